This design comes from an exercise in tuning for small area, a short achievable clock period and few clock cycles on the open sky130 flow, not from production work. At most, simulation tests tie the RTL to the original design; equivalence was not proved. Order is by start time. A run may have started before the one above it ended, and the first run may already hold edits. Not every run is shown, and edits may drop behaviour that the tests do not exercise. The RTL of runs 2 to 5, 8 to 11, 16 and 17 was laid out without a check of its function. Power and IR drop assume default switching activity.

File: run.sh
#!/bin/bash
# synth_recipe.tcl (not shown) runs the flow's synth.tcl, then flattens the netlist and writes it again
# the make line also repeats each setting of config.mk as NAME=value (left out here)
make -C /OpenROAD-flow-scripts/flow DESIGN_CONFIG=/design/flow/config.mk WORK_HOME=/design/flow/orfs CLKGATE_MAP_FILE= SYNTH_SCRIPT=/design/flow/synth_recipe.tcl finish
File: config.mk
export PLATFORM = sky130hd
export DESIGN_NAME = ccb
export DESIGN_NICKNAME = ccb
export VERILOG_FILES = /design/flow/design.v
export SDC_FILE = /design/flow/constraint.sdc
export NUM_CORES = 4
export LEC_CHECK = 0
export CAP_MARGIN = 20
export CELL_PAD_IN_SITES_DETAIL_PLACEMENT = 1
export CELL_PAD_IN_SITES_GLOBAL_PLACEMENT = 1
export CORE_MARGIN = 2
export CORE_UTILIZATION = 40
export SETUP_SLACK_MARGIN = 1.0
export SLEW_MARGIN = 20
File: constraint.sdc
create_clock -name core_clock -period 14.0 [get_ports {clk}]
set_input_delay 2.8000 -clock core_clock [delete_from_list [all_inputs] [get_ports {clk}]]
set_output_delay 2.8000 -clock core_clock [all_outputs]
set_load 0.01 [all_outputs]
File: design.v
module ccb (
    input  wire         clk,
    input  wire         rst,           
    input  wire         cmd_valid,
    output wire         cmd_ready,
    input  wire [31:0]  cmd_data,
    output reg          rsp_valid,
    output reg  [2:0]   rsp_status,
    output reg  [31:0]  rsp_value,
    input  wire         edge_valid,
    input  wire [31:0]  edge_data,
    input  wire [29:0]  pin_i,
    input  wire [63:0]  time_i,
    output reg          ev_valid,
    output reg          ev_pulse,
    output reg  [2:0]   ev_ch,
    output reg  [15:0]  ev_val,
    output wire [127:0] duty_o,
    output reg  [29:0]  pin_oe,
    output reg  [89:0]  pin_ch,
    output wire         err_o
);
    localparam integer N         = 8;
    localparam [15:0]  WRAP      = 16'd12500;
    localparam [15:0]  FADE_STEP = 16'd1000;
    localparam [63:0]  WINDOW    = 64'd100000;
    localparam [7:0]   PIN_MAX   = 8'd29;
    localparam [4:0] OP_RESET = 5'h01, OP_ISINIT = 5'h02, OP_SETLED = 5'h03,
                     OP_SETSNS = 5'h04, OP_SETPOL = 5'h05, OP_SETPOLL = 5'h06,
                     OP_GETPOLL = 5'h07, OP_STEST = 5'h08, OP_PROCESS = 5'h09,
                     OP_EDGE = 5'h0A, OP_GEDGE = 5'h0B, OP_DRAIN = 5'h0C,
                     OP_RESOLVE = 5'h0D, OP_RETARGET = 5'h0E, OP_TICK = 5'h0F,
                     OP_POLL = 5'h10;
    localparam [2:0] ST_OK = 3'd0, ST_ILLEGAL = 3'd1, ST_RESERVED = 3'd2,
                     ST_BADCH = 3'd3;
    localparam [1:0] S_IDLE = 2'd0, S_OPS = 2'd1, S_EXEC = 2'd2, S_RESP = 2'd3;
    reg  [N-1:0]         pending;
    reg                  poll_en;
    reg                  init;
    reg                  err;
    reg  [N-1:0][7:0]    led_pin;
    reg  [N-1:0][7:0]    sns_pin;
    reg  [N-1:0]         active_low;
    reg  [N-1:0][15:0]   cur;
    reg  [N-1:0][15:0]   tgt;
    reg  [N-1:0]         fading;
    reg  [N-1:0]         door_open;
    reg  [N-1:0][63:0]   last_trig;
    reg  [N-1:0]         ts_valid;
    reg  [N-1:0]         last_raw;
    reg  [N-1:0][15:0]   duty;
    reg  [1:0]   state;
    reg  [31:0]  hdr;           
    reg  [2:0]   status;        
    reg  [1:0]   ops_left;      
    reg  [31:0]  opw0;          
    reg  [31:0]  opw1;          
    reg  [1:0]   ph;            
    reg  [2:0]   ci;            
    reg          half;          
    reg  [N-1:0] drained;       
    wire [4:0] hop = hdr[31:27];
    wire [4:0] hch = hdr[26:22];
    wire       hb  = hdr[21];
    assign cmd_ready = (state == S_IDLE) || (state == S_OPS);
    assign err_o     = err;
    genvar g;
    generate
        for (g = 0; g < N; g = g + 1) begin : g_duty
            assign duty_o[16*g +: 16] = duty[g];
        end
    endgenerate
    function automatic valid_pin(input [7:0] p);
        valid_pin = (p <= PIN_MAX);
    endfunction
    function automatic [31:0] legal_mask(input [4:0] op);
        case (op)
            OP_EDGE, OP_TICK:                 legal_mask = 32'hF83FFFFF;   
            OP_RETARGET, OP_RESOLVE, OP_POLL: legal_mask = 32'hF81FFFFF;   
            OP_SETPOLL:                       legal_mask = 32'hFFDFFFFF;   
            OP_GEDGE:                         legal_mask = 32'hFFFF00F0;   
            default:                          legal_mask = 32'hFFFFFFFF;   
        endcase
    endfunction
    function automatic [1:0] num_ops(input [4:0] op);
        case (op)
            OP_RESOLVE, OP_POLL, OP_SETLED, OP_SETSNS: num_ops = 2'd2;
            OP_SETPOL:                                 num_ops = 2'd1;
            default:                                   num_ops = 2'd0;
        endcase
    endfunction
    function automatic has_channel(input [4:0] op);
        has_channel = (op == OP_EDGE) || (op == OP_TICK) || (op == OP_RETARGET) ||
                      (op == OP_RESOLVE) || (op == OP_POLL);
    endfunction
    function automatic [2:0] hdr_status(input [31:0] w);
        reg [4:0] op;
        begin
            op = w[31:27];
            if (op == 5'h00 || op >= 5'h11)
                hdr_status = ST_ILLEGAL;
            else if ((w & legal_mask(op)) != {op, 27'd0})
                hdr_status = ST_RESERVED;
            else if (has_channel(op) && w[26:22] >= N)
                hdr_status = ST_BADCH;
            else
                hdr_status = ST_OK;
        end
    endfunction
    function automatic [N-1:0] gedge_mask(input [7:0] p);
        integer c;
        begin
            gedge_mask = {N{1'b0}};
            for (c = 0; c < N; c = c + 1)
                if (valid_pin(sns_pin[c]) && sns_pin[c] == p)
                    gedge_mask[c] = 1'b1;
        end
    endfunction
    function automatic [15:0] fade_step(input [15:0] c, input [15:0] t);
        reg [16:0] up;
        reg [16:0] dn;
        begin
            up = {1'b0, c} + {1'b0, FADE_STEP};
            dn = {1'b0, c} - {1'b0, FADE_STEP};
            if (c < t)
                fade_step = (up > {1'b0, t}) ? t : up[15:0];
            else if (c > t)
                fade_step = (dn[16] || dn < {1'b0, t}) ? t : dn[15:0];
            else
                fade_step = c;
        end
    endfunction
    reg [N-1:0] edge_bits;
    always @(*) begin
        edge_bits = {N{1'b0}};
        if (edge_valid && hdr_status(edge_data) == ST_OK) begin
            if (edge_data[31:27] == OP_EDGE)
                edge_bits[edge_data[24:22]] = 1'b1;
            else if (edge_data[31:27] == OP_GEDGE)
                edge_bits = gedge_mask(edge_data[15:8]);
        end
    end
    wire        accept     = cmd_valid && cmd_ready;
    wire [2:0]  new_status = hdr_status(cmd_data);
    wire [4:0]  new_op     = cmd_data[31:27];
    wire        hdr_last   = accept && state == S_IDLE &&
                             (new_status == ST_ILLEGAL || num_ops(new_op) == 2'd0);
    wire        do_drain   = hdr_last && new_status == ST_OK &&
                             (new_op == OP_DRAIN || new_op == OP_PROCESS);
    wire        do_reset   = hdr_last && new_status == ST_OK && new_op == OP_RESET;
    wire        sns_last   = accept && state == S_OPS && ops_left == 2'd1 &&
                             hop == OP_SETSNS && status == ST_OK;
    wire [63:0] sns_word   = {cmd_data, opw0};
    reg         sns_all_ok;
    integer     k;
    always @(*) begin
        sns_all_ok = 1'b1;
        for (k = 0; k < N; k = k + 1)
            if (!valid_pin(sns_word[8*k +: 8])) sns_all_ok = 1'b0;
    end
    wire [2:0] sel = has_channel(hop) ? hch[2:0] : ci;
    wire [15:0] f_next = fade_step(cur[sel], tgt[sel]);
    reg  [2:0]  rc;
    reg         rraw;
    reg  [63:0] rnow;
    wire [63:0] elapsed  = rnow - last_trig[rc];
    wire        reject   = ts_valid[rc] && (elapsed < WINDOW);
    wire        logical  = active_low[rc] ? ~rraw : rraw;
    wire        r_accept = !reject && (logical != door_open[rc]);
    wire [7:0]  rpin     = sns_pin[rc];
    wire        pin_lvl  = pin_i[rpin[4:0]];
    always @(*) begin
        rc   = sel;
        rraw = pin_lvl;
        rnow = time_i;
        if (hop == OP_RESOLVE || hop == OP_POLL) begin
            rraw = hb;
            rnow = {opw1, opw0};
        end
    end
    integer p, c2;
    always @(*) begin
        pin_oe = 30'd0;
        pin_ch = 90'd0;
        for (p = 0; p < 30; p = p + 1)
            for (c2 = N - 1; c2 >= 0; c2 = c2 - 1)
                if (valid_pin(led_pin[c2]) && led_pin[c2] == p) begin
                    pin_oe[p]         = 1'b1;
                    pin_ch[3*p +: 3]  = c2[2:0];
                end
    end
    wire [63:0] led_word = {opw1, opw0};
    reg         led_all_ok;
    integer     j;
    always @(*) begin
        led_all_ok = 1'b1;
        for (j = 0; j < N; j = j + 1)
            if (!valid_pin(led_word[8*j +: 8])) led_all_ok = 1'b0;
    end
    reg sns_all_ok_q;
    always @(posedge clk) begin
        if (rst)           sns_all_ok_q <= 1'b0;
        else if (sns_last) sns_all_ok_q <= sns_all_ok;
    end
    integer c;
    wire last_ch = (ci == N - 1);
    task automatic retarget(input [2:0] ch, input on);
        reg [15:0] t;
        begin
            t = on ? WRAP : 16'd0;
            if (t != tgt[ch]) begin
                tgt[ch]    <= t;
                fading[ch] <= 1'b1;
            end
        end
    endtask
    task automatic emit(input pulse, input [2:0] ch, input [15:0] v);
        begin
            ev_valid <= 1'b1;
            ev_pulse <= pulse;
            ev_ch    <= ch;
            ev_val   <= v;
        end
    endtask
    task automatic respond(input [2:0] st, input [31:0] v);
        begin
            rsp_valid  <= 1'b1;
            rsp_status <= st;
            rsp_value  <= (st == ST_OK) ? v : 32'd0;
            if (st != ST_OK) err <= 1'b1;
            state      <= S_RESP;
        end
    endtask
    task automatic reset_state;
        begin
            pending <= {N{1'b0}};
            poll_en <= 1'b0;
            err     <= 1'b0;
            init    <= 1'b1;    
            for (c = 0; c < N; c = c + 1) begin
                led_pin[c]    <= 8'd10 + c[7:0];
                sns_pin[c]    <= 8'd2 + c[7:0];
                active_low[c] <= 1'b1;
                cur[c]        <= 16'd0;
                tgt[c]        <= 16'd0;
                fading[c]     <= 1'b0;
                door_open[c]  <= 1'b0;
                last_trig[c]  <= 64'd0;
                ts_valid[c]   <= 1'b0;
                last_raw[c]   <= 1'b1;
                duty[c]       <= 16'd0;
            end
        end
    endtask
    always @(posedge clk) begin
        if (rst) begin
            reset_state();
            state      <= S_IDLE;
            hdr        <= 32'd0;
            status     <= ST_OK;
            ops_left   <= 2'd0;
            opw0       <= 32'd0;
            opw1       <= 32'd0;
            ph         <= 2'd0;
            ci         <= 3'd0;
            half       <= 1'b0;
            drained    <= {N{1'b0}};
            rsp_valid  <= 1'b0;
            rsp_status <= 3'd0;
            rsp_value  <= 32'd0;
            ev_valid   <= 1'b0;
            ev_pulse   <= 1'b0;
            ev_ch      <= 3'd0;
            ev_val     <= 16'd0;
        end else begin
            ev_valid  <= 1'b0;
            rsp_valid <= 1'b0;
            if (do_drain) begin
                drained <= pending | edge_bits;
                pending <= {N{1'b0}};
            end else begin
                pending <= pending | edge_bits;
            end
            case (state)
            S_IDLE: if (accept) begin
                hdr      <= cmd_data;
                status   <= new_status;
                ph       <= 2'd0;
                ci       <= 3'd0;
                half     <= 1'b0;
                if (new_status != ST_ILLEGAL && num_ops(new_op) != 2'd0) begin
                    ops_left <= num_ops(new_op);
                    state    <= S_OPS;
                end else if (new_status != ST_OK) begin
                    respond(new_status, 32'd0);
                end else begin
                    if (do_reset) reset_state();
                    state <= S_EXEC;
                end
            end
            S_OPS: if (accept) begin
                ops_left <= ops_left - 2'd1;
                if (ops_left == num_ops(hop)) opw0 <= cmd_data;
                else                          opw1 <= cmd_data;
                if (hop == OP_SETPOL && cmd_data[31:N] != 0 && status == ST_OK)
                    status <= ST_RESERVED;
                if (ops_left == 2'd1) begin
                    if (status != ST_OK || (hop == OP_SETPOL && cmd_data[31:N] != 0)) begin
                        respond(status == ST_OK ? ST_RESERVED : status, 32'd0);
                    end else begin
                        if (sns_last && sns_all_ok) begin
                            for (c = 0; c < N; c = c + 1)
                                if (sns_word[8*c +: 8] != sns_pin[c]) begin
                                    sns_pin[c]   <= sns_word[8*c +: 8];
                                    last_trig[c] <= 64'd0;
                                    ts_valid[c]  <= 1'b0;
                                end
                        end
                        state <= S_EXEC;
                    end
                end
            end
            S_EXEC: begin
                case (hop)
                OP_ISINIT:  respond(ST_OK, {31'd0, init});
                OP_GETPOLL: respond(ST_OK, {31'd0, poll_en});
                OP_SETPOLL: begin
                    poll_en <= hb;
                    respond(ST_OK, 32'd0);
                end
                OP_SETPOL: begin
                    for (c = 0; c < N; c = c + 1) active_low[c] <= opw0[c];
                    respond(ST_OK, 32'd0);
                end
                OP_EDGE: begin
                    pending[sel] <= 1'b1;
                    respond(ST_OK, 32'd0);
                end
                OP_GEDGE: begin
                    pending <= pending | edge_bits | gedge_mask(hdr[15:8]);
                    respond(ST_OK, 32'd0);
                end
                OP_DRAIN: respond(ST_OK, {{(32-N){1'b0}}, drained});
                OP_RETARGET: begin
                    retarget(sel, hb);
                    respond(ST_OK, 32'd0);
                end
                OP_SETSNS: begin
                    respond(ST_OK, {31'd0, sns_all_ok_q});
                end
                OP_RESOLVE: begin
                    if (r_accept) begin
                        last_trig[sel] <= rnow;
                        ts_valid[sel]  <= 1'b1;
                        door_open[sel] <= logical;
                        respond(ST_OK, {30'd0, 1'b1, logical});
                    end else begin
                        respond(ST_OK, 32'd0);
                    end
                end
                OP_POLL: begin
                    last_raw[sel] <= rraw;
                    if (rraw != last_raw[sel] && r_accept) begin
                        last_trig[sel] <= rnow;
                        ts_valid[sel]  <= 1'b1;
                        door_open[sel] <= logical;
                        retarget(sel, logical);
                        respond(ST_OK, {30'd0, 1'b1, logical});
                    end else begin
                        respond(ST_OK, 32'd0);
                    end
                end
                OP_TICK: begin
                    if (fading[sel]) begin
                        cur[sel]  <= f_next;
                        duty[sel] <= f_next;
                        if (f_next == tgt[sel])
                            fading[sel] <= 1'b0;
                        emit(1'b0, sel, f_next);
                    end
                    respond(ST_OK, 32'd0);
                end
                OP_PROCESS: begin
                    ci <= ci + 3'd1;
                    case (ph)
                    2'd0: begin    
                        if (drained[sel] && valid_pin(sns_pin[sel]) && r_accept) begin
                            last_trig[sel] <= rnow;
                            ts_valid[sel]  <= 1'b1;
                            door_open[sel] <= logical;
                            retarget(sel, logical);
                        end
                        if (last_ch) ph <= 2'd1;
                    end
                    2'd1: begin    
                        if (poll_en && valid_pin(sns_pin[sel])) begin
                            last_raw[sel] <= rraw;
                            if (rraw != last_raw[sel] && r_accept) begin
                                last_trig[sel] <= rnow;
                                ts_valid[sel]  <= 1'b1;
                                door_open[sel] <= logical;
                                retarget(sel, logical);
                            end
                        end
                        if (last_ch) ph <= 2'd2;
                    end
                    default: begin    
                        if (fading[sel]) begin
                            cur[sel]  <= f_next;
                            duty[sel] <= f_next;
                            if (f_next == tgt[sel])
                                fading[sel] <= 1'b0;
                            emit(1'b0, sel, f_next);
                        end
                        if (last_ch) respond(ST_OK, 32'd0);
                    end
                    endcase
                end
                OP_RESET: begin
                    if (ph == 2'd0) begin
                        emit(1'b0, sel, 16'd0);
                        ci <= ci + 3'd1;
                        if (last_ch) ph <= 2'd1;
                    end else begin
                        half <= ~half;
                        if (valid_pin(led_pin[sel])) begin
                            if (!half) emit(1'b1, sel, 16'd0);
                            else       emit(1'b0, sel, cur[sel]);
                        end
                        if (half) begin
                            ci <= ci + 3'd1;
                            if (last_ch) respond(ST_OK, {31'd0, init});
                        end
                    end
                end
                OP_STEST: begin
                    half <= ~half;
                    if (valid_pin(led_pin[sel])) begin
                        if (!half) begin
                            emit(1'b0, sel, WRAP);
                        end else begin
                            emit(1'b0, sel, 16'd0);
                            duty[sel] <= 16'd0;
                        end
                    end
                    if (half) begin
                        ci <= ci + 3'd1;
                        if (last_ch) respond(ST_OK, 32'd0);
                    end
                end
                OP_SETLED: begin
                    if (!led_all_ok) begin
                        respond(ST_OK, 32'd0);
                    end else begin
                        if (led_word[8*ci +: 8] != led_pin[sel]) begin
                            half <= ~half;
                            if (!half) begin
                                led_pin[sel] <= led_word[8*ci +: 8];
                                emit(1'b1, sel, 16'd0);
                            end
                        end
                        if (half) begin
                            emit(1'b0, sel, cur[sel]);
                            duty[sel] <= cur[sel];
                            half     <= 1'b0;
                        end
                        if (half || led_word[8*ci +: 8] == led_pin[sel]) begin
                            ci <= ci + 3'd1;
                            if (last_ch) respond(ST_OK, 32'd1);
                        end
                    end
                end
                default: respond(ST_OK, 32'd0);
                endcase
            end
            default: begin    
                state <= S_IDLE;
            end
            endcase
        end
    end
endmodule
==> key figures, run 1 <==
Yosys
  • Synthesized cell area: 0.0707 sq mm
  • Synth unique cells: 126
  • Sequential share of the synthesized area: 34.2%
  • Yosys warnings: 1
  • Mapped Avg Cell Area: 8.02 sq um
  • Mapped Cells: 8818
  • Top area cells in the synthesized netlist: dfxtp_1, nand2_1, nor2_1
  • Synth area leader: dfxtp_1
  • Post-synthesis async set-or-reset flop share: 0%
  • Ys flop type: dfxtp_1
  • Register bit total from synthesis: 1209
  • Number of flops mapped to enable cells by yosys: 0
  • Share of the synthesized area in the top cell type: 34.2%

Clocking
  • CTS buffer count: 142
  • Clk slew on worst S/H paths: 60 ps
  • CTS tree: built
  • Post-CTS Setup Bufs: 0
  • Hold Buf Count CTS: 0
  • Num Clock Sinks: 1209
  • Clock Tree Buf Depth: 3
  • Post-CTS resize count: 0
  • Skew-Pair Late Insertion Delay: 840 ps
  • CTS root buffer: clkbuf_16
  • H-tree Lvls: 4

Drt
  • Via Count: 74.3k
  • M1 WL: 144000 um
  • Vias per Instance: 6.57
  • Post-detailed-route count of antenna-violating nets: 0
  • WL per Instance: 31.7 um
  • DRT iter0 DRCs: 7372
  • Met2 routed WL: 167000 um
  • Final wirelength: 359000 um
  • Wire length on met3: 24500 um
  • DRC viols: 0
  • Top Layer Used: met5
  • Iteration count of the initial detailed-routing pass: 9

Floorplan
  • Height of the die: 425 um
  • Total die area: 0.180 sq mm
  • Die Width: 425 um
  • Initial core utilization: 40.2%
  • Placement row count: 154
  • Core area: 0.176 sq mm
  • I/O Pins: 469

Timing
  • Slew margin rel.: 20.1%
  • Setup TNS: 0 ps
  • Max Fclk: 81.8 MHz
  • RSZ-0062 raised after global routing: no
  • Crit path time final: 12220 ps
  • Slew @ Worst Pin: 1200 ps
  • Worst Slack Setup Final: 1780 ps
  • Final Max Slew Viols: 0
  • Period utilization: 87.3%
  • Hold slack: 448 ps
  • Hold Fails Final Rpt: 0
  • Final setup viols: 0
  • Clk_skew: 60.1 ps

Worst setup path
  • Crit path launch type: flip-flop
  • Worst EP required: 14670 ps
  • Critical Path AT: 12890 ps
  • Crit path max-delay cell type: nor4_4
  • Setup Crit Path Kind: reg2reg
  • Worst setup EP type: flip-flop
  • CP peak stage delay: 840 ps
  • Worst-path maximum fanout: 75

Place
  • DP HPWL: 251000 um
  • Placement Setup Slack: 2100 ps
  • Gpl congestion: 0.962
  • Placed cells: 11.0k
  • I/O Buffers: 444

Outcome
  • Status: timing/DRC/antenna clean

Final layout
  • Final non-filler cell total: 11.3k
  • Fillers: 20.8k
  • Layout cell share with drive strength beyond 1: 7.87%
  • Area growth syn-to-layout: 15.6%
  • Nets: 9135

Min path
  • Worst Hold Class: reg2reg

Global routing
  • Initial antenna violation count: 17
  • Overflow after GRT: 0
  • First-pass GRT wire length: 519000 um
  • Largest net degree at the start of global routing: 221
  • Vias in the first global route: 74.8k
  • Tot GR Track Use: 38.3%

Run
  • Max-cap violations: 0

Power
  • Worst vdd ir: 0.106 mV
  • Static Leak: 28.3 nW
  • PwrDens: 140 mW/mm^2
-- area by class of cell --
class	instances	area (sq um)	area share [%]
sequential	1209	24200	29.6
tap	2340	2930	3.58
timing repair buffer	627	5910	7.23
inverter	165	641	0.783
antenna	5	12.5	0.0153
multi-input combinational	6706	43100	52.7
clock buffer	210	4220	5.16
clock inverter	50	806	0.985
-- final timing paths --
path	to	depth (start not counted)	from	slack, ps
worst min register to register	tgt[45]	2	tgt[45]	450
worst max register to register	last_trig[450]	27	hdr[27]	1780
worst min-delay path	tgt[45]	2	tgt[45]	450
worst max-delay path	last_trig[450]	27	hdr[27]	1780
-- critical path, delay by kind of cell (launching register included) --
family / cells / cell delay, ps
AO/OA/AOI/OAI: 11 / 3480
adder cells (fa/ha/maj): 1 / 490
buffers and inverters: 3 / 1490
flip-flops: 1 / 720
AND/OR/NAND/NOR: 12 / 5630
-- synthesized netlist by cell type (25+ instances only) --
cell type	n
nand2_1	1269
dfxtp_1	1209
nor2_1	856
clkbuf_1	514
a21oi_1	453
o21ai_0	367
nand3_1	273
o2bb2ai_1	264
a22oi_1	219
a22o_1	216
mux2i_1	187
nor3_1	157
and3_1	156
xnor2_1	156
inv_1	152
buf_2	135
a31oi_1	131
ha_1	122
xor2_1	119
nand4_1	117
a211oi_1	104
nand2b_1	104
a222oi_1	86
a21o_1	84
a311oi_1	83
a21boi_1	70
o22ai_1	64
and2_1	63
nor4_1	63
mux4_2	60
o2bb2ai_2	60
o21a_1	59
a2bb2oi_1	51
buf_1	51
nor2b_1	48
buf_4	44
or3_1	44
nor3b_1	42
nand3b_1	33
o211ai_1	32
a221o_1	30
o21ai_1	29
a32oi_1	27
or2_2	25
-- layer usage --
| metal | vias up | GRT usage (%) |
|---|---|---|
| li1 | 32400 | - |
| met3 | 978 | 5.80 |
| met5 | - | 0 |
| met1 | 37700 | 47.6 |
| met4 | 12 | 22.2 |
| met2 | 3222 | 63.0 |
-- cell families (layout without fill, tap and decap cells) --
logic type | after synthesis | after routing | share of synthesized area (%)
xor gates and xnor gates | 278 | 278 | 3.50
muxes | 268 | 268 | 4.93
and+or+nand+nor | 3329 | 3329 | 21.6
other | 1 | 29 | 0.00530
adders and majority gates | 122 | 122 | 2.16
AOI/OAI and AO/OA | 2685 | 2685 | 28.0
DFF | 1209 | 1209 | 34.2
buffers and inverters | 926 | 1052 | 5.54
-- flip-flops by register name (all words and copies together), names as in the netlist, 16 cells and up --
| signal | flops |
|---|---|
| hdr | 17 |
| ev_val | 16 |
| last_trig | 512 |
| sns_pin | 64 |
| cur | 128 |
| opw0 | 32 |
| tgt | 128 |
| duty | 128 |
| opw1 | 32 |
| led_pin | 64 |
-- where the power goes --
| part | internal, W | total [W] | switching (W) |
|---|---|---|---|
| Combinational | 0.000993 | 0.00380 | 0.00281 |
| Sequential | 0.00350 | 0.00365 | 0.000150 |
| Clock | 0.00237 | 0.00403 | 0.00166 |
| Total | 0.00686 | 0.0115 | 0.00462 |
-- layout by cell type (no fill, tap or decap), types with 39 or more instances in the layout --
master,Yosys,routed
nand2_1,1269,1266
dfxtp_1,1209,1208
nor2_1,856,843
a21oi_1,453,452
clkdlybuf4s50_1,0,443
o21ai_0,367,366
nand3_1,273,272
o2bb2ai_1,264,264
a22oi_1,219,219
a22o_1,216,211
mux2i_1,187,186
buf_4,44,174
and3_1,156,156
xnor2_1,156,156
inv_1,152,151
nor3_1,157,149
clkbuf_16,0,144
a31oi_1,131,130
ha_1,122,120
xor2_1,119,119
nand4_1,117,117
nand2b_1,104,104
a211oi_1,104,103
a222oi_1,86,86
a311oi_1,83,83
a21o_1,84,82
a21boi_1,70,70
o22ai_1,64,64
and2_1,63,62
mux4_2,60,60
o2bb2ai_2,60,60
nor4_1,63,59
o21a_1,59,58
a2bb2oi_1,51,51
nor2b_1,48,47
nor3b_1,42,42
or3_1,44,39
-- through the flow --
step / utilization, % / total power, W / area, sq um
after CTS: 46.5 / 0.0114 / 81700
after detailed placement: 43.6 / 0.00741 / 76700
after global routing: 46.5 / 0.0118 / 81800
after floorplan: - / 0.00588 / 70800
after global placement: 43.6 / 0.00738 / 76700
final: 46.5 / 0.0115 / 81800
Testbench counts, summed over its fixed seeds: cycles 110,261.
==> run 2: changes to the inputs <==
==> design.v (replaced) <==
module ccb (
    input  wire         clk,
    input  wire         rst,
    input  wire         cmd_valid,
    output reg          cmd_ready,
    input  wire [31:0]  cmd_data,
    output reg          rsp_valid,
    output reg  [2:0]   rsp_status,
    output reg  [31:0]  rsp_value,
    input  wire         edge_valid,
    input  wire [31:0]  edge_data,
    input  wire [29:0]  pin_i,
    input  wire [63:0]  time_i,
    output reg          ev_valid,
    output reg          ev_pulse,
    output reg  [2:0]   ev_ch,
    output reg  [15:0]  ev_val,
    output wire [127:0] duty_o,
    output reg  [29:0]  pin_oe,
    output reg  [89:0]  pin_ch,
    output wire         err_o
);
    localparam [4:0] OP_RESET = 5'h01, OP_ISINIT = 5'h02, OP_SETLED = 5'h03,
                     OP_SETSNS = 5'h04, OP_SETPOL = 5'h05, OP_SETPOLL = 5'h06,
                     OP_GETPOLL = 5'h07, OP_STEST = 5'h08, OP_PROCESS = 5'h09,
                     OP_EDGE = 5'h0A, OP_GEDGE = 5'h0B, OP_DRAIN = 5'h0C,
                     OP_RESOLVE = 5'h0D, OP_RETARGET = 5'h0E, OP_TICK = 5'h0F,
                     OP_POLL = 5'h10;
    localparam [1:0] S_IDLE = 2'd0, S_OPS = 2'd1, S_EXEC = 2'd2, S_EMIT = 2'd3;
    localparam [1:0] M_CUR = 2'd0, M_ZERO = 2'd1, M_PCUR = 2'd2, M_WZ = 2'd3;
    function automatic [11:0] dec125(input [4:0] n);
        case (n)
            5'd0:  dec125 = 12'd0;    5'd1:  dec125 = 12'd125;
            5'd2:  dec125 = 12'd250;  5'd3:  dec125 = 12'd375;
            5'd4:  dec125 = 12'd500;  5'd5:  dec125 = 12'd625;
            5'd6:  dec125 = 12'd750;  5'd7:  dec125 = 12'd875;
            5'd8:  dec125 = 12'd1000; 5'd9:  dec125 = 12'd1125;
            5'd10: dec125 = 12'd1250; 5'd11: dec125 = 12'd1375;
            5'd12: dec125 = 12'd1500; 5'd13: dec125 = 12'd1625;
            5'd14: dec125 = 12'd1750; 5'd15: dec125 = 12'd1875;
            5'd16: dec125 = 12'd2000; 5'd17: dec125 = 12'd2125;
            5'd18: dec125 = 12'd2250; 5'd19: dec125 = 12'd2375;
            5'd20: dec125 = 12'd2500; 5'd21: dec125 = 12'd2625;
            5'd22: dec125 = 12'd2750; 5'd23: dec125 = 12'd2875;
            5'd24: dec125 = 12'd3000; 5'd25: dec125 = 12'd3125;
            default: dec125 = 12'bx;
        endcase
    endfunction
    function automatic [7:0] first1(input [7:0] m);
        first1 = m & (~m + 8'd1);
    endfunction
    function automatic [2:0] enc8(input [7:0] oh);
        enc8 = {|oh[7:4], |{oh[7:6], oh[3:2]}, |{oh[7], oh[5], oh[3], oh[1]}};
    endfunction
    reg  [7:0]        pending;
    reg               poll_en;
    reg               err;
    reg  [7:0][4:0]   led;
    reg  [7:0][4:0]   sns;
    reg  [7:0]        al;         
    reg  [7:0]        tgt;        
    reg  [7:0]        fad;
    reg  [7:0]        door;
    reg  [7:0]        tsv;
    reg  [7:0]        lraw;
    reg  [7:0][4:0]   cur;        
    reg  [7:0][11:0]  dq;         
    reg  [7:0][63:0]  lt;         
    reg  [1:0]  st;
    reg  [1:0]  left;
    reg  [4:0]  h_op;
    reg  [4:0]  h_ch;
    reg         h_b;
    reg  [7:0]  h_pin;
    reg         h_rsv;            
    reg         h_evm;            
    reg  [63:0] xq;               
    reg  [29:0] pq;               
    reg         eq_v;
    reg  [31:0] eq_d;
    reg  [7:0]  em;
    reg  [1:0]  emode;
    reg         ehalf;
    reg         rv1;              
    wire accept = cmd_valid && cmd_ready;
    wire go     = (st == S_EXEC);
    assign err_o = err;
    genvar g;
    generate
        for (g = 0; g < 8; g = g + 1) begin : g_duty
            assign duty_o[16*g +: 16] = {2'b00, dq[g], 2'b00};
        end
    endgenerate
    integer p, c2;
    always @(*) begin
        pin_oe = 30'd0;
        pin_ch = 90'd0;
        for (p = 0; p < 30; p = p + 1)
            for (c2 = 7; c2 >= 0; c2 = c2 - 1)
                if (led[c2] == p) begin
                    pin_oe[p]        = 1'b1;
                    pin_ch[3*p +: 3] = c2[2:0];
                end
    end
    function automatic [7:0] gmask(input [7:0] pn);
        integer c;
        begin
            for (c = 0; c < 8; c = c + 1)
                gmask[c] = (pn[7:5] == 3'd0) && (pn[4:0] == sns[c]);
        end
    endfunction
    wire [4:0] e_op = eq_d[31:27];
    wire e_edge  = (e_op == OP_EDGE)  && ({eq_d[26:25], eq_d[21:0]} == 24'd0);
    wire e_gedge = (e_op == OP_GEDGE) && (eq_d[26:16] == 11'd0) && (eq_d[7:4] == 4'd0);
    reg  [7:0] ebits;
    always @(*) begin
        ebits = 8'd0;
        if (eq_v && e_edge)  ebits[eq_d[24:22]] = 1'b1;
        if (eq_v && e_gedge) ebits = gmask(eq_d[15:8]);
    end
    wire [7:0] pend_in = pending | ebits;
    wire o_reset   = h_op == OP_RESET;
    wire o_isinit  = h_op == OP_ISINIT;
    wire o_setled  = h_op == OP_SETLED;
    wire o_setsns  = h_op == OP_SETSNS;
    wire o_setpol  = h_op == OP_SETPOL;
    wire o_setpoll = h_op == OP_SETPOLL;
    wire o_getpoll = h_op == OP_GETPOLL;
    wire o_stest   = h_op == OP_STEST;
    wire o_process = h_op == OP_PROCESS;
    wire o_edge    = h_op == OP_EDGE;
    wire o_gedge   = h_op == OP_GEDGE;
    wire o_drain   = h_op == OP_DRAIN;
    wire o_resolve = h_op == OP_RESOLVE;
    wire o_retgt   = h_op == OP_RETARGET;
    wire o_tick    = h_op == OP_TICK;
    wire o_poll    = h_op == OP_POLL;
    wire chan_op  = o_edge | o_tick | o_retgt | o_resolve | o_poll;
    wire b_op     = o_retgt | o_resolve | o_poll | o_setpoll;
    wire illegal  = (h_op == 5'd0) || (h_op >= 5'h11);
    wire reserved = h_rsv || (h_ch != 5'd0 && !chan_op) || (h_b && !b_op) ||
                    ((h_pin != 8'd0 || h_evm) && !o_gedge) ||
                    (o_setpol && xq[63:40] != 24'd0);
    wire badch    = chan_op && (h_ch[4:3] != 2'd0);
    wire [2:0] status = illegal ? 3'd1 : reserved ? 3'd2 : badch ? 3'd3 : 3'd0;
    wire ok = (status == 3'd0);
    reg  [7:0] pv_ok;
    always @(*) begin : pvchk
        integer c;
        for (c = 0; c < 8; c = c + 1) pv_ok[c] = xq[8*c +: 8] <= 8'd29;
    end
    wire allv = &pv_ok;
    reg  [7:0] chg_led, chg_sns;
    always @(*) begin : chgs
        integer c;
        for (c = 0; c < 8; c = c + 1) begin
            chg_led[c] = xq[8*c +: 5] != led[c];
            chg_sns[c] = xq[8*c +: 5] != sns[c];
        end
    end
    wire [7:0] selc = 8'd1 << h_ch[2:0];
    wire [7:0] m    = pend_in;        
    reg  [7:0] raw, lg, rej, cand, enr, acc, rtc, tnew, tick, fnew, updlr;
    reg  [7:0][4:0] cnext;
    always @(*) begin : perch
        integer c;
        for (c = 0; c < 8; c = c + 1) begin
            raw[c]  = o_process ? pq[sns[c]] : h_b;
            lg[c]   = raw[c] ^ al[c];
            rej[c]  = tsv[c] && ((xq - lt[c]) < 64'd100000);
            cand[c] = !rej[c] && (lg[c] != door[c]);
            enr[c]  = o_process ? (m[c] || (poll_en && (raw[c] != lraw[c])))
                                : selc[c] && (o_resolve || (o_poll && (h_b != lraw[c])));
            acc[c]  = go && ok && enr[c] && cand[c];
            updlr[c] = go && ok && (o_process ? poll_en : (o_poll && selc[c]));
            rtc[c]  = ((acc[c] && (o_process || o_poll)) ? (lg[c] != tgt[c]) : 1'b0) ||
                      (go && ok && o_retgt && selc[c] && (h_b != tgt[c]));
            tnew[c] = tgt[c] ^ rtc[c];
            tick[c] = go && ok && (o_process || (o_tick && selc[c])) && (fad[c] || rtc[c]);
            cnext[c] = tnew[c] ? ((cur[c] >= 5'd23) ? 5'd25 : cur[c] + 5'd2)
                               : ((cur[c] <= 5'd2)  ? 5'd0  : cur[c] - 5'd2);
            fnew[c] = tnew[c] ? (cnext[c] != 5'd25) : (cnext[c] != 5'd0);
        end
    end
    wire [7:0] res_oh = selc & acc;
    wire       res_any = |res_oh;
    wire       res_lg  = |(res_oh & lg);
    wire [7:0] tfirst = first1(tick);
    reg  [4:0] tval;
    always @(*) begin : tv
        integer c;
        tval = 5'd0;
        for (c = 0; c < 8; c = c + 1)
            if (tfirst[c]) tval = tval | cnext[c];
    end
    wire [7:0] efirst = first1(em);
    wire [2:0] ech    = enc8(efirst);
    wire [4:0] ecur   = cur[ech];
    integer c;
    always @(posedge clk) begin
        pq   <= pin_i;
        eq_v <= edge_valid && !rst;
        eq_d <= edge_data;
        if (st == S_IDLE) begin
            xq <= time_i;
        end else if (st == S_OPS && accept) begin
            if (left == 2'd2) xq[31:0]  <= cmd_data;
            else              xq[63:32] <= cmd_data;
        end
        if (rst) begin
            st        <= S_IDLE;
            cmd_ready <= 1'b1;
            rsp_valid <= 1'b0;
            ev_valid  <= 1'b0;
            rsp_status <= 3'd0;
            rsp_value <= 32'd0;
            ev_pulse  <= 1'b0;
            ev_ch     <= 3'd0;
            ev_val    <= 16'd0;
            left      <= 2'd0;
            em        <= 8'd0;
            emode     <= M_CUR;
            ehalf     <= 1'b0;
            rv1       <= 1'b0;
            h_op <= 5'd0; h_ch <= 5'd0; h_b <= 1'b0; h_pin <= 8'd0;
            h_rsv <= 1'b0; h_evm <= 1'b0;
            pending <= 8'd0;
            poll_en <= 1'b0;
            err     <= 1'b0;
            for (c = 0; c < 8; c = c + 1) begin
                led[c] <= 5'd10 + c[4:0];
                sns[c] <= 5'd2 + c[4:0];
                cur[c] <= 5'd0;
                dq[c]  <= 12'd0;
            end
            al <= 8'hFF; tgt <= 8'd0; fad <= 8'd0; door <= 8'd0;
            tsv <= 8'd0; lraw <= 8'hFF;
        end else begin
            rsp_valid <= 1'b0;
            ev_valid  <= 1'b0;
            case (st)
            S_IDLE: if (accept) begin
                h_op  <= cmd_data[31:27];
                h_ch  <= cmd_data[26:22];
                h_b   <= cmd_data[21];
                h_pin <= cmd_data[15:8];
                h_rsv <= |{cmd_data[20:16], cmd_data[7:4]};
                h_evm <= |cmd_data[3:0];
                case (cmd_data[31:27])
                    OP_SETLED, OP_SETSNS, OP_RESOLVE, OP_POLL: begin
                        left <= 2'd2; st <= S_OPS;
                    end
                    OP_SETPOL: begin
                        left <= 2'd1; st <= S_OPS;
                    end
                    default: begin
                        st <= S_EXEC; cmd_ready <= 1'b0;
                    end
                endcase
            end
            S_OPS: if (accept) begin
                left <= left - 2'd1;
                if (left == 2'd1) begin
                    st <= S_EXEC; cmd_ready <= 1'b0;
                end
            end
            default: ;
            endcase
            pending <= pend_in;
            if (go) begin
                rsp_status <= status;
                rsp_value  <= 32'd0;
                if (!ok) begin
                    err       <= 1'b1;
                    rsp_valid <= 1'b1;
                    st <= S_IDLE; cmd_ready <= 1'b1;
                end else begin
                    rsp_valid <= 1'b1;
                    st <= S_IDLE; cmd_ready <= 1'b1;
                    case (h_op)
                    OP_RESET: begin
                        pending <= 8'd0;
                        poll_en <= 1'b0;
                        err     <= 1'b0;
                        for (c = 0; c < 8; c = c + 1) begin
                            led[c] <= 5'd10 + c[4:0];
                            sns[c] <= 5'd2 + c[4:0];
                            cur[c] <= 5'd0;
                            dq[c]  <= 12'd0;
                        end
                        al <= 8'hFF; tgt <= 8'd0; fad <= 8'd0; door <= 8'd0;
                        tsv <= 8'd0; lraw <= 8'hFF;
                        ev_valid <= 1'b1; ev_pulse <= 1'b0; ev_ch <= 3'd0; ev_val <= 16'd0;
                        em <= 8'hFE; emode <= M_ZERO; ehalf <= 1'b0; rv1 <= 1'b1;
                        rsp_valid <= 1'b0; st <= S_EMIT;
                    end
                    OP_ISINIT:  rsp_value <= 32'd1;
                    OP_GETPOLL: rsp_value <= {31'd0, poll_en};
                    OP_SETPOLL: poll_en <= h_b;
                    OP_SETPOL:  al <= xq[39:32];
                    OP_SETLED: begin
                        rsp_value <= {31'd0, allv};
                        if (allv) begin
                            for (c = 0; c < 8; c = c + 1)
                                if (chg_led[c]) begin
                                    led[c] <= xq[8*c +: 5];
                                    dq[c]  <= dec125(cur[c]);
                                end
                            if (chg_led != 8'd0) begin
                                ev_valid <= 1'b1; ev_pulse <= 1'b1;
                                ev_ch <= enc8(first1(chg_led)); ev_val <= 16'd0;
                                em <= chg_led; emode <= M_PCUR; ehalf <= 1'b1; rv1 <= 1'b1;
                                rsp_valid <= 1'b0; st <= S_EMIT;
                            end
                        end
                    end
                    OP_SETSNS: begin
                        rsp_value <= {31'd0, allv};
                        if (allv)
                            for (c = 0; c < 8; c = c + 1)
                                if (chg_sns[c]) begin
                                    sns[c] <= xq[8*c +: 5];
                                    tsv[c] <= 1'b0;
                                end
                    end
                    OP_STEST: begin
                        for (c = 0; c < 8; c = c + 1) dq[c] <= 12'd0;
                        ev_valid <= 1'b1; ev_pulse <= 1'b0; ev_ch <= 3'd0; ev_val <= 16'd12500;
                        em <= 8'hFF; emode <= M_WZ; ehalf <= 1'b1; rv1 <= 1'b0;
                        rsp_valid <= 1'b0; st <= S_EMIT;
                    end
                    OP_EDGE:  pending <= pend_in | selc;
                    OP_GEDGE: pending <= pend_in | gmask(h_pin);
                    OP_DRAIN: begin
                        rsp_value <= {24'd0, pend_in};
                        pending   <= 8'd0;
                    end
                    OP_PROCESS: pending <= 8'd0;
                    OP_RESOLVE, OP_POLL:
                        rsp_value <= {30'd0, res_any, res_lg};
                    default: ;
                    endcase
                    for (c = 0; c < 8; c = c + 1) begin
                        if (updlr[c]) lraw[c] <= raw[c];
                        if (acc[c]) begin
                            lt[c]   <= xq;
                            tsv[c]  <= 1'b1;
                            door[c] <= lg[c];
                        end
                        if (rtc[c]) tgt[c] <= tnew[c];
                        if (tick[c]) begin
                            cur[c] <= cnext[c];
                            dq[c]  <= dec125(cnext[c]);
                            fad[c] <= fnew[c];
                        end else if (rtc[c]) begin
                            fad[c] <= 1'b1;
                        end
                    end
                    if (tick != 8'd0) begin
                        ev_valid <= 1'b1; ev_pulse <= 1'b0;
                        ev_ch  <= enc8(tfirst);
                        ev_val <= {2'b00, dec125(tval), 2'b00};
                        em <= tick & ~tfirst; emode <= M_CUR; ehalf <= 1'b0; rv1 <= 1'b0;
                        if ((tick & ~tfirst) != 8'd0) begin
                            rsp_valid <= 1'b0; st <= S_EMIT;
                        end
                    end
                end
            end
            if (st == S_EMIT) begin
                ev_valid <= 1'b1;
                ev_ch    <= ech;
                ev_pulse <= 1'b0;
                case (emode)
                M_CUR: begin
                    ev_val <= {2'b00, dec125(ecur), 2'b00};
                    em <= em & ~efirst;
                end
                M_ZERO: begin
                    ev_val <= 16'd0;
                    if ((em & ~efirst) == 8'd0) begin
                        em <= 8'hFF; emode <= M_PCUR; ehalf <= 1'b0;
                    end else begin
                        em <= em & ~efirst;
                    end
                end
                M_PCUR: begin
                    if (!ehalf) begin
                        ev_pulse <= 1'b1; ev_val <= 16'd0; ehalf <= 1'b1;
                    end else begin
                        ev_val <= {2'b00, dec125(ecur), 2'b00};
                        ehalf <= 1'b0; em <= em & ~efirst;
                    end
                end
                default: begin    
                    if (!ehalf) begin
                        ev_val <= 16'd12500; ehalf <= 1'b1;
                    end else begin
                        ev_val <= 16'd0; ehalf <= 1'b0; em <= em & ~efirst;
                    end
                end
                endcase
                if ((emode == M_CUR && (em & ~efirst) == 8'd0) ||
                    ((emode == M_PCUR || emode == M_WZ) && ehalf && (em & ~efirst) == 8'd0)) begin
                    rsp_valid  <= 1'b1;
                    rsp_status <= 3'd0;
                    rsp_value  <= {31'd0, rv1};
                    st <= S_IDLE; cmd_ready <= 1'b1;
                end
            end
        end
    end
endmodule
--- a/config.mk
+++ b/config.mk
@@ -6,4 +6,5 @@
 export NUM_CORES = 4
 export LEC_CHECK = 0
+export ABC_CLOCK_PERIOD_IN_PS = 3000
 export CAP_MARGIN = 20
 export CELL_PAD_IN_SITES_DETAIL_PLACEMENT = 1
==> run 2 against run 1 <==
Against the previous run: via count up 34%; final area up 29%; non-clock buffer count up 6; count of clock-buffer cells in the layout down 23; power up 48%; clock power down 5.5%; die area up 31%; worst hold slack better by 3.5 ps; sequential power up 5%; first-iteration DRC count up 32%; highest routed layer unchanged; still clean; combinational power up 150%; setup slack better by 1700 ps.
==> key figures, run 2 <==
Outcome
  • Status: timing/DRC/antenna clean

Drt
  • WL per Instance: 31.1 um
  • Post-detailed-route count of antenna-violating nets: 0
  • Vias per Instance: 6.48
  • DRC viols: 0
  • Iteration count of the initial detailed-routing pass: 6
  • Via Count: 99.9k
  • Final wirelength: 479000 um
  • DRT iter0 DRCs: 9758

Worst setup path
  • Worst EP required: 14720 ps
  • Worst R2R Start: xq[35]
  • Setup crit end: ev_val[7]
  • RR Endpoint: ev_val[7]
  • CP most frequent cell: ha_1
  • CP Launch Point: xq[35]
  • Crit path max-delay cell type: nor4_1
  • Critical Path AT: 11240 ps
  • Worst R2R Setup Slack: 3480 ps
  • Worst setup EP type: flip-flop
  • Crit path launch type: flip-flop
  • Setup Crit Path Kind: reg2reg
  • Worst-path maximum fanout: 11
  • R2R depth: 28
  • CP peak stage delay: 790 ps

Final layout
  • Largest register FFs: 512
  • Nets: 13.0k
  • Final Core Density: 45.4%
  • Area growth syn-to-layout: 13.1%
  • Final non-filler cell total: 15.4k
  • Largest regs: lt (512), dq (96), xq (64)
  • Commonest non-fill, non-tap cells in the layout: nand2_1, a21oi_1, nor2_1
  • Fillers: 28.0k
  • Area occupied by multi-input gates: 0.0601 sq mm
  • Commonest non-fill, non-tap cell in the layout: nand2_1
  • Design area: 0.105 sq mm
  • Largest register by flop count: lt
  • Layout cell share with drive strength beyond 1: 6.05%
  • FF+latch area: 0.0278 sq mm

Clocking
  • Skew-Pair Late Insertion Delay: 890 ps
  • Post-CTS Setup Bufs: 0
  • Clock Tree Buf Depth: 3
  • Num Clock Sinks: 1100
  • CTS buffer count: 140
  • CTS tree: built
  • H-tree Lvls: 4
  • CTS root buffer: clkbuf_16
  • Clk slew on worst S/H paths: 60 ps
  • Hold Buf Count CTS: 0
  • Post-CTS resize count: 0

Yosys
  • Post-synthesis async set-or-reset flop share: 0%
  • Number of flops mapped to enable cells by yosys: 576
  • Synthesized cell area: 0.0931 sq mm
  • Sequential share of the synthesized area: 29.9%
  • Share of the synthesized area in the top cell type: 18.6%
  • Yosys warnings: 1
  • Synth unique cells: 111
  • Mapped Avg Cell Area: 7.71 sq um
  • Ys flop type: edfxtp_1
  • Top area cells in the synthesized netlist: edfxtp_1, dfxtp_1, ha_1
  • Register bit total from synthesis: 1100
  • Mapped Cells: 12.1k
  • Cell with the most instances after synthesis: nand2_1
  • Post-synth top cells: nand2_1, a21oi_1, nor2_1
  • Synth area leader: edfxtp_1

Timing
  • Final Max Slew Viols: 0
  • Setup TNS: 0 ps
  • Hold slack: 452 ps
  • Max Fclk: 95.1 MHz
  • Period utilization: 75.1%
  • RSZ-0062 raised after global routing: no
  • Clk_skew: 86.5 ps
  • Final setup viols: 0
  • Crit path time final: 10520 ps
  • Slew margin rel.: 21.2%
  • Hold Fails Final Rpt: 0
  • Slew @ Worst Pin: 1170 ps

Global routing
  • Tot GR Track Use: 39.0%
  • Largest net degree at the start of global routing: 92
  • First-pass GRT wire length: 691000 um
  • Vias in the first global route: 100k
  • Initial antenna violation count: 27
  • Overflow after GRT: 0

Min path
  • Worst Hold Class: reg2reg

Floorplan
  • Placement row count: 177
  • Height of the die: 486 um
  • Initial core utilization: 40.1%
  • I/O Pins: 469
  • Core area: 0.232 sq mm
  • Total die area: 0.237 sq mm
  • Die Width: 486 um

Run
  • Max-cap violations: 0

Power
  • Static Leak: 40.3 nW
  • Worst vdd ir: 0.0985 mV
  • PwrDens: 162 mW/mm^2

Place
  • DP HPWL: 375000 um
  • I/O Buffers: 432
  • Cell Area, Placed: 0.100 sq mm
  • Gpl congestion: 1.04
  • Placed cells: 15.1k
==> run 2: where the power goes <==
group	total [W]	switching, W	internal (W)	leakage (nW)
logic	0.00936	0.00666	0.00270	28.5
clock network	0.00381	0.00167	0.00214	2.27
registers	0.00383	0.000167	0.00366	9.52
==> run 2: worst min-delay path by stage <==
| stage | cells after the start | from | end | slack [ps] |
|---|---|---|---|---|
| 2_1_floorplan | 2 | flip-flop | dq[48] | 430 |
| 3_3_place_gp | 2 | flip-flop | dq[18] | 440 |
| 3_5_place_dp | 1 | rsp_value[19] | rsp_value[19] | 440 |
| 4_1_cts | 2 | flip-flop | dq[90] | 460 |
| 5_1_grt | 1 | rsp_value[26] | rsp_value[26] | 480 |
| 6_report | 2 | flip-flop | dq[90] | 450 |
==> run 2: worst max-delay path, delay by kind of cell (launching register included) <==
family / cells / cell delay (ps)
flip-flops: 1 / 590
AO/OA/AOI/OAI: 12 / 3900
buffers and inverters: 3 / 980
AND/OR/NAND/NOR: 9 / 3340
adder cells (fa/ha/maj): 4 / 1540
==> run 2: cells by family (layout without fill, tap and decap cells) <==
| group | count (synthesis) | in the layout | synth area share [%] |
|---|---|---|---|
| muxes | 225 | 225 | 3.56 |
| and+or+nand+nor | 4510 | 4510 | 22.7 |
| DFF | 1100 | 1100 | 29.9 |
| other | 1 | 71 | 0.00403 |
| adders and majority gates | 612 | 612 | 8.22 |
| AOI/OAI and AO/OA | 3712 | 3712 | 25.2 |
| xor gates and xnor gates | 476 | 476 | 4.48 |
| buffers and inverters | 1439 | 1656 | 5.99 |
==> run 2: final cells by class <==
cell class | count | area share (%)
Inverter | 766 | 2.73
Multi-Input combinational cell | 9571 | 57.1
Clock inverter | 70 | 0.869
Antenna cell | 35 | 0.0832
Sequential cell | 1100 | 26.4
Timing Repair Buffer | 633 | 5.59
Clock buffer | 187 | 3.62
Tap cell | 3043 | 3.62
==> run 2: layer usage <==
layer	global-route usage [%]	part of all wire, %
met3	6.39	6.7
met4	26.6	7.9
met5	0	0.0081
met1	48.3	40
met2	62.1	45
==> run 2: through the flow <==
stage                     total power [W]  worst slack [ps]
after floorplan                   0.00918              6530
after global placement             0.0128              3500
after detailed placement           0.0129              3430
after CTS                          0.0167              3420
after global routing               0.0176              3180
final                              0.0170              3480
==> run 3: changes to the inputs <==
--- a/design.v
+++ b/design.v
@@ -47,4 +47,18 @@
         endcase
     endfunction
+    function automatic inwin(input [63:0] a, input [63:0] b);
+        reg [46:0] x, g;
+        reg [16:0] d;
+        reg        brw, eq0, eq1;
+        begin
+            x   = a[63:17] ^ b[63:17];
+            g   = {b[62:17] & ~a[62:17], 1'b1};
+            eq0 = ~|x;
+            eq1 = ~|(x ^ g);
+            brw = a[16:0] < b[16:0];
+            d   = a[16:0] - b[16:0];
+            inwin = (d < 17'd100000) && (brw ? eq1 : eq0);
+        end
+    endfunction
     function automatic [7:0] first1(input [7:0] m);
         first1 = m & (~m + 8'd1);
@@ -65,5 +79,5 @@
     reg  [7:0]        lraw;
     reg  [7:0][4:0]   cur;        
-    reg  [7:0][11:0]  dq;         
+    reg  [7:0]        dz;         
     reg  [7:0][63:0]  lt;         
     reg  [1:0]  st;
@@ -76,5 +90,6 @@
     reg         h_evm;            
     reg  [63:0] xq;               
-    reg  [29:0] pq;               
+    reg  [7:0]  rawq;             
+    reg  [7:0]  rejq;             
     reg         eq_v;
     reg  [31:0] eq_d;
@@ -89,5 +104,5 @@
     generate
         for (g = 0; g < 8; g = g + 1) begin : g_duty
-            assign duty_o[16*g +: 16] = {2'b00, dq[g], 2'b00};
+            assign duty_o[16*g +: 16] = dz[g] ? 16'd0 : {2'b00, dec125(cur[g]), 2'b00};
         end
     endgenerate
@@ -166,7 +181,7 @@
         integer c;
         for (c = 0; c < 8; c = c + 1) begin
-            raw[c]  = o_process ? pq[sns[c]] : h_b;
+            raw[c]  = o_process ? rawq[c] : h_b;
             lg[c]   = raw[c] ^ al[c];
-            rej[c]  = tsv[c] && ((xq - lt[c]) < 64'd100000);
+            rej[c]  = rejq[c];
             cand[c] = !rej[c] && (lg[c] != door[c]);
             enr[c]  = o_process ? (m[c] || (poll_en && (raw[c] != lraw[c])))
@@ -198,6 +213,10 @@
     wire [4:0] ecur   = cur[ech];
     integer c;
+    wire [63:0] now_in = (st == S_OPS) ? {cmd_data, xq[31:0]} : time_i;
     always @(posedge clk) begin
-        pq   <= pin_i;
+        for (c = 0; c < 8; c = c + 1) begin
+            rawq[c] <= pin_i[sns[c]];
+            rejq[c] <= tsv[c] && inwin(now_in, lt[c]);
+        end
         eq_v <= edge_valid && !rst;
         eq_d <= edge_data;
@@ -232,5 +251,5 @@
                 sns[c] <= 5'd2 + c[4:0];
                 cur[c] <= 5'd0;
-                dq[c]  <= 12'd0;
+                dz[c]  <= 1'b1;
             end
             al <= 8'hFF; tgt <= 8'd0; fad <= 8'd0; door <= 8'd0;
@@ -287,5 +306,5 @@
                             sns[c] <= 5'd2 + c[4:0];
                             cur[c] <= 5'd0;
-                            dq[c]  <= 12'd0;
+                            dz[c]  <= 1'b1;
                         end
                         al <= 8'hFF; tgt <= 8'd0; fad <= 8'd0; door <= 8'd0;
@@ -305,5 +324,5 @@
                                 if (chg_led[c]) begin
                                     led[c] <= xq[8*c +: 5];
-                                    dq[c]  <= dec125(cur[c]);
+                                    dz[c]  <= 1'b0;
                                 end
                             if (chg_led != 8'd0) begin
@@ -325,5 +344,5 @@
                     end
                     OP_STEST: begin
-                        for (c = 0; c < 8; c = c + 1) dq[c] <= 12'd0;
+                        dz <= 8'hFF;
                         ev_valid <= 1'b1; ev_pulse <= 1'b0; ev_ch <= 3'd0; ev_val <= 16'd12500;
                         em <= 8'hFF; emode <= M_WZ; ehalf <= 1'b1; rv1 <= 1'b0;
@@ -351,5 +370,5 @@
                         if (tick[c]) begin
                             cur[c] <= cnext[c];
-                            dq[c]  <= dec125(cnext[c]);
+                            dz[c]  <= 1'b0;
                             fad[c] <= fnew[c];
                         end else if (rtc[c]) begin
==> run 3 against run 2 <==
Against the previous run: synthesized cell count fell by 42%; final area shrank 27%; combinational power is 73% lower; via count shrank 39%; global-route usage is 1.9 points lower; worst hold slack improved by 7.7 ps; die area fell by 30%; register-to-register slack better by 2800 ps; wire length down 34%; clock power decreased by 12%; utilization increased by 2.0 points; power fell by 45%; critical path type unchanged; highest routed layer unchanged.
==> key figures, run 3 <==
Outcome
  • Status: timing/DRC/antenna clean

Worst setup path
  • Worst-path maximum fanout: 29
  • Crit-path cells: nor4_2, nand2_1, a21o_1, nor4_4, buf_4, nand4b_2, nor3_1, o21bai_1, ha_1, nor3_1, o21bai_1, nand2_1, o32ai_1, a211oi_2, o221ai_1, nor2_2, o2bb2ai_1, mux2i_1, a211oi_1, a31o_1
  • Setup Crit Path Kind: reg2reg
  • CP peak stage delay: 820 ps
  • Worst setup EP type: flip-flop
  • Critical Path AT: 8370 ps
  • Crit path launch type: flip-flop
  • Crit path max-delay cell type: o32ai_1
  • Worst EP required: 14670 ps

Yosys
  • Post-synthesis async set-or-reset flop share: 0%
  • Post-synth top cells: nand2_1, edfxtp_1, nor2_1
  • Synth unique cells: 111
  • Synth area leader: edfxtp_1
  • Mapped Cells: 7005
  • Mapped Avg Cell Area: 9.31 sq um
  • Share of the synthesized area in the top cell type: 26.5%
  • Cell with the most instances after synthesis: nand2_1
  • Number of flops mapped to enable cells by yosys: 576
  • Register bit total from synthesis: 998
  • Synthesized cell area: 0.0652 sq mm
  • Sequential share of the synthesized area: 39.5%
  • Top area cells in the synthesized netlist: edfxtp_1, dfxtp_1, ha_1
  • Yosys warnings: 1
  • Ys flop type: edfxtp_1

Global routing
  • First-pass GRT wire length: 447000 um
  • Initial antenna violation count: 35
  • Tot GR Track Use: 37.1%
  • Largest net degree at the start of global routing: 70
  • Vias in the first global route: 60.0k
  • Overflow after GRT: 0

Final layout
  • Commonest non-fill, non-tap cells in the layout: nand2_1, edfxtp_1, ha_1
  • Largest register FFs: 512
  • Area growth syn-to-layout: 17.9%
  • Nets: 8129
  • Commonest non-fill, non-tap cell in the layout: nand2_1
  • Largest regs: lt (512), xq (64)
  • Layout cell share with drive strength beyond 1: 8.68%
  • Largest register by flop count: lt
  • Fillers: 18.3k
  • Final non-filler cell total: 9697

Floorplan
  • I/O Pins: 469
  • Total die area: 0.166 sq mm
  • Placement row count: 148
  • Core area: 0.162 sq mm
  • Height of the die: 408 um
  • Die Width: 408 um
  • Initial core utilization: 40.2%

Min path
  • Worst Hold Class: reg2reg

Clocking
  • H-tree Lvls: 3
  • CTS tree: built
  • Hold Buf Count CTS: 0
  • CTS root buffer: clkbuf_16
  • Clk slew on worst S/H paths: 60 ps
  • Post-CTS resize count: 0
  • Skew-Pair Late Insertion Delay: 800 ps
  • Num Clock Sinks: 998
  • Post-CTS Setup Bufs: 0
  • CTS buffer count: 118
  • Clock Tree Buf Depth: 3

Timing
  • Hold Fails Final Rpt: 0
  • Slew @ Worst Pin: 1170 ps
  • Setup TNS: 0 ps
  • Final Max Slew Viols: 0
  • Max Fclk: 130 MHz
  • Final setup viols: 0
  • Worst Slack Setup Final: 6310 ps
  • Period utilization: 54.9%
  • Crit path time final: 7690 ps
  • Slew margin rel.: 20.6%
  • RSZ-0062 raised after global routing: no
  • Clk_skew: 49.5 ps

Place
  • DP HPWL: 237000 um
  • Placed cells: 9452
  • Placement Setup Slack: 6440 ps
  • I/O Buffers: 432
  • Gpl congestion: 1.02

Run
  • Max-cap violations: 0

Power
  • PwrDens: 123 mW/mm^2
  • Worst vdd ir: 0.124 mV
  • Static Leak: 29.3 nW

Drt
  • DRT iter0 DRCs: 6606
  • Via Count: 60.5k
  • WL per Instance: 32.8 um
  • Final wirelength: 318000 um
  • Post-detailed-route count of antenna-violating nets: 0
  • Vias per Instance: 6.24
  • DRC viols: 0
  • Iteration count of the initial detailed-routing pass: 5
[run 3: cell count changes in the layout (fill, tap and decap cells not counted), sizes merged, moves of 102 or more]
cell,delta
nor2,-594
a21oi,-832
o21ai,-475
nand2,-713
inv,-513
nor3,-136
nand3,-121
nand4,-123
dfxtp,-102
[run 3: final cells by class]
class	instances	area, sq um	share of cell area, %
Sequential cell	998	25700	33.5
Clock inverter	74	882	1.15
Tap cell	2175	2720	3.54
Multi-Input combinational cell	5395	37400	48.6
Antenna cell	21	52.6	0.0684
Timing Repair Buffer	634	5860	7.63
Inverter	251	942	1.23
Clock buffer	149	3310	4.30
[run 3: path summary, 6_finish.rpt]
| path | from | end | slack, ps | cells past startpoint |
|---|---|---|---|---|
| worst min register to register | rsp_value[26] | rsp_value[26] | 460 | 1 |
| worst max-delay path | h_op[0] | ev_val[4] | 6310 | 20 |
| worst min-delay path | rsp_value[26] | rsp_value[26] | 460 | 1 |
| worst max register to register | h_op[0] | ev_val[4] | 6310 | 20 |
[run 3: stage by stage]
| stage | total power (W) | util [%] | instance area [sq um] | hold WS [ps] |
|---|---|---|---|---|
| 5_1_grt | 0.00965 | 47.3 | 76900 | 475 |
| 3_5_place_dp | 0.00603 | 44.7 | 72600 | 446 |
| 4_1_cts | 0.00938 | 47.3 | 76800 | 462 |
| 2_1_floorplan | 0.00473 | - | 65300 | 424 |
| 3_3_place_gp | 0.00599 | 44.7 | 72600 | 442 |
| 6_report | 0.00943 | 47.3 | 76900 | 459 |
[run 3: cell families (layout without fill, tap and decap cells)]
kind of cell | after synthesis | in the layout | synth area share (%)
flip-flops | 998 | 998 | 39.5
AND/OR/NAND/NOR | 2588 | 2588 | 19.2
multiplexers | 213 | 213 | 4.88
buffers and inverters | 647 | 1108 | 4.05
XOR/XNOR | 518 | 518 | 6.98
AO/OA/AOI/OAI | 1469 | 1469 | 14.4
adder cells (fa/ha/maj) | 571 | 571 | 10.9
other | 1 | 57 | 0.00575
[run 3: report_power, final]
part	leakage [nW]	switching (W)	internal, W
Combinational	18.5	0.00177	0.000770
Sequential	8.69	0.000174	0.00335
Clock	2.05	0.00141	0.00195
Total	29.3	0.00336	0.00606
[run 3: worst max-delay path: cells and delay by family (launching register included)]
family	cells	cell delay, ps
mux	1	320
buf+inv	1	400
flops	1	560
compound gates	9	2970
simple gates	8	2870
fa+ha+maj	1	440
[run 3: metal layers]
layer  vias to the layer above  global-route usage [%]  part of all wire (%)  routed length, um
met2                      3031                    56.5                    43             138000
met4                         6                    16.8                   5.0              15900
met1                     30500                    50.9                    43             135000
li1                      26400                       -                     -                  -
met5                         -                       0                 0.013                 40
met3                       567                    6.78                   9.1              28900
==> run 4: changes to the inputs <==
==> flow/run.sh (new file) <==
#!/bin/bash
# Standard layout, with timing repair aimed well below the design's period.
set -euo pipefail
bash standard.sh SETUP_SLACK_MARGIN=8 finish > standard_flow.log 2>&1
==> standard.sh (new file) <==
#!/bin/bash
# synth_recipe.tcl (not shown) runs the flow's synth.tcl, then flattens the netlist and writes it again
# the make line also repeats each setting of config.mk as NAME=value (left out here)
make -C /OpenROAD-flow-scripts/flow DESIGN_CONFIG=/design/flow/config.mk WORK_HOME=/design/flow/orfs CLKGATE_MAP_FILE= SYNTH_SCRIPT=/design/flow/synth_recipe.tcl "${@:-finish}"
--- a/config.mk
+++ b/config.mk
@@ -12,4 +12,3 @@
 export CORE_MARGIN = 2
 export CORE_UTILIZATION = 40
-export SETUP_SLACK_MARGIN = 1.0
 export SLEW_MARGIN = 20
removed: run.sh
==> run 4 against run 3 <==
Against the previous run: flip-flop and latch count unchanged; largest power group unchanged; highest routed layer unchanged; utilization up 0.61 points; wire length down 0.14%; first-iteration DRC count up 12%.
==> key figures, run 4 <==
Min path
  • Worst Hold Class: reg2reg

Yosys
  • Top area cells in the synthesized netlist: edfxtp_1, dfxtp_1, ha_1
  • Synth area leader: edfxtp_1
  • Register bit total from synthesis: 998
  • Yosys warnings: 1
  • Number of flops mapped to enable cells by yosys: 576
  • Sequential share of the synthesized area: 39.5%
  • Ys flop type: edfxtp_1
  • Share of the synthesized area in the top cell type: 26.5%
  • Post-synthesis async set-or-reset flop share: 0%
  • Synthesized cell area: 0.0652 sq mm
  • Post-synth top cells: nand2_1, edfxtp_1, nor2_1
  • Mapped Cells: 7005
  • Synth unique cells: 111
  • Mapped Avg Cell Area: 9.31 sq um
  • Cell with the most instances after synthesis: nand2_1

Final layout
  • Area growth syn-to-layout: 19.4%
  • Nets: 8166
  • Largest register FFs: 512
  • Largest regs: lt (512), xq (64)
  • Commonest non-fill, non-tap cells in the layout: nand2_1, edfxtp_1, nor2_1, ha_1, a21oi_1
  • Largest register by flop count: lt
  • Layout cell share with drive strength beyond 1: 10.5%
  • Commonest non-fill, non-tap cell in the layout: nand2_1
  • Fillers: 18.3k

Timing
  • Max Fclk: 165 MHz
  • Final setup viols: 0
  • Setup TNS: 0 ps
  • RSZ-0062 raised after global routing: yes
  • Crit path time final: 6040 ps
  • Hold Fails Final Rpt: 0
  • Slew margin rel.: 17.0%
  • Slew @ Worst Pin: 1230 ps
  • Worst Slack Setup Final: 7960 ps
  • Final Max Slew Viols: 0
  • Period utilization: 43.2%
  • Clk_skew: 66.6 ps

Drt
  • Final wirelength: 318000 um
  • Iteration count of the initial detailed-routing pass: 5
  • DRT iter0 DRCs: 7417
  • Vias per Instance: 6.24
  • Via Count: 60.8k
  • Post-detailed-route count of antenna-violating nets: 0
  • DRC viols: 0
  • WL per Instance: 32.6 um

Floorplan
  • I/O Pins: 469
  • Total die area: 0.166 sq mm
  • Core area: 0.162 sq mm
  • Height of the die: 408 um
  • Placement row count: 148
  • Initial core utilization: 40.2%
  • Die Width: 408 um

Worst setup path
  • Worst R2R Setup Slack: 7960 ps
  • R2R depth: 15
  • Worst R2R Start: xq[57]
  • Setup crit end: ev_val[5]
  • Worst setup EP type: flip-flop
  • Crit path launch type: flip-flop
  • CP Launch Point: xq[57]
  • Setup Crit Path Kind: reg2reg
  • Critical Path AT: 6640 ps
  • Worst EP required: 14600 ps
  • Worst-path maximum fanout: 18
  • RR Endpoint: ev_val[5]

Outcome
  • Status: timing/DRC/antenna clean

Place
  • DP HPWL: 235000 um
  • I/O Buffers: 432
  • Gpl congestion: 0.995
  • Placement Setup Slack: 6780 ps

Clocking
  • CTS tree: built
  • CTS buffer count: 116
  • Clk slew on worst S/H paths: 70 ps
  • Num Clock Sinks: 998
  • Clock Tree Buf Depth: 3
  • Hold Buf Count CTS: 0
  • CTS root buffer: clkbuf_16
  • H-tree Lvls: 3
  • Skew-Pair Late Insertion Delay: 790 ps

Global routing
  • Vias in the first global route: 60.4k
  • First-pass GRT wire length: 446000 um
  • Largest net degree at the start of global routing: 67
  • Tot GR Track Use: 37.0%
  • Overflow after GRT: 0
  • Initial antenna violation count: 46

Power
  • Worst vdd ir: 0.108 mV
  • Static Leak: 29.7 nW
  • Power, Total: 0.00950 W
  • PwrDens: 122 mW/mm^2

Run
  • Max-cap violations: 0
-- run 4: cell counts after synthesis --
No cell type changed its count.
-- run 4: logic make-up (layout without fill, tap and decap cells) --
family / count (synthesis) / in the layout / synth area share (%)
xor gates and xnor gates: 518 / 518 / 6.98
other: 1 / 60 / 0.00575
buffers and inverters: 647 / 1141 / 4.05
adders and majority gates: 571 / 571 / 10.9
DFF: 998 / 998 / 39.5
and+or+nand+nor: 2588 / 2589 / 19.2
AOI/OAI and AO/OA: 1469 / 1469 / 14.4
muxes: 213 / 213 / 4.88
-- run 4: power breakdown --
| group | internal (W) | switching [W] | leakage [nW] |
|---|---|---|---|
| registers | 0.00335 | 0.000184 | 8.70 |
| clock network | 0.00201 | 0.00138 | 2.05 |
| logic | 0.000785 | 0.00179 | 19.0 |
| total | 0.00614 | 0.00335 | 29.7 |
-- run 4: stage by stage --
stage               instances  hold WS [ps]  cell area, sq um  utilization, %
floorplan                7040           424             65400               -
global placement         9450           442             72600            44.7
detailed placement       9451           445             72600            44.7
CTS                      9684           465             77200            47.6
global route             9723           478             77800            47.9
finish                   9734           460             77900            47.9
-- run 4: worst max-delay path: stages (launching register included) --
cell,delay [ps]
edfxtp_1,390
buf_4,270
nor4_1,280
nand4_1,270
o2111a_2,430
nor4_4,790
buf_4,410
o2111ai_2,370
o32a_1,660
and3_1,290
nand2_1,200
nor3_1,170
a31oi_1,500
nor2_1,360
a22oi_1,310
a21oi_1,90
-- run 4: area by class of cell --
type | count | area [sq um] | area share [%]
well taps | 2175 | 2720 | 3.50
diodes | 24 | 60.1 | 0.0771
inverters | 251 | 943 | 1.21
repair buffers | 672 | 6190 | 7.95
clock inverters | 77 | 1050 | 1.35
flip-flops and latches | 998 | 25800 | 33.1
clock buffers | 141 | 3150 | 4.05
multi-input cells | 5396 | 38000 | 48.8
-- run 4: repair_timing --
action / CTS / global route
gates cloned: 1 / 0
resized for setup: 79 / 74
pin swaps: 6 / 12
setup buffers: 14 / 24
endpoints found under the setup margin: 151 / 139
-- run 4: how the worst min path moves through the flow --
stage | depth (start not counted) | start | to | slack (ps)
5_1_grt | 1 | rsp_value[20] | rsp_value[20] | 480
3_5_place_dp | 1 | rsp_value[31] | rsp_value[31] | 440
4_1_cts | 1 | rsp_value[14] | rsp_value[14] | 460
2_1_floorplan | 1 | tsv[3] | rejq[3] | 420
6_report | 1 | rsp_value[9] | rsp_value[9] | 460
3_3_place_gp | 1 | rsp_value[9] | rsp_value[9] | 440
-- run 4: routing by layer --
| metal | GRT usage, % | wire (um) |
|---|---|---|
| met1 | 51.5 | 135000 |
| met2 | 56.0 | 137000 |
| met3 | 7.19 | 30300 |
| met4 | 15.3 | 14500 |
| met5 | 0 | 41 |
==> run 5: changes to the inputs <==
==> design.v (replaced) <==
module ccb (
    input  wire         clk,
    input  wire         rst,
    input  wire         cmd_valid,
    output reg          cmd_ready,
    input  wire [31:0]  cmd_data,
    output reg          rsp_valid,
    output reg  [2:0]   rsp_status,
    output reg  [31:0]  rsp_value,
    input  wire         edge_valid,
    input  wire [31:0]  edge_data,
    input  wire [29:0]  pin_i,
    input  wire [63:0]  time_i,
    output reg          ev_valid,
    output reg          ev_pulse,
    output reg  [2:0]   ev_ch,
    output reg  [15:0]  ev_val,
    output wire [127:0] duty_o,
    output reg  [29:0]  pin_oe,
    output reg  [89:0]  pin_ch,
    output wire         err_o
);
    localparam [4:0] OP_RESET = 5'h01, OP_ISINIT = 5'h02, OP_SETLED = 5'h03,
                     OP_SETSNS = 5'h04, OP_SETPOL = 5'h05, OP_SETPOLL = 5'h06,
                     OP_GETPOLL = 5'h07, OP_STEST = 5'h08, OP_PROCESS = 5'h09,
                     OP_EDGE = 5'h0A, OP_GEDGE = 5'h0B, OP_DRAIN = 5'h0C,
                     OP_RESOLVE = 5'h0D, OP_RETARGET = 5'h0E, OP_TICK = 5'h0F,
                     OP_POLL = 5'h10;
    localparam [1:0] S_IDLE = 2'd0, S_OPS = 2'd1, S_EXEC = 2'd2, S_EMIT = 2'd3;
    localparam [1:0] M_CUR = 2'd0, M_ZERO = 2'd1, M_PCUR = 2'd2, M_WZ = 2'd3;
    function automatic [11:0] dec125(input [4:0] n);
        case (n)
            5'd0:  dec125 = 12'd0;    5'd1:  dec125 = 12'd125;
            5'd2:  dec125 = 12'd250;  5'd3:  dec125 = 12'd375;
            5'd4:  dec125 = 12'd500;  5'd5:  dec125 = 12'd625;
            5'd6:  dec125 = 12'd750;  5'd7:  dec125 = 12'd875;
            5'd8:  dec125 = 12'd1000; 5'd9:  dec125 = 12'd1125;
            5'd10: dec125 = 12'd1250; 5'd11: dec125 = 12'd1375;
            5'd12: dec125 = 12'd1500; 5'd13: dec125 = 12'd1625;
            5'd14: dec125 = 12'd1750; 5'd15: dec125 = 12'd1875;
            5'd16: dec125 = 12'd2000; 5'd17: dec125 = 12'd2125;
            5'd18: dec125 = 12'd2250; 5'd19: dec125 = 12'd2375;
            5'd20: dec125 = 12'd2500; 5'd21: dec125 = 12'd2625;
            5'd22: dec125 = 12'd2750; 5'd23: dec125 = 12'd2875;
            5'd24: dec125 = 12'd3000; 5'd25: dec125 = 12'd3125;
            default: dec125 = 12'bx;
        endcase
    endfunction
    function automatic inwin(input [63:0] a, input [63:0] b);
        reg [46:0] x, g;
        reg [16:0] d;
        reg        brw, eq0, eq1;
        begin
            x   = a[63:17] ^ b[63:17];
            g   = {b[62:17] & ~a[62:17], 1'b1};
            eq0 = ~|x;
            eq1 = ~|(x ^ g);
            brw = a[16:0] < b[16:0];
            d   = a[16:0] - b[16:0];
            inwin = (d < 17'd100000) && (brw ? eq1 : eq0);
        end
    endfunction
    function automatic [7:0] first1(input [7:0] m);
        first1 = m & (~m + 8'd1);
    endfunction
    function automatic [2:0] enc8(input [7:0] oh);
        enc8 = {|oh[7:4], |{oh[7:6], oh[3:2]}, |{oh[7], oh[5], oh[3], oh[1]}};
    endfunction
    function automatic [2:0] hdr_status(input [31:0] w);
        reg [4:0]  op;
        reg [31:0] lm;
        reg        chop;
        begin
            op = w[31:27];
            case (op)
                OP_EDGE, OP_TICK:                 lm = 32'hF83FFFFF;
                OP_RETARGET, OP_RESOLVE, OP_POLL: lm = 32'hF81FFFFF;
                OP_SETPOLL:                       lm = 32'hFFDFFFFF;
                OP_GEDGE:                         lm = 32'hFFFF00F0;
                default:                          lm = 32'hFFFFFFFF;
            endcase
            chop = (op == OP_EDGE) || (op == OP_TICK) || (op == OP_RETARGET) ||
                   (op == OP_RESOLVE) || (op == OP_POLL);
            if (op == 5'h00 || op >= 5'h11)      hdr_status = 3'd1;
            else if ((w & lm) != {op, 27'd0})    hdr_status = 3'd2;
            else if (chop && w[26:25] != 2'd0)   hdr_status = 3'd3;
            else                                 hdr_status = 3'd0;
        end
    endfunction
    reg  [7:0]        pending;
    reg               poll_en;
    reg               err;
    reg  [7:0][4:0]   led;
    reg  [7:0][4:0]   sns;
    reg  [7:0]        al;         
    reg  [7:0]        tgt;        
    reg  [7:0]        fad;
    reg  [7:0]        door;
    reg  [7:0]        tsv;
    reg  [7:0]        lraw;
    reg  [7:0][4:0]   cur;        
    reg  [7:0]        dz;         
    reg  [7:0][63:0]  lt;         
    reg  [1:0]  st;
    reg  [1:0]  left;             
    reg  [4:0]  h_op;
    reg  [2:0]  h_ch;
    reg         h_b;
    reg  [5:0]  h_pin;            
    reg  [2:0]  h_st;             
    reg  [63:0] xq;               
    reg  [7:0]  rawq;             
    reg  [7:0]  rejq;             
    reg         eq_v;
    reg  [31:0] eq_d;
    reg  [7:0]  em;
    reg  [1:0]  emode;
    reg         ehalf;
    reg         rv1;              
    wire accept = cmd_valid && cmd_ready;
    wire go     = (st == S_EXEC);
    assign err_o = err;
    genvar g;
    generate
        for (g = 0; g < 8; g = g + 1) begin : g_duty
            assign duty_o[16*g +: 16] = dz[g] ? 16'd0 : {2'b00, dec125(cur[g]), 2'b00};
        end
    endgenerate
    integer p, c2;
    always @(*) begin
        pin_oe = 30'd0;
        pin_ch = 90'd0;
        for (p = 0; p < 30; p = p + 1)
            for (c2 = 7; c2 >= 0; c2 = c2 - 1)
                if (led[c2] == p) begin
                    pin_oe[p]        = 1'b1;
                    pin_ch[3*p +: 3] = c2[2:0];
                end
    end
    function automatic [7:0] gmask(input [7:0] pn);
        integer c;
        begin
            for (c = 0; c < 8; c = c + 1)
                gmask[c] = (pn[7:5] == 3'd0) && (pn[4:0] == sns[c]);
        end
    endfunction
    function automatic [7:0] edge_bits(input v, input [31:0] w);
        reg [2:0] s;
        begin
            s = hdr_status(w);
            edge_bits = 8'd0;
            if (v && s == 3'd0 && w[31:27] == OP_EDGE)  edge_bits[w[24:22]] = 1'b1;
            if (v && s == 3'd0 && w[31:27] == OP_GEDGE) edge_bits = gmask(w[15:8]);
        end
    endfunction
    wire [7:0] ebits   = edge_bits(eq_v, eq_d);      
    wire [7:0] pend_in = pending | ebits;
    wire [4:0]  c_op   = cmd_data[31:27];
    wire [2:0]  c_st   = hdr_status(cmd_data);
    wire        c_hdr  = accept && (st == S_IDLE);
    wire        c_last = accept && (st == S_OPS) && (left == 2'd1);
    wire [1:0]  c_nops = (c_op == OP_SETLED || c_op == OP_SETSNS ||
                          c_op == OP_RESOLVE || c_op == OP_POLL) ? 2'd2 :
                         (c_op == OP_SETPOL) ? 2'd1 : 2'd0;
    wire [63:0] pv     = {cmd_data, xq[31:0]};
    reg  [7:0]  c_pvok;
    always @(*) begin : pvchk
        integer c;
        for (c = 0; c < 8; c = c + 1) c_pvok[c] = pv[8*c +: 8] <= 8'd29;
    end
    wire [2:0]  o_st   = (h_st != 3'd0) ? h_st :
                         (h_op == OP_SETPOL && cmd_data[31:8] != 24'd0) ? 3'd2 : 3'd0;
    wire o_reset   = h_op == OP_RESET;
    wire o_setled  = h_op == OP_SETLED;
    wire o_setsns  = h_op == OP_SETSNS;
    wire o_setpol  = h_op == OP_SETPOL;
    wire o_setpoll = h_op == OP_SETPOLL;
    wire o_stest   = h_op == OP_STEST;
    wire o_process = h_op == OP_PROCESS;
    wire o_edge    = h_op == OP_EDGE;
    wire o_gedge   = h_op == OP_GEDGE;
    wire o_drain   = h_op == OP_DRAIN;
    wire o_resolve = h_op == OP_RESOLVE;
    wire o_retgt   = h_op == OP_RETARGET;
    wire o_tick    = h_op == OP_TICK;
    wire o_poll    = h_op == OP_POLL;
    reg  [7:0] pv_ok;
    always @(*) begin : pvchk2
        integer c;
        for (c = 0; c < 8; c = c + 1) pv_ok[c] = xq[8*c +: 8] <= 8'd29;
    end
    wire allv = &pv_ok;
    reg  [7:0] chg_led, chg_sns;
    always @(*) begin : chgs
        integer c;
        for (c = 0; c < 8; c = c + 1) begin
            chg_led[c] = allv && (xq[8*c +: 5] != led[c]);
            chg_sns[c] = allv && (xq[8*c +: 5] != sns[c]);
        end
    end
    wire [7:0] selc = 8'd1 << h_ch;
    wire [7:0] m    = pend_in;        
    reg  [7:0] raw, lg, enr, acc, rtc, tnew, tick, fnew, updlr;
    reg  [7:0][4:0] cnext;
    always @(*) begin : perch
        integer c;
        for (c = 0; c < 8; c = c + 1) begin
            raw[c]  = o_process ? rawq[c] : h_b;
            lg[c]   = raw[c] ^ al[c];
            enr[c]  = o_process ? (m[c] || (poll_en && (raw[c] != lraw[c])))
                                : selc[c] && (o_resolve || (o_poll && (h_b != lraw[c])));
            acc[c]  = go && enr[c] && !rejq[c] && (lg[c] != door[c]);
            updlr[c] = go && (o_process ? poll_en : (o_poll && selc[c]));
            rtc[c]  = (acc[c] && (o_process || o_poll) && (lg[c] != tgt[c])) ||
                      (go && o_retgt && selc[c] && (h_b != tgt[c]));
            tnew[c] = tgt[c] ^ rtc[c];
            tick[c] = go && (o_process || (o_tick && selc[c])) && (fad[c] || rtc[c]);
            cnext[c] = tnew[c] ? ((cur[c] >= 5'd23) ? 5'd25 : cur[c] + 5'd2)
                               : ((cur[c] <= 5'd2)  ? 5'd0  : cur[c] - 5'd2);
            fnew[c] = tnew[c] ? (cnext[c] != 5'd25) : (cnext[c] != 5'd0);
        end
    end
    wire [7:0] res_oh = selc & acc;
    wire       res_any = |res_oh;
    wire       res_lg  = |(res_oh & lg);
    wire [7:0] tfirst = first1(tick);
    reg  [4:0] tval;
    always @(*) begin : tv
        integer c;
        tval = 5'd0;
        for (c = 0; c < 8; c = c + 1)
            if (tfirst[c]) tval = tval | cnext[c];
    end
    wire [7:0] efirst = first1(em);
    wire [2:0] ech    = enc8(efirst);
    wire [4:0] ecur   = cur[ech];
    wire [63:0] now_in = (st == S_OPS) ? pv : time_i;
    integer c;
    always @(posedge clk) begin
        for (c = 0; c < 8; c = c + 1) begin
            rawq[c] <= pin_i[sns[c]];
            rejq[c] <= tsv[c] && inwin(now_in, lt[c]);
        end
        eq_v <= edge_valid && !rst;
        eq_d <= edge_data;
        if (st == S_IDLE) begin
            xq <= time_i;
        end else if (st == S_OPS && accept) begin
            if (left == 2'd2) xq[31:0]  <= cmd_data;
            else              xq[63:32] <= cmd_data;
        end
        if (rst) begin
            st        <= S_IDLE;
            cmd_ready <= 1'b1;
            rsp_valid <= 1'b0;
            ev_valid  <= 1'b0;
            rsp_status <= 3'd0;
            rsp_value <= 32'd0;
            ev_pulse  <= 1'b0;
            ev_ch     <= 3'd0;
            ev_val    <= 16'd0;
            left      <= 2'd0;
            em        <= 8'd0;
            emode     <= M_CUR;
            ehalf     <= 1'b0;
            rv1       <= 1'b0;
            h_op <= 5'd0; h_ch <= 3'd0; h_b <= 1'b0; h_pin <= 6'd0; h_st <= 3'd0;
            pending <= 8'd0;
            poll_en <= 1'b0;
            err     <= 1'b0;
            for (c = 0; c < 8; c = c + 1) begin
                led[c] <= 5'd10 + c[4:0];
                sns[c] <= 5'd2 + c[4:0];
                cur[c] <= 5'd0;
            end
            dz <= 8'hFF;
            al <= 8'hFF; tgt <= 8'd0; fad <= 8'd0; door <= 8'd0;
            tsv <= 8'd0; lraw <= 8'hFF;
        end else begin
            rsp_valid <= 1'b0;
            ev_valid  <= 1'b0;
            pending <= pend_in;
            if (c_hdr) begin
                h_op  <= c_op;
                h_ch  <= cmd_data[24:22];
                h_b   <= cmd_data[21];
                h_pin <= {cmd_data[15:13] == 3'd0, cmd_data[12:8]};
                h_st  <= c_st;
                left  <= c_nops;
                if (c_st != 3'd1 && c_nops != 2'd0) begin
                    st <= S_OPS;
                end else if (c_st != 3'd0) begin
                    rsp_valid <= 1'b1; rsp_status <= c_st; rsp_value <= 32'd0;
                    err <= 1'b1;
                end else begin
                    rsp_status <= 3'd0;
                    case (c_op)
                    OP_ISINIT: begin
                        rsp_valid <= 1'b1; rsp_value <= 32'd1;
                    end
                    OP_GETPOLL: begin
                        rsp_valid <= 1'b1; rsp_value <= {31'd0, poll_en};
                    end
                    OP_SETPOLL, OP_EDGE, OP_GEDGE, OP_RETARGET: begin
                        rsp_valid <= 1'b1; rsp_value <= 32'd0;
                        st <= S_EXEC; cmd_ready <= 1'b0;
                    end
                    OP_DRAIN: begin
                        rsp_valid <= 1'b1;
                        rsp_value <= {24'd0, pend_in | edge_bits(edge_valid, edge_data)};
                        st <= S_EXEC; cmd_ready <= 1'b0;
                    end
                    default: begin
                        st <= S_EXEC; cmd_ready <= 1'b0;
                    end
                    endcase
                end
            end
            if (st == S_OPS && accept) begin
                left <= left - 2'd1;
                if (left == 2'd1) begin
                    rsp_status <= o_st;
                    rsp_value  <= 32'd0;
                    if (o_st != 3'd0) begin
                        rsp_valid <= 1'b1; err <= 1'b1;
                        st <= S_IDLE;
                    end else begin
                        st <= S_EXEC; cmd_ready <= 1'b0;
                        if (h_op == OP_SETPOL) begin
                            rsp_valid <= 1'b1;
                        end else if (h_op == OP_SETSNS) begin
                            rsp_valid <= 1'b1; rsp_value <= {31'd0, &c_pvok};
                        end
                    end
                end
            end
            if (go) begin
                rsp_status <= 3'd0;
                rsp_value  <= 32'd0;
                st <= S_IDLE; cmd_ready <= 1'b1;
                rsp_valid <= !(o_setpoll || o_edge || o_gedge || o_retgt ||
                               o_drain || o_setpol || o_setsns);
                case (h_op)
                OP_RESET: begin
                    pending <= 8'd0;
                    poll_en <= 1'b0;
                    err     <= 1'b0;
                    for (c = 0; c < 8; c = c + 1) begin
                        led[c] <= 5'd10 + c[4:0];
                        sns[c] <= 5'd2 + c[4:0];
                        cur[c] <= 5'd0;
                    end
                    dz <= 8'hFF;
                    al <= 8'hFF; tgt <= 8'd0; fad <= 8'd0; door <= 8'd0;
                    tsv <= 8'd0; lraw <= 8'hFF;
                    ev_valid <= 1'b1; ev_pulse <= 1'b0; ev_ch <= 3'd0; ev_val <= 16'd0;
                    em <= 8'hFE; emode <= M_ZERO; ehalf <= 1'b0; rv1 <= 1'b1;
                    rsp_valid <= 1'b0; st <= S_EMIT; cmd_ready <= 1'b0;
                end
                OP_SETPOLL: poll_en <= h_b;
                OP_SETPOL:  al <= xq[39:32];
                OP_SETLED: begin
                    rsp_value <= {31'd0, allv};
                    for (c = 0; c < 8; c = c + 1)
                        if (chg_led[c]) begin
                            led[c] <= xq[8*c +: 5];
                            dz[c]  <= 1'b0;
                        end
                    if (chg_led != 8'd0) begin
                        ev_valid <= 1'b1; ev_pulse <= 1'b1;
                        ev_ch <= enc8(first1(chg_led)); ev_val <= 16'd0;
                        em <= chg_led; emode <= M_PCUR; ehalf <= 1'b1; rv1 <= 1'b1;
                        rsp_valid <= 1'b0; st <= S_EMIT; cmd_ready <= 1'b0;
                    end
                end
                OP_SETSNS: begin
                    for (c = 0; c < 8; c = c + 1)
                        if (chg_sns[c]) begin
                            sns[c] <= xq[8*c +: 5];
                            tsv[c] <= 1'b0;
                        end
                end
                OP_STEST: begin
                    dz <= 8'hFF;
                    ev_valid <= 1'b1; ev_pulse <= 1'b0; ev_ch <= 3'd0; ev_val <= 16'd12500;
                    em <= 8'hFF; emode <= M_WZ; ehalf <= 1'b1; rv1 <= 1'b0;
                    rsp_valid <= 1'b0; st <= S_EMIT; cmd_ready <= 1'b0;
                end
                OP_EDGE:  pending <= pend_in | selc;
                OP_GEDGE: pending <= pend_in | gmask({~h_pin[5], 2'b00, h_pin[4:0]});
                OP_DRAIN, OP_PROCESS: pending <= 8'd0;
                OP_RESOLVE, OP_POLL:
                    rsp_value <= {30'd0, res_any, res_lg};
                default: ;
                endcase
                for (c = 0; c < 8; c = c + 1) begin
                    if (updlr[c]) lraw[c] <= raw[c];
                    if (acc[c]) begin
                        lt[c]   <= xq;
                        tsv[c]  <= 1'b1;
                        door[c] <= lg[c];
                    end
                    if (rtc[c]) tgt[c] <= tnew[c];
                    if (tick[c]) begin
                        cur[c] <= cnext[c];
                        dz[c]  <= 1'b0;
                        fad[c] <= fnew[c];
                    end else if (rtc[c]) begin
                        fad[c] <= 1'b1;
                    end
                end
                if (tick != 8'd0) begin
                    ev_valid <= 1'b1; ev_pulse <= 1'b0;
                    ev_ch  <= enc8(tfirst);
                    ev_val <= {2'b00, dec125(tval), 2'b00};
                    em <= tick & ~tfirst; emode <= M_CUR; ehalf <= 1'b0; rv1 <= 1'b0;
                    if ((tick & ~tfirst) != 8'd0) begin
                        rsp_valid <= 1'b0; st <= S_EMIT; cmd_ready <= 1'b0;
                    end
                end
            end
            if (st == S_EMIT) begin
                ev_valid <= 1'b1;
                ev_ch    <= ech;
                ev_pulse <= 1'b0;
                case (emode)
                M_CUR: begin
                    ev_val <= {2'b00, dec125(ecur), 2'b00};
                    em <= em & ~efirst;
                end
                M_ZERO: begin
                    ev_val <= 16'd0;
                    if ((em & ~efirst) == 8'd0) begin
                        em <= 8'hFF; emode <= M_PCUR; ehalf <= 1'b0;
                    end else begin
                        em <= em & ~efirst;
                    end
                end
                M_PCUR: begin
                    if (!ehalf) begin
                        ev_pulse <= 1'b1; ev_val <= 16'd0; ehalf <= 1'b1;
                    end else begin
                        ev_val <= {2'b00, dec125(ecur), 2'b00};
                        ehalf <= 1'b0; em <= em & ~efirst;
                    end
                end
                default: begin    
                    if (!ehalf) begin
                        ev_val <= 16'd12500; ehalf <= 1'b1;
                    end else begin
                        ev_val <= 16'd0; ehalf <= 1'b0; em <= em & ~efirst;
                    end
                end
                endcase
                if ((emode == M_CUR && (em & ~efirst) == 8'd0) ||
                    ((emode == M_PCUR || emode == M_WZ) && ehalf && (em & ~efirst) == 8'd0)) begin
                    rsp_valid  <= 1'b1;
                    rsp_status <= 3'd0;
                    rsp_value  <= {31'd0, rv1};
                    st <= S_IDLE; cmd_ready <= 1'b1;
                end
            end
        end
    end
endmodule
==> flow/run.sh (replaced) <==
#!/bin/bash
# Standard layout, with timing repair aimed well below the design's period.
set -euo pipefail
bash standard.sh SETUP_SLACK_MARGIN=9 finish > standard_flow.log 2>&1
==> run 5 against run 4 <==
Against the previous run: final area up 12%; sequential share of layout area down 3.5 points; count of clock-buffer cells in the layout up 16; register-to-register slack better by 980 ps; critical path type is now reg2out.
==> key figures, run 5 <==
Outcome
  • Status: timing/DRC/antenna clean

Yosys
  • Yosys warnings: 1
  • Register bit total from synthesis: 994
  • Sequential share of the synthesized area: 39.0%
  • Post-synth top cells: nand2_1, edfxtp_1, ha_1
  • Number of flops mapped to enable cells by yosys: 576
  • Synthesized cell area: 0.0659 sq mm
  • Mapped Avg Cell Area: 9.33 sq um
  • Top area cells in the synthesized netlist: edfxtp_1, dfxtp_1, ha_1
  • Share of the synthesized area in the top cell type: 26.3%
  • Cell with the most instances after synthesis: nand2_1
  • Mapped Cells: 7057
  • Ys flop type: edfxtp_1
  • Synth unique cells: 108
  • Synth area leader: edfxtp_1
  • Post-synthesis async set-or-reset flop share: 0%

Worst setup path
  • CP Launch Point: led[24]
  • Worst EP required: 11200 ps
  • Crit path max-delay cell type: dfxtp_4
  • Crit path launch type: flip-flop
  • CP peak stage delay: 410 ps
  • CP most frequent cell: nor2_1
  • CP Buf/Inv Count: 2
  • Setup Crit Path Kind: reg2out
  • Worst setup EP type: output pin
  • Crit-path cells: buf_8, nor2_1, nand2_2, nor2_1, a21oi_2, nor2b_4, nor3_1, buf_2
  • Worst R2R Start: st[1]
  • Worst-path maximum fanout: 6
  • Critical Path AT: 2560 ps
  • Gate family responsible for the most delay along the worst path: simple AND/OR/NAND/NOR gates

Drt
  • Iteration count of the initial detailed-routing pass: 5
  • Via Count: 63.7k
  • Final wirelength: 328000 um
  • Post-detailed-route count of antenna-violating nets: 0
  • DRT iter0 DRCs: 7532
  • DRC viols: 0
  • WL per Instance: 32.0 um
  • Vias per Instance: 6.23

Clocking
  • Num Clock Sinks: 994
  • Clk slew on worst S/H paths: 60 ps
  • CTS root buffer: clkbuf_16
  • H-tree Lvls: 3
  • CTS tree: built
  • Hold Buf Count CTS: 0
  • CTS buffer count: 117
  • Skew-Pair Late Insertion Delay: 840 ps
  • Clock Tree Buf Depth: 3

Min path
  • Hold path startpoint: rsp_value[29]
  • Worst Hold Class: reg2reg

Floorplan
  • Placement row count: 148
  • Total die area: 0.168 sq mm
  • Die Width: 410 um
  • I/O Pins: 469
  • Core area: 0.163 sq mm
  • Height of the die: 410 um
  • Initial core utilization: 40.4%

Place
  • Cell Area, Placed: 0.0735 sq mm
  • Placement Setup Slack: 7070 ps
  • Gpl congestion: 0.983
  • I/O Buffers: 432
  • Placed cells: 9490
  • DP HPWL: 220000 um

Final layout
  • Nets: 8682
  • Final Core Density: 53.6%
  • Design area: 0.0875 sq mm
  • Layout cell share with drive strength beyond 1: 26.2%
  • Commonest non-fill, non-tap cell in the layout: nand2_1
  • Commonest non-fill, non-tap cells in the layout: nand2_1, edfxtp_1, ha_1
  • Largest register by flop count: lt
  • Largest register FFs: 512
  • Largest regs: lt (512), xq (64)
  • Final non-filler cell total: 10.2k
  • Fillers: 17.7k
  • Area growth syn-to-layout: 32.9%

Timing
  • Setup TNS: 0 ps
  • Slew @ Worst Pin: 1200 ps
  • Worst Slack Setup Final: 8640 ps
  • Clk_skew: 68.4 ps
  • Final Max Slew Viols: 0
  • Max Fclk: 187 MHz
  • Crit path time final: 5360 ps
  • Period utilization: 38.3%
  • Slew margin rel.: 19.7%
  • RSZ-0062 raised after global routing: yes
  • Final setup viols: 0
  • Hold Fails Final Rpt: 0

Global routing
  • Vias in the first global route: 62.4k
  • First-pass GRT wire length: 449000 um
  • Tot GR Track Use: 36.7%
  • Initial antenna violation count: 28
  • Overflow after GRT: 0
  • Largest net degree at the start of global routing: 118

Power
  • Static Leak: 34.1 nW
  • Worst vdd ir: 0.0944 mV
  • PwrDens: 91.5 mW/mm^2

Run
  • Max-cap violations: 0
[run 5: cell count changes after synthesis, sizes merged, moves of 30 or more]
cell / before / now
o21ai: 369 / 332
inv: 247 / 287
nand3: 171 / 201
nand2: 823 / 731
xnor2: 279 / 332
xor2: 238 / 291
nor2: 578 / 526
[run 5: area by class of cell]
cell class              count  area (sq um)  share of cell area [%]
multi-input cells        5425         43200                    49.4
clock inverters            66           905                    1.03
repair inverters            1          5.00                 0.00572
repair buffers           1118         10400                    11.9
inverters                 291          1120                    1.28
well taps                2175          2720                    3.11
diodes                      5          12.5                  0.0143
flip-flops and latches    994         25900                    29.6
clock buffers             157          3310                    3.78
[run 5: repair_timing]
item	4_1_cts	5_1_grt
pin swaps	249	249
cloned	6	3
endpoints found under the setup margin	432	255
setup buffers	320	184
gates resized for setup	1473	563
hold endpoints to repair	0	0
[run 5: per-layer routing]
layer / vias to the layer above / part of all wire (%) / track usage, %
met5: - / 0.025 / 0
met4: 12 / 5.1 / 15.1
met3: 769 / 10 / 7.82
met2: 3355 / 43 / 55.7
met1: 32100 / 41 / 50.6
li1: 27500 / - / -
[run 5: cells by family after synthesis]
group / share of synthesized area (%)
buffers and inverters: 4.15
AO/OA/AOI/OAI: 13.1
flip-flops: 39.0
multiplexers: 4.78
adder cells (fa/ha/maj): 10.9
other: 0.00569
AND/OR/NAND/NOR: 19.7
XOR/XNOR: 8.46
[run 5: power by group]
| part | total, W | switching (W) | leakage (nW) | internal, W |
|---|---|---|---|---|
| clock network | 0.00338 | 0.00141 | 2.02 | 0.00196 |
| logic | 0.00140 | 0.000884 | 23.4 | 0.000514 |
| registers | 0.00324 | 0.0000854 | 8.68 | 0.00315 |
| total | 0.00801 | 0.00238 | 34.1 | 0.00563 |
[run 5: final timing paths]
check                  endpoint  slack (ps)  depth (start not counted)
hold reg to reg   rsp_value[29]         460                          1
setup reg to reg     ev_val[11]        8940                         21
hold / removal    rsp_value[29]         460                          1
setup / recovery     pin_ch[23]        8640                          8
[run 5: metrics by stage]
| step | hold WS [ps] | total power, W |
|---|---|---|
| detailed placement | 443 | 0.00448 |
| CTS | 461 | 0.00795 |
| global route | 476 | 0.00821 |
| global placement | 442 | 0.00446 |
| finish | 457 | 0.00801 |
| floorplan | 428 | 0.00388 |
==> run 6: changes to the inputs <==
--- a/design.v
+++ b/design.v
@@ -49,6 +49,6 @@
     function automatic inwin(input [63:0] a, input [63:0] b);
         reg [46:0] x, g;
-        reg [16:0] d;
-        reg        brw, eq0, eq1;
+        reg [17:0] u;
+        reg        brw, lt2, lo_ok, eq0, eq1;
         begin
             x   = a[63:17] ^ b[63:17];
@@ -56,7 +56,9 @@
             eq0 = ~|x;
             eq1 = ~|(x ^ g);
-            brw = a[16:0] < b[16:0];
-            d   = a[16:0] - b[16:0];
-            inwin = (d < 17'd100000) && (brw ? eq1 : eq0);
+            u     = {1'b0, b[16:0]} + 18'd100000;
+            brw   = a[16:0] < b[16:0];
+            lt2   = a[16:0] < u[16:0];
+            lo_ok = brw ? (u[17] & lt2) : (u[17] | lt2);
+            inwin = lo_ok && (brw ? eq1 : eq0);
         end
     endfunction
@@ -100,5 +102,5 @@
     reg  [7:0]        lraw;
     reg  [7:0][4:0]   cur;        
-    reg  [7:0]        dz;         
+    reg  [7:0][11:0]  dq;         
     reg  [7:0][63:0]  lt;         
     reg  [1:0]  st;
@@ -112,6 +114,5 @@
     reg  [7:0]  rawq;             
     reg  [7:0]  rejq;             
-    reg         eq_v;
-    reg  [31:0] eq_d;
+    reg  [7:0]  ebq;              
     reg  [7:0]  em;
     reg  [1:0]  emode;
@@ -124,26 +125,32 @@
     generate
         for (g = 0; g < 8; g = g + 1) begin : g_duty
-            assign duty_o[16*g +: 16] = dz[g] ? 16'd0 : {2'b00, dec125(cur[g]), 2'b00};
+            assign duty_o[16*g +: 16] = {2'b00, dq[g], 2'b00};
         end
     endgenerate
+    reg [29:0] pin_oe_d;
+    reg [89:0] pin_ch_d;
     integer p, c2;
     always @(*) begin
-        pin_oe = 30'd0;
-        pin_ch = 90'd0;
+        pin_oe_d = 30'd0;
+        pin_ch_d = 90'd0;
         for (p = 0; p < 30; p = p + 1)
             for (c2 = 7; c2 >= 0; c2 = c2 - 1)
                 if (led[c2] == p) begin
-                    pin_oe[p]        = 1'b1;
-                    pin_ch[3*p +: 3] = c2[2:0];
+                    pin_oe_d[p]        = 1'b1;
+                    pin_ch_d[3*p +: 3] = c2[2:0];
                 end
     end
-    function automatic [7:0] gmask(input [7:0] pn);
+    always @(posedge clk) begin
+        pin_oe <= pin_oe_d;
+        pin_ch <= pin_ch_d;
+    end
+    function automatic [7:0] gmask(input [7:0] pn, input [7:0][4:0] sp);
         integer c;
         begin
             for (c = 0; c < 8; c = c + 1)
-                gmask[c] = (pn[7:5] == 3'd0) && (pn[4:0] == sns[c]);
+                gmask[c] = (pn[7:5] == 3'd0) && (pn[4:0] == sp[c]);
         end
     endfunction
-    function automatic [7:0] edge_bits(input v, input [31:0] w);
+    function automatic [7:0] edge_bits(input v, input [31:0] w, input [7:0][4:0] sp);
         reg [2:0] s;
         begin
@@ -151,9 +158,8 @@
             edge_bits = 8'd0;
             if (v && s == 3'd0 && w[31:27] == OP_EDGE)  edge_bits[w[24:22]] = 1'b1;
-            if (v && s == 3'd0 && w[31:27] == OP_GEDGE) edge_bits = gmask(w[15:8]);
+            if (v && s == 3'd0 && w[31:27] == OP_GEDGE) edge_bits = gmask(w[15:8], sp);
         end
     endfunction
-    wire [7:0] ebits   = edge_bits(eq_v, eq_d);      
-    wire [7:0] pend_in = pending | ebits;
+    wire [7:0] pend_in = pending | ebq;
     wire [4:0]  c_op   = cmd_data[31:27];
     wire [2:0]  c_st   = hdr_status(cmd_data);
@@ -199,4 +205,11 @@
         end
     end
+    reg  [7:0][4:0] sns_eff;
+    always @(*) begin : snse
+        integer c;
+        for (c = 0; c < 8; c = c + 1)
+            sns_eff[c] = (go && o_reset) ? 5'd2 + c[4:0] :
+                         (go && o_setsns && chg_sns[c]) ? xq[8*c +: 5] : sns[c];
+    end
     wire [7:0] selc = 8'd1 << h_ch;
     wire [7:0] m    = pend_in;        
@@ -235,4 +248,27 @@
     wire [2:0] ech    = enc8(efirst);
     wire [4:0] ecur   = cur[ech];
+    wire ptick = o_process || o_tick;
+    wire [11:0] e0_val = ptick ? dec125(tval) : o_stest ? 12'd3125 : 12'd0;
+    wire [2:0]  e0_ch  = ptick ? enc8(tfirst) : o_setled ? enc8(first1(chg_led)) : 3'd0;
+    wire        e0_ev  = (ptick && tick != 8'd0) || o_reset || o_stest ||
+                         (o_setled && chg_led != 8'd0);
+    wire        em_pul = (emode == M_PCUR) && !ehalf;
+    wire [11:0] em_val = (emode == M_CUR || (emode == M_PCUR && ehalf)) ? dec125(ecur) :
+                         (emode == M_WZ && !ehalf) ? 12'd3125 : 12'd0;
+    wire [11:0] ev_nval = go ? e0_val : em_val;
+    wire [7:0]  dwr = go ? (ptick ? tfirst : (o_reset || o_stest) ? 8'd1 : 8'd0)
+                         : (st == S_EMIT && !em_pul) ? efirst : 8'd0;
+    always @(posedge clk) begin
+        ev_valid <= !rst && ((go && e0_ev) || st == S_EMIT);
+        ev_pulse <= go ? o_setled : em_pul;
+        ev_ch    <= go ? e0_ch : ech;
+        ev_val   <= {2'b00, ev_nval, 2'b00};
+    end
+    always @(posedge clk) begin : dqw
+        integer c;
+        for (c = 0; c < 8; c = c + 1)
+            if (rst)         dq[c] <= 12'd0;
+            else if (dwr[c]) dq[c] <= ev_nval;
+    end
     wire [63:0] now_in = (st == S_OPS) ? pv : time_i;
     integer c;
@@ -242,6 +278,7 @@
             rejq[c] <= tsv[c] && inwin(now_in, lt[c]);
         end
-        eq_v <= edge_valid && !rst;
-        eq_d <= edge_data;
+        ebq <= rst ? 8'd0 : edge_bits(edge_valid, edge_data, sns_eff);
+        for (c = 0; c < 8; c = c + 1)
+            if (acc[c]) lt[c] <= xq;
         if (st == S_IDLE) begin
             xq <= time_i;
@@ -254,10 +291,6 @@
             cmd_ready <= 1'b1;
             rsp_valid <= 1'b0;
-            ev_valid  <= 1'b0;
             rsp_status <= 3'd0;
             rsp_value <= 32'd0;
-            ev_pulse  <= 1'b0;
-            ev_ch     <= 3'd0;
-            ev_val    <= 16'd0;
             left      <= 2'd0;
             em        <= 8'd0;
@@ -274,10 +307,8 @@
                 cur[c] <= 5'd0;
             end
-            dz <= 8'hFF;
             al <= 8'hFF; tgt <= 8'd0; fad <= 8'd0; door <= 8'd0;
             tsv <= 8'd0; lraw <= 8'hFF;
         end else begin
             rsp_valid <= 1'b0;
-            ev_valid  <= 1'b0;
             pending <= pend_in;
             if (c_hdr) begin
@@ -308,5 +339,5 @@
                     OP_DRAIN: begin
                         rsp_valid <= 1'b1;
-                        rsp_value <= {24'd0, pend_in | edge_bits(edge_valid, edge_data)};
+                        rsp_value <= {24'd0, pend_in | edge_bits(edge_valid, edge_data, sns)};
                         st <= S_EXEC; cmd_ready <= 1'b0;
                     end
@@ -351,8 +382,6 @@
                         cur[c] <= 5'd0;
                     end
-                    dz <= 8'hFF;
                     al <= 8'hFF; tgt <= 8'd0; fad <= 8'd0; door <= 8'd0;
                     tsv <= 8'd0; lraw <= 8'hFF;
-                    ev_valid <= 1'b1; ev_pulse <= 1'b0; ev_ch <= 3'd0; ev_val <= 16'd0;
                     em <= 8'hFE; emode <= M_ZERO; ehalf <= 1'b0; rv1 <= 1'b1;
                     rsp_valid <= 1'b0; st <= S_EMIT; cmd_ready <= 1'b0;
@@ -365,9 +394,6 @@
                         if (chg_led[c]) begin
                             led[c] <= xq[8*c +: 5];
-                            dz[c]  <= 1'b0;
                         end
                     if (chg_led != 8'd0) begin
-                        ev_valid <= 1'b1; ev_pulse <= 1'b1;
-                        ev_ch <= enc8(first1(chg_led)); ev_val <= 16'd0;
                         em <= chg_led; emode <= M_PCUR; ehalf <= 1'b1; rv1 <= 1'b1;
                         rsp_valid <= 1'b0; st <= S_EMIT; cmd_ready <= 1'b0;
@@ -382,11 +408,9 @@
                 end
                 OP_STEST: begin
-                    dz <= 8'hFF;
-                    ev_valid <= 1'b1; ev_pulse <= 1'b0; ev_ch <= 3'd0; ev_val <= 16'd12500;
                     em <= 8'hFF; emode <= M_WZ; ehalf <= 1'b1; rv1 <= 1'b0;
                     rsp_valid <= 1'b0; st <= S_EMIT; cmd_ready <= 1'b0;
                 end
                 OP_EDGE:  pending <= pend_in | selc;
-                OP_GEDGE: pending <= pend_in | gmask({~h_pin[5], 2'b00, h_pin[4:0]});
+                OP_GEDGE: pending <= pend_in | gmask({~h_pin[5], 2'b00, h_pin[4:0]}, sns);
                 OP_DRAIN, OP_PROCESS: pending <= 8'd0;
                 OP_RESOLVE, OP_POLL:
@@ -397,5 +421,4 @@
                     if (updlr[c]) lraw[c] <= raw[c];
                     if (acc[c]) begin
-                        lt[c]   <= xq;
                         tsv[c]  <= 1'b1;
                         door[c] <= lg[c];
@@ -404,5 +427,4 @@
                     if (tick[c]) begin
                         cur[c] <= cnext[c];
-                        dz[c]  <= 1'b0;
                         fad[c] <= fnew[c];
                     end else if (rtc[c]) begin
@@ -411,7 +433,4 @@
                 end
                 if (tick != 8'd0) begin
-                    ev_valid <= 1'b1; ev_pulse <= 1'b0;
-                    ev_ch  <= enc8(tfirst);
-                    ev_val <= {2'b00, dec125(tval), 2'b00};
                     em <= tick & ~tfirst; emode <= M_CUR; ehalf <= 1'b0; rv1 <= 1'b0;
                     if ((tick & ~tfirst) != 8'd0) begin
@@ -421,14 +440,7 @@
             end
             if (st == S_EMIT) begin
-                ev_valid <= 1'b1;
-                ev_ch    <= ech;
-                ev_pulse <= 1'b0;
                 case (emode)
-                M_CUR: begin
-                    ev_val <= {2'b00, dec125(ecur), 2'b00};
-                    em <= em & ~efirst;
-                end
+                M_CUR: em <= em & ~efirst;
                 M_ZERO: begin
-                    ev_val <= 16'd0;
                     if ((em & ~efirst) == 8'd0) begin
                         em <= 8'hFF; emode <= M_PCUR; ehalf <= 1'b0;
@@ -437,18 +449,7 @@
                     end
                 end
-                M_PCUR: begin
-                    if (!ehalf) begin
-                        ev_pulse <= 1'b1; ev_val <= 16'd0; ehalf <= 1'b1;
-                    end else begin
-                        ev_val <= {2'b00, dec125(ecur), 2'b00};
-                        ehalf <= 1'b0; em <= em & ~efirst;
-                    end
-                end
                 default: begin    
-                    if (!ehalf) begin
-                        ev_val <= 16'd12500; ehalf <= 1'b1;
-                    end else begin
-                        ev_val <= 16'd0; ehalf <= 1'b0; em <= em & ~efirst;
-                    end
+                    ehalf <= !ehalf;
+                    if (ehalf) em <= em & ~efirst;
                 end
                 endcase
==> run 6 against run 5 <==
Against the previous run: fmax grew 5.4%; via count decreased by 5.3%; clock skew decreased by 35 ps; critical path type is now in2reg; largest cell class unchanged; non-clock buffer count decreased by 355.
==> key figures, run 6 <==
Yosys
  • Cell with the most instances after synthesis: nand2_1
  • Share of the synthesized area in the top cell type: 25.6%
  • Yosys warnings: 1
  • Mapped Cells: 7032
  • Sequential share of the synthesized area: 40.5%
  • Synth area leader: edfxtp_1
  • Synthesized cell area: 0.0676 sq mm
  • Top area cells in the synthesized netlist: edfxtp_1, dfxtp_1, ha_1
  • Ys flop type: edfxtp_1
  • Register bit total from synthesis: 1081
  • Synth unique cells: 105
  • Post-synthesis async set-or-reset flop share: 0%
  • Mapped Avg Cell Area: 9.62 sq um
  • Post-synth top cells: nand2_1, ha_1, nor2_1
  • Number of flops mapped to enable cells by yosys: 576

Final layout
  • Largest register FFs: 512
  • Area occupied by multi-input gates: 0.0396 sq mm
  • Largest regs: lt (512), dq (96), pin_ch (90)
  • Fillers: 18.4k
  • Commonest non-fill, non-tap cell in the layout: nand2_1
  • Area growth syn-to-layout: 22.1%
  • Final Core Density: 49.3%
  • Nets: 8363
  • Largest register by flop count: lt
  • FF+latch area: 0.0274 sq mm
  • Final non-filler cell total: 9877
  • Layout cell share with drive strength beyond 1: 12.7%
  • Commonest non-fill, non-tap cells in the layout: nand2_1, ha_1, nor2_1

Worst setup path
  • Critical Path AT: 5800 ps
  • R2R depth: 22
  • Worst EP required: 14720 ps
  • CP peak stage delay: 470 ps
  • WP depth: 11
  • CP Buf/Inv Count: 2
  • Gate family responsible for the most delay along the worst path: simple AND/OR/NAND/NOR gates
  • Crit path launch type: input port
  • Crit-path cells: clkdlybuf4s50_1, mux2i_1, clkbuf_8, ha_1, nand2_1, o21ai_0, a221o_1, nor4_1, nand4_1, nor4_1, mux2_2
  • Setup Crit Path Kind: in2reg
  • Worst-path maximum fanout: 8
  • Worst setup EP type: flip-flop
  • Crit path max-delay cell type: clkdlybuf4s50_1
  • CP most frequent cell: nor4_1

Global routing
  • Vias in the first global route: 61.3k
  • Tot GR Track Use: 34.9%
  • Largest net degree at the start of global routing: 147
  • First-pass GRT wire length: 439000 um
  • Overflow after GRT: 0
  • Initial antenna violation count: 21

Floorplan
  • Core area: 0.168 sq mm
  • Die Width: 415 um
  • Placement row count: 150
  • Initial core utilization: 40.4%
  • Height of the die: 415 um
  • Total die area: 0.172 sq mm
  • I/O Pins: 469

Drt
  • WL per Instance: 31.5 um
  • Vias per Instance: 6.10
  • DRT iter0 DRCs: 5470
  • DRC viols: 0
  • Final wirelength: 311000 um
  • Post-detailed-route count of antenna-violating nets: 0
  • Iteration count of the initial detailed-routing pass: 5
  • Via Count: 60.3k

Timing
  • Setup TNS: 0 ps
  • Slew margin rel.: 23.9%
  • Hold Fails Final Rpt: 0
  • Period utilization: 36.3%
  • Max Fclk: 197 MHz
  • Final setup viols: 0
  • RSZ-0062 raised after global routing: yes
  • Hold slack: 457 ps
  • Crit path time final: 5080 ps
  • Slew @ Worst Pin: 1140 ps
  • Clk_skew: 33.0 ps
  • Worst Slack Setup Final: 8920 ps
  • Final Max Slew Viols: 0

Clocking
  • Num Clock Sinks: 1081
  • CTS tree: built
  • Hold Buf Count CTS: 0
  • Clk slew on worst S/H paths: 60 ps
  • Skew-Pair Late Insertion Delay: 800 ps
  • Clock Tree Buf Depth: 3
  • H-tree Lvls: 4
  • CTS root buffer: clkbuf_16
  • CTS buffer count: 134

Power
  • Worst vdd ir: 0.125 mV
  • PwrDens: 100 mW/mm^2
  • Static Leak: 31.7 nW

Run
  • Max-cap violations: 0

Place
  • Placement Setup Slack: 7140 ps
  • I/O Buffers: 432
  • DP HPWL: 223000 um
  • Gpl congestion: 0.998
  • Placed cells: 9484

Min path
  • Hold Path Depth: 1
  • Worst Hold Class: reg2reg

Outcome
  • Status: timing/DRC/antenna clean
[run 6: final cells by class]
cell class,instances,area share (%)
Inverter,236,1.08
Clock inverter,58,0.823
Multi-Input combinational cell,5343,47.9
Timing Repair Buffer,763,8.97
Tap cell,2204,3.34
Sequential cell,1081,33.2
Clock buffer,183,4.62
Antenna cell,9,0.0273
[run 6: metrics by stage]
stage | cell area, sq um | total power, W
global route | 82600 | 0.00851
finish | 82600 | 0.00830
global placement | 75100 | 0.00461
floorplan | 68200 | 0.00406
CTS | 81000 | 0.00828
detailed placement | 75100 | 0.00463
[run 6: report_power, final]
group / leakage, nW / total [W] / internal (W) / switching, W
registers: 9.36 / 0.00347 / 0.00340 / 0.0000708
clock network: 2.20 / 0.00363 / 0.00214 / 0.00149
logic: 20.1 / 0.00120 / 0.000418 / 0.000783
total: 31.7 / 0.00830 / 0.00596 / 0.00234
[run 6: logic make-up after synthesis]
kind of cell	share of synthesized area [%]
compound gates	13.6
fa+ha+maj	11.9
flops	40.5
simple gates	17.2
buf+inv	3.89
xor+xnor	8.39
mux	4.48
other cells	0.00554
[run 6: layer usage]
layer / GRT usage [%] / wire (um) / share of wire [%]
met3: 6.68 / 23300 / 7.5
met5: 0 / 54 / 0.017
met4: 21.4 / 21500 / 6.9
met1: 42.3 / 121000 / 39
met2: 57.2 / 145000 / 47
[run 6: what timing repair did]
action	4_1_cts	5_1_grt
pin swaps	39	70
setup endpoints to repair	154	144
setup buffers	55	77
cloned	5	6
gates resized for setup	214	193
[run 6: path summary, 6_finish.rpt]
path | endpoint | slack (ps) | start
worst min-delay path | rsp_value[8] | 460 | rsp_value[8]
worst max register to register | dq[45] | 9120 | h_b
worst min register to register | rsp_value[8] | 460 | rsp_value[8]
worst max-delay path | rejq[7] | 8920 | cmd_data[1]
Testbench counts for the RTL of run 6, summed over its fixed seeds: cycles 30,149.
==> run 7: changes to the inputs <==
==> flow/run.sh (replaced) <==
#!/bin/bash
# Standard layout, with timing repair aimed well below the design's period.
set -euo pipefail
bash standard.sh SETUP_SLACK_MARGIN=10 finish > standard_flow.log 2>&1
--- a/config.mk
+++ b/config.mk
@@ -11,4 +11,4 @@
 export CELL_PAD_IN_SITES_GLOBAL_PLACEMENT = 1
 export CORE_MARGIN = 2
-export CORE_UTILIZATION = 40
+export CORE_UTILIZATION = 55
 export SLEW_MARGIN = 20
==> run 7 against run 6 <==
Against the previous run: the flow now stops in global routing; synthesized cell count stayed put; area after synthesis stayed put.
==> key figures, run 7 <==
Yosys
  • Register bit total from synthesis: 1081
  • Sequential share of the synthesized area: 40.5%
  • Share of the synthesized area in the top cell type: 25.6%
  • Number of flops mapped to enable cells by yosys: 576
  • Ys flop type: edfxtp_1
  • Mapped Cells: 7032
  • Mapped Avg Cell Area: 9.62 sq um
  • Cell with the most instances after synthesis: nand2_1
  • Post-synthesis async set-or-reset flop share: 0%
  • Synth area leader: edfxtp_1
  • Synth unique cells: 105
  • Yosys warnings: 1
  • Top area cells in the synthesized netlist: edfxtp_1, dfxtp_1, ha_1
  • Post-synth top cells: nand2_1, ha_1, nor2_1
  • Synthesized cell area: 0.0676 sq mm

Clocking
  • Clock Tree Buf Depth: 3
  • CTS root buffer: clkbuf_16
  • CTS buffer count: 118
  • Num Clock Sinks: 1081
  • H-tree Lvls: 3

Floorplan
  • Placement row count: 128
  • I/O Pins: 469
  • Height of the die: 355 um
  • Initial core utilization: 55.5%
  • Die Width: 355 um

Outcome
  • Failed at: global routing
  • Status: did not finish
  • Log Error: [ERROR GRT-0232] Routing congestion too high. Check the congestion heatmap in the GUI.

Place
  • DP HPWL: 219000 um
  • Gpl congestion: 1.03
  • I/O Buffers: 432

Global routing
  • Largest net degree at the start of global routing: 158
  • Overflow after GRT: 887
  • Tot GR Track Use: 86.5%
-- run 7: how the worst min path moves through the flow --
stage | from | end | depth (start not counted)
after CTS | xq[44] | lt[108] | 0
after detailed placement | rsp_value[26] | rsp_value[26] | 1
after global placement | xq[44] | lt[108] | 0
after floorplan | tsv[1] | rejq[1] | 1
-- run 7: metrics by stage --
stage	cells	worst slack (ps)	cell area, sq um	total power, W	util, %
CTS	9474	9160	85500	0.00801	70.2
detailed placement	8866	6910	74500	0.00464	61.2
global placement	8866	7190	74500	0.00458	61.2
floorplan	7067	7390	68800	0.00408	-
-- run 7: layer usage --
metal  global-route usage [%]  GRT overflow
met5                     49.7             5
met2                     98.5           466
met1                     84.7            28
met3                     76.2            19
met4                     89.9           369
-- run 7: repair_timing --
| item | 4_1_cts |
|---|---|
| endpoints found under the setup margin | 531 |
| gates cloned | 24 |
| hold buffers | 0 |
| setup buffers | 364 |
| gates resized for setup | 2506 |
| pin swaps | 213 |
-- run 7: cells by family after synthesis --
kind of cell,Yosys count,share of synthesized area [%]
simple gates,2399,17.2
buf+inv,648,3.89
fa+ha+maj,644,11.9
flops,1081,40.5
mux,199,4.48
compound gates,1423,13.6
xor+xnor,637,8.39
other cells,1,0.00554
-- run 7: power by group through the flow --
stage / registers, W / logic, W / clock network, W
after global placement: 0.00351 / 0.00107 / 0
after floorplan: 0.00351 / 0.000573 / 0
after detailed placement: 0.00351 / 0.00113 / 0
after CTS: 0.00344 / 0.00133 / 0.00323
==> run 8: changes to the inputs <==
--- a/design.v
+++ b/design.v
@@ -64,5 +64,10 @@
     endfunction
     function automatic [7:0] first1(input [7:0] m);
-        first1 = m & (~m + 8'd1);
+        integer i;
+        begin
+            first1[0] = m[0];
+            for (i = 1; i < 8; i = i + 1)
+                first1[i] = m[i] && !(|(m & ((8'd1 << i) - 8'd1)));
+        end
     endfunction
     function automatic [2:0] enc8(input [7:0] oh);
@@ -291,12 +296,4 @@
             cmd_ready <= 1'b1;
             rsp_valid <= 1'b0;
-            rsp_status <= 3'd0;
-            rsp_value <= 32'd0;
-            left      <= 2'd0;
-            em        <= 8'd0;
-            emode     <= M_CUR;
-            ehalf     <= 1'b0;
-            rv1       <= 1'b0;
-            h_op <= 5'd0; h_ch <= 3'd0; h_b <= 1'b0; h_pin <= 6'd0; h_st <= 3'd0;
             pending <= 8'd0;
             poll_en <= 1'b0;
--- a/config.mk
+++ b/config.mk
@@ -11,4 +11,4 @@
 export CELL_PAD_IN_SITES_GLOBAL_PLACEMENT = 1
 export CORE_MARGIN = 2
-export CORE_UTILIZATION = 55
+export CORE_UTILIZATION = 40
 export SLEW_MARGIN = 20
==> run 8 against run 7 <==
Against the previous run: the run now finishes clean; area after synthesis down 0.16%; synthesized cell count down 1.9%.
==> key figures, run 8 <==
Floorplan
  • Height of the die: 415 um
  • Placement row count: 150
  • Core area: 0.167 sq mm
  • I/O Pins: 469
  • Die Width: 415 um
  • Initial core utilization: 40.3%
  • Total die area: 0.172 sq mm

Timing
  • Clk_skew: 31.3 ps
  • Period utilization: 38.3%
  • Max Fclk: 187 MHz
  • Setup TNS: 0 ps
  • Crit path time final: 5360 ps
  • RSZ-0062 raised after global routing: yes
  • Final setup viols: 0
  • Final Max Slew Viols: 0
  • Hold Fails Final Rpt: 0
  • Slew margin rel.: 23.6%
  • Hold slack: 508 ps
  • Slew @ Worst Pin: 1140 ps

Drt
  • Iteration count of the initial detailed-routing pass: 5
  • Vias per Instance: 6.16
  • Final wirelength: 330000 um
  • Via Count: 62.6k
  • Post-detailed-route count of antenna-violating nets: 0
  • DRC viols: 0
  • DRT iter0 DRCs: 6233
  • WL per Instance: 32.5 um

Clocking
  • Num Clock Sinks: 1081
  • Clock Tree Buf Depth: 3
  • Clk slew on worst S/H paths: 60 ps
  • CTS root buffer: clkbuf_16
  • CTS tree: built
  • Skew-Pair Late Insertion Delay: 820 ps
  • CTS buffer count: 136
  • H-tree Lvls: 4
  • Hold Buf Count CTS: 0

Min path
  • Hold path startpoint: dq[22]
  • Hold Path Depth: 2
  • Hold Path End: dq[22]
  • Worst Hold Class: reg2reg

Yosys
  • Post-synthesis async set-or-reset flop share: 0%
  • Ys flop type: edfxtp_1
  • Synth unique cells: 105
  • Mapped Cells: 6901
  • Yosys warnings: 1
  • Number of flops mapped to enable cells by yosys: 642
  • Register bit total from synthesis: 1081
  • Synth area leader: edfxtp_1
  • Synthesized cell area: 0.0675 sq mm
  • Sequential share of the synthesized area: 41.6%
  • Share of the synthesized area in the top cell type: 28.5%
  • Mapped Avg Cell Area: 9.79 sq um
  • Top area cells in the synthesized netlist: edfxtp_1, dfxtp_1, ha_1
  • Cell with the most instances after synthesis: nor2_1
  • Post-synth top cells: nor2_1, edfxtp_1, ha_1

Worst setup path
  • Worst setup EP type: flip-flop
  • RR Endpoint: dq[17]
  • Worst EP required: 14640 ps
  • Worst-path maximum fanout: 9
  • Crit path launch type: flip-flop
  • Worst R2R Setup Slack: 8640 ps
  • Setup Crit Path Kind: reg2reg
  • Worst R2R Start: h_op[0]
  • Critical Path AT: 6000 ps
  • R2R depth: 18

Final layout
  • Largest register FFs: 512
  • Area occupied by multi-input gates: 0.0424 sq mm
  • Commonest non-fill, non-tap cells in the layout: edfxtp_1, nor2_1, nand2_1
  • Commonest non-fill, non-tap cell in the layout: edfxtp_1
  • Fillers: 17.8k
  • Layout cell share with drive strength beyond 1: 29.1%
  • FF+latch area: 0.0283 sq mm
  • Largest regs: lt (512), dq (96), pin_ch (90)
  • Largest register by flop count: lt
  • Area growth syn-to-layout: 33.7%
  • Nets: 8632

Global routing
  • Largest net degree at the start of global routing: 68
  • Overflow after GRT: 0
  • Initial antenna violation count: 60
  • First-pass GRT wire length: 460000 um
  • Tot GR Track Use: 36.8%
  • Vias in the first global route: 62.8k

Place
  • Gpl congestion: 0.986
  • I/O Buffers: 432
  • DP HPWL: 225000 um

Power
  • Static Leak: 34.9 nW
  • Worst vdd ir: 0.111 mV
  • PwrDens: 115 mW/mm^2

Run
  • Max-cap violations: 0

Outcome
  • Status: timing/DRC/antenna clean
==> run 8: cell types whose count changed after synthesis, sizes merged, moves of 23 or more <==
cell | before | now
nand2 | 720 | 633
dfxtp | 505 | 439
edfxtp | 576 | 642
nor2 | 602 | 647
xnor2 | 349 | 304
a21oi | 424 | 382
nor3 | 194 | 152
xor2 | 281 | 318
mux2i | 103 | 138
nor3b | 65 | 37
a211oi | 129 | 152
==> run 8: layout make-up <==
cell class / count / area share (%)
Clock inverter: 64 / 0.813
Multi-Input combinational cell: 5237 / 46.9
Clock buffer: 180 / 4.21
Inverter: 239 / 1.03
Antenna cell: 28 / 0.0776
Tap cell: 2204 / 3.05
Sequential cell: 1081 / 31.4
Timing Repair inverter: 1 / 0.00554
Timing Repair Buffer: 1132 / 12.5
==> run 8: logic make-up (layout without fill, tap and decap cells) <==
group / Yosys count / in the layout / share of synthesized area [%]
other cells: 1 / 64 / 0.00555
compound gates: 1390 / 1391 / 13.3
fa+ha+maj: 643 / 643 / 11.9
simple gates: 2309 / 2312 / 16.5
mux: 230 / 230 / 4.77
flops: 1081 / 1081 / 41.6
xor+xnor: 625 / 625 / 8.17
buf+inv: 622 / 1616 / 3.74
==> run 8: worst max path at each step <==
| stage | startpoint | end | slack [ps] | cells after the start |
|---|---|---|---|---|
| finish | h_op[0] | dq[17] | 8640 | 18 |
| global route | h_op[0] | dq[19] | 8530 | 19 |
| CTS | h_op[0] | dq[81] | 8810 | 20 |
| detailed placement | cmd_data[28] | rsp_value[13] | 7390 | 11 |
| global placement | cmd_data[13] | rsp_value[1] | 6620 | 13 |
| floorplan | h_op[3] | dq[51] | 7760 | 18 |
==> run 8: report_power, final <==
group,internal [W],switching [W]
clock network,0.00215,0.00152
logic,0.00112,0.00186
registers,0.00359,0.000126
==> run 8: what timing repair did <==
item	4_1_cts	5_1_grt
pin swaps	284	185
setup buffers	380	146
setup endpoints to repair	800	557
gates cloned	4	7
resized for setup	2533	444
==> run 8: critical path: stages (launching register included) <==
cell,delay [ps]
edfxtp_1,410
buf_6,150
or4b_4,530
a21o_4,270
buf_6,150
o32a_1,330
a2111o_2,550
o31ai_4,260
ha_4,280
buf_12,140
and3_4,180
a221oi_4,380
nor4_4,90
a2111o_2,560
buf_4,170
a211o_1,290
a31oi_4,210
buf_12,150
a211oi_1,70
==> run 8: layer usage <==
metal	routed length, um	part of all wire (%)	up-vias	track usage, %
met4	22900	6.9	10	22.2
li1	-	-	27200	-
met5	57	0.017	-	0
met1	131000	40	31600	46.8
met3	24800	7.5	853	5.79
met2	151000	46	2890	58.9
==> run 8: per-stage QoR <==
stage	instance area (sq um)	std cells	worst slack, ps	utilization (%)	total power (W)
final	90300	10200	8640	54.0	0.0104
after CTS	87200	9985	8810	52.1	0.0102
after floorplan	68900	6936	7760	-	0.00486
after global placement	75600	9356	6620	45.2	0.00605
after detailed placement	75600	9357	7390	45.2	0.00608
after global routing	90300	10200	8530	53.9	0.0106
==> run 9: changes to the inputs <==
==> flow/run.sh (replaced) <==
#!/bin/bash
# Standard layout, with timing repair aimed well below the design's period
# and plain buffers (instead of delay cells) on the ports.
set -euo pipefail
bash standard.sh SETUP_SLACK_MARGIN=9 "BUFFER_PORTS_ARGS=-buffer_cell sky130_fd_sc_hd__buf_2" finish > standard_flow.log 2>&1
==> run 9 against run 8 <==
Against the previous run: still clean; clock power decreased by 3%; final area shrank 9.9%; wire length decreased by 3.3%; clock skew up 2.0 ps; synthesized cell count did not move; sequential power is essentially flat; non-clock buffer count decreased by 282; final cell count fell by 2.8%; sequential share of layout area up 3.1 points; setup slack improved by 210 ps; critical path type unchanged.
==> key figures, run 9 <==
Power
  • PwrDens: 119 mW/mm^2
  • Static Leak: 32.2 nW
  • Worst vdd ir: 0.123 mV
  • Power, Total: 0.00968 W

Timing
  • Slew margin rel.: 19.9%
  • Clk_skew: 33.3 ps
  • Period utilization: 36.8%
  • Final setup viols: 0
  • Final Max Slew Viols: 0
  • Hold slack: 498 ps
  • Crit path time final: 5150 ps
  • Slew @ Worst Pin: 1200 ps
  • Setup TNS: 0 ps
  • Hold Fails Final Rpt: 0
  • Max Fclk: 194 MHz
  • RSZ-0062 raised after global routing: yes

Place
  • DP HPWL: 225000 um
  • Gpl congestion: 0.980
  • I/O Buffers: 432

Worst setup path
  • Crit path launch type: flip-flop
  • Worst setup EP type: flip-flop
  • Setup Crit Path Kind: reg2reg
  • R2R depth: 23
  • Worst EP required: 14690 ps
  • Critical Path AT: 5850 ps
  • Worst-path maximum fanout: 6

Min path
  • Worst Hold Class: reg2reg
  • Hold Path Depth: 2

Final layout
  • Commonest non-fill, non-tap cells in the layout: edfxtp_1, ha_1, nor2_1
  • Area occupied by multi-input gates: 0.0393 sq mm
  • Largest register FFs: 512
  • Largest regs: lt (512), dq (96), pin_ch (90)
  • Commonest non-fill, non-tap cell in the layout: edfxtp_1
  • FF+latch area: 0.0281 sq mm
  • Nets: 8346
  • Area growth syn-to-layout: 20.5%
  • Layout cell share with drive strength beyond 1: 20.1%
  • Fillers: 18.5k
  • Largest register by flop count: lt

Clocking
  • H-tree Lvls: 4
  • Clock Tree Buf Depth: 3
  • Clk slew on worst S/H paths: 60 ps
  • CTS buffer count: 134
  • CTS root buffer: clkbuf_16
  • Hold Buf Count CTS: 0
  • CTS tree: built
  • Num Clock Sinks: 1081
  • Skew-Pair Late Insertion Delay: 800 ps

Yosys
  • Mapped Cells: 6901
  • Number of flops mapped to enable cells by yosys: 642
  • Post-synth top cells: nor2_1, edfxtp_1, ha_1
  • Mapped Avg Cell Area: 9.79 sq um
  • Sequential share of the synthesized area: 41.6%
  • Yosys warnings: 1
  • Ys flop type: edfxtp_1
  • Register bit total from synthesis: 1081
  • Top area cells in the synthesized netlist: edfxtp_1, dfxtp_1, ha_1
  • Synth unique cells: 105
  • Synth area leader: edfxtp_1
  • Post-synthesis async set-or-reset flop share: 0%
  • Synthesized cell area: 0.0675 sq mm
  • Share of the synthesized area in the top cell type: 28.5%
  • Cell with the most instances after synthesis: nor2_1

Drt
  • Top Layer Used: met5
  • Final wirelength: 319000 um
  • Vias per Instance: 6.17
  • WL per Instance: 32.3 um
  • Wire length on met3: 23400 um
  • M1 WL: 129000 um
  • Via Count: 60.9k
  • DRT iter0 DRCs: 6204
  • DRC viols: 0
  • Post-detailed-route count of antenna-violating nets: 0
  • Iteration count of the initial detailed-routing pass: 6
  • Met2 routed WL: 145000 um

Global routing
  • Largest net degree at the start of global routing: 78
  • First-pass GRT wire length: 444000 um
  • Initial antenna violation count: 47
  • Overflow after GRT: 0
  • Vias in the first global route: 60.6k
  • Tot GR Track Use: 35.6%

Floorplan
  • Die Width: 415 um
  • Core area: 0.167 sq mm
  • Height of the die: 415 um
  • Initial core utilization: 40.3%
  • I/O Pins: 469
  • Placement row count: 150
  • Total die area: 0.172 sq mm

Outcome
  • Status: timing/DRC/antenna clean

Run
  • Max-cap violations: 0
run 9: cell counts after synthesis:
No cell type changed its count.
run 9: cell families (layout without fill, tap and decap cells):
family | Yosys count | after routing | share of synthesized area [%]
other cells | 1 | 58 | 0.00555
buf+inv | 622 | 1335 | 3.74
simple gates | 2309 | 2312 | 16.5
fa+ha+maj | 643 | 643 | 11.9
flops | 1081 | 1081 | 41.6
xor+xnor | 625 | 625 | 8.17
compound gates | 1390 | 1390 | 13.3
mux | 230 | 230 | 4.77
run 9: through the flow:
step	cells	setup slack, ps	utilization [%]	area, sq um
finish	9878	8850	48.6	81400
global route	9873	8690	48.6	81400
CTS	9766	8910	47.5	79600
detailed placement	9367	7460	43.5	72800
global placement	9365	7550	43.5	72800
floorplan	6936	7760	-	68000
run 9: final cells by class:
class / count / area share [%]
inverters: 239 / 1.13
repair buffers: 850 / 7.21
clock inverters: 64 / 0.793
multi-input cells: 5236 / 48.3
clock buffers: 182 / 4.63
well taps: 2204 / 3.39
diodes: 22 / 0.0676
flip-flops and latches: 1081 / 34.5
run 9: what timing repair did:
action                                  CTS  global route
gates cloned                              5             4
endpoints found under the setup margin  160           152
pin swaps                                65            76
resized for setup                       207           213
setup buffers                           148            84
run 9: path summary, 6_finish.rpt:
kind                  to  slack (ps)     from
setup / recovery  dq[21]        8850  h_op[0]
hold / removal    dq[94]         500   dq[94]
setup reg to reg  dq[21]        8850  h_op[0]
hold reg to reg   dq[94]         500   dq[94]
run 9: worst max-delay path, stage by stage, from the launching register on:
cell	delay, ps
edfxtp_1	420
buf_6	150
or4b_4	480
a21o_4	250
buf_12	140
o32ai_4	210
o211ai_1	170
or3_4	380
nand2b_4	100
ha_4	240
buf_6	130
o211ai_1	200
nor2_1	110
or3_4	370
a32oi_4	220
nand2_2	120
inv_2	90
ha_4	180
ha_4	230
o41ai_4	290
nor3b_4	90
buf_4	150
buf_12	130
a211oi_2	200
run 9: metal layers:
layer	vias up	track usage [%]
li1	26700	-
met1	30900	45.5
met2	2598	56.9
met3	750	5.87
met4	2	20.7
met5	-	0
run 9: power breakdown:
group          internal, W  switching [W]
clock              0.00208        0.00150
combinational     0.000740        0.00162
sequential         0.00359       0.000146
==> run 10: changes to the inputs <==
--- a/design.v
+++ b/design.v
@@ -116,4 +116,5 @@
     reg  [5:0]  h_pin;            
     reg  [2:0]  h_st;             
+    reg  [13:0] hf;               
     reg  [63:0] xq;               
     reg  [7:0]  rawq;             
@@ -125,5 +126,6 @@
     reg         rv1;              
     wire accept = cmd_valid && cmd_ready;
-    wire go     = (st == S_EXEC);
+    reg  go_q;                    
+    wire go     = go_q;
     assign err_o = err;
     genvar g;
@@ -182,18 +184,18 @@
     wire [2:0]  o_st   = (h_st != 3'd0) ? h_st :
                          (h_op == OP_SETPOL && cmd_data[31:8] != 24'd0) ? 3'd2 : 3'd0;
-    wire o_reset   = h_op == OP_RESET;
-    wire o_setled  = h_op == OP_SETLED;
-    wire o_setsns  = h_op == OP_SETSNS;
-    wire o_setpol  = h_op == OP_SETPOL;
-    wire o_setpoll = h_op == OP_SETPOLL;
-    wire o_stest   = h_op == OP_STEST;
-    wire o_process = h_op == OP_PROCESS;
-    wire o_edge    = h_op == OP_EDGE;
-    wire o_gedge   = h_op == OP_GEDGE;
-    wire o_drain   = h_op == OP_DRAIN;
-    wire o_resolve = h_op == OP_RESOLVE;
-    wire o_retgt   = h_op == OP_RETARGET;
-    wire o_tick    = h_op == OP_TICK;
-    wire o_poll    = h_op == OP_POLL;
+    wire o_reset   = hf[0];
+    wire o_setled  = hf[1];
+    wire o_setsns  = hf[2];
+    wire o_setpol  = hf[3];
+    wire o_setpoll = hf[4];
+    wire o_stest   = hf[5];
+    wire o_process = hf[6];
+    wire o_edge    = hf[7];
+    wire o_gedge   = hf[8];
+    wire o_drain   = hf[9];
+    wire o_resolve = hf[10];
+    wire o_retgt   = hf[11];
+    wire o_tick    = hf[12];
+    wire o_poll    = hf[13];
     reg  [7:0] pv_ok;
     always @(*) begin : pvchk2
@@ -220,5 +222,12 @@
     wire [7:0] m    = pend_in;        
     reg  [7:0] raw, lg, enr, acc, rtc, tnew, tick, fnew, updlr;
-    reg  [7:0][4:0] cnext;
+    reg  [7:0][4:0] cnext, cup, cdn;
+    always @(*) begin : steps
+        integer c;
+        for (c = 0; c < 8; c = c + 1) begin
+            cup[c] = (cur[c] >= 5'd23) ? 5'd25 : cur[c] + 5'd2;
+            cdn[c] = (cur[c] <= 5'd2)  ? 5'd0  : cur[c] - 5'd2;
+        end
+    end
     always @(*) begin : perch
         integer c;
@@ -234,6 +243,5 @@
             tnew[c] = tgt[c] ^ rtc[c];
             tick[c] = go && (o_process || (o_tick && selc[c])) && (fad[c] || rtc[c]);
-            cnext[c] = tnew[c] ? ((cur[c] >= 5'd23) ? 5'd25 : cur[c] + 5'd2)
-                               : ((cur[c] <= 5'd2)  ? 5'd0  : cur[c] - 5'd2);
+            cnext[c] = ({5{tnew[c]}}  & cup[c]) | ({5{!tnew[c]}} & cdn[c]);
             fnew[c] = tnew[c] ? (cnext[c] != 5'd25) : (cnext[c] != 5'd0);
         end
@@ -293,4 +301,5 @@
         end
         if (rst) begin
+            go_q      <= 1'b0;
             st        <= S_IDLE;
             cmd_ready <= 1'b1;
@@ -308,7 +317,13 @@
         end else begin
             rsp_valid <= 1'b0;
+            go_q      <= 1'b0;
             pending <= pend_in;
             if (c_hdr) begin
                 h_op  <= c_op;
+                hf    <= {c_op == OP_POLL, c_op == OP_TICK, c_op == OP_RETARGET,
+                          c_op == OP_RESOLVE, c_op == OP_DRAIN, c_op == OP_GEDGE,
+                          c_op == OP_EDGE, c_op == OP_PROCESS, c_op == OP_STEST,
+                          c_op == OP_SETPOLL, c_op == OP_SETPOL, c_op == OP_SETSNS,
+                          c_op == OP_SETLED, c_op == OP_RESET};
                 h_ch  <= cmd_data[24:22];
                 h_b   <= cmd_data[21];
@@ -332,13 +347,13 @@
                     OP_SETPOLL, OP_EDGE, OP_GEDGE, OP_RETARGET: begin
                         rsp_valid <= 1'b1; rsp_value <= 32'd0;
-                        st <= S_EXEC; cmd_ready <= 1'b0;
+                        st <= S_EXEC; go_q <= 1'b1; cmd_ready <= 1'b0;
                     end
                     OP_DRAIN: begin
                         rsp_valid <= 1'b1;
                         rsp_value <= {24'd0, pend_in | edge_bits(edge_valid, edge_data, sns)};
-                        st <= S_EXEC; cmd_ready <= 1'b0;
+                        st <= S_EXEC; go_q <= 1'b1; cmd_ready <= 1'b0;
                     end
                     default: begin
-                        st <= S_EXEC; cmd_ready <= 1'b0;
+                        st <= S_EXEC; go_q <= 1'b1; cmd_ready <= 1'b0;
                     end
                     endcase
@@ -354,5 +369,5 @@
                         st <= S_IDLE;
                     end else begin
-                        st <= S_EXEC; cmd_ready <= 1'b0;
+                        st <= S_EXEC; go_q <= 1'b1; cmd_ready <= 1'b0;
                         if (h_op == OP_SETPOL) begin
                             rsp_valid <= 1'b1;
==> run 10 against run 9 <==
Against the previous run: still clean on timing, DRC and antenna; register-to-register slack gained 170 ps; synthesized cell count grew 0.39%; final cell count shrank 1.1%; setup slack gained 160 ps; wire length shrank 0.77%; clock power is essentially flat; largest cell class unchanged.
==> key figures, run 10 <==
Outcome
  • Status: timing/DRC/antenna clean

Global routing
  • Initial antenna violation count: 34
  • Overflow after GRT: 0
  • Largest net degree at the start of global routing: 68
  • Vias in the first global route: 60.3k
  • Tot GR Track Use: 35.6%
  • First-pass GRT wire length: 444000 um

Clocking
  • Clock Tree Buf Depth: 3
  • CTS tree: built
  • CTS root buffer: clkbuf_16
  • Clk slew on worst S/H paths: 60 ps
  • Num Clock Sinks: 1096
  • H-tree Lvls: 4
  • CTS buffer count: 137
  • Skew-Pair Late Insertion Delay: 840 ps

Floorplan
  • Height of the die: 416 um
  • Initial core utilization: 40.2%
  • I/O Pins: 469
  • Core area: 0.169 sq mm
  • Placement row count: 151
  • Die Width: 416 um
  • Total die area: 0.173 sq mm

Yosys
  • Yosys warnings: 1
  • Synth area leader: edfxtp_1
  • Post-synth top cells: edfxtp_1, nand2_1, ha_1
  • Synth unique cells: 112
  • Mapped Cells: 6928
  • Number of flops mapped to enable cells by yosys: 656
  • Synthesized cell area: 0.0680 sq mm
  • Register bit total from synthesis: 1096
  • Ys flop type: edfxtp_1
  • Mapped Avg Cell Area: 9.81 sq um
  • Post-synthesis async set-or-reset flop share: 0%
  • Share of the synthesized area in the top cell type: 29.0%
  • Sequential share of the synthesized area: 41.9%
  • Top area cells in the synthesized netlist: edfxtp_1, dfxtp_1, ha_1

Min path
  • Hold Path Depth: 2
  • Worst Hold Class: reg2reg

Final layout
  • Commonest non-fill, non-tap cell in the layout: edfxtp_1
  • Largest register by flop count: lt
  • Commonest non-fill, non-tap cells in the layout: edfxtp_1, nand2_1, ha_1
  • Design area: 0.0800 sq mm
  • Area growth syn-to-layout: 17.6%
  • Largest regs: lt (512), dq (96), pin_ch (90)
  • Layout cell share with drive strength beyond 1: 17.6%
  • Largest register FFs: 512
  • Final non-filler cell total: 9768
  • Nets: 8237

Drt
  • DRT iter0 DRCs: 5355
  • Wire length on met3: 20700 um
  • Final wirelength: 317000 um
  • Via Count: 60.0k
  • M1 WL: 128000 um
  • Met2 routed WL: 148000 um
  • Top Layer Used: met5
  • Vias per Instance: 6.14
  • WL per Instance: 32.4 um
  • Post-detailed-route count of antenna-violating nets: 0
  • DRC viols: 0
  • Iteration count of the initial detailed-routing pass: 6

Worst setup path
  • Worst setup EP type: flip-flop
  • Worst EP required: 14790 ps
  • Setup crit end: rejq[2]
  • Crit path launch type: input port
  • CP peak stage delay: 590 ps
  • Worst R2R Start: hf[6]
  • R2R depth: 17
  • CP most frequent cell: nand4_1
  • CP Launch Point: cmd_data[22]
  • Critical Path AT: 5780 ps
  • RR Endpoint: dq[4]
  • Crit-path cells: clkbuf_4, mux2i_2, buf_6, ha_1, xor2_2, nand4_1, nor4_2, nand3_1, a2111oi_4, nand4_1, nor2_1, a21bo_2
  • Crit path max-delay cell type: a2111oi_4
  • Worst R2R Setup Slack: 9020 ps
  • Worst-path maximum fanout: 8
  • Setup Crit Path Kind: in2reg

Power
  • Worst vdd ir: 0.136 mV
  • Static Leak: 31.4 nW
  • Power, Total: 0.00867 W
  • PwrDens: 108 mW/mm^2

Place
  • I/O Buffers: 432
  • Placed cells: 9397
  • Gpl congestion: 0.968
  • Cell Area, Placed: 0.0735 sq mm
  • Placement Setup Slack: 7690 ps
  • DP HPWL: 226000 um

Timing
  • Final setup viols: 0
  • RSZ-0062 raised after global routing: yes
  • Clk_skew: 46.6 ps
  • Max Fclk: 200 MHz
  • Slew margin rel.: 22.8%
  • Worst Slack Setup Final: 9010 ps
  • Crit path time final: 4990 ps
  • Slew @ Worst Pin: 1160 ps
  • Hold Fails Final Rpt: 0
  • Setup TNS: 0 ps
  • Period utilization: 35.7%
  • Final Max Slew Viols: 0

Run
  • Max-cap violations: 0
-- run 10: changes by cell type in the layout (fill, tap and decap cells not counted), sizes merged, moves of 13 or more --
cell | before | now
nor2 | 647 | 581
xor2 | 318 | 265
and2 | 60 | 41
nand3b | 37 | 24
o21ai | 316 | 354
clkbuf | 193 | 177
xnor2 | 304 | 365
a211oi | 152 | 119
a21oi | 382 | 460
edfxtp | 642 | 656
nand2 | 634 | 656
o211ai | 43 | 29
buf | 839 | 706
nor3 | 152 | 183
-- run 10: layer usage --
layer,GRT usage (%),vias to the layer above
li1,-,26500
met3,6.24,679
met2,58.3,2396
met1,44.0,30400
met5,0,-
met4,20.6,12
-- run 10: timing repair --
| item | in CTS | in global routing |
|---|---|---|
| endpoints found under the hold margin | 0 | 0 |
| resized for setup | 98 | 112 |
| setup buffers | 63 | 38 |
| gates cloned | 8 | 3 |
| setup endpoints to repair | 144 | 133 |
| hold buffers | 0 | 0 |
| pin swaps | 16 | 31 |
-- run 10: worst max-delay path: cells and delay by family --
kind            cells  cell delay, ps
compound gates      2             730
mux                 1             200
simple gates        5             950
xor+xnor            1             280
buf+inv             2             470
fa+ha+maj           1             320
-- run 10: kinds of logic after synthesis --
group,count (synthesis),synth area share [%]
compound gates,1442,13.4
simple gates,2244,15.9
xor+xnor,636,8.33
fa+ha+maj,644,11.8
other cells,1,0.00552
buf+inv,633,3.78
flops,1096,41.9
mux,232,4.81
-- run 10: power by group --
part	switching [W]	internal (W)	total, W	leakage [nW]
combinational	0.00104	0.000484	0.00152	19.6
clock	0.00156	0.00199	0.00355	2.12
sequential	0.0000806	0.00353	0.00361	9.62
total	0.00267	0.00600	0.00867	31.4
-- run 10: final cells by class --
class / count / area (sq um)
Sequential cell: 1096 / 28500
Antenna cell: 18 / 45.0
Clock inverter: 66 / 708
Timing Repair Buffer: 713 / 4580
Timing Repair inverter: 1 / 5.00
Tap cell: 2218 / 2780
Inverter: 243 / 931
Fill cell: 18800 / 89100
Clock buffer: 172 / 3670
Multi-Input combinational cell: 5241 / 38700
-- run 10: stage by stage --
| stage | util, % | hold WS [ps] |
|---|---|---|
| 3_3_place_gp | 43.4 | 435 |
| 3_5_place_dp | 43.5 | 446 |
| 5_1_grt | 47.3 | 469 |
| 6_report | 47.3 | 456 |
| 2_1_floorplan | - | 456 |
| 4_1_cts | 46.7 | 456 |
-- run 10: worst min-delay path by stage --
stage                      start       to  slack (ps)
after floorplan           tsv[5]  rejq[5]         460
after global placement    dq[53]   dq[53]         440
after detailed placement  dq[29]   dq[29]         450
after CTS                 dq[29]   dq[29]         460
after global routing      dq[23]   dq[23]         470
final                     dq[23]   dq[23]         460
==> run 11: changes to the inputs <==
--- a/design.v
+++ b/design.v
@@ -148,7 +148,7 @@
                 end
     end
-    always @(posedge clk) begin
-        pin_oe <= pin_oe_d;
-        pin_ch <= pin_ch_d;
+    always @(*) begin
+        pin_oe = pin_oe_d;
+        pin_ch = pin_ch_d;
     end
     function automatic [7:0] gmask(input [7:0] pn, input [7:0][4:0] sp);
==> run 11 against run 10 <==
Against the previous run: still clean on timing, DRC and antenna; wire length down 1.7%; die area shrank 3.5%; setup slack worse by 250 ps; count of clock-buffer cells in the layout shrank 22; final cell count shrank 1.3%; sequential share of layout area down 2.7 points; synthesized cell count decreased by 2.3%; via count rose by 0.14%; combinational power about the same; area after synthesis is 3.5% lower; sequential power fell by 9.7%; critical endpoint is now pin_ch[71]; largest power group unchanged; highest routed layer unchanged.
==> key figures, run 11 <==
Outcome
  • Status: timing/DRC/antenna clean

Worst setup path
  • Worst-path maximum fanout: 5
  • Worst R2R Setup Slack: 9100 ps
  • RR Endpoint: dq[88]
  • Setup Crit Path Kind: reg2out
  • Critical Path AT: 2440 ps
  • Worst EP required: 11200 ps
  • Crit path launch type: flip-flop
  • R2R depth: 16
  • Worst setup EP type: output pin
  • Worst R2R Start: h_ch[0]

Drt
  • Via Count: 60.1k
  • Final wirelength: 312000 um
  • WL per Instance: 32.3 um
  • Vias per Instance: 6.23
  • Post-detailed-route count of antenna-violating nets: 0
  • DRT iter0 DRCs: 6506
  • Iteration count of the initial detailed-routing pass: 5
  • DRC viols: 0

Final layout
  • Fillers: 18.0k
  • Largest regs: lt (512), dq (96), xq (64)
  • Largest register by flop count: lt
  • Nets: 8170
  • Largest register FFs: 512
  • Layout cell share with drive strength beyond 1: 23.0%
  • Commonest non-fill, non-tap cell in the layout: edfxtp_1
  • Area growth syn-to-layout: 21.4%
  • Commonest non-fill, non-tap cells in the layout: edfxtp_1, ha_1, nand2_1

Min path
  • Worst Hold Class: reg2reg
  • Hold Path Depth: 2
  • Hold Path End: dq[13]
  • Hold path startpoint: dq[13]

Timing
  • RSZ-0062 raised after global routing: yes
  • Hold slack: 458 ps
  • Max Fclk: 191 MHz
  • Slew @ Worst Pin: 1210 ps
  • Final setup viols: 0
  • Final Max Slew Viols: 0
  • Worst Slack Setup Final: 8760 ps
  • Slew margin rel.: 18.7%
  • Crit path time final: 5240 ps
  • Hold Fails Final Rpt: 0
  • Clk_skew: 56.2 ps
  • Setup TNS: 0 ps
  • Period utilization: 37.4%

Yosys
  • Adder-Cell Fraction of Synth Area: 12.3%
  • Largest family of logic cells by synthesized area: simple AND/OR/NAND/NOR gates
  • Compound-gate portion of the synthesized area: 13.2%
  • Post-synth top cells: edfxtp_1, ha_1, nand2_1
  • Cell with the most instances after synthesis: edfxtp_1
  • Ys flop type: edfxtp_1
  • Register bit total from synthesis: 976
  • XOR/XNOR share of the synthesized area: 8.92%
  • Yosys warnings: 1
  • Simple-gate share of the synthesized area: 16.8%
  • Synth area leader: edfxtp_1
  • Share of the synthesized area in the top cell type: 30.0%
  • Top area cells in the synthesized netlist: edfxtp_1, ha_1, dfxtp_1
  • Synth unique cells: 108
  • Mux cell area share after synthesis: 4.88%
  • Number of flops mapped to enable cells by yosys: 656
  • Mapped Avg Cell Area: 9.69 sq um
  • Sequential share of the synthesized area: 39.8%
  • Mapped Cells: 6769
  • Synthesized cell area: 0.0656 sq mm
  • Post-synthesis async set-or-reset flop share: 0%

Place
  • I/O Buffers: 432
  • Placement Setup Slack: 7340 ps
  • Gpl congestion: 0.994
  • DP HPWL: 219000 um

Global routing
  • First-pass GRT wire length: 436000 um
  • Tot GR Track Use: 35.9%
  • Largest net degree at the start of global routing: 134
  • Vias in the first global route: 59.4k
  • Initial antenna violation count: 32
  • Overflow after GRT: 0

Power
  • Power, Total: 0.00794 W
  • Static Leak: 32.0 nW
  • Worst vdd ir: 0.100 mV
  • PwrDens: 99.7 mW/mm^2

Clocking
  • Clock Tree Buf Depth: 3
  • Num Clock Sinks: 976
  • Skew-Pair Late Insertion Delay: 790 ps
  • CTS tree: built
  • Hold Buf Count CTS: 0
  • H-tree Lvls: 3
  • Clk slew on worst S/H paths: 60 ps
  • CTS buffer count: 114
  • CTS root buffer: clkbuf_16

Run
  • Max-cap violations: 0

Floorplan
  • Core area: 0.163 sq mm
  • Total die area: 0.167 sq mm
  • Placement row count: 148
  • Die Width: 409 um
  • Initial core utilization: 40.3%
  • I/O Pins: 469
  • Height of the die: 409 um
## run 11: layer usage
layer | up-vias | share of wire [%] | global-route usage, %
met5 | - | 0.023 | 0
li1 | 26000 | - | -
met4 | 12 | 4.9 | 15.0
met2 | 2959 | 44 | 54.7
met3 | 618 | 9.3 | 6.47
met1 | 30500 | 42 | 49.9
## run 11: cells by family after synthesis
kind of cell | count (synthesis)
simple gates | 2246
xor+xnor | 656
other cells | 1
mux | 229
buf+inv | 661
flops | 976
fa+ha+maj | 642
compound gates | 1358
## run 11: worst max path at each step
stage          startpoint          to  slack (ps)  depth (start not counted)
5_1_grt           led[35]   pin_ch[0]        8710                          9
3_5_place_dp      h_ch[0]      dq[90]        7340                         16
2_1_floorplan   time_i[1]     rejq[7]        8690                         13
4_1_cts           led[35]  pin_ch[50]        8790                          6
6_report          led[36]  pin_ch[71]        8760                          7
3_3_place_gp    time_i[1]     rejq[7]        7470                         14
## run 11: what timing repair did
item                                    4_1_cts  5_1_grt
gates resized for setup                     584      265
endpoints found under the setup margin      274      267
setup buffers                               142       89
gates cloned                                  8        2
pin swaps                                   152      140
## run 11: report_power, final
part	switching, W	leakage [nW]	internal, W
logic	0.00104	21.5	0.000466
clock network	0.00135	1.91	0.00183
registers	0.0000802	8.65	0.00318
## run 11: worst max-delay path, stage by stage, from the launching register on
cell and delay, ps:
dfxtp_4 370, buf_4 200, buf_4 130, nand3_2 160
o21ai_2 290, nor2b_4 70, nor3_2 270, buf_2 200
## run 11: stage by stage
stage                     utilization (%)  cell area [sq um]  std cells
after CTS                            47.7              77600       9547
after floorplan                         -              65800       6804
after global routing                 48.9              79600       9639
after global placement               43.2              70400       9182
after detailed placement             43.2              70400       9183
final                                48.9              79600       9643
## run 11: cell type report
type / instances / area (sq um) / area share [%]
Antenna cell: 4 / 10.0 / 0.0126
Tap cell: 2175 / 2720 / 3.42
Timing Repair Buffer: 847 / 6010 / 7.55
Clock buffer: 150 / 3160 / 3.97
Timing Repair inverter: 1 / 5.00 / 0.00629
Sequential cell: 976 / 26200 / 33.0
Clock inverter: 64 / 769 / 0.967
Inverter: 253 / 965 / 1.21
Multi-Input combinational cell: 5173 / 39700 / 49.9
==> run 12: changes to the inputs <==
--- a/design.v
+++ b/design.v
@@ -148,7 +148,7 @@
                 end
     end
-    always @(*) begin
-        pin_oe = pin_oe_d;
-        pin_ch = pin_ch_d;
+    always @(posedge clk) begin
+        pin_oe <= pin_oe_d;
+        pin_ch <= pin_ch_d;
     end
     function automatic [7:0] gmask(input [7:0] pn, input [7:0][4:0] sp);
@@ -198,10 +198,5 @@
     wire o_tick    = hf[12];
     wire o_poll    = hf[13];
-    reg  [7:0] pv_ok;
-    always @(*) begin : pvchk2
-        integer c;
-        for (c = 0; c < 8; c = c + 1) pv_ok[c] = xq[8*c +: 8] <= 8'd29;
-    end
-    wire allv = &pv_ok;
+    reg  allv;                    
     reg  [7:0] chg_led, chg_sns;
     always @(*) begin : chgs
@@ -351,5 +346,5 @@
                     OP_DRAIN: begin
                         rsp_valid <= 1'b1;
-                        rsp_value <= {24'd0, pend_in | edge_bits(edge_valid, edge_data, sns)};
+                        rsp_value <= {24'd0, pend_in | edge_bits(edge_valid, edge_data, sns_eff)};
                         st <= S_EXEC; go_q <= 1'b1; cmd_ready <= 1'b0;
                     end
@@ -362,4 +357,5 @@
             if (st == S_OPS && accept) begin
                 left <= left - 2'd1;
+                allv <= &c_pvok;
                 if (left == 2'd1) begin
                     rsp_status <= o_st;
==> run 12 against run 11 <==
Against the previous run: still clean on timing, DRC and antenna; count of clock-buffer cells in the layout up 36; fmax up 5.8%; register-to-register slack about the same; utilization down 1.6 points; global-route usage down 0.54 points; sequential share of layout area up 3.1 points; largest power group unchanged.
==> key figures, run 12 <==
Outcome
  • Status: timing/DRC/antenna clean

Place
  • I/O Buffers: 432
  • Placement Setup Slack: 7410 ps
  • Gpl congestion: 1.04
  • DP HPWL: 226000 um
  • Cell Area, Placed: 0.0730 sq mm

Timing
  • Final Max Slew Viols: 0
  • Clk_skew: 33.1 ps
  • Slew @ Worst Pin: 1130 ps
  • Hold Fails Final Rpt: 0
  • Setup TNS: 0 ps
  • Max Fclk: 202 MHz
  • Crit path time final: 4950 ps
  • Final setup viols: 0
  • Worst Slack Setup Final: 9050 ps
  • RSZ-0062 raised after global routing: no
  • Period utilization: 35.4%
  • Slew margin rel.: 23.3%

Power
  • Clock power frac: 41.7%
  • Worst vdd ir: 0.127 mV
  • Sw power: 0.00263 W
  • PwrDens: 110 mW/mm^2
  • Switching share of total power: 30.1%
  • Seq pwr share: 41.7%
  • Int Power: 0.00609 W
  • Logic pwr share: 16.6%
  • Static Leak: 31.1 nW

Global routing
  • Overflow after GRT: 0
  • First-pass GRT wire length: 440000 um
  • Largest net degree at the start of global routing: 75
  • Vias in the first global route: 60.2k
  • Tot GR Track Use: 35.3%
  • Initial antenna violation count: 38

Yosys
  • Mapped Cells: 6851
  • Synth area leader: edfxtp_1
  • Post-synth top cells: edfxtp_1, nand2_1, ha_1
  • Ys flop type: edfxtp_1
  • Register bit total from synthesis: 1097
  • Cell with the most instances after synthesis: edfxtp_1
  • Share of the synthesized area in the top cell type: 29.2%
  • Number of flops mapped to enable cells by yosys: 657
  • Synthesized cell area: 0.0676 sq mm
  • Mapped Avg Cell Area: 9.86 sq um
  • Synth unique cells: 114
  • Post-synthesis async set-or-reset flop share: 0%
  • Top area cells in the synthesized netlist: edfxtp_1, dfxtp_1, ha_1
  • Yosys warnings: 1
  • Sequential share of the synthesized area: 42.2%

Drt
  • Wire length on met3: 23500 um
  • Top Layer Used: met5
  • Vias per Instance: 6.12
  • M1 WL: 120000 um
  • Met2 routed WL: 147000 um
  • Post-detailed-route count of antenna-violating nets: 0
  • Via Count: 59.2k
  • Iteration count of the initial detailed-routing pass: 6
  • Final wirelength: 313000 um
  • DRC viols: 0
  • DRT iter0 DRCs: 5802
  • WL per Instance: 32.4 um

Worst setup path
  • Worst setup EP type: flip-flop
  • Critical Path AT: 5710 ps
  • CP peak stage delay: 930 ps
  • Crit-path cells: buf_2, buf_4, mux2i_2, buf_6, ha_1, nand4_1, nor4_2, nand4_1, a211oi_1, a21o_1
  • WP depth: 10
  • Setup Crit Path Kind: in2reg
  • Worst R2R Setup Slack: 9100 ps
  • R2R depth: 18
  • Crit path launch type: input port
  • CP most frequent cell: nand4_1
  • CP Buf/Inv Count: 3
  • Gate family responsible for the most delay along the worst path: simple AND/OR/NAND/NOR gates
  • Worst-path maximum fanout: 8
  • Worst EP required: 14750 ps
  • Crit path max-delay cell type: nor4_2

Clocking
  • CTS root buffer: clkbuf_16
  • Skew-Pair Late Insertion Delay: 820 ps
  • H-tree Lvls: 4
  • Clk slew on worst S/H paths: 60 ps
  • Hold Buf Count CTS: 0
  • Clock Tree Buf Depth: 3
  • CTS tree: built
  • Num Clock Sinks: 1097
  • CTS buffer count: 137

Final layout
  • Layout cell share with drive strength beyond 1: 17.3%
  • Design area: 0.0791 sq mm
  • Commonest non-fill, non-tap cells in the layout: edfxtp_1, nand2_1, ha_1
  • Area growth syn-to-layout: 17.1%
  • Largest register by flop count: lt
  • Commonest non-fill, non-tap cell in the layout: edfxtp_1
  • Largest regs: lt (512), dq (96), pin_ch (90)
  • Nets: 8150
  • Largest register FFs: 512

Floorplan
  • Total die area: 0.172 sq mm
  • Die Width: 415 um
  • Core area: 0.167 sq mm
  • Height of the die: 415 um
  • I/O Pins: 469
  • Placement row count: 150
  • Initial core utilization: 40.4%

Min path
  • Worst Hold Class: reg2reg
  • Hold Path Depth: 2

Run
  • Max-cap violations: 0
==> run 12: cell count changes in the layout (fill, tap and decap cells not counted), moves of 64 or more <==
cell     change
a21oi_1     +93
buf_4       -99
dfxtp_1    +159
nor2_1      +82
nor3_1      +78
o21ai_0     +64
xnor2_1     +66
xor2_1     -118
==> run 12: layer usage <==
layer | vias to the layer above | track usage, %
met5 | - | 0
met4 | 6 | 21.1
met3 | 739 | 6.77
met2 | 2561 | 58.7
met1 | 29700 | 42.5
li1 | 26200 | -
==> run 12: final timing paths <==
check | startpoint | to
worst max-delay path | cmd_data[21] | rejq[1]
worst min-delay path | dq[88] | dq[88]
worst max register to register | go_q | dq[40]
worst min register to register | dq[88] | dq[88]
==> run 12: worst reg2reg max path: cells and delay by family (launching register included) <==
family                     cells  cell delay [ps]
AOI/OAI and AO/OA              6             1970
and+or+nand+nor                4              800
adders and majority gates      1              230
DFF                            1              490
buffers and inverters          7             1300
==> run 12: logic make-up (layout without fill, tap and decap cells) <==
logic type      count (synthesis)  in the layout  synth area share [%]
compound gates               1397           1398                  13.3
xor+xnor                      604            604                  7.98
fa+ha+maj                     644            644                  11.9
buf+inv                       615           1180                  3.69
flops                        1097           1097                  42.2
mux                           227            227                  4.74
other cells                     1             46               0.00555
simple gates                 2266           2267                  16.1
==> run 12: layout make-up <==
class	count	area, sq um
Clock buffer	186	3810
Inverter	242	937
Clock inverter	61	674
Tap cell	2204	2760
Multi-Input combinational cell	5176	37900
Antenna cell	10	25.0
Sequential cell	1097	28500
Timing Repair inverter	1	8.76
Fill cell	18600	88300
Timing Repair Buffer	690	4480
==> run 12: power by group through the flow <==
stage | clock network (W) | registers (W) | logic [W]
floorplan | 0 | 0.00366 | 0.000684
global placement | 0 | 0.00370 | 0.00134
detailed placement | 0 | 0.00370 | 0.00137
CTS | 0.00367 | 0.00363 | 0.00140
global route | 0.00379 | 0.00363 | 0.00151
finish | 0.00363 | 0.00364 | 0.00145
==> run 12: through the flow <==
stage | cells | total power, W | utilization (%) | hold WS [ps]
floorplan | 6886 | 0.00435 | - | 458
CTS | 9607 | 0.00871 | 46.7 | 454
global route | 9659 | 0.00894 | 47.3 | 471
finish | 9667 | 0.00872 | 47.3 | 450
global placement | 9320 | 0.00504 | 43.6 | 440
detailed placement | 9320 | 0.00507 | 43.6 | 446
==> run 12: timing repair <==
item                       CTS  global route
cloned                       4             4
hold endpoints to repair     0             0
setup endpoints to repair  147           137
pin swaps                    9            17
setup buffers               36            45
resized for setup           68            76
Testbench counts for the RTL of run 12, summed over its fixed seeds: cycles 30,149.
==> run 13: changes to the inputs <==
--- a/config.mk
+++ b/config.mk
@@ -12,3 +12,4 @@
 export CORE_MARGIN = 2
 export CORE_UTILIZATION = 40
+export CTS_BUF_LIST = sky130_fd_sc_hd__clkbuf_8
 export SLEW_MARGIN = 20
==> run 13 against run 12 <==
Against the previous run: still clean; non-clock buffer count fell by 16; first-iteration DRC count decreased by 13%; count of clock-buffer cells in the layout up 53; critical path depth rose by 2; utilization is 0.46 points lower; combinational power hardly changed; fmax about the same; wire length is essentially flat; critical endpoint is now rejq[7]; largest power group unchanged.
==> key figures, run 13 <==
Timing
  • Slew margin rel.: 20.1%
  • Slew @ Worst Pin: 1200 ps
  • Final setup viols: 0
  • Clk_skew: 47.7 ps
  • Max Fclk: 202 MHz
  • Period utilization: 35.4%
  • Setup TNS: 0 ps
  • Crit path time final: 4950 ps
  • Final Max Slew Viols: 0
  • RSZ-0062 raised after global routing: no
  • Worst Slack Setup Final: 9050 ps
  • Hold Fails Final Rpt: 0

Drt
  • Vias per Instance: 6.10
  • Post-detailed-route count of antenna-violating nets: 0
  • WL per Instance: 32.0 um
  • Final wirelength: 313000 um
  • Iteration count of the initial detailed-routing pass: 8
  • DRC viols: 0
  • DRT iter0 DRCs: 5026
  • Via Count: 59.6k

Min path
  • Hold path startpoint: dq[88]
  • Worst Hold Class: reg2reg

Floorplan
  • Core area: 0.167 sq mm
  • I/O Pins: 469
  • Height of the die: 415 um
  • Initial core utilization: 40.4%
  • Placement row count: 150
  • Die Width: 415 um
  • Total die area: 0.172 sq mm

Worst setup path
  • Worst-path maximum fanout: 16
  • CP Launch Point: cmd_data[30]
  • CP peak stage delay: 480 ps
  • Worst EP required: 14960 ps
  • Crit path max-delay cell type: or4_1
  • Crit path launch type: input port
  • Crit-path cells: clkbuf_4, inv_1, nor2_1, a21oi_4, ha_1, a221oi_1, o2111ai_1, nor4_1, nand4_1, or4_1, nor3_1, mux2_2
  • Setup Crit Path Kind: in2reg
  • Worst R2R Start: st[0]
  • Worst setup EP type: flip-flop
  • Critical Path AT: 5900 ps

Yosys
  • Yosys warnings: 1
  • Synth area leader: edfxtp_1
  • Synthesized cell area: 0.0676 sq mm
  • Post-synth top cells: edfxtp_1, nand2_1, ha_1
  • Share of the synthesized area in the top cell type: 29.2%
  • Mapped Cells: 6851
  • Ys flop type: edfxtp_1
  • Register bit total from synthesis: 1097
  • Mapped Avg Cell Area: 9.86 sq um
  • Number of flops mapped to enable cells by yosys: 657
  • Sequential share of the synthesized area: 42.2%
  • Post-synthesis async set-or-reset flop share: 0%
  • Top area cells in the synthesized netlist: edfxtp_1, dfxtp_1, ha_1
  • Cell with the most instances after synthesis: edfxtp_1
  • Synth unique cells: 114

Final layout
  • Largest register FFs: 512
  • Commonest non-fill, non-tap cells in the layout: edfxtp_1, nand2_1, ha_1
  • Final non-filler cell total: 9773
  • Area growth syn-to-layout: 16.0%
  • Final Core Density: 46.8%
  • Largest regs: lt (512), dq (96), pin_ch (90)
  • Commonest non-fill, non-tap cell in the layout: edfxtp_1
  • Nets: 8196
  • Largest register by flop count: lt
  • Layout cell share with drive strength beyond 1: 17.7%

Clocking
  • Clock Tree Buf Depth: 3
  • Skew-Pair Late Insertion Delay: 1010 ps
  • CTS buffer count: 200
  • CTS tree: built
  • H-tree Lvls: 4
  • CTS root buffer: clkbuf_8
  • Num Clock Sinks: 1097
  • Clk slew on worst S/H paths: 60 ps

Global routing
  • Initial antenna violation count: 38
  • Overflow after GRT: 0
  • Vias in the first global route: 60.6k
  • First-pass GRT wire length: 440000 um
  • Tot GR Track Use: 35.2%
  • Largest net degree at the start of global routing: 75

Place
  • Gpl congestion: 1.04
  • I/O Buffers: 432
  • DP HPWL: 226000 um
  • Placement Setup Slack: 7410 ps
  • Placed cells: 9320

Run
  • Max-cap violations: 0

Outcome
  • Status: timing/DRC/antenna clean

Power
  • Worst vdd ir: 0.117 mV
  • PwrDens: 106 mW/mm^2
  • Static Leak: 31.2 nW
-- run 13: final timing paths --
check,depth (start not counted),slack [ps],endpoint
worst max register to register,13,9120,rejq[0]
worst min-delay path,2,450,dq[88]
worst max-delay path,12,9050,rejq[7]
worst min register to register,2,450,dq[88]
-- run 13: final cells by class --
class,count,area (sq um)
Fill cell,18700,89000
Multi-Input combinational cell,5176,37800
Sequential cell,1097,28500
Timing Repair Buffer,674,4250
Clock buffer,239,3290
Tap cell,2204,2760
Inverter,242,937
Clock inverter,131,796
Antenna cell,10,25.0
-- run 13: report_power, final --
part | leakage, nW | internal (W) | switching [W]
Clock | 2.33 | 0.00168 | 0.00152
Sequential | 9.63 | 0.00353 | 0.000105
Combinational | 19.2 | 0.000457 | 0.000977
Total | 31.2 | 0.00567 | 0.00261
-- run 13: stage by stage --
step / instance area, sq um / total power, W / hold WS [ps]
2_1_floorplan: 68200 / 0.00435 / 458
3_3_place_gp: 73000 / 0.00504 / 440
3_5_place_dp: 73000 / 0.00507 / 446
4_1_cts: 77700 / 0.00827 / 454
5_1_grt: 78400 / 0.00852 / 471
6_report: 78400 / 0.00827 / 449
-- run 13: cells by family (layout without fill, tap and decap cells) --
family | count (synthesis) | after routing | share of synthesized area, %
compound gates | 1397 | 1398 | 13.3
xor+xnor | 604 | 604 | 7.98
fa+ha+maj | 644 | 644 | 11.9
buf+inv | 615 | 1286 | 3.69
flops | 1097 | 1097 | 42.2
mux | 227 | 227 | 4.74
other cells | 1 | 46 | 0.00555
simple gates | 2266 | 2267 | 16.1
-- run 13: routing by layer --
metal	routed length, um	track usage (%)
met1	120000	42.0
met2	147000	58.0
met3	23600	7.44
met4	22700	22.1
met5	53	0
-- run 13: what timing repair did --
item / CTS / global route
resized for setup: 62 / 54
hold buffers: 0 / 0
setup endpoints to repair: 145 / 129
pin swaps: 9 / 12
setup buffers: 32 / 33
cloned: 3 / 4
-- run 13: worst max-delay path, delay by kind of cell --
kind,cells,cell delay [ps]
multiplexers,1,170
AND/OR/NAND/NOR,5,1280
buffers and inverters,2,370
AO/OA/AOI/OAI,3,880
adder cells (fa/ha/maj),1,390
==> run 14: changes to the inputs <==
--- a/design.v
+++ b/design.v
@@ -47,5 +47,5 @@
         endcase
     endfunction
-    function automatic inwin(input [63:0] a, input [63:0] b);
+    function automatic [3:0] inwin(input [63:0] a, input [63:0] b);
         reg [46:0] x, g;
         reg [17:0] u;
@@ -60,5 +60,5 @@
             lt2   = a[16:0] < u[16:0];
             lo_ok = brw ? (u[17] & lt2) : (u[17] | lt2);
-            inwin = lo_ok && (brw ? eq1 : eq0);
+            inwin = {eq0, eq1, brw, lo_ok};
         end
     endfunction
@@ -119,5 +119,11 @@
     reg  [63:0] xq;               
     reg  [7:0]  rawq;             
-    reg  [7:0]  rejq;             
+    reg  [7:0][3:0] winq;         
+    reg  [7:0]  plq;              
+    reg         pmq;              
+    reg         rtenq;            
+    reg  [7:0]  rtfq;             
+    reg  [7:0]  tgq;              
+    reg  [7:0]  updq;             
     reg  [7:0]  ebq;              
     reg  [7:0]  em;
@@ -184,4 +190,14 @@
     wire [2:0]  o_st   = (h_st != 3'd0) ? h_st :
                          (h_op == OP_SETPOL && cmd_data[31:8] != 24'd0) ? 3'd2 : 3'd0;
+    wire        l1        = !rst && c_hdr && c_st == 3'd0;
+    wire        l2        = !rst && c_last && o_st == 3'd0;
+    wire        l_process = l1 && c_op == OP_PROCESS;
+    wire        l_tick    = l1 && c_op == OP_TICK;
+    wire        l_retgt   = l1 && c_op == OP_RETARGET;
+    wire        l_resolve = l2 && h_op == OP_RESOLVE;
+    wire        l_poll    = l2 && h_op == OP_POLL;
+    wire [2:0]  l_ch      = (st == S_OPS) ? h_ch : cmd_data[24:22];
+    wire        l_b       = (st == S_OPS) ? h_b  : cmd_data[21];
+    wire [7:0]  l_sel     = 8'd1 << l_ch;
     wire o_reset   = hf[0];
     wire o_setled  = hf[1];
@@ -216,5 +232,5 @@
     wire [7:0] selc = 8'd1 << h_ch;
     wire [7:0] m    = pend_in;        
-    reg  [7:0] raw, lg, enr, acc, rtc, tnew, tick, fnew, updlr;
+    reg  [7:0] lg, rej, enr, acc, rtc, tnew, tick, fnew;
     reg  [7:0][4:0] cnext, cup, cdn;
     always @(*) begin : steps
@@ -228,14 +244,11 @@
         integer c;
         for (c = 0; c < 8; c = c + 1) begin
-            raw[c]  = o_process ? rawq[c] : h_b;
-            lg[c]   = raw[c] ^ al[c];
-            enr[c]  = o_process ? (m[c] || (poll_en && (raw[c] != lraw[c])))
-                                : selc[c] && (o_resolve || (o_poll && (h_b != lraw[c])));
-            acc[c]  = go && enr[c] && !rejq[c] && (lg[c] != door[c]);
-            updlr[c] = go && (o_process ? poll_en : (o_poll && selc[c]));
-            rtc[c]  = (acc[c] && (o_process || o_poll) && (lg[c] != tgt[c])) ||
-                      (go && o_retgt && selc[c] && (h_b != tgt[c]));
+            lg[c]   = rawq[c] ^ al[c];
+            rej[c]  = winq[c][0] && (winq[c][1] ? winq[c][2] : winq[c][3]);
+            enr[c]  = (pmq && m[c]) || plq[c];
+            acc[c]  = enr[c] && !rej[c] && (lg[c] != door[c]);
+            rtc[c]  = (acc[c] && rtenq && (lg[c] != tgt[c])) || rtfq[c];
             tnew[c] = tgt[c] ^ rtc[c];
-            tick[c] = go && (o_process || (o_tick && selc[c])) && (fad[c] || rtc[c]);
+            tick[c] = tgq[c] && (fad[c] || rtc[c]);
             cnext[c] = ({5{tnew[c]}}  & cup[c]) | ({5{!tnew[c]}} & cdn[c]);
             fnew[c] = tnew[c] ? (cnext[c] != 5'd25) : (cnext[c] != 5'd0);
@@ -283,7 +296,14 @@
     always @(posedge clk) begin
         for (c = 0; c < 8; c = c + 1) begin
-            rawq[c] <= pin_i[sns[c]];
-            rejq[c] <= tsv[c] && inwin(now_in, lt[c]);
+            rawq[c] <= (st == S_OPS) ? h_b : pin_i[sns[c]];
+            winq[c] <= inwin(now_in, lt[c]) & {3'b111, tsv[c]};
+            plq[c]  <= l_process ? (poll_en && (pin_i[sns[c]] != lraw[c])) :
+                       (l_resolve && l_sel[c]) || (l_poll && l_sel[c] && (h_b != lraw[c]));
+            rtfq[c] <= l_retgt && l_sel[c] && (l_b != tgt[c]);
+            tgq[c]  <= l_process || (l_tick && l_sel[c]);
+            updq[c] <= l_process ? poll_en : (l_poll && l_sel[c]);
         end
+        pmq   <= l_process;
+        rtenq <= l_process || l_poll;
         ebq <= rst ? 8'd0 : edge_bits(edge_valid, edge_data, sns_eff);
         for (c = 0; c < 8; c = c + 1)
@@ -427,5 +447,5 @@
                 endcase
                 for (c = 0; c < 8; c = c + 1) begin
-                    if (updlr[c]) lraw[c] <= raw[c];
+                    if (updq[c]) lraw[c] <= rawq[c];
                     if (acc[c]) begin
                         tsv[c]  <= 1'b1;
--- a/config.mk
+++ b/config.mk
@@ -12,4 +12,3 @@
 export CORE_MARGIN = 2
 export CORE_UTILIZATION = 40
-export CTS_BUF_LIST = sky130_fd_sc_hd__clkbuf_8
 export SLEW_MARGIN = 20
==> run 14 against run 13 <==
Against the previous run: still clean; register-to-register slack improved by 30 ps; utilization down 0.36 points; sequential share of layout area is 0.66 points higher; area after synthesis grew 2.8%; non-clock buffer count down 51; count of clock-buffer cells in the layout shrank 47; global-route usage up 0.18 points; synthesized cell count rose by 2.6%; power rose by 4.6%; worst hold slack better by 28 ps; final area rose by 2.0%; critical endpoint is now plq[0]; highest routed layer unchanged.
==> key figures, run 14 <==
Clocking
  • Num Clock Sinks: 1153
  • Clk slew on worst S/H paths: 60 ps
  • H-tree Lvls: 4
  • Clock Tree Buf Depth: 3
  • Hold Buf Count CTS: 0
  • CTS buffer count: 140
  • CTS tree: built
  • CTS root buffer: clkbuf_16
  • Skew-Pair Late Insertion Delay: 810 ps

Drt
  • Via Count: 60.2k
  • Vias per Instance: 6.10
  • DRC viols: 0
  • WL per Instance: 32.3 um
  • Final wirelength: 319000 um
  • Post-detailed-route count of antenna-violating nets: 0
  • Iteration count of the initial detailed-routing pass: 5
  • DRT iter0 DRCs: 5774

Global routing
  • Largest net degree at the start of global routing: 70
  • Met1 usage: 46.1%
  • Tot GR Track Use: 35.4%
  • First-pass GRT wire length: 448000 um
  • Initial antenna violation count: 44
  • Met3 Resource Use GR: 6.31%
  • Vias in the first global route: 60.4k
  • M2 GR Usage: 56.2%
  • GRT busiest layer: met2
  • Overflow after GRT: 0

Final layout
  • Nets: 8251
  • Area growth syn-to-layout: 15.1%
  • Commonest non-fill, non-tap cell in the layout: nand2_1
  • Layout cell share with drive strength beyond 1: 15.0%
  • Largest regs: lt (512), dq (96), pin_ch (90)
  • Commonest non-fill, non-tap cells in the layout: nand2_1, edfxtp_1, ha_1
  • Final non-filler cell total: 9876
  • Largest register FFs: 512
  • Largest register by flop count: lt

Power
  • Worst vdd ir: 0.102 mV
  • PwrDens: 108 mW/mm^2
  • Clock power frac: 43.4%
  • Sw power: 0.00243 W
  • Seq pwr share: 43.4%
  • Int Power: 0.00622 W
  • Static Leak: 31.7 nW
  • Switching share of total power: 28.1%
  • Logic pwr share: 13.2%

Worst setup path
  • Worst setup EP type: flip-flop
  • Crit path launch type: input port
  • Setup Crit Path Kind: in2reg
  • Worst-path maximum fanout: 17
  • Critical Path AT: 5700 ps
  • Worst EP required: 14720 ps

Yosys
  • Synth area leader: edfxtp_1
  • Synthesized cell area: 0.0695 sq mm
  • Mapped Avg Cell Area: 9.88 sq um
  • Share of the synthesized area in the top cell type: 28.3%
  • Synth unique cells: 107
  • Top area cells in the synthesized netlist: edfxtp_1, dfxtp_1, ha_1
  • Mapped Cells: 7032
  • Number of flops mapped to enable cells by yosys: 655
  • Post-synthesis async set-or-reset flop share: 0%
  • Post-synth top cells: nand2_1, edfxtp_1, ha_1
  • Register bit total from synthesis: 1153
  • Cell with the most instances after synthesis: nand2_1
  • Yosys warnings: 1
  • Sequential share of the synthesized area: 42.7%
  • Ys flop type: edfxtp_1

Run
  • Max-cap violations: 0

Place
  • Placed cells: 9589
  • DP HPWL: 231000 um
  • I/O Buffers: 432
  • Gpl congestion: 0.939

Timing
  • Final setup viols: 0
  • Setup TNS: 0 ps
  • Slew margin rel.: 18.9%
  • Hold Fails Final Rpt: 0
  • Period utilization: 35.6%
  • Crit path time final: 4980 ps
  • Max Fclk: 201 MHz
  • Slew @ Worst Pin: 1220 ps
  • Clk_skew: 35.6 ps
  • RSZ-0062 raised after global routing: no
  • Final Max Slew Viols: 0

Floorplan
  • Height of the die: 421 um
  • I/O Pins: 469
  • Die Width: 421 um
  • Total die area: 0.177 sq mm
  • Placement row count: 152
  • Core area: 0.172 sq mm
  • Initial core utilization: 40.4%

Outcome
  • Status: timing/DRC/antenna clean

Min path
  • Worst Hold Class: reg2reg
## run 14: changes by cell type after synthesis, moves of 29 or more
cell and delta:
and3_1 +29, nor3_1 -32, a21oi_1 -45, o21ai_0 +86, nand2_1 +31, inv_1 +32
dfxtp_1 +58
## run 14: repair_timing
item	CTS	global route
setup buffers	6	10
pin swaps	4	7
gates cloned	1	0
resized for setup	23	29
endpoints found under the setup margin	117	108
## run 14: per-stage QoR
step / instance area [sq um] / hold slack (ps) / utilization, % / total power (W) / setup slack [ps]
final: 80000 / 478 / 46.5 / 0.00866 / 9020
after global routing: 79900 / 508 / 46.4 / 0.00887 / 8990
after CTS: 79600 / 481 / 46.2 / 0.00866 / 9000
after detailed placement: 74800 / 468 / 43.5 / 0.00493 / 7910
after global placement: 74800 / 459 / 43.5 / 0.00491 / 7930
after floorplan: 69900 / 445 / - / 0.00434 / 8550
## run 14: worst max-delay path: stages
cell,delay (ps)
buf_2,110
or3_1,510
or3_1,450
a311oi_2,300
nand4_1,230
nand2b_4,220
or3_4,420
inv_4,100
nand2_4,140
o221ai_2,240
a32o_1,160
## run 14: power groups by stage
stage | Combinational, W | Sequential, W | Clock, W
after floorplan | 0.000552 | 0.00379 | 0
after global placement | 0.00109 | 0.00382 | 0
after detailed placement | 0.00111 | 0.00382 | 0
after CTS | 0.00112 | 0.00375 | 0.00379
after global routing | 0.00120 | 0.00375 | 0.00392
final | 0.00114 | 0.00376 | 0.00376
## run 14: area by class of cell
cell class	instances	area, sq um
Antenna cell	15	37.5
Clock buffer	192	3920
Clock inverter	61	692
Fill cell	19200	92200
Inverter	270	1020
Multi-Input combinational cell	5252	38000
Sequential cell	1153	29600
Tap cell	2310	2890
Timing Repair Buffer	623	3730
## run 14: cells by family after synthesis
logic type      share of synthesized area, %
flops                                   42.7
other cells                          0.00540
xor+xnor                                7.48
buf+inv                                 3.85
fa+ha+maj                               11.7
simple gates                            15.9
compound gates                          13.7
mux                                     4.66
## run 14: path summary, 6_finish.rpt
path	from	endpoint	slack, ps	cells after the start
min	dq[47]	dq[47]	480	2
min reg2reg	dq[47]	dq[47]	480	2
max reg2reg	pmq	dq[81]	9150	15
max	cmd_data[5]	plq[0]	9020	11
## run 14: metal layers
metal / vias to the layer above / share of wire [%]
li1: 26600 / -
met1: 30500 / 42
met2: 2407 / 45
met3: 607 / 7.1
met4: 12 / 5.7
met5: - / 0.027
Testbench counts for the RTL of run 14, summed over its fixed seeds: cycles 30,149.
==> run 15: changes to the inputs <==
==> flow/run.sh (replaced) <==
#!/bin/bash
# Standard layout, with timing repair aimed well below the design's period
# and plain buffers (instead of delay cells) on the ports.
set -euo pipefail
bash standard.sh SETUP_SLACK_MARGIN=9.5 "BUFFER_PORTS_ARGS=-buffer_cell sky130_fd_sc_hd__buf_2" finish > standard_flow.log 2>&1
--- a/config.mk
+++ b/config.mk
@@ -12,3 +12,5 @@
 export CORE_MARGIN = 2
 export CORE_UTILIZATION = 40
+export CTS_BUF_LIST = sky130_fd_sc_hd__clkbuf_8
 export SLEW_MARGIN = 20
+export TNS_END_PERCENT = 10
==> run 15 against run 14 <==
Against the previous run: utilization grew 0.30 points; sequential share of layout area shrank 0.23 points; still clean; area after synthesis is the same; wire length shrank 0.35%; via count grew 0.63%; global-route usage shrank 0.20 points; register-to-register slack gained 250 ps; highest routed layer unchanged; critical path type unchanged; non-clock buffer count grew 34; flip-flop and latch count is the same; largest power group unchanged; count of clock-buffer cells in the layout grew 43; worst hold slack lost 12 ps.
==> key figures, run 15 <==
Worst setup path
  • Worst R2R Setup Slack: 9400 ps
  • Setup Crit Path Kind: in2reg
  • RR Endpoint: winq[26]
  • Critical Path AT: 5430 ps
  • Crit path launch type: input port
  • Worst-path maximum fanout: 8
  • R2R depth: 10
  • Worst setup EP type: flip-flop
  • Worst R2R Start: st[1]
  • Worst EP required: 14830 ps

Drt
  • WL per Instance: 31.7 um
  • DRC viols: 0
  • Post-detailed-route count of antenna-violating nets: 0
  • Iteration count of the initial detailed-routing pass: 5
  • DRT iter0 DRCs: 5603
  • Vias per Instance: 6.03
  • Final wirelength: 318000 um
  • Via Count: 60.6k

Power
  • Seq pwr share: 45.1%
  • PwrDens: 104 mW/mm^2
  • Int Power: 0.00584 W
  • Worst vdd ir: 0.101 mV
  • Sw power: 0.00249 W
  • Static Leak: 32.1 nW
  • Clock power frac: 41.3%
  • Switching share of total power: 29.9%
  • Logic pwr share: 13.7%

Timing
  • Slew margin rel.: 21.5%
  • Final Max Slew Viols: 0
  • Crit path time final: 4600 ps
  • RSZ-0062 raised after global routing: yes
  • Clk_skew: 43.8 ps
  • Hold Fails Final Rpt: 0
  • Max Fclk: 217 MHz
  • Slew @ Worst Pin: 1180 ps
  • Setup TNS: 0 ps
  • Hold slack: 466 ps
  • Final setup viols: 0
  • Period utilization: 32.9%

Yosys
  • Sequential share of the synthesized area: 42.7%
  • Post-synth top cells: nand2_1, edfxtp_1, ha_1
  • Register bit total from synthesis: 1153
  • Cell with the most instances after synthesis: nand2_1
  • Top area cells in the synthesized netlist: edfxtp_1, dfxtp_1, ha_1
  • Yosys warnings: 1
  • Mapped Avg Cell Area: 9.88 sq um
  • Mapped Cells: 7032
  • Synth unique cells: 107
  • Ys flop type: edfxtp_1
  • Share of the synthesized area in the top cell type: 28.3%
  • Synth area leader: edfxtp_1
  • Synthesized cell area: 0.0695 sq mm
  • Number of flops mapped to enable cells by yosys: 655
  • Post-synthesis async set-or-reset flop share: 0%

Global routing
  • Initial antenna violation count: 37
  • Tot GR Track Use: 35.2%
  • Vias in the first global route: 61.5k
  • First-pass GRT wire length: 447000 um
  • Overflow after GRT: 0
  • Largest net degree at the start of global routing: 114

Min path
  • Hold Path Depth: 0
  • Hold path startpoint: xq[1]
  • Worst Hold Class: reg2reg
  • Hold Path End: lt[385]

Clocking
  • Clk slew on worst S/H paths: 60 ps
  • CTS tree: built
  • Clock Tree Buf Depth: 3
  • H-tree Lvls: 4
  • Num Clock Sinks: 1153
  • CTS root buffer: clkbuf_8
  • CTS buffer count: 209
  • Hold Buf Count CTS: 0
  • Skew-Pair Late Insertion Delay: 1000 ps

Place
  • Gpl congestion: 0.952
  • DP HPWL: 231000 um
  • I/O Buffers: 432

Final layout
  • Nets: 8354
  • Largest regs: lt (512), dq (96), pin_ch (90)
  • Commonest non-fill, non-tap cells in the layout: nand2_1, edfxtp_1, ha_1
  • Largest register by flop count: lt
  • Commonest non-fill, non-tap cell in the layout: nand2_1
  • Largest register FFs: 512
  • Layout cell share with drive strength beyond 1: 17.3%
  • Area growth syn-to-layout: 15.9%

Outcome
  • Status: timing/DRC/antenna clean

Run
  • Max-cap violations: 0

Floorplan
  • Total die area: 0.177 sq mm
  • Height of the die: 421 um
  • I/O Pins: 469
  • Placement row count: 152
  • Core area: 0.172 sq mm
  • Initial core utilization: 40.4%
  • Die Width: 421 um
[run 15: timing repair]
action                                  4_1_cts  5_1_grt
setup buffers                                 6       38
gates resized for setup                      54      141
endpoints found under the setup margin      193      193
pin swaps                                     7       36
gates cloned                                  1        0
[run 15: power by group through the flow]
| stage | clock network [W] | logic, W | registers (W) |
|---|---|---|---|
| 6_report | 0.00344 | 0.00114 | 0.00375 |
| 5_1_grt | 0.00364 | 0.00119 | 0.00375 |
| 4_1_cts | 0.00349 | 0.00110 | 0.00375 |
| 3_5_place_dp | 0 | 0.00109 | 0.00382 |
| 3_3_place_gp | 0 | 0.00108 | 0.00382 |
| 2_1_floorplan | 0 | 0.000551 | 0.00379 |
[run 15: final cells by class]
cell class	instances	area (sq um)
Timing Repair Buffer	657	4030
Sequential cell	1153	29700
Clock buffer	235	3230
Antenna cell	14	35.0
Inverter	270	1020
Tap cell	2310	2890
Multi-Input combinational cell	5252	38500
Fill cell	19200	91600
Clock inverter	153	1120
[run 15: kinds of logic after synthesis]
kind of cell	synth area share, %
fa+ha+maj	11.7
mux	4.66
buf+inv	3.85
flops	42.7
compound gates	13.7
other cells	0.00540
xor+xnor	7.48
simple gates	15.9
[run 15: per-stage QoR]
step                      instances  total power (W)  area [sq um]  utilization (%)  setup slack [ps]
after floorplan                7067          0.00434         69800                -              8510
after global placement         9593          0.00490         74700             43.4              7110
after detailed placement       9594          0.00491         74800             43.4              7890
after CTS                      9989          0.00834         79500             46.2              9210
after global routing          10000          0.00858         80500             46.7              9310
final                         10000          0.00833         80500             46.8              9400
[run 15: how the worst max path moves through the flow]
stage	from	endpoint	slack, ps
global route	edge_data[11]	rsp_value[1]	9310
finish	time_i[18]	winq[26]	9400
detailed placement	cmd_data[9]	plq[0]	7890
floorplan	winq[5]	dq[21]	8510
CTS	cmd_data[9]	plq[0]	9210
global placement	time_i[31]	winq[18]	7110
[run 15: metal layers]
layer / global-route usage, % / part of all wire, % / up-vias / wire length [um]
met1: 44.7 / 41 / 30500 / 129000
li1: - / - / 26900 / -
met4: 21.1 / 6.8 / 10 / 21600
met2: 56.0 / 45 / 2559 / 144000
met3: 6.19 / 7.2 / 698 / 22900
met5: 0 / 0.018 / - / 58
[run 15: worst max-delay path, stage by stage]
cell,delay [ps]
buf_2,130
a21oi_2,110
buf_4,320
ha_1,320
xnor2_1,250
nor4_1,690
nand4_1,200
nor4_1,600
==> run 16: changes to the inputs <==
--- a/design.v
+++ b/design.v
@@ -122,4 +122,5 @@
     reg  [7:0]  plq;              
     reg         pmq;              
+    reg         pollq;            
     reg         rtenq;            
     reg  [7:0]  rtfq;             
@@ -192,7 +193,8 @@
     wire        l1        = !rst && c_hdr && c_st == 3'd0;
     wire        l2        = !rst && c_last && o_st == 3'd0;
-    wire        l_process = l1 && c_op == OP_PROCESS;
-    wire        l_tick    = l1 && c_op == OP_TICK;
-    wire        l_retgt   = l1 && c_op == OP_RETARGET;
+    wire        l_hdr     = !rst && c_hdr;
+    wire        l_process = l_hdr && cmd_data == {OP_PROCESS, 27'd0};
+    wire        l_tick    = l_hdr && {cmd_data[31:25], cmd_data[21:0]} == {OP_TICK, 24'd0};
+    wire        l_retgt   = l_hdr && {cmd_data[31:25], cmd_data[20:0]} == {OP_RETARGET, 23'd0};
     wire        l_resolve = l2 && h_op == OP_RESOLVE;
     wire        l_poll    = l2 && h_op == OP_POLL;
@@ -246,5 +248,5 @@
             lg[c]   = rawq[c] ^ al[c];
             rej[c]  = winq[c][0] && (winq[c][1] ? winq[c][2] : winq[c][3]);
-            enr[c]  = (pmq && m[c]) || plq[c];
+            enr[c]  = (pmq && m[c]) || (pollq && (rawq[c] != lraw[c])) || plq[c];
             acc[c]  = enr[c] && !rej[c] && (lg[c] != door[c]);
             rtc[c]  = (acc[c] && rtenq && (lg[c] != tgt[c])) || rtfq[c];
@@ -298,6 +300,5 @@
             rawq[c] <= (st == S_OPS) ? h_b : pin_i[sns[c]];
             winq[c] <= inwin(now_in, lt[c]) & {3'b111, tsv[c]};
-            plq[c]  <= l_process ? (poll_en && (pin_i[sns[c]] != lraw[c])) :
-                       (l_resolve && l_sel[c]) || (l_poll && l_sel[c] && (h_b != lraw[c]));
+            plq[c]  <= (l_resolve && l_sel[c]) || (l_poll && l_sel[c] && (h_b != lraw[c]));
             rtfq[c] <= l_retgt && l_sel[c] && (l_b != tgt[c]);
             tgq[c]  <= l_process || (l_tick && l_sel[c]);
@@ -305,4 +306,5 @@
         end
         pmq   <= l_process;
+        pollq <= l_process && poll_en;
         rtenq <= l_process || l_poll;
         ebq <= rst ? 8'd0 : edge_bits(edge_valid, edge_data, sns_eff);
--- a/config.mk
+++ b/config.mk
@@ -14,3 +14,2 @@
 export CTS_BUF_LIST = sky130_fd_sc_hd__clkbuf_8
 export SLEW_MARGIN = 20
-export TNS_END_PERCENT = 10
==> run 16 against run 15 <==
Against the previous run: clock power fell by 5.8%; flip-flop and latch count rose by 1; still clean on timing, DRC and antenna; die area barely moved.
==> key figures, run 16 <==
Timing
  • Max Fclk: 217 MHz
  • Hold Fails Final Rpt: 0
  • Setup TNS: 0 ps
  • Crit path time final: 4600 ps
  • Slew margin rel.: 19.1%
  • Clk_skew: 87.3 ps
  • Slew @ Worst Pin: 1180 ps
  • Final Max Slew Viols: 0
  • RSZ-0062 raised after global routing: yes
  • Period utilization: 32.9%
  • Final setup viols: 0

Worst setup path
  • Worst EP required: 14970 ps
  • Worst-path maximum fanout: 5
  • Worst setup EP type: flip-flop
  • Worst R2R Setup Slack: 9590 ps
  • Setup Crit Path Kind: in2reg
  • Worst R2R Start: al[6]
  • Critical Path AT: 5570 ps
  • R2R depth: 19
  • RR Endpoint: dq[81]
  • Crit path launch type: input port

Clocking
  • Num Clock Sinks: 1154
  • Clock Tree Buf Depth: 3
  • Skew-Pair Late Insertion Delay: 1040 ps
  • CTS tree: built
  • CTS buffer count: 209
  • H-tree Lvls: 4
  • Clk slew on worst S/H paths: 70 ps
  • Hold Buf Count CTS: 0
  • CTS root buffer: clkbuf_8

Floorplan
  • Core area: 0.172 sq mm
  • Total die area: 0.177 sq mm
  • Initial core utilization: 40.4%
  • I/O Pins: 469
  • Height of the die: 421 um
  • Placement row count: 152
  • Die Width: 421 um

Yosys
  • Share of the synthesized area in the top cell type: 28.3%
  • Synth area leader: edfxtp_1
  • Cell with the most instances after synthesis: nand2_1
  • Post-synthesis async set-or-reset flop share: 0%
  • Top area cells in the synthesized netlist: edfxtp_1, dfxtp_1, ha_1
  • Synthesized cell area: 0.0694 sq mm
  • Ys flop type: edfxtp_1
  • Sequential share of the synthesized area: 42.7%
  • Mapped Avg Cell Area: 9.92 sq um
  • Synth unique cells: 109
  • Yosys warnings: 1
  • Post-synth top cells: nand2_1, edfxtp_1, ha_1
  • Number of flops mapped to enable cells by yosys: 655
  • Mapped Cells: 6995
  • Register bit total from synthesis: 1154

Global routing
  • Vias in the first global route: 61.4k
  • Largest net degree at the start of global routing: 112
  • Overflow after GRT: 0
  • Initial antenna violation count: 30
  • First-pass GRT wire length: 450000 um
  • Tot GR Track Use: 35.6%

Place
  • Gpl congestion: 0.945
  • Placed cells: 9518
  • DP HPWL: 224000 um
  • I/O Buffers: 432

Final layout
  • Commonest non-fill, non-tap cells in the layout: nand2_1, edfxtp_1, ha_1
  • Fillers: 19.2k
  • Final non-filler cell total: 10.1k
  • Largest register FFs: 512
  • Largest regs: lt (512), dq (96), pin_ch (90)
  • Nets: 8411
  • Area growth syn-to-layout: 18.6%
  • Commonest non-fill, non-tap cell in the layout: nand2_1
  • Largest register by flop count: lt
  • Layout cell share with drive strength beyond 1: 19.4%

Min path
  • Hold Path Depth: 0
  • Hold Path End: lt[107]
  • Hold path startpoint: xq[43]
  • Worst Hold Class: reg2reg

Power
  • Worst vdd ir: 0.101 mV
  • PwrDens: 99.7 mW/mm^2
  • Static Leak: 32.8 nW

Drt
  • WL per Instance: 31.9 um
  • Post-detailed-route count of antenna-violating nets: 0
  • Iteration count of the initial detailed-routing pass: 7
  • DRC viols: 0
  • Via Count: 61.1k
  • Final wirelength: 322000 um
  • Vias per Instance: 6.05
  • DRT iter0 DRCs: 5317

Outcome
  • Status: timing/DRC/antenna clean

Run
  • Max-cap violations: 0
-- run 16: report_power, final --
group,leakage (nW),total (W),internal [W],switching [W]
clock network,2.37,0.00324,0.00163,0.00161
registers,10.1,0.00377,0.00367,0.000103
logic,20.4,0.00120,0.000404,0.000793
total,32.8,0.00820,0.00570,0.00250
-- run 16: stage by stage --
stage                     setup WS [ps]  area (sq um)  hold WS (ps)  power [W]  util [%]
after global routing               9430         82300           490    0.00844      47.9
final                              9400         82300           467    0.00820      47.9
after global placement             7100         75100           434    0.00491      43.7
after detailed placement           7080         75200           451    0.00493      43.7
after CTS                          9400         81200           466    0.00820      47.2
after floorplan                    8950         70400           436    0.00435         -
-- run 16: kinds of logic after synthesis --
group / share of synthesized area, %
adder cells (fa/ha/maj): 11.8
flip-flops: 42.7
multiplexers: 4.69
buffers and inverters: 3.71
XOR/XNOR: 7.77
other: 0.00540
AO/OA/AOI/OAI: 13.2
AND/OR/NAND/NOR: 16.1
-- run 16: worst max-delay path by stage --
stage | from | to | slack [ps] | cells after the start
floorplan | cmd_data[8] | rsp_value[11] | 8950 | 10
finish | cmd_data[4] | winq[10] | 9400 | 10
global placement | cmd_data[0] | rsp_value[1] | 7100 | 9
global route | rsp_value[3] | rsp_value[3] | 9430 | 1
CTS | rsp_value[3] | rsp_value[3] | 9400 | 1
detailed placement | cmd_data[0] | rsp_value[1] | 7080 | 9
-- run 16: critical path: stages --
cell and delay (ps):
buf_2 200, mux2i_4 490, buf_4 300, ha_1 280, xor2_1 290, nand4_1 150
nor4_1 200, nand4_1 170, nor4b_2 460, buf_4 210
-- run 16: repair_timing --
| action | 4_1_cts | 5_1_grt |
|---|---|---|
| gates resized for setup | 167 | 123 |
| gates cloned | 6 | 1 |
| endpoints found under the hold margin | 0 | 0 |
| setup buffers | 93 | 80 |
| pin swaps | 45 | 63 |
| endpoints found under the setup margin | 178 | 168 |
-- run 16: cell type report --
class / instances / area, sq um / share of cell area, %
Inverter: 236 / 893 / 1.09
Clock buffer: 237 / 3260 / 3.96
Multi-Input combinational cell: 5248 / 39600 / 48.1
Sequential cell: 1154 / 29700 / 36.1
Antenna cell: 18 / 45.0 / 0.0547
Clock inverter: 143 / 818 / 0.994
Tap cell: 2310 / 2890 / 3.51
Timing Repair Buffer: 750 / 5100 / 6.20
-- run 16: metal layers --
metal	up-vias	GRT usage, %	routed length [um]
li1	27000	-	-
met1	30900	43.5	128000
met2	2404	57.5	149000
met3	831	6.60	21700
met4	6	23.3	24200
met5	-	0	36
==> run 17: changes to the inputs <==
==> flow/run.sh (replaced) <==
#!/bin/bash
# Standard layout, with timing repair aimed well below the design's period
# and plain buffers (instead of delay cells) on the ports.
set -euo pipefail
bash standard.sh SETUP_SLACK_MARGIN=9.8 "BUFFER_PORTS_ARGS=-buffer_cell sky130_fd_sc_hd__buf_2" finish > standard_flow.log 2>&1
==> run 17 against run 16 <==
Against the previous run: combinational power grew 8%; sequential share of layout area shrank 1.7 points; clock skew shrank 32 ps.
==> key figures, run 17 <==
Timing
  • RSZ-0062 raised after global routing: yes
  • Final Max Slew Viols: 0
  • Period utilization: 32.3%
  • Slew @ Worst Pin: 1220 ps
  • Final setup viols: 0
  • Slew margin rel.: 18.7%
  • Max Fclk: 221 MHz
  • Setup TNS: 0 ps
  • Clk_skew: 55.5 ps
  • Worst Slack Setup Final: 9480 ps
  • Crit path time final: 4520 ps
  • Hold Fails Final Rpt: 0

Outcome
  • Status: timing/DRC/antenna clean

Global routing
  • Overflow after GRT: 0
  • Initial antenna violation count: 69
  • Largest net degree at the start of global routing: 91
  • Tot GR Track Use: 36.3%
  • Vias in the first global route: 62.6k
  • First-pass GRT wire length: 459000 um

Power
  • Clock power frac: 39.4%
  • Int Power: 0.00580 W
  • Static Leak: 34.3 nW
  • Logic pwr share: 15.5%
  • Power, Total: 0.00832 W
  • Switching share of total power: 30.3%
  • PwrDens: 95.2 mW/mm^2
  • Seq pwr share: 45.2%
  • Worst vdd ir: 0.0942 mV
  • Sw power: 0.00252 W

Floorplan
  • Initial core utilization: 40.4%
  • Placement row count: 152
  • Die Width: 421 um
  • Height of the die: 421 um
  • Total die area: 0.177 sq mm
  • Core area: 0.172 sq mm
  • I/O Pins: 469

Clocking
  • CTS root buffer: clkbuf_8
  • H-tree Lvls: 4
  • Clock Tree Buf Depth: 3
  • CTS tree: built
  • Clk slew on worst S/H paths: 60 ps
  • Num Clock Sinks: 1154
  • Skew-Pair Late Insertion Delay: 1010 ps
  • CTS buffer count: 210

Final layout
  • Area growth syn-to-layout: 25.9%
  • Area occupied by multi-input gates: 0.0416 sq mm
  • Layout cell share with drive strength beyond 1: 26.3%
  • Fillers: 18.8k
  • Commonest non-fill, non-tap cells in the layout: nand2_1, edfxtp_1, ha_1
  • Commonest non-fill, non-tap cell in the layout: nand2_1
  • Largest register FFs: 512
  • Largest register by flop count: lt
  • FF+latch area: 0.0300 sq mm
  • Final non-filler cell total: 10.3k
  • Nets: 8547
  • Largest regs: lt (512), dq (96), pin_ch (90)

Worst setup path
  • CP Buf/Inv Count: 1
  • Critical Path AT: 1720 ps
  • Crit-path cells: buf_2
  • Worst R2R Start: winq[30]
  • Worst R2R Setup Slack: 9560 ps
  • R2R depth: 16
  • Gate family responsible for the most delay along the worst path: flip-flops
  • Setup Crit Path Kind: reg2out
  • RR Endpoint: dq[43]
  • Crit path launch type: flip-flop
  • Worst setup EP type: output pin
  • Crit path max-delay cell type: edfxtp_1
  • Worst EP required: 11200 ps
  • Worst-path maximum fanout: 2
  • WP depth: 1
  • CP peak stage delay: 530 ps

Drt
  • WL per Instance: 32.3 um
  • Vias per Instance: 6.08
  • DRC viols: 0
  • Via Count: 62.4k
  • DRT iter0 DRCs: 5816
  • Final wirelength: 332000 um
  • Iteration count of the initial detailed-routing pass: 6
  • Post-detailed-route count of antenna-violating nets: 0

Yosys
  • Synth unique cells: 109
  • Post-synth top cells: nand2_1, edfxtp_1, ha_1
  • Ys flop type: edfxtp_1
  • Simple-gate share of the synthesized area: 16.1%
  • Mapped Cells: 6995
  • Synth area leader: edfxtp_1
  • Largest family of logic cells by synthesized area: simple AND/OR/NAND/NOR gates
  • Register bit total from synthesis: 1154
  • XOR/XNOR share of the synthesized area: 7.77%
  • Share of the synthesized area in the top cell type: 28.3%
  • Adder-Cell Fraction of Synth Area: 11.8%
  • Cell with the most instances after synthesis: nand2_1
  • Post-synthesis async set-or-reset flop share: 0%
  • Compound-gate portion of the synthesized area: 13.2%
  • Synthesized cell area: 0.0694 sq mm
  • Number of flops mapped to enable cells by yosys: 655
  • Yosys warnings: 1
  • Sequential share of the synthesized area: 42.7%
  • Top area cells in the synthesized netlist: edfxtp_1, dfxtp_1, ha_1
  • Mux cell area share after synthesis: 4.69%
  • Mapped Avg Cell Area: 9.92 sq um

Place
  • Placed cells: 9505
  • Gpl congestion: 0.977
  • Placement Setup Slack: 7460 ps
  • I/O Buffers: 432
  • DP HPWL: 227000 um

Min path
  • Hold Path End: dq[59]
  • Hold Path Depth: 2
  • Hold path startpoint: dq[59]
  • Worst Hold Class: reg2reg

Run
  • Max-cap violations: 0
## run 17: cell count changes in the layout (fill, tap and decap cells not counted), moves of 26 or more
cell / before / now
dfxtp_2: 10 / 199
buf_2: 421 / 209
ha_4: 31 / 74
ha_1: 617 / 572
buf_4: 276 / 361
dfxtp_1: 481 / 278
buf_6: 12 / 251
a311oi_2: 5 / 32
o21ai_0: 359 / 333
a311oi_1: 40 / 13
## run 17: cell type report
type / count / share of cell area, %
timing repair buffer: 880 / 8.80
sequential: 1154 / 34.3
clock buffer: 241 / 3.80
clock inverter: 150 / 0.968
tap: 2310 / 3.31
multi-input combinational: 5253 / 47.6
antenna: 38 / 0.109
inverter: 236 / 1.04
## run 17: power by group through the flow
stage | sequential, W | combinational [W] | clock (W)
after floorplan | 0.00379 | 0.000584 | 0
after global placement | 0.00383 | 0.00110 | 0
after detailed placement | 0.00382 | 0.00112 | 0
after CTS | 0.00375 | 0.00121 | 0.00332
after global routing | 0.00375 | 0.00134 | 0.00346
final | 0.00376 | 0.00129 | 0.00328
## run 17: cell families after synthesis
| logic type | after synthesis |
|---|---|
| AOI/OAI and AO/OA | 1414 |
| other | 1 |
| and+or+nand+nor | 2309 |
| DFF | 1154 |
| adders and majority gates | 653 |
| buffers and inverters | 634 |
| muxes | 228 |
| xor gates and xnor gates | 602 |
## run 17: per-layer routing
| metal | GRT usage [%] | part of all wire [%] | vias up |
|---|---|---|---|
| li1 | - | - | 27300 |
| met4 | 21.2 | 6.9 | 18 |
| met3 | 7.01 | 7.7 | 846 |
| met5 | 0 | 0.037 | - |
| met1 | 45.4 | 39 | 31500 |
| met2 | 58.1 | 46 | 2825 |
## run 17: worst max-delay path by stage
stage | from | endpoint
after global routing | rsp_value[3] | rsp_value[3]
after detailed placement | cmd_data[17] | rsp_value[1]
after floorplan | cmd_data[8] | rsp_value[11]
after CTS | rsp_value[3] | rsp_value[3]
after global placement | cmd_data[3] | winq[26]
final | rsp_value[3] | rsp_value[3]
## run 17: tightest hold or removal path: cells and delay by family, from the launching register on
kind	cells	cell delay [ps]
flip-flops	1	330
AO/OA/AOI/OAI	1	60
AND/OR/NAND/NOR	1	60
## run 17: what timing repair did
item / CTS / global route
gates cloned: 13 / 3
endpoints found under the setup margin: 477 / 457
resized for setup: 666 / 356
hold buffers: 0 / 0
hold endpoints to repair: 0 / 0
pin swaps: 78 / 142
setup buffers: 182 / 129
## run 17: stage by stage
| stage | utilization [%] | hold WS, ps | instance area, sq um |
|---|---|---|---|
| after floorplan | - | 436 | 71500 |
| after global placement | 44.1 | 455 | 75800 |
| after detailed placement | 44.1 | 462 | 75900 |
| after CTS | 49.2 | 477 | 84600 |
| after global routing | 50.8 | 501 | 87300 |
| final | 50.8 | 482 | 87300 |
==> run 18: changes to the inputs <==
--- a/design.v
+++ b/design.v
@@ -122,5 +122,4 @@
     reg  [7:0]  plq;              
     reg         pmq;              
-    reg         pollq;            
     reg         rtenq;            
     reg  [7:0]  rtfq;             
@@ -193,8 +192,7 @@
     wire        l1        = !rst && c_hdr && c_st == 3'd0;
     wire        l2        = !rst && c_last && o_st == 3'd0;
-    wire        l_hdr     = !rst && c_hdr;
-    wire        l_process = l_hdr && cmd_data == {OP_PROCESS, 27'd0};
-    wire        l_tick    = l_hdr && {cmd_data[31:25], cmd_data[21:0]} == {OP_TICK, 24'd0};
-    wire        l_retgt   = l_hdr && {cmd_data[31:25], cmd_data[20:0]} == {OP_RETARGET, 23'd0};
+    wire        l_process = l1 && c_op == OP_PROCESS;
+    wire        l_tick    = l1 && c_op == OP_TICK;
+    wire        l_retgt   = l1 && c_op == OP_RETARGET;
     wire        l_resolve = l2 && h_op == OP_RESOLVE;
     wire        l_poll    = l2 && h_op == OP_POLL;
@@ -248,5 +246,5 @@
             lg[c]   = rawq[c] ^ al[c];
             rej[c]  = winq[c][0] && (winq[c][1] ? winq[c][2] : winq[c][3]);
-            enr[c]  = (pmq && m[c]) || (pollq && (rawq[c] != lraw[c])) || plq[c];
+            enr[c]  = (pmq && m[c]) || plq[c];
             acc[c]  = enr[c] && !rej[c] && (lg[c] != door[c]);
             rtc[c]  = (acc[c] && rtenq && (lg[c] != tgt[c])) || rtfq[c];
@@ -300,5 +298,6 @@
             rawq[c] <= (st == S_OPS) ? h_b : pin_i[sns[c]];
             winq[c] <= inwin(now_in, lt[c]) & {3'b111, tsv[c]};
-            plq[c]  <= (l_resolve && l_sel[c]) || (l_poll && l_sel[c] && (h_b != lraw[c]));
+            plq[c]  <= l_process ? (poll_en && (pin_i[sns[c]] != lraw[c])) :
+                       (l_resolve && l_sel[c]) || (l_poll && l_sel[c] && (h_b != lraw[c]));
             rtfq[c] <= l_retgt && l_sel[c] && (l_b != tgt[c]);
             tgq[c]  <= l_process || (l_tick && l_sel[c]);
@@ -306,5 +305,4 @@
         end
         pmq   <= l_process;
-        pollq <= l_process && poll_en;
         rtenq <= l_process || l_poll;
         ebq <= rst ? 8'd0 : edge_bits(edge_valid, edge_data, sns_eff);
==> flow/run.sh (replaced) <==
#!/bin/bash
# Standard layout, with timing repair aimed well below the design's period
# and plain buffers (instead of delay cells) on the ports.
set -euo pipefail
bash standard.sh SETUP_SLACK_MARGIN=9.5 "BUFFER_PORTS_ARGS=-buffer_cell sky130_fd_sc_hd__buf_2" finish > standard_flow.log 2>&1
==> run 18 against run 17 <==
Against the previous run: die area is essentially flat; first-iteration DRC count grew 0.19%; utilization shrank 3.6 points; count of clock-buffer cells in the layout grew 17; non-clock buffer count shrank 225; critical path depth is the same; final cell count shrank 2.1%; final area shrank 6.9%; register-to-register slack gained 60 ps; power grew 1.1%; setup slack lost 17 ps; area after synthesis is essentially flat.
==> key figures, run 18 <==
Outcome
  • Status: timing/DRC/antenna clean

Worst setup path
  • CP peak stage delay: 550 ps
  • Crit-path cells: buf_2
  • Worst-path maximum fanout: 2
  • Critical Path AT: 1740 ps
  • Worst EP required: 11200 ps
  • Gate family responsible for the most delay along the worst path: flip-flops
  • Crit path launch type: flip-flop
  • Worst R2R Setup Slack: 9620 ps
  • Crit path max-delay cell type: edfxtp_1
  • CP Buf/Inv Count: 1
  • Setup Crit Path Kind: reg2out
  • Worst setup EP type: output pin

Floorplan
  • I/O Pins: 469
  • Core area: 0.172 sq mm
  • Placement row count: 152
  • Initial core utilization: 40.4%
  • Height of the die: 421 um
  • Total die area: 0.177 sq mm
  • Die Width: 421 um

Place
  • I/O Buffers: 432
  • DP HPWL: 228000 um
  • Gpl congestion: 0.944

Yosys
  • Largest family of logic cells by synthesized area: simple AND/OR/NAND/NOR gates
  • Share of the synthesized area in the top cell type: 28.3%
  • Adder-Cell Fraction of Synth Area: 11.7%
  • Register bit total from synthesis: 1153
  • Simple-gate share of the synthesized area: 15.9%
  • XOR/XNOR share of the synthesized area: 7.48%
  • Ys flop type: edfxtp_1
  • Synth unique cells: 107
  • Top area cells in the synthesized netlist: edfxtp_1, dfxtp_1, ha_1
  • Number of flops mapped to enable cells by yosys: 655
  • Cell with the most instances after synthesis: nand2_1
  • Sequential share of the synthesized area: 42.7%
  • Yosys warnings: 1
  • Compound-gate portion of the synthesized area: 13.7%
  • Post-synth top cells: nand2_1, edfxtp_1, ha_1
  • Synth area leader: edfxtp_1
  • Mux cell area share after synthesis: 4.66%
  • Mapped Cells: 7032
  • Mapped Avg Cell Area: 9.88 sq um
  • Post-synthesis async set-or-reset flop share: 0%
  • Synthesized cell area: 0.0695 sq mm

Power
  • Static Leak: 32.2 nW
  • Worst vdd ir: 0.0987 mV
  • PwrDens: 103 mW/mm^2
  • Sw power: 0.00249 W
  • Int Power: 0.00592 W
  • Logic pwr share: 14.0%
  • Seq pwr share: 44.8%
  • Clock power frac: 41.2%
  • Switching share of total power: 29.6%

Timing
  • Crit path time final: 4540 ps
  • Final setup viols: 0
  • Slew @ Worst Pin: 1190 ps
  • Clk_skew: 66.4 ps
  • Setup TNS: 0 ps
  • RSZ-0062 raised after global routing: yes
  • Hold slack: 477 ps
  • Slew margin rel.: 20.8%
  • Final Max Slew Viols: 0
  • Max Fclk: 220 MHz
  • Hold Fails Final Rpt: 0
  • Period utilization: 32.4%

Final layout
  • Area occupied by multi-input gates: 0.0392 sq mm
  • Nets: 8356
  • Largest register FFs: 512
  • Area growth syn-to-layout: 17.1%
  • Fillers: 19.2k
  • Commonest non-fill, non-tap cells in the layout: nand2_1, edfxtp_1, ha_1
  • FF+latch area: 0.0297 sq mm
  • Largest register by flop count: lt
  • Commonest non-fill, non-tap cell in the layout: nand2_1
  • Largest regs: lt (512), dq (96), pin_ch (90)
  • Layout cell share with drive strength beyond 1: 18.4%

Drt
  • Vias per Instance: 6.09
  • Iteration count of the initial detailed-routing pass: 5
  • Via Count: 61.2k
  • DRT iter0 DRCs: 5827
  • DRC viols: 0
  • WL per Instance: 31.8 um
  • Final wirelength: 320000 um
  • Post-detailed-route count of antenna-violating nets: 0

Global routing
  • Vias in the first global route: 61.5k
  • Overflow after GRT: 0
  • First-pass GRT wire length: 451000 um
  • Initial antenna violation count: 33
  • Largest net degree at the start of global routing: 78
  • Tot GR Track Use: 35.5%

Clocking
  • Clock Tree Buf Depth: 3
  • Hold Buf Count CTS: 0
  • CTS buffer count: 210
  • Num Clock Sinks: 1153
  • Clk slew on worst S/H paths: 70 ps
  • H-tree Lvls: 4
  • CTS root buffer: clkbuf_8
  • Skew-Pair Late Insertion Delay: 1000 ps
  • CTS tree: built

Run
  • Max-cap violations: 0

Min path
  • Worst Hold Class: reg2reg
run 18: path summary, 6_finish.rpt:
path	from	end	cells after the start
hold / removal	dq[11]	dq[11]	2
setup reg to reg	winq[9]	dq[14]	16
hold reg to reg	dq[11]	dq[11]	2
setup / recovery	rsp_status[1]	rsp_status[1]	1
run 18: routing by layer:
layer / routed length [um] / track usage [%] / vias up
met2: 145000 / 56.3 / 2587
met1: 132000 / 45.7 / 31000
met5: 107 / 0 / -
met3: 23400 / 6.83 / 661
met4: 19100 / 19.0 / 16
li1: - / - / 26900
run 18: cells by family (layout without fill, tap and decap cells):
logic type | Yosys count | in the layout
compound gates | 1473 | 1474
xor+xnor | 588 | 588
fa+ha+maj | 650 | 650
buf+inv | 663 | 1315
flops | 1153 | 1153
mux | 224 | 224
other cells | 1 | 48
simple gates | 2280 | 2283
run 18: per-stage QoR:
step	worst slack (ps)	area (sq um)	power (W)	utilization, %	instances
floorplan	8560	70800	0.00437	-	7067
global placement	7620	75400	0.00492	43.8	9568
detailed placement	7690	75400	0.00494	43.8	9569
CTS	9350	80700	0.00842	46.9	9999
global route	9410	81300	0.00864	47.2	10000
finish	9460	81300	0.00841	47.2	10000
run 18: worst min-delay path, delay by kind of cell, from the launching register on:
kind / cells / cell delay, ps
flops: 1 / 310
compound gates: 1 / 70
simple gates: 1 / 50
run 18: cell type report:
class	instances	share of cell area (%)
flip-flops and latches	1153	36.5
clock buffers	258	4.37
clock inverters	132	1.11
multi-input cells	5255	48.2
diodes	12	0.0369
inverters	270	1.26
repair buffers	655	4.98
well taps	2310	3.55
run 18: timing repair:
item / CTS / global route
setup buffers: 37 / 33
gates resized for setup: 93 / 73
setup endpoints to repair: 213 / 154
pin swaps: 19 / 23
cloned: 3 / 1
run 18: power groups by stage:
| stage | Sequential (W) | Combinational [W] | Clock (W) |
|---|---|---|---|
| final | 0.00377 | 0.00117 | 0.00346 |
| after global routing | 0.00377 | 0.00122 | 0.00365 |
| after CTS | 0.00376 | 0.00114 | 0.00351 |
| after detailed placement | 0.00384 | 0.00111 | 0 |
| after global placement | 0.00383 | 0.00109 | 0 |
| after floorplan | 0.00379 | 0.000578 | 0 |
Testbench counts for the RTL of run 18, summed over its fixed seeds: cycles 30,149.
==> run 19: changes to the inputs <==
==> flow/run.sh (replaced) <==
#!/bin/bash
# Standard layout, with timing repair aimed well below the design's period
# and plain buffers (instead of delay cells) on the ports.
set -euo pipefail
bash standard.sh SETUP_SLACK_MARGIN=9.6 "BUFFER_PORTS_ARGS=-buffer_cell sky130_fd_sc_hd__buf_2" finish > standard_flow.log 2>&1
==> run 19 against run 18 <==
Against the previous run: wire length up 0.58%; sequential power about the same; global-route usage up 0.12 points; area after synthesis unchanged; flip-flop and latch count unchanged; final area up 1.2%; synthesized cell count unchanged; register-to-register slack better by 50 ps; first-iteration DRC count up 2.1%; clock power down 4%; utilization up 0.58 points.
==> key figures, run 19 <==
Timing
  • Worst Slack Setup Final: 9490 ps
  • Slew @ Worst Pin: 1290 ps
  • Slew margin rel.: 12.6%
  • Setup TNS: 0 ps
  • Clk_skew: 76.7 ps
  • Final Max Slew Viols: 0
  • Max Fclk: 222 MHz
  • RSZ-0062 raised after global routing: yes
  • Period utilization: 32.2%
  • Crit path time final: 4510 ps
  • Final setup viols: 0
  • Hold Fails Final Rpt: 0

Yosys
  • Ys flop type: edfxtp_1
  • Post-synth top cells: nand2_1, edfxtp_1, ha_1
  • Yosys warnings: 1
  • Share of the synthesized area in the top cell type: 28.3%
  • Mapped Avg Cell Area: 9.88 sq um
  • Number of flops mapped to enable cells by yosys: 655
  • Synth unique cells: 107
  • Cell with the most instances after synthesis: nand2_1
  • Register bit total from synthesis: 1153
  • Post-synthesis async set-or-reset flop share: 0%
  • Synthesized cell area: 0.0695 sq mm
  • Mapped Cells: 7032
  • Synth area leader: edfxtp_1
  • Top area cells in the synthesized netlist: edfxtp_1, dfxtp_1, ha_1
  • Sequential share of the synthesized area: 42.7%

Drt
  • Vias per Instance: 6.11
  • Via Count: 61.7k
  • DRT iter0 DRCs: 5949
  • Post-detailed-route count of antenna-violating nets: 0
  • Iteration count of the initial detailed-routing pass: 6
  • DRC viols: 0
  • WL per Instance: 31.8 um
  • Final wirelength: 322000 um

Clocking
  • Clock Tree Buf Depth: 3
  • Num Clock Sinks: 1153
  • CTS buffer count: 208
  • Skew-Pair Late Insertion Delay: 1030 ps
  • Clk slew on worst S/H paths: 60 ps
  • CTS tree: built
  • H-tree Lvls: 4
  • CTS root buffer: clkbuf_8

Global routing
  • Largest net degree at the start of global routing: 78
  • Vias in the first global route: 61.7k
  • Tot GR Track Use: 35.6%
  • First-pass GRT wire length: 451000 um
  • Initial antenna violation count: 31
  • Overflow after GRT: 0

Final layout
  • Layout cell share with drive strength beyond 1: 19.1%
  • FF+latch area: 0.0297 sq mm
  • Largest register by flop count: lt
  • Fillers: 19.2k
  • Final Core Density: 47.8%
  • Area growth syn-to-layout: 18.5%
  • Commonest non-fill, non-tap cells in the layout: edfxtp_1, nand2_1, ha_1
  • Largest regs: lt (512), dq (96), pin_ch (90)
  • Nets: 8413
  • Largest register FFs: 512
  • Commonest non-fill, non-tap cell in the layout: edfxtp_1
  • Area occupied by multi-input gates: 0.0396 sq mm

Floorplan
  • Core area: 0.172 sq mm
  • I/O Pins: 469
  • Total die area: 0.177 sq mm
  • Placement row count: 152
  • Initial core utilization: 40.4%
  • Height of the die: 421 um
  • Die Width: 421 um

Place
  • DP HPWL: 227000 um
  • I/O Buffers: 432
  • Placement Setup Slack: 7920 ps
  • Gpl congestion: 0.980

Outcome
  • Status: timing/DRC/antenna clean

Worst setup path
  • Crit path launch type: flip-flop
  • CP Launch Point: rsp_status[1]
  • Worst-path maximum fanout: 2
  • Crit-path cells: buf_6
  • Worst EP required: 11200 ps
  • Worst R2R Start: winq[9]
  • CP peak stage delay: 540 ps
  • Crit path max-delay cell type: edfxtp_1
  • CP Buf/Inv Count: 1
  • Worst setup EP type: output pin
  • Setup Crit Path Kind: reg2out
  • Gate family responsible for the most delay along the worst path: flip-flops
  • Critical Path AT: 1710 ps

Power
  • Int Power: 0.00583 W
  • Sw power: 0.00249 W
  • Static Leak: 32.6 nW
  • Switching share of total power: 30.0%
  • Logic pwr share: 14.6%
  • Worst vdd ir: 0.0894 mV
  • Clock power frac: 40.0%
  • Seq pwr share: 45.3%
  • PwrDens: 101 mW/mm^2

Run
  • Max-cap violations: 0

Min path
  • Hold path startpoint: dq[95]
  • Worst Hold Class: reg2reg
==> run 19: cell count changes in the layout (fill, tap and decap cells not counted), sizes merged <==
cell	delta
buf	+59
inv	+19
clkbuf	-17
clkinv	-8
diode	+7
clkinvlp	+3
nand2b	-2
nor2b	-1
o21ai	-1
==> run 19: metal layers <==
| metal | share of wire, % | GRT usage, % | up-vias |
|---|---|---|---|
| met4 | 6.4 | 19.9 | 4 |
| met2 | 45 | 56.5 | 2670 |
| met1 | 41 | 45.7 | 31300 |
| met3 | 7.5 | 6.67 | 730 |
| met5 | 0.0078 | 0 | - |
| li1 | - | - | 27000 |
==> run 19: cell families after synthesis <==
family | Yosys count | share of synthesized area, %
flip-flops | 1153 | 42.7
buffers and inverters | 663 | 3.85
multiplexers | 224 | 4.66
XOR/XNOR | 588 | 7.48
AO/OA/AOI/OAI | 1473 | 13.7
adder cells (fa/ha/maj) | 650 | 11.7
other | 1 | 0.00540
AND/OR/NAND/NOR | 2280 | 15.9
==> run 19: timing repair <==
item                       4_1_cts  5_1_grt
setup endpoints to repair      223      185
pin swaps                       20       43
setup buffers                   93       47
resized for setup              137      127
hold buffers                     0        0
==> run 19: worst paths after layout <==
kind	end	slack [ps]	cells past startpoint
max	rsp_status[1]	9490	1
min	dq[95]	480	2
max reg2reg	dq[93]	9670	18
min reg2reg	dq[95]	480	2
==> run 19: final cells by class <==
cell class / count / share of cell area (%)
Multi-Input combinational cell: 5251 / 48.1
Inverter: 270 / 1.24
Timing Repair Buffer: 718 / 5.90
Tap cell: 2310 / 3.51
Antenna cell: 19 / 0.0578
Sequential cell: 1153 / 36.0
Clock inverter: 146 / 1.18
Clock buffer: 237 / 3.96
==> run 19: through the flow <==
stage                     hold slack [ps]  area [sq um]  cells  power (W)
after floorplan                       445         71000   7067    0.00437
after global placement                457         75500   9559    0.00493
after detailed placement              467         75600   9561    0.00495
after CTS                             481         81300  10000    0.00831
after global routing                  511         82300  10100    0.00856
final                                 480         82300  10100    0.00832
==> run 19: power groups by stage <==
stage / logic [W] / registers (W) / clock network [W]
6_report: 0.00122 / 0.00377 / 0.00333
5_1_grt: 0.00127 / 0.00377 / 0.00353
4_1_cts: 0.00117 / 0.00377 / 0.00337
3_5_place_dp: 0.00111 / 0.00384 / 0
3_3_place_gp: 0.00109 / 0.00384 / 0
2_1_floorplan: 0.000583 / 0.00379 / 0
==> run 19: worst reg2reg max path, cell delays in order (launching register included) <==
cell and delay, ps:
dfxtp_2 370, mux2_4 380, a22o_4 310, inv_1 90
a31oi_2 120, inv_1 140, ha_4 270, clkbuf_4 220
and4_1 190, a221o_1 300, nand3_1 120, a21oi_2 110
a311oi_4 390, buf_4 200, a21oi_1 140, and3_1 270
a2111oi_4 270, buf_12 190, a211oi_1 80

==> afterwards: timing with drivers on the ports <==
The results above use ideal ports. As a check the final layouts listed here were re-extracted and re-timed, cells and wires unchanged.
Step 1, drivers: a clkbuf_16 drives clk and a buf_2 each remaining input, both assumed.
Step 2 moves the port delays by t, midway between the first and last clock arrival at a register: inputs arrive t later, outputs are due t later. That takes back most of the time a late clock gives input paths.
a / b / c = ideal / step 1 / step 2; a / b = the first two.
run | shift t [ns] | setup slack, ns | cell pins on the clock port's net
run 1 | 0.898 | 1.781 / 1.781 / 1.781 | 1
run 2 | 0.944 | 3.484 / 3.484 / 3.484 | 1
run 3 | 0.860 | 6.309 / 6.309 / 6.309 | 1
run 4 | 0.843 | 7.957 / 7.929 / 7.192 | 1
run 5 | 0.895 | 8.644 / 8.551 / 7.991 | 1
run 6 | 0.877 | 8.919 / 8.980 / 8.103 | 1
run 8 | 0.891 | 8.641 / 8.641 / 8.444 | 1
run 9 | 0.877 | 8.849 / 8.849 / 8.212 | 1
run 10 | 0.914 | 9.008 / 9.015 / 8.100 | 1
run 11 | 0.853 | 8.759 / 8.666 / 8.245 | 1
run 12 | 0.899 | 9.047 / 9.048 / 8.150 | 1
run 13 | 1.078 | 9.051 / 9.083 / 8.005 | 1
run 14 | 0.887 | 9.019 / 9.024 / 8.137 | 1
run 15 | 1.067 | 9.401 / 9.376 / 8.368 | 1
run 16 | 1.079 | 9.399 / 9.387 / 8.387 | 1
run 17 | 1.079 | 9.479 / 9.383 / 8.541 | 1
run 18 | 1.050 | 9.462 / 9.376 / 8.401 | 1
run 19 | 1.082 | 9.488 / 9.392 / 8.534 | 1
After both steps setup and hold are still met in every run listed. The setup slack of run 18, which loses most, moves by -0.086 ns with the drivers and by -1.061 ns with both steps.
